This is an optimization exercise on Yosys and OpenROAD, whose aim is small area, a short achievable clock period and few clock cycles, not a production implementation.
At most, simulation tests tie the RTL to the original design; equivalence was not proved.
Order is by start time. A run may have started before the one above it ended, and the first run may already hold edits.
Some runs may be left out. An edit can pass the tests and still lose a function that they never use.
For run 4, only the layout was checked, not whether the RTL still works.

File: flow/run.sh
#!/bin/bash
# synth_recipe.tcl (not shown) runs the flow's synth.tcl, then flattens the netlist and writes it again
# the make line also repeats each setting of config.mk as NAME=value (left out here)
make -C /OpenROAD-flow-scripts/flow DESIGN_CONFIG=/design/flow/config.mk WORK_HOME=/design/flow/orfs CLKGATE_MAP_FILE= SYNTH_SCRIPT=/design/flow/synth_recipe.tcl finish
File: flow/config.mk
export PLATFORM = sky130hd
export DESIGN_NAME = rtcc_rsdec
export DESIGN_NICKNAME = rtcc_rsdec
export VERILOG_FILES = /design/flow/design.v
export SDC_FILE = /design/flow/constraint.sdc
export NUM_CORES = 4
export LEC_CHECK = 0
export CAP_MARGIN = 20
export CORE_MARGIN = 2
export CORE_UTILIZATION = 30
export PLACE_DENSITY = 0.4
export SLEW_MARGIN = 20
File: flow/constraint.sdc
create_clock -name core_clock -period 18.0 [get_ports {clk}]
set_input_delay 3.6000 -clock core_clock [delete_from_list [all_inputs] [get_ports {clk}]]
set_output_delay 3.6000 -clock core_clock [all_outputs]
set_load 0.01 [all_outputs]
File: flow/design.v
module rtcc_gf_mul (
    input  wire [7:0] a,
    input  wire [7:0] b,
    input  wire [3:0] m,
    input  wire [8:0] poly,
    output reg  [7:0] p
);
    integer i;
    reg [8:0] t;
    always @* begin
        t = 9'd0;
        for (i = 7; i >= 0; i = i - 1) begin
            t = {t[7:0], 1'b0};
            if (t[m]) t = t ^ poly;
            if (b[i]) t = t ^ {1'b0, a};
        end
        p = t[7:0];
    end
endmodule
module rtcc_gf_consts (
    input  wire [3:0]  m,
    output reg  [8:0]  poly,
    output reg  [7:0]  nmax,
    output reg  [63:0] apow,
    output reg  [63:0] ainv
);
    always @* begin
        case (m)
        4'd3: begin poly = 9'h00b; nmax = 8'd7; apow = {8'h02,8'h01,8'h05,8'h07,8'h06,8'h03,8'h04,8'h02}; ainv = {8'h05,8'h01,8'h02,8'h04,8'h03,8'h06,8'h07,8'h05}; end
        4'd4: begin poly = 9'h013; nmax = 8'd15; apow = {8'h05,8'h0b,8'h0c,8'h06,8'h03,8'h08,8'h04,8'h02}; ainv = {8'h0b,8'h05,8'h0a,8'h07,8'h0e,8'h0f,8'h0d,8'h09}; end
        4'd5: begin poly = 9'h025; nmax = 8'd31; apow = {8'h0d,8'h14,8'h0a,8'h05,8'h10,8'h08,8'h04,8'h02}; ainv = {8'h0f,8'h1e,8'h19,8'h17,8'h0b,8'h16,8'h09,8'h12}; end
        4'd6: begin poly = 9'h043; nmax = 8'd63; apow = {8'h0c,8'h06,8'h03,8'h20,8'h10,8'h08,8'h04,8'h02}; ainv = {8'h2e,8'h1f,8'h3e,8'h3f,8'h3d,8'h39,8'h31,8'h21}; end
        4'd7: begin poly = 9'h089; nmax = 8'd127; apow = {8'h12,8'h09,8'h40,8'h20,8'h10,8'h08,8'h04,8'h02}; ainv = {8'h62,8'h4d,8'h13,8'h26,8'h4c,8'h11,8'h22,8'h44}; end
        default: begin poly = 9'h11d; nmax = 8'd255; apow = {8'h1d,8'h80,8'h40,8'h20,8'h10,8'h08,8'h04,8'h02}; ainv = {8'h83,8'h1b,8'h36,8'h6c,8'hd8,8'had,8'h47,8'h8e}; end
        endcase
    end
endmodule
module rtcc_rsdec (
    input  wire       clk,
    input  wire       rst,
    input  wire [3:0] cfg_m,
    input  wire [3:0] cfg_r,
    input  wire [7:0] cfg_n,
    input  wire       in_valid,
    output wire       in_ready,
    input  wire [7:0] in_sym,
    output reg        cor_valid,
    output reg  [7:0] cor_pos,
    output reg  [7:0] cor_val,
    output reg        done,
    output reg        res_fail,
    output reg  [1:0] res_reason,
    output reg  [3:0] res_ncorr,
    output reg  [3:0] res_degl,
    output reg  [3:0] res_len
);
    localparam ST_RECV   = 4'd0;
    localparam ST_START  = 4'd1;
    localparam ST_BM_D   = 4'd2;
    localparam ST_BM_INV = 4'd3;
    localparam ST_BM_UPD = 4'd4;
    localparam ST_OMEGA  = 4'd5;
    localparam ST_CINIT  = 4'd6;
    localparam ST_CHIEN  = 4'd7;
    localparam ST_CHECK  = 4'd8;
    localparam ST_FN_INV = 4'd9;
    localparam ST_FN_OUT = 4'd10;
    integer i;
    reg  [3:0] state;
    reg  [3:0] m_q;
    reg  [3:0] r_q;
    reg  [7:0] n_q;
    reg  [7:0] cnt;
    wire [8:0]  poly;
    wire [7:0]  nmax;
    wire [63:0] apow;
    wire [63:0] ainv;
    rtcc_gf_consts u_consts (.m(m_q), .poly(poly), .nmax(nmax), .apow(apow), .ainv(ainv));
    reg  [7:0] syn   [0:7];      
    reg  [7:0] lam   [0:8];      
    reg  [7:0] bp    [0:8];      
    reg  [3:0] len_l;            
    reg  [3:0] shift_s;
    reg  [3:0] t;                
    reg  [7:0] b_q;
    reg  [7:0] d_q;
    reg  [7:0] om    [0:7];      
    reg  [7:0] chc   [1:8];      
    reg  [7:0] cho   [1:7];      
    reg  [7:0] ainv_e;           
    reg  [7:0] e_q;              
    reg  [3:0] nroots;
    reg  [7:0] rpos  [0:7];
    reg  [7:0] rnum  [0:7];      
    reg  [7:0] rden  [0:7];      
    reg  [3:0] k_q;
    reg  [7:0] inv_x;
    reg  [7:0] inv_acc;
    reg  [3:0] inv_cnt;
    assign in_ready = (state == ST_RECV);
    wire       accept = in_valid && in_ready;
    wire       first  = (cnt == 8'd0);
    wire [7:0] blk_n  = first ? cfg_n : n_q;
    wire       last   = (cnt + 8'd1 == blk_n);
    wire [7:0] syn_mul [0:7];
    genvar g;
    generate
        for (g = 0; g < 8; g = g + 1) begin : g_syn
            rtcc_gf_mul u_mul (.a(syn[g]), .b(apow[8*g +: 8]), .m(m_q), .poly(poly), .p(syn_mul[g]));
        end
    endgenerate
    wire [3:0] conv_lim = (state == ST_BM_D) ? len_l : 4'd8;
    wire [7:0] conv_prod [1:8];
    reg  [7:0] conv;
    generate
        for (g = 1; g <= 8; g = g + 1) begin : g_conv
            wire [2:0] idx = t[2:0] - g;
            rtcc_gf_mul u_mul (.a(lam[g]), .b(syn[idx]), .m(m_q), .poly(poly), .p(conv_prod[g]));
        end
    endgenerate
    always @* begin
        conv = syn[t[2:0]];
        for (i = 1; i <= 8; i = i + 1)
            if (i <= t && i <= conv_lim) conv = conv ^ conv_prod[i];
    end
    wire [7:0] coef;
    rtcc_gf_mul u_coef (.a(d_q), .b(inv_acc), .m(m_q), .poly(poly), .p(coef));
    reg  [7:0] bp_sh [1:8];
    wire [7:0] upd   [1:8];
    always @* begin
        for (i = 1; i <= 8; i = i + 1)
            bp_sh[i] = (i >= shift_s) ? bp[i - shift_s] : 8'd0;
    end
    generate
        for (g = 1; g <= 8; g = g + 1) begin : g_upd
            rtcc_gf_mul u_mul (.a(coef), .b(bp_sh[g]), .m(m_q), .poly(poly), .p(upd[g]));
        end
    endgenerate
    reg [3:0] deg_l;
    always @* begin
        deg_l = 4'd0;
        for (i = 1; i <= 8; i = i + 1)
            if (lam[i] != 8'd0) deg_l = i;
    end
    wire [7:0] chc_nxt [1:8];
    wire [7:0] cho_nxt [1:7];
    wire [7:0] ainv_e_nxt;
    generate
        for (g = 1; g <= 8; g = g + 1) begin : g_chc
            rtcc_gf_mul u_mul (.a(chc[g]), .b(ainv[8*(g-1) +: 8]), .m(m_q), .poly(poly), .p(chc_nxt[g]));
        end
        for (g = 1; g <= 7; g = g + 1) begin : g_cho
            rtcc_gf_mul u_mul (.a(cho[g]), .b(ainv[8*(g-1) +: 8]), .m(m_q), .poly(poly), .p(cho_nxt[g]));
        end
    endgenerate
    rtcc_gf_mul u_ainv_e (.a(ainv_e), .b(ainv[7:0]), .m(m_q), .poly(poly), .p(ainv_e_nxt));
    reg [7:0] sum_l;
    reg [7:0] sum_o;
    reg [7:0] sum_odd;
    always @* begin
        sum_l   = 8'd1;
        sum_odd = 8'd0;
        for (i = 1; i <= 8; i = i + 1) begin
            sum_l = sum_l ^ chc[i];
            if (i % 2 == 1) sum_odd = sum_odd ^ chc[i];
        end
        sum_o = om[0];
        for (i = 1; i <= 7; i = i + 1)
            sum_o = sum_o ^ cho[i];
    end
    wire [7:0] num;
    rtcc_gf_mul u_num (.a(ainv_e), .b(sum_o), .m(m_q), .poly(poly), .p(num));
    wire [7:0] inv_sq;
    wire [7:0] inv_accsq;
    rtcc_gf_mul u_sq  (.a(inv_x),   .b(inv_x),  .m(m_q), .poly(poly), .p(inv_sq));
    rtcc_gf_mul u_acc (.a(inv_acc), .b(inv_sq), .m(m_q), .poly(poly), .p(inv_accsq));
    wire [7:0] mag;
    rtcc_gf_mul u_mag (.a(rnum[k_q[2:0]]), .b(inv_acc), .m(m_q), .poly(poly), .p(mag));
    reg pad_hit;
    reg den_zero;
    always @* begin
        pad_hit  = 1'b0;
        den_zero = 1'b0;
        for (i = 0; i < 8; i = i + 1) begin
            if (i < nroots && rpos[i] >= n_q)     pad_hit  = 1'b1;
            if (i < nroots && rden[i] == 8'd0)    den_zero = 1'b1;
        end
    end
    reg syn_zero;
    always @* begin
        syn_zero = 1'b1;
        for (i = 0; i < 8; i = i + 1)
            if (i < r_q && syn[i] != 8'd0) syn_zero = 1'b0;
    end
    always @(posedge clk) begin
        cor_valid <= 1'b0;
        done      <= 1'b0;
        if (rst) begin
            state <= ST_RECV;
            cnt   <= 8'd0;
        end else begin
            case (state)
            ST_RECV: begin
                if (accept) begin
                    if (first) begin
                        m_q <= cfg_m;
                        r_q <= cfg_r;
                        n_q <= cfg_n;
                    end
                    for (i = 0; i < 8; i = i + 1)
                        syn[i] <= first ? in_sym : (syn_mul[i] ^ in_sym);
                    if (last) begin
                        cnt   <= 8'd0;
                        state <= ST_START;
                    end else begin
                        cnt   <= cnt + 8'd1;
                    end
                end
            end
            ST_START: begin
                if (syn_zero) begin
                    done       <= 1'b1;
                    res_fail   <= 1'b0;
                    res_reason <= 2'd0;
                    res_ncorr  <= 4'd0;
                    res_degl   <= 4'd0;
                    res_len    <= 4'd0;
                    state      <= ST_RECV;
                end else begin
                    for (i = 0; i <= 8; i = i + 1) begin
                        lam[i] <= (i == 0) ? 8'd1 : 8'd0;
                        bp[i]  <= (i == 0) ? 8'd1 : 8'd0;
                    end
                    len_l   <= 4'd0;
                    shift_s <= 4'd1;
                    b_q     <= 8'd1;
                    t       <= 4'd0;
                    state   <= ST_BM_D;
                end
            end
            ST_BM_D: begin
                if (conv == 8'd0) begin
                    shift_s <= shift_s + 4'd1;
                    if (t == r_q - 4'd1) begin
                        t     <= 4'd0;
                        state <= ST_OMEGA;
                        for (i = 0; i < 8; i = i + 1) om[i] <= 8'd0;
                    end else begin
                        t <= t + 4'd1;
                    end
                end else begin
                    d_q     <= conv;
                    inv_x   <= b_q;
                    inv_acc <= 8'd1;
                    inv_cnt <= m_q - 4'd1;
                    state   <= ST_BM_INV;
                end
            end
            ST_BM_INV: begin
                inv_x   <= inv_sq;
                inv_acc <= inv_accsq;
                inv_cnt <= inv_cnt - 4'd1;
                if (inv_cnt == 4'd1) state <= ST_BM_UPD;
            end
            ST_BM_UPD: begin
                for (i = 1; i <= 8; i = i + 1)
                    lam[i] <= lam[i] ^ upd[i];
                if ({len_l, 1'b0} <= {1'b0, t}) begin
                    for (i = 0; i <= 8; i = i + 1) bp[i] <= lam[i];
                    len_l   <= t + 4'd1 - len_l;
                    b_q     <= d_q;
                    shift_s <= 4'd1;
                end else begin
                    shift_s <= shift_s + 4'd1;
                end
                if (t == r_q - 4'd1) begin
                    t     <= 4'd0;
                    state <= ST_OMEGA;
                    for (i = 0; i < 8; i = i + 1) om[i] <= 8'd0;
                end else begin
                    t     <= t + 4'd1;
                    state <= ST_BM_D;
                end
            end
            ST_OMEGA: begin
                om[t[2:0]] <= conv;
                if (t == r_q - 4'd1) state <= ST_CINIT;
                else                 t     <= t + 4'd1;
            end
            ST_CINIT: begin
                for (i = 1; i <= 8; i = i + 1) chc[i] <= lam[i];
                for (i = 1; i <= 7; i = i + 1) cho[i] <= om[i];
                ainv_e <= 8'd1;
                e_q    <= 8'd0;
                nroots <= 4'd0;
                state  <= ST_CHIEN;
            end
            ST_CHIEN: begin
                if (sum_l == 8'd0) begin
                    if (nroots < 4'd8) begin
                        rpos[nroots[2:0]] <= e_q;
                        rnum[nroots[2:0]] <= num;
                        rden[nroots[2:0]] <= sum_odd;
                    end
                    nroots <= nroots + 4'd1;
                end
                for (i = 1; i <= 8; i = i + 1) chc[i] <= chc_nxt[i];
                for (i = 1; i <= 7; i = i + 1) cho[i] <= cho_nxt[i];
                ainv_e <= ainv_e_nxt;
                e_q    <= e_q + 8'd1;
                if (e_q == nmax - 8'd1) state <= ST_CHECK;
            end
            ST_CHECK: begin
                if (nroots != deg_l || deg_l != len_l || pad_hit || den_zero) begin
                    done       <= 1'b1;
                    res_fail   <= 1'b1;
                    res_reason <= (nroots != deg_l || deg_l != len_l) ? 2'd1 :
                                  pad_hit ? 2'd2 : 2'd3;
                    res_ncorr  <= 4'd0;
                    res_degl   <= deg_l;
                    res_len    <= len_l;
                    state      <= ST_RECV;
                end else begin
                    k_q     <= 4'd0;
                    inv_x   <= rden[0];
                    inv_acc <= 8'd1;
                    inv_cnt <= m_q - 4'd1;
                    state   <= ST_FN_INV;
                end
            end
            ST_FN_INV: begin
                inv_x   <= inv_sq;
                inv_acc <= inv_accsq;
                inv_cnt <= inv_cnt - 4'd1;
                if (inv_cnt == 4'd1) state <= ST_FN_OUT;
            end
            ST_FN_OUT: begin
                cor_valid <= 1'b1;
                cor_pos   <= n_q - 8'd1 - rpos[k_q[2:0]];
                cor_val   <= mag;
                if (k_q + 4'd1 == nroots) begin
                    done       <= 1'b1;
                    res_fail   <= 1'b0;
                    res_reason <= 2'd0;
                    res_ncorr  <= deg_l;
                    res_degl   <= deg_l;
                    res_len    <= len_l;
                    state      <= ST_RECV;
                end else begin
                    k_q     <= k_q + 4'd1;
                    inv_x   <= rden[k_q[2:0] + 3'd1];
                    inv_acc <= 8'd1;
                    inv_cnt <= m_q - 4'd1;
                    state   <= ST_FN_INV;
                end
            end
            default: state <= ST_RECV;
            endcase
        end
    end
endmodule
==> out/qor.txt, run 1 <==
outcome: complete, no violations
grt total ovfl: 0
number of H-tree levels: 3
time the final worst path needs with I/O delays and setup: 16.88 ns
residual DRC count: 0
1st-iter DRT viols: 16.91k
count of cell types in the netlist: 138
wire length of the first global-routing pass: 952200 microns
vias in the first global route: 116.1k
CTS sink cnt: 704
Clock Skew: 0.1101 ns
synthesized netlist cell count: 15.89k
adder-cell area share of the yosys netlist: 1.408%
family of cells with the greatest summed delay on the critical path: simple AND/OR/NAND/NOR gates
number of nets in the finished design: 15.51k
Routed WL per cell: 33.22 microns
summed instance area of the synthesized netlist: 118000 sq um
Clk Tree Root Cell: sky130_fd_sc_hd__clkbuf_16
Hold/Removal Path Class: reg -> reg
share of synthesized cell area in and, or, nand and nor gates: 23.22%
fraction of layout cells with a size suffix above 1: 9.391%
total of hold buffers inserted after clock tree synthesis: 0
final setup fails: 0
die height: 631.1 microns
net count after synthesis: 16.05k
multiplexer fraction of the synthesized cell area: 6.596%
maximum count of clock buffers along a single path: 4
post-route antenna net violation count: 0
largest stage delay on the critical path: 0.91 ns
largest net degree at the start of global routing: 96
Port Buf Inserts: 60
register area: 20970 sq um
share of async-settable or async-resettable flops after synthesis: 0%
clock network latency to the later pin of the worst-skew pair: 0.92 ns
Floorplan Core Area: 392000 sq um
synth warn: 15
area used by multi-input combinational logic: 92280 sq um
count of standard-cell rows: 230
Final GP Congestion: 0.9514
busiest grt layer: met2
kind of critical path: reg -> reg
worst-path maximum fanout: 52
slowest stage cell, crit path: sky130_fd_sc_hd__nor4_1
Die Area: 398300 sq um
worst-case headroom to the max-slew limit: 17.87%
count of flip-flops with a built-in enable after synthesis: 687
TritonCTS clock tree: built
clock slew seen by the registers of the worst setup and hold paths: 0.06 ns
number of max-capacitance violations reported: 0
area added between synthesis and finish: 9.667%
final slew viol count: 0
CP startpoint kind: register
met1 Resource Use GR: 44.13%
total clock buffers created by CTS: 102
CP Buf/Inv Count: 1
met3 demand-to-capacity share in global routing: 5.782%
final worst path period share: 93.76%
CP arrival: 17.64 ns
number of search-and-repair iterations in the first detailed-routing pass: 12
initial antenna violation count: 65
via count: 123.9k
sum of negative setup slack: 0 ns
Hold Violations, Final: 0
ys flop type: sky130_fd_sc_hd__edfxtp_1
count of filler cells inserted in the layout: 42.02k
met2 track utilization from global routing: 51.07%
most frequent standard cell in the layout excluding fill and tap cells: sky130_fd_sc_hd__nand2_1
Max Clk Rate: 59.25 MHz
required time worst endpoint: 18.77 ns
part of the Yosys area used for sequential elements: 17.77%
slew of the pin with the lowest slew margin: 1.232 ns
aggregate global-route resource usage: 33.06%
CP endpoint kind: register
number of vias per cell: 5.994
parity-gate share of the synthesized area counting xor and xnor cells: 27.82%
number of flip-flops and latches in the synthesized netlist: 704
commonest non-fill, non-tap cells in the layout: 2966 x sky130_fd_sc_hd__nand2_1, 2494 x sky130_fd_sc_hd__xnor2_1, 1554 x sky130_fd_sc_hd__nor2_1, 1019 x sky130_fd_sc_hd__xor2_1, 717 x sky130_fd_sc_hd__o21ai_0
unrepaired setup endpoints after global routing: yes
main combinational cell family by area after synthesis: XOR/XNOR gates
Ports: 61
mean cell area of the mapped netlist: 7.426 sq um
DRT Wirelength: 686600 microns
compound-cell area share of the yosys netlist: 18.42%
dominant cell type by count on the critical path: sky130_fd_sc_hd__mux2i_1
detailed-placement wirelength estimate: 480300 microns
Initial Util: 30.10%
Die X-Extent: 631.1 microns
==> tightest hold or removal path: stages (launching register included) <==
cell,delay (ns)
sky130_fd_sc_hd__edfxtp_1,0.32
sky130_fd_sc_hd__nand2_1,0.05
sky130_fd_sc_hd__nand4_1,0.07
==> cell families after synthesis <==
group | Yosys count
DFF | 704
buffers and inverters | 1467
xor gates and xnor gates | 3618
adders and majority gates | 132
and+or+nand+nor | 6235
muxes | 518
AOI/OAI and AO/OA | 3214
==> repair_timing <==
action / CTS / global route
gates resized for setup: 0 / 7
endpoints found under the hold margin: 0 / 0
setup buffers: 0 / 1
setup endpoints to repair: 0 / 21
==> per-stage QoR <==
| stage | area (sq um) | util (%) | worst slack (ns) | hold slack, ns | instances |
|---|---|---|---|---|---|
| floorplan | 118300 | - | 0.004482 | 0.4836 | 15890 |
| global placement | 125800 | 32.10 | 1.075 | 0.5006 | 20460 |
| detailed placement | 125900 | 32.12 | 1.087 | 0.4976 | 20460 |
| CTS | 129200 | 32.97 | 1.014 | 0.4490 | 20650 |
| global route | 129400 | 33.00 | -0.07417 | 0.4477 | 20650 |
| finish | 129400 | 33.01 | 1.123 | 0.4681 | 20670 |
==> synth_stat cells, types with 92 or more instances <==
| library cell | instances | share of area [%] |
|---|---|---|
| sky130_fd_sc_hd__and3_1 | 146 | 0.77 |
| sky130_fd_sc_hd__o21ai_0 | 725 | 3.1 |
| sky130_fd_sc_hd__xnor2_1 | 2516 | 19 |
| sky130_fd_sc_hd__or3_1 | 92 | 0.49 |
| sky130_fd_sc_hd__a21oi_1 | 700 | 3.0 |
| sky130_fd_sc_hd__clkbuf_1 | 1043 | 3.3 |
| sky130_fd_sc_hd__mux2i_1 | 188 | 1.6 |
| sky130_fd_sc_hd__o22ai_1 | 102 | 0.54 |
| sky130_fd_sc_hd__inv_1 | 113 | 0.36 |
| sky130_fd_sc_hd__nand4_1 | 119 | 0.63 |
| sky130_fd_sc_hd__nor2_1 | 1589 | 5.1 |
| sky130_fd_sc_hd__nor4_1 | 138 | 0.73 |
| sky130_fd_sc_hd__mux2_2 | 133 | 1.3 |
| sky130_fd_sc_hd__a221oi_1 | 108 | 0.80 |
| sky130_fd_sc_hd__nand2_1 | 2974 | 9.5 |
| sky130_fd_sc_hd__a22oi_1 | 229 | 1.5 |
| sky130_fd_sc_hd__nor3_1 | 241 | 1.0 |
| sky130_fd_sc_hd__nand2b_1 | 129 | 0.68 |
| sky130_fd_sc_hd__xor2_1 | 1020 | 7.6 |
| sky130_fd_sc_hd__a211oi_1 | 103 | 0.66 |
| sky130_fd_sc_hd__edfxtp_1 | 687 | 17 |
| sky130_fd_sc_hd__o211ai_1 | 121 | 0.77 |
| sky130_fd_sc_hd__a31oi_1 | 128 | 0.68 |
| sky130_fd_sc_hd__and2_1 | 183 | 0.97 |
| sky130_fd_sc_hd__buf_1 | 240 | 0.76 |
| sky130_fd_sc_hd__mux4_2 | 194 | 3.7 |
| sky130_fd_sc_hd__ha_1 | 128 | 1.4 |
| sky130_fd_sc_hd__nand3_1 | 302 | 1.3 |
==> state kept, by name, summed over array words and instances (netlist names), 56 cells and up, named ones only <==
| signal | cells |
|---|---|
| bp | 64 |
| chc | 64 |
| lam | 64 |
| om | 64 |
| rden | 64 |
| rnum | 64 |
| rpos | 64 |
| syn | 64 |
| cho | 56 |
==> cell type report <==
cell class,instances,area share [%]
timing repair buffer,706,4.431
inverter,120,0.3839
antenna,20,0.03868
clock buffer,124,2.091
sequential,704,16.21
clock inverter,59,0.4845
tap,5220,5.048
multi-input combinational,13720,71.32
==> metal layers <==
layer	wire length, microns	share of wire (%)	up-vias
li1	-	-	54390
met1	287500	42	61220
met2	295900	43	6713
met3	61820	9.0	1540
met4	41280	6.0	26
met5	162	0.024	-
==> path summary, 6_finish.rpt <==
kind,from,to,slack (ns),cells past startpoint
setup / recovery,m_q[1],inv_acc[3],1.12,47
hold / removal,b_q[6],inv_x[6],0.47,2
setup reg to reg,m_q[1],inv_acc[3],1.12,47
hold reg to reg,b_q[6],inv_x[6],0.47,2
Testbench counts, summed over its fixed seeds: cycles 62,037.
Power of run 1 is not shown: the default activity estimate is doubtful for this run.
==> run 2: changes to the inputs <==
==> flow/design.v (replaced) <==
module rtcc_gf_mul (
    input  wire [7:0] a,
    input  wire [7:0] b,
    input  wire [3:0] m,
    output reg  [7:0] p
);
    integer i, j;
    reg [14:0] c;
    function [7:0] red(input [14:0] x, input integer mm, input [8:0] poly);
        integer q;
        reg [14:0] y;
        begin
            y = x;
            for (q = 14; q >= mm; q = q - 1)
                if (q <= 2 * mm - 2 && y[q]) y = y ^ ({6'd0, poly} << (q - mm));
            red = y[7:0];
        end
    endfunction
    always @* begin
        c = 15'd0;
        for (i = 0; i < 8; i = i + 1)
            for (j = 0; j < 8; j = j + 1)
                c[i + j] = c[i + j] ^ (a[i] & b[j]);
        case (m)
        4'd3:    p = red(c, 3, 9'h00b);
        4'd4:    p = red(c, 4, 9'h013);
        4'd5:    p = red(c, 5, 9'h025);
        4'd6:    p = red(c, 6, 9'h043);
        4'd7:    p = red(c, 7, 9'h089);
        default: p = red(c, 8, 9'h11d);
        endcase
    end
endmodule
module rtcc_gf_cmul #(parameter integer K = 1) (
    input  wire [7:0] v,
    input  wire [3:0] m,
    output reg  [7:0] p
);
    function [7:0] f(input [7:0] x, input integer mm, input [8:0] poly);
        integer j;
        reg [8:0] y;
        reg [7:0] z;
        begin
            z = x;
            for (j = 0; j < (K < 0 ? -K : K); j = j + 1) begin
                if (K > 0) begin
                    y = {z, 1'b0};
                    if (y[mm]) y = y ^ poly;
                    z = y[7:0];
                end else begin
                    y = {1'b0, z};
                    if (z[0]) y = y ^ poly;
                    z = y[8:1];
                end
            end
            f = z;
        end
    endfunction
    always @* begin
        case (m)
        4'd3:    p = f(v, 3, 9'h00b);
        4'd4:    p = f(v, 4, 9'h013);
        4'd5:    p = f(v, 5, 9'h025);
        4'd6:    p = f(v, 6, 9'h043);
        4'd7:    p = f(v, 7, 9'h089);
        default: p = f(v, 8, 9'h11d);
        endcase
    end
endmodule
module rtcc_gf_sq (
    input  wire [7:0] v,
    input  wire [3:0] m,
    output reg  [7:0] p
);
    function [7:0] f(input [7:0] x, input integer mm, input [8:0] poly);
        integer q;
        reg [14:0] y;
        begin
            y = 15'd0;
            for (q = 0; q < 8; q = q + 1) y[2 * q] = x[q];
            for (q = 14; q >= mm; q = q - 1)
                if (q <= 2 * mm - 2 && y[q]) y = y ^ ({6'd0, poly} << (q - mm));
            f = y[7:0];
        end
    endfunction
    always @* begin
        case (m)
        4'd3:    p = f(v, 3, 9'h00b);
        4'd4:    p = f(v, 4, 9'h013);
        4'd5:    p = f(v, 5, 9'h025);
        4'd6:    p = f(v, 6, 9'h043);
        4'd7:    p = f(v, 7, 9'h089);
        default: p = f(v, 8, 9'h11d);
        endcase
    end
endmodule
module rtcc_rsdec (
    input  wire       clk,
    input  wire       rst,
    input  wire [3:0] cfg_m,
    input  wire [3:0] cfg_r,
    input  wire [7:0] cfg_n,
    input  wire       in_valid,
    output wire       in_ready,
    input  wire [7:0] in_sym,
    output reg        cor_valid,
    output reg  [7:0] cor_pos,
    output reg  [7:0] cor_val,
    output reg        done,
    output reg        res_fail,
    output reg  [1:0] res_reason,
    output reg  [3:0] res_ncorr,
    output reg  [3:0] res_degl,
    output reg  [3:0] res_len
);
    integer i;
    genvar g;
    reg  [7:0] a_cnt;
    reg  [3:0] a_m, a_r;
    reg  [7:0] a_n;
    reg  [7:0] as [0:7];
    reg        in_rdy;
    reg        q_full, q_zero;
    reg  [3:0] q_m, q_r;
    reg  [7:0] q_n;
    reg  [7:0] qs [0:7];
    assign in_ready = in_rdy;
    wire accept  = in_valid && in_rdy;
    wire a_first = (a_cnt == 8'd0);
    wire a_last  = !a_first && (a_cnt + 8'd1 == a_n);
    wire [7:0] as_mul [0:7];
    generate
        for (g = 0; g < 8; g = g + 1) begin : g_as
            rtcc_gf_cmul #(.K(g + 1)) u_c (.v(as[g]), .m(a_m), .p(as_mul[g]));
        end
    endgenerate
    reg [7:0] as_new [0:7];
    reg       as_new_zero;
    always @* begin
        as_new_zero = 1'b1;
        for (i = 0; i < 8; i = i + 1) begin
            as_new[i] = a_first ? in_sym : (as_mul[i] ^ in_sym);
            if (i < a_r && as_new[i] != 8'd0) as_new_zero = 1'b0;
        end
    end
    localparam P_IDLE = 4'd0;
    localparam P_BMT  = 4'd1;    
    localparam P_BMI  = 4'd2;    
    localparam P_CK   = 4'd3;    
    localparam P_CH1  = 4'd4;    
    localparam P_OM   = 4'd5;    
    localparam P_CH2I = 4'd6;    
    localparam P_CH2  = 4'd7;    
    localparam P_FN   = 4'd8;    
    reg  [3:0] p_st;
    reg  [3:0] p_m, p_r;
    reg  [7:0] p_n;
    reg  [7:0] nmax;
    reg  [7:0] ps   [0:7];       
    reg  [7:0] lam  [0:8];       
    reg  [7:0] bp   [0:8];       
    reg  [7:0] bm_b, bm_d, dacc, lnq;
    reg  [3:0] bm_L, bm_Ln, bm_s, bm_t, idx, msl;
    reg        bm_lc, pend;
    reg  [8:0] ce;               
    reg  [7:0] xe;               
    reg  [3:0] cin, call;
    reg        fast;
    reg  [3:0] served;
    reg  [3:0] emitted;
    reg  [3:0] ok;
    reg  [1:0] oc;
    reg  [7:0] oacc;
    reg  [7:0] fx, fden, facc, fz, fpos;
    reg  [3:0] fk, fi;
    reg        fh;               
    wire p_take = (p_st == P_IDLE) && q_full;
    reg [3:0] deg_l;
    always @* begin
        deg_l = 4'd0;
        for (i = 1; i <= 8; i = i + 1)
            if (lam[i] != 8'd0) deg_l = i;
    end
    reg  [7:0] m1a, m1b, m2a, m2b, m3a, m3b;
    wire [7:0] m1p, m2p, m3p;
    rtcc_gf_mul u_m1 (.a(m1a), .b(m1b), .m(p_m), .p(m1p));
    rtcc_gf_mul u_m2 (.a(m2a), .b(m2b), .m(p_m), .p(m2p));
    rtcc_gf_mul u_m3 (.a(m3a), .b(m3b), .m(p_m), .p(m3p));
    wire [7:0] sqp;
    rtcc_gf_sq  u_sq (.v(m2p), .m(p_m), .p(sqp));
    wire [7:0] l1 [1:8];         
    wire [7:0] l2 [1:4];         
    wire [7:0] l3 [1:4];         
    wire [7:0] l4 [1:4];         
    generate
        for (g = 1; g <= 8; g = g + 1) begin : g_l1
            rtcc_gf_cmul #(.K(-g)) u_c (.v(bp[g]), .m(p_m), .p(l1[g]));
        end
        for (g = 1; g <= 4; g = g + 1) begin : g_l234
            rtcc_gf_cmul #(.K(-2 * g)) u_c2 (.v(bp[g]), .m(p_m), .p(l2[g]));
            rtcc_gf_cmul #(.K(-3 * g)) u_c3 (.v(bp[g]), .m(p_m), .p(l3[g]));
            rtcc_gf_cmul #(.K(-4 * g)) u_c4 (.v(bp[g]), .m(p_m), .p(l4[g]));
        end
    endgenerate
    wire [7:0] xe1, xe4, ta1, ta2, ta3;
    rtcc_gf_cmul #(.K(-1)) u_xe1 (.v(xe), .m(p_m), .p(xe1));
    rtcc_gf_cmul #(.K(-4)) u_xe4 (.v(xe), .m(p_m), .p(xe4));
    rtcc_gf_cmul #(.K(-1)) u_ta1 (.v(8'd1), .m(p_m), .p(ta1));
    rtcc_gf_cmul #(.K(-2)) u_ta2 (.v(8'd1), .m(p_m), .p(ta2));
    rtcc_gf_cmul #(.K(-3)) u_ta3 (.v(8'd1), .m(p_m), .p(ta3));
    reg [7:0] lv   [0:3];        
    reg [7:0] lodd [0:3];        
    reg [3:0] lroot, linr;
    reg [2:0] cin_g, call_g;
    always @* begin
        lv[0]   = lam[0] ^ bp[1] ^ bp[2] ^ bp[3] ^ bp[4] ^ bp[5] ^ bp[6] ^ bp[7] ^ bp[8];
        lodd[0] = bp[1] ^ bp[3] ^ bp[5] ^ bp[7];
        lv[1]   = lam[0] ^ l1[1] ^ l1[2] ^ l1[3] ^ l1[4];
        lodd[1] = l1[1] ^ l1[3];
        lv[2]   = lam[0] ^ l2[1] ^ l2[2] ^ l2[3] ^ l2[4];
        lodd[2] = l2[1] ^ l2[3];
        lv[3]   = lam[0] ^ l3[1] ^ l3[2] ^ l3[3] ^ l3[4];
        lodd[3] = l3[1] ^ l3[3];
        cin_g  = 3'd0;
        call_g = 3'd0;
        for (i = 0; i < 4; i = i + 1) begin
            lroot[i] = (lv[i] == 8'd0) && (fast || i == 0) && (ce + i < {1'b0, nmax});
            linr[i]  = (ce + i < {1'b0, p_n});
            cin_g    = cin_g + (lroot[i] && linr[i]);
            call_g   = call_g + lroot[i];
        end
    end
    wire [3:0] cin_n  = cin + cin_g;
    wire [3:0] call_n = call + call_g;
    wire [8:0] ce_n   = ce + (fast ? 9'd4 : 9'd1);
    wire [3:0] rmask = lroot & linr & ~served;
    reg  [1:0] rj;
    always @* begin
        rj = 2'd0;
        if      (rmask[0]) rj = 2'd0;
        else if (rmask[1]) rj = 2'd1;
        else if (rmask[2]) rj = 2'd2;
        else               rj = 2'd3;
    end
    wire [7:0] bsel   = (idx >= bm_s) ? bp[idx - bm_s] : 8'd0;
    wire [7:0] lnew   = m1p ^ m2p;
    wire [7:0] dfin   = dacc ^ ((pend) ? m3p : 8'd0);
    wire [3:0] olim   = (ok < deg_l) ? ok : deg_l;
    wire [3:0] oi0    = {oc, 2'b00} - {2'b00, oc};    
    wire [3:0] oi1    = oi0 + 4'd1;
    wire [3:0] oi2    = oi0 + 4'd2;
    wire       ov0    = (oi0 <= olim);
    wire       ov1    = (oi1 <= olim);
    wire       ov2    = (oi2 <= olim);
    wire [7:0] osum   = oacc ^ (ov0 ? m1p : 8'd0) ^ (ov1 ? m2p : 8'd0) ^ (ov2 ? m3p : 8'd0);
    wire       olast  = (oi2 >= olim);
    reg  [7:0] tabj;
    always @* begin
        case (rj)
        2'd0:    tabj = 8'd1;
        2'd1:    tabj = ta1;
        2'd2:    tabj = ta2;
        default: tabj = ta3;
        endcase
    end
    always @* begin
        m1a = 8'd0; m1b = 8'd0;
        m2a = 8'd0; m2b = 8'd0;
        m3a = 8'd0; m3b = 8'd0;
        case (p_st)
        P_BMT, P_BMI: begin
            m1a = lam[idx];          m1b = bm_b;
            m2a = bsel;              m2b = bm_d;
            m3a = lnq;               m3b = ps[msl[2:0]];
        end
        P_OM: begin
            m1a = lam[oi0];          m1b = ps[ok[2:0] - oi0[2:0]];
            m2a = lam[oi1];          m2b = ps[ok[2:0] - oi1[2:0]];
            m3a = lam[oi2];          m3b = ps[ok[2:0] - oi2[2:0]];
        end
        P_CH2: begin
            m1a = xe;                m1b = tabj;
        end
        P_FN: begin
            m1a = facc ^ ps[fk[2:0]]; m1b = fx;
            m2a = fz;                m2b = fden;
            m3a = facc;              m3b = fz;
        end
        default: ;
        endcase
    end
    always @* begin
        case (p_m)
        4'd3:    nmax = 8'd7;
        4'd4:    nmax = 8'd15;
        4'd5:    nmax = 8'd31;
        4'd6:    nmax = 8'd63;
        4'd7:    nmax = 8'd127;
        default: nmax = 8'd255;
        endcase
    end
    wire       q_full_nx = (q_full && !p_take) || (accept && a_last);
    wire [7:0] cnt_nx    = accept ? (a_last ? 8'd0 : a_cnt + 8'd1) : a_cnt;
    wire [7:0] n_nx      = (accept && a_first) ? cfg_n : a_n;
    wire       last_nx   = (cnt_nx != 8'd0) && (cnt_nx + 8'd1 == n_nx);
    always @(posedge clk) begin
        cor_valid <= 1'b0;
        done      <= 1'b0;
        if (rst) begin
            a_cnt  <= 8'd0;
            in_rdy <= 1'b1;
            q_full <= 1'b0;
            p_st   <= P_IDLE;
        end else begin
            in_rdy <= !(last_nx && q_full_nx);
            q_full <= q_full_nx;
            if (accept) begin
                a_cnt <= a_last ? 8'd0 : a_cnt + 8'd1;
                if (a_first) begin
                    a_m <= cfg_m;
                    a_r <= cfg_r;
                    a_n <= cfg_n;
                end
                for (i = 0; i < 8; i = i + 1) as[i] <= as_new[i];
                if (a_last) begin
                    for (i = 0; i < 8; i = i + 1) qs[i] <= as_new[i];
                    q_m    <= a_m;
                    q_r    <= a_r;
                    q_n    <= a_n;
                    q_zero <= as_new_zero;
                end
            end
            case (p_st)
            P_IDLE: begin
                if (q_full) begin
                    if (q_zero) begin
                        done       <= 1'b1;
                        res_fail   <= 1'b0;
                        res_reason <= 2'd0;
                        res_ncorr  <= 4'd0;
                        res_degl   <= 4'd0;
                        res_len    <= 4'd0;
                    end else begin
                        for (i = 0; i < 8; i = i + 1) ps[i] <= qs[i];
                        p_m <= q_m;
                        p_r <= q_r;
                        p_n <= q_n;
                        for (i = 0; i <= 8; i = i + 1) begin
                            lam[i] <= (i == 0) ? 8'd1 : 8'd0;
                            bp[i]  <= (i == 0) ? 8'd1 : 8'd0;
                        end
                        bm_b  <= 8'd1;
                        bm_L  <= 4'd0;
                        bm_s  <= 4'd1;
                        bm_t  <= 4'd0;
                        dacc  <= qs[0];
                        pend  <= 1'b0;
                        p_st  <= P_BMT;
                    end
                end
            end
            P_BMT: begin
                if (bm_t == p_r) begin
                    p_st <= P_CK;
                end else begin
                    bm_d  <= dfin;
                    bm_lc <= (dfin != 8'd0) && ({bm_L, 1'b0} <= {1'b0, bm_t});
                    if ((dfin != 8'd0) && ({bm_L, 1'b0} <= {1'b0, bm_t})) begin
                        bm_Ln <= bm_t + 4'd1 - bm_L;
                        idx   <= bm_t + 4'd1 - bm_L;
                    end else begin
                        bm_Ln <= bm_L;
                        idx   <= bm_L;
                    end
                    dacc <= 8'd0;
                    pend <= 1'b0;
                    p_st <= P_BMI;
                end
            end
            P_BMI: begin
                lam[idx] <= lnew;
                if (bm_lc) bp[idx] <= lam[idx];
                dacc <= dfin;
                lnq  <= lnew;
                msl  <= bm_t + 4'd1 - idx;
                pend <= (bm_t + 4'd1 < p_r) && (idx <= bm_t + 4'd1);
                if (idx == 4'd0) begin
                    bm_t <= bm_t + 4'd1;
                    if (bm_lc) begin
                        bm_b <= bm_d;
                        bm_s <= 4'd1;
                    end else begin
                        bm_s <= bm_s + 4'd1;
                    end
                    bm_L <= bm_Ln;
                    p_st <= P_BMT;
                end else begin
                    idx <= idx - 4'd1;
                end
            end
            P_CK: begin
                if (deg_l != bm_L) begin
                    done       <= 1'b1;
                    res_fail   <= 1'b1;
                    res_reason <= 2'd1;
                    res_ncorr  <= 4'd0;
                    res_degl   <= deg_l;
                    res_len    <= bm_L;
                    p_st       <= P_IDLE;
                end else begin
                    for (i = 1; i <= 8; i = i + 1) bp[i] <= lam[i];
                    ce   <= 9'd0;
                    xe   <= 8'd1;
                    cin  <= 4'd0;
                    call <= 4'd0;
                    fast <= (deg_l <= 4'd4);
                    p_st <= P_CH1;
                end
            end
            P_CH1: begin
                if (cin_n == deg_l) begin
                    ok   <= p_r - 4'd1;
                    oc   <= 2'd0;
                    oacc <= 8'd0;
                    p_st <= P_OM;
                end else if (call_n == deg_l || ce_n >= {1'b0, nmax} ||
                             (deg_l == 4'd1 && ce_n >= {1'b0, p_n})) begin
                    done       <= 1'b1;
                    res_fail   <= 1'b1;
                    res_reason <= (call_n == deg_l || deg_l == 4'd1) ? 2'd2 : 2'd1;
                    res_ncorr  <= 4'd0;
                    res_degl   <= deg_l;
                    res_len    <= bm_L;
                    p_st       <= P_IDLE;
                end else begin
                    cin  <= cin_n;
                    call <= call_n;
                    ce   <= ce_n;
                    if (fast) begin
                        for (i = 1; i <= 4; i = i + 1) bp[i] <= l4[i];
                    end else begin
                        for (i = 1; i <= 8; i = i + 1) bp[i] <= l1[i];
                    end
                end
            end
            P_OM: begin
                if (olast) begin
                    ps[ok[2:0]] <= osum;
                    oacc <= 8'd0;
                    oc   <= 2'd0;
                    if (ok == 4'd0) p_st <= P_CH2I;
                    else            ok   <= ok - 4'd1;
                end else begin
                    oacc <= osum;
                    oc   <= oc + 2'd1;
                end
            end
            P_CH2I: begin
                for (i = 1; i <= 8; i = i + 1) bp[i] <= lam[i];
                ce      <= 9'd0;
                xe      <= 8'd1;
                served  <= 4'd0;
                emitted <= 4'd0;
                p_st    <= P_CH2;
            end
            P_CH2: begin
                if (rmask != 4'd0) begin
                    fx     <= m1p;
                    fden   <= lodd[rj];
                    fpos   <= p_n - 8'd1 - ce[7:0] - {6'd0, rj};
                    served <= served | (4'd1 << rj);
                    facc   <= 8'd0;
                    fz     <= 8'd1;
                    fk     <= p_r - 4'd1;
                    fh     <= 1'b1;
                    fi     <= p_m - 4'd1;
                    p_st   <= P_FN;
                end else begin
                    served <= 4'd0;
                    ce     <= ce_n;
                    xe     <= fast ? xe4 : xe1;
                    if (fast) begin
                        for (i = 1; i <= 4; i = i + 1) bp[i] <= l4[i];
                    end else begin
                        for (i = 1; i <= 8; i = i + 1) bp[i] <= l1[i];
                    end
                end
            end
            P_FN: begin
                if (fh) begin
                    facc <= m1p;
                    if (fk == 4'd0) fh <= 1'b0;
                    else            fk <= fk - 4'd1;
                end
                if (fi != 4'd0) begin
                    fz <= sqp;
                    fi <= fi - 4'd1;
                end
                if (!fh && fi == 4'd0) begin
                    cor_valid <= 1'b1;
                    cor_pos   <= fpos;
                    cor_val   <= m3p;
                    emitted   <= emitted + 4'd1;
                    if (emitted + 4'd1 == deg_l) begin
                        done       <= 1'b1;
                        res_fail   <= 1'b0;
                        res_reason <= 2'd0;
                        res_ncorr  <= deg_l;
                        res_degl   <= deg_l;
                        res_len    <= bm_L;
                        p_st       <= P_IDLE;
                    end else begin
                        p_st <= P_CH2;
                    end
                end
            end
            default: p_st <= P_IDLE;
            endcase
        end
    end
endmodule
==> run 2 against run 1 <==
Effect of this change: area after synthesis is 48% lower; global-route usage is 5.8 points lower; via count shrank 58%; clock-buffer cell count is 21 lower; core utilization up 0.67 points; hold slack got worse by 0.051 ns; wire length down 58%; fmax up 45%; clock skew fell by 0.050 ns; critical path type unchanged; largest cell class unchanged.
==> out/qor.txt, run 2 <==
Final GP Congestion: 0.9997
die height: 454.4 microns
detailed-placement wirelength estimate: 213800 microns
1st-iter DRT viols: 7195
number of search-and-repair iterations in the first detailed-routing pass: 6
Die Area: 206500 sq um
via count: 51.65k
number of nets in the finished design: 6068
largest registers: bp x128, lam x128
Initial Util: 30.14%
count of cell types in the netlist: 113
largest net degree at the start of global routing: 66
fraction of layout cells with a size suffix above 1: 13.55%
unrepaired setup endpoints after global routing: no
share of async-settable or async-resettable flops after synthesis: 0%
Final Cell Area: 68000 sq um
ys flop type: sky130_fd_sc_hd__edfxtp_1
count of flip-flops with a built-in enable after synthesis: 682
largest stage delay on the critical path: 0.85 ns
max layer used: met5
Port Buf Inserts: 60
routed metal-1 wirelength: 127400 microns
residual DRC count: 0
most frequent standard cell in the layout excluding fill and tap cells: sky130_fd_sc_hd__xnor2_1
grt total ovfl: 0
summed instance area of the synthesized netlist: 60850 sq um
met3 layer wire length in the routed design: 25840 microns
DRT Wirelength: 288000 microns
mean cell area of the mapped netlist: 10.17 sq um
number of vias per cell: 5.982
part of the Yosys area used for sequential elements: 34.51%
synth warn: 32
number of H-tree levels: 3
wire length of the first global-routing pass: 400400 microns
vias in the first global route: 48.49k
worst-path maximum fanout: 65
count of standard-cell rows: 165
maximum count of clock buffers along a single path: 3
met2 wire length: 123800 microns
post-CTS setup buffers: 0
synthesized netlist cell count: 5984
dominant cell by count in the synthesized netlist: sky130_fd_sc_hd__xnor2_1
CTS sink cnt: 708
utilization after layout: 33.68%
Floorplan Core Area: 201900 sq um
CP startpoint kind: register
Placed Area: 64810 sq um
final worst path period share: 64.45%
Clock Skew: 0.05968 ns
Max Clk Rate: 86.20 MHz
Die X-Extent: 454.4 microns
total clock buffers created by CTS: 88
clock slew seen by the registers of the worst setup and hold paths: 0.06 ns
final setup fails: 0
worst-case headroom to the max-slew limit: 19.25%
final slew viol count: 0
CP arrival: 11.98 ns
Routed WL per cell: 33.35 microns
post-route antenna net violation count: 0
CP endpoint kind: register
initial antenna violation count: 20
kind of critical path: reg -> reg
number of flip-flops and latches in the synthesized netlist: 708
Hold/Removal Path Class: reg -> reg
net count after synthesis: 6169
list of most frequent post-synthesis cells: 730 x sky130_fd_sc_hd__xnor2_1, 682 x sky130_fd_sc_hd__edfxtp_1, 494 x sky130_fd_sc_hd__nand2_1
aggregate global-route resource usage: 27.25%
number of max-capacitance violations reported: 0
Hold Violations, Final: 0
outcome: complete, no violations
total of hold buffers inserted after clock tree synthesis: 0
slowest stage cell, crit path: sky130_fd_sc_hd__nor2_1
number of gates resized after CTS: 0
slew of the pin with the lowest slew margin: 1.196 ns
cell type contributing the most total cell area after synthesis: sky130_fd_sc_hd__edfxtp_1
Clk Tree Root Cell: sky130_fd_sc_hd__clkbuf_16
required time worst endpoint: 18.38 ns
top post-synthesis cells by area: sky130_fd_sc_hd__edfxtp_1 34%, sky130_fd_sc_hd__xnor2_1 11%, sky130_fd_sc_hd__mux4_2 8.5%
commonest non-fill, non-tap cells in the layout: 726 x sky130_fd_sc_hd__xnor2_1, 682 x sky130_fd_sc_hd__edfxtp_1, 492 x sky130_fd_sc_hd__nand2_1, 436 x sky130_fd_sc_hd__nor2_1, 399 x sky130_fd_sc_hd__xor2_1
area added between synthesis and finish: 11.74%
time the final worst path needs with I/O delays and setup: 11.60 ns
TritonCTS clock tree: built
sum of negative setup slack: 0 ns
Ports: 61
area fraction of the dominant cell type after synthesis: 33.66%
clock network latency to the later pin of the worst-skew pair: 0.73 ns
==> run 2: path summary, 6_finish.rpt <==
kind         startpoint        to  slack [ns]  cells past startpoint
max              p_m[0]  bp[4][2]        6.40                     32
min              q_n[2]    p_n[2]        0.42                      0
max reg2reg      p_m[0]  bp[4][2]        6.40                     32
min reg2reg      q_n[2]    p_n[2]        0.42                      0
==> run 2: layout make-up <==
type / count / area (sq um)
Antenna cell: 8 / 20.02
Clock buffer: 103 / 2290
Clock inverter: 59 / 849.6
Fill cell: 20490 / 133900
Inverter: 156 / 588.1
Multi-Input combinational cell: 4649 / 37640
Sequential cell: 708 / 21000
Tap cell: 2672 / 3343
Timing Repair Buffer: 280 / 2265
==> run 2: worst max-delay path, delay by kind of cell (launching register included) <==
kind	cells	cell delay, ns
AND/OR/NAND/NOR	15	4.71
buffers and inverters	6	2.32
AO/OA/AOI/OAI	7	2.11
adder cells (fa/ha/maj)	4	1.71
flip-flops	1	0.32
==> run 2: metal layers <==
metal	vias up	GRT usage [%]
met4	8	9.220
met1	26340	39.51
met5	-	0
met3	463	5.113
met2	2855	40.38
li1	21990	-
==> run 2: cells by family after synthesis <==
| family | count (synthesis) | share of synthesized area [%] |
|---|---|---|
| XOR/XNOR | 1228 | 19.75 |
| flip-flops | 708 | 34.51 |
| AND/OR/NAND/NOR | 1456 | 11.04 |
| buffers and inverters | 627 | 4.092 |
| multiplexers | 429 | 11.96 |
| adder cells (fa/ha/maj) | 159 | 3.450 |
| AO/OA/AOI/OAI | 1377 | 15.20 |
==> run 2: per-stage QoR <==
stage | setup WS (ns) | hold slack [ns] | cells
2_1_floorplan | 8.298 | 0.4003 | 5984
3_5_place_dp | 6.763 | 0.4045 | 8464
6_report | 6.399 | 0.4169 | 8635
4_1_cts | 6.773 | 0.4160 | 8626
3_3_place_gp | 6.734 | 0.4037 | 8461
5_1_grt | 5.879 | 0.4262 | 8627
Testbench counts for the RTL of run 2, summed over its fixed seeds: cycles 19,200.
Power of run 2 is not shown: the default activity estimate is doubtful for this run.
==> run 3: changes to the inputs <==
==> flow/design.v (replaced) <==
module rtcc_gf_mul (
    input  wire [7:0] a,
    input  wire [7:0] b,
    input  wire [5:0] mh,
    output reg  [7:0] p
);
    integer i, j;
    reg [14:0] c;
    function [7:0] red(input [14:0] x, input integer mm, input [8:0] poly);
        integer q;
        reg [14:0] y;
        begin
            y = x;
            for (q = 14; q >= mm; q = q - 1)
                if (q <= 2 * mm - 2 && y[q]) y = y ^ ({6'd0, poly} << (q - mm));
            red = y[7:0];
        end
    endfunction
    always @* begin
        c = 15'd0;
        for (i = 0; i < 8; i = i + 1)
            for (j = 0; j < 8; j = j + 1)
                c[i + j] = c[i + j] ^ (a[i] & b[j]);
        p = ({8{mh[0]}} & red(c, 3, 9'h00b)) | ({8{mh[1]}} & red(c, 4, 9'h013)) |
            ({8{mh[2]}} & red(c, 5, 9'h025)) | ({8{mh[3]}} & red(c, 6, 9'h043)) |
            ({8{mh[4]}} & red(c, 7, 9'h089)) | ({8{mh[5]}} & red(c, 8, 9'h11d));
    end
endmodule
module rtcc_gf_cmul #(parameter integer K = 1) (
    input  wire [7:0] v,
    input  wire [5:0] mh,
    output reg  [7:0] p
);
    function [7:0] f(input [7:0] x, input integer mm, input [8:0] poly);
        integer j;
        reg [8:0] y;
        reg [7:0] z;
        begin
            z = x;
            for (j = 0; j < (K < 0 ? -K : K); j = j + 1) begin
                if (K > 0) begin
                    y = {z, 1'b0};
                    if (y[mm]) y = y ^ poly;
                    z = y[7:0];
                end else begin
                    y = {1'b0, z};
                    if (z[0]) y = y ^ poly;
                    z = y[8:1];
                end
            end
            f = z;
        end
    endfunction
    always @* begin
        p = ({8{mh[0]}} & f(v, 3, 9'h00b)) | ({8{mh[1]}} & f(v, 4, 9'h013)) |
            ({8{mh[2]}} & f(v, 5, 9'h025)) | ({8{mh[3]}} & f(v, 6, 9'h043)) |
            ({8{mh[4]}} & f(v, 7, 9'h089)) | ({8{mh[5]}} & f(v, 8, 9'h11d));
    end
endmodule
module rtcc_gf_sq (
    input  wire [7:0] v,
    input  wire [5:0] mh,
    output reg  [7:0] p
);
    function [7:0] f(input [7:0] x, input integer mm, input [8:0] poly);
        integer q;
        reg [14:0] y;
        begin
            y = 15'd0;
            for (q = 0; q < 8; q = q + 1) y[2 * q] = x[q];
            for (q = 14; q >= mm; q = q - 1)
                if (q <= 2 * mm - 2 && y[q]) y = y ^ ({6'd0, poly} << (q - mm));
            f = y[7:0];
        end
    endfunction
    always @* begin
        p = ({8{mh[0]}} & f(v, 3, 9'h00b)) | ({8{mh[1]}} & f(v, 4, 9'h013)) |
            ({8{mh[2]}} & f(v, 5, 9'h025)) | ({8{mh[3]}} & f(v, 6, 9'h043)) |
            ({8{mh[4]}} & f(v, 7, 9'h089)) | ({8{mh[5]}} & f(v, 8, 9'h11d));
    end
endmodule
module rtcc_rsdec (
    input  wire       clk,
    input  wire       rst,
    input  wire [3:0] cfg_m,
    input  wire [3:0] cfg_r,
    input  wire [7:0] cfg_n,
    input  wire       in_valid,
    output wire       in_ready,
    input  wire [7:0] in_sym,
    output reg        cor_valid,
    output reg  [7:0] cor_pos,
    output reg  [7:0] cor_val,
    output reg        done,
    output reg        res_fail,
    output reg  [1:0] res_reason,
    output reg  [3:0] res_ncorr,
    output reg  [3:0] res_degl,
    output reg  [3:0] res_len
);
    integer i;
    genvar g;
    reg  [7:0] a_cnt;
    reg  [5:0] a_mh;             
    reg  [3:0] a_r;
    reg  [7:0] a_n;
    reg  [7:0] as [0:7];
    reg        in_rdy;
    reg        q_full;
    reg  [5:0] q_mh;
    reg  [3:0] q_r;
    reg  [7:0] q_n;
    reg  [7:0] qs [0:7];
    assign in_ready = in_rdy;
    wire accept  = in_valid && in_rdy;
    wire a_first = (a_cnt == 8'd0);
    wire a_last  = !a_first && (a_cnt + 8'd1 == a_n);
    wire a_last1 = a_first ? (cfg_n == 8'd2) : (a_cnt + 8'd2 == a_n);
    wire [7:0] as_mul [0:7];
    generate
        for (g = 0; g < 8; g = g + 1) begin : g_as
            rtcc_gf_cmul #(.K(g + 1)) u_c (.v(as[g]), .mh(a_mh), .p(as_mul[g]));
        end
    endgenerate
    localparam S_IDLE = 0;
    localparam S_BMT  = 1;       
    localparam S_BMI  = 2;       
    localparam S_CK   = 3;       
    localparam S_CH1  = 4;       
    localparam S_OM   = 5;       
    localparam S_CH2I = 6;       
    localparam S_CH2  = 7;       
    localparam S_FN   = 8;       
    localparam S_TR   = 9;       
    localparam S_TR2  = 10;      
    localparam S_TR3  = 11;      
    reg  [11:0] st;
    reg  [5:0] p_mh;
    reg  [3:0] p_r;
    reg  [7:0] p_n;
    reg  [7:0] ps   [0:7];       
    reg  [7:0] lam  [0:8];       
    reg  [7:0] bp   [0:8];       
    reg  [7:0] bm_b, bm_d, dacc, lnq;
    reg  [3:0] bm_L, bm_Ln, bm_s, bm_t, bm_tl, idx, bidx, msl;
    reg        bm_lok, bm_lc, bval, pend;
    reg  [3:0] dl;               
    reg  [7:0] xe;               
    reg  [8:0] rN, rn;           
    reg  [3:0] vm, im;           
    reg  [3:0] cin, call;
    reg        fast;
    reg        c1v, c1eN, c1en;   
    reg  [2:0] c1in, c1all;
    reg  [3:0] r2m;              
    reg  [7:0] r2odd [0:3];
    reg  [7:0] r2xe, r2pb;
    reg  [3:0] emitted;
    reg  [3:0] ok, olim;
    reg  [3:0] oi0, oi1, oi2;
    reg  [2:0] os0, os1, os2;
    reg  [2:0] ov;
    reg        olast;
    reg  [3:0] fk, fi;
    reg        fh;
    wire p_take = st[S_IDLE] && q_full;
    wire [7:0] nmax = {p_mh[5], p_mh[5] | p_mh[4], |p_mh[5:3], |p_mh[5:2], |p_mh[5:1], 3'b111};
    wire [3:0] m_m1 = {1'b0, |p_mh[5:2], p_mh[0] | p_mh[1] | p_mh[4] | p_mh[5],
                       p_mh[1] | p_mh[3] | p_mh[5]};       
    wire [7:0] trmask = {2'b00, p_mh[5] | p_mh[3], 1'b0, p_mh[1] | p_mh[2], 2'b00,
                         p_mh[0] | p_mh[2] | p_mh[4]};     
    reg [3:0] deg_l;
    always @* begin
        deg_l = 4'd0;
        for (i = 1; i <= 8; i = i + 1)
            if (lam[i] != 8'd0) deg_l = i;
    end
    reg q_zero;
    always @* begin
        q_zero = 1'b1;
        for (i = 0; i < 8; i = i + 1)
            if (i < q_r && qs[i] != 8'd0) q_zero = 1'b0;
    end
    reg  [7:0] m1a, m1b, m2a, m2b, m3a, m3b;
    wire [7:0] m1p, m2p, m3p;
    rtcc_gf_mul u_m1 (.a(m1a), .b(m1b), .mh(p_mh), .p(m1p));
    rtcc_gf_mul u_m2 (.a(m2a), .b(m2b), .mh(p_mh), .p(m2p));
    rtcc_gf_mul u_m3 (.a(m3a), .b(m3b), .mh(p_mh), .p(m3p));
    wire [7:0] sqp;
    rtcc_gf_sq  u_sq (.v(m2p), .mh(p_mh), .p(sqp));
    wire [7:0] l1 [1:8];         
    wire [7:0] l2 [1:4];         
    wire [7:0] l3 [1:4];         
    wire [7:0] l4 [1:4];         
    generate
        for (g = 1; g <= 8; g = g + 1) begin : g_l1
            rtcc_gf_cmul #(.K(-g)) u_c (.v(bp[g]), .mh(p_mh), .p(l1[g]));
        end
        for (g = 1; g <= 4; g = g + 1) begin : g_l234
            rtcc_gf_cmul #(.K(-2 * g)) u_c2 (.v(bp[g]), .mh(p_mh), .p(l2[g]));
            rtcc_gf_cmul #(.K(-3 * g)) u_c3 (.v(bp[g]), .mh(p_mh), .p(l3[g]));
            rtcc_gf_cmul #(.K(-4 * g)) u_c4 (.v(bp[g]), .mh(p_mh), .p(l4[g]));
        end
    endgenerate
    wire [7:0] xe1, xe4, ta1, ta2, ta3;
    rtcc_gf_cmul #(.K(-1)) u_xe1 (.v(xe), .mh(p_mh), .p(xe1));
    rtcc_gf_cmul #(.K(-4)) u_xe4 (.v(xe), .mh(p_mh), .p(xe4));
    rtcc_gf_cmul #(.K(-1)) u_ta1 (.v(8'd1), .mh(p_mh), .p(ta1));
    rtcc_gf_cmul #(.K(-2)) u_ta2 (.v(8'd1), .mh(p_mh), .p(ta2));
    rtcc_gf_cmul #(.K(-3)) u_ta3 (.v(8'd1), .mh(p_mh), .p(ta3));
    reg [7:0] lv   [0:3];        
    reg [7:0] lodd [0:3];        
    reg [3:0] lroot;
    reg [2:0] cin_g, call_g;
    always @* begin
        lv[0]   = lam[0] ^ bp[1] ^ bp[2] ^ bp[3] ^ bp[4] ^ bp[5] ^ bp[6] ^ bp[7] ^ bp[8];
        lodd[0] = bp[1] ^ bp[3] ^ bp[5] ^ bp[7];
        lv[1]   = lam[0] ^ l1[1] ^ l1[2] ^ l1[3] ^ l1[4];
        lodd[1] = l1[1] ^ l1[3];
        lv[2]   = lam[0] ^ l2[1] ^ l2[2] ^ l2[3] ^ l2[4];
        lodd[2] = l2[1] ^ l2[3];
        lv[3]   = lam[0] ^ l3[1] ^ l3[2] ^ l3[3] ^ l3[4];
        lodd[3] = l3[1] ^ l3[3];
        cin_g  = 3'd0;
        call_g = 3'd0;
        for (i = 0; i < 4; i = i + 1) begin
            lroot[i] = (lv[i] == 8'd0) && vm[i];
            cin_g    = cin_g + (lroot[i] && im[i]);
            call_g   = call_g + lroot[i];
        end
    end
    wire [3:0] cin_n  = cin + c1in;
    wire [3:0] call_n = call + c1all;
    wire [8:0] step   = fast ? 9'd4 : 9'd1;
    wire [8:0] rN_n   = (rN > step) ? rN - step : 9'd0;
    wire [8:0] rn_n   = (rn > step) ? rn - step : 9'd0;
    wire [3:0] vm_n   = {fast && rN_n > 9'd3, fast && rN_n > 9'd2, fast && rN_n > 9'd1,
                         rN_n != 9'd0};
    wire [3:0] im_n   = {rn_n > 9'd3, rn_n > 9'd2, rn_n > 9'd1, rn_n != 9'd0};
    reg  [1:0] rj;
    always @* begin
        if      (r2m[0]) rj = 2'd0;
        else if (r2m[1]) rj = 2'd1;
        else if (r2m[2]) rj = 2'd2;
        else             rj = 2'd3;
    end
    reg  [7:0] tabj;
    always @* begin
        case (rj)
        2'd0:    tabj = 8'd1;
        2'd1:    tabj = ta1;
        2'd2:    tabj = ta2;
        default: tabj = ta3;
        endcase
    end
    wire [7:0] lnew = m1p ^ m2p;
    wire [7:0] dfin = dacc ^ (pend ? m3p : 8'd0);
    wire       lc   = (dfin != 8'd0) && bm_lok;
    wire [7:0] osum = dacc ^ (ov[0] ? m1p : 8'd0) ^ (ov[1] ? m2p : 8'd0) ^ (ov[2] ? m3p : 8'd0);
    wire [3:0] ok_n = ok - 4'd1;
    wire [3:0] olim_n = (ok_n < dl) ? ok_n : dl;
    always @* begin
        m1a = 8'd0; m1b = 8'd0;
        m2a = 8'd0; m2b = 8'd0;
        m3a = 8'd0; m3b = 8'd0;
        case (1'b1)
        st[S_BMT], st[S_BMI]: begin
            m1a = lam[idx];           m1b = bm_b;
            m2a = bval ? bp[bidx] : 8'd0; m2b = bm_d;
            m3a = lnq;                m3b = ps[msl[2:0]];
        end
        st[S_OM]: begin
            m1a = lam[oi0];           m1b = ps[os0];
            m2a = lam[oi1];           m2b = ps[os1];
            m3a = lam[oi2];           m3b = ps[os2];
        end
        st[S_CH2]: begin
            m1a = r2xe;               m1b = tabj;
        end
        st[S_FN]: begin
            m1a = dacc ^ ps[fk[2:0]]; m1b = bm_b;
            m2a = lnq;                m2b = bm_d;
            m3a = dacc;               m3b = lnq;
        end
        st[S_TR]: begin
            m2a = lnq;                m2b = bm_d;
        end
        st[S_TR2]: begin
            m1a = lam[0];             m1b = lam[2];
            m3a = lnq;                m3b = lnq;
        end
        st[S_TR3]: begin
            m1a = dacc;               m1b = lnq;
        end
        default: ;
        endcase
    end
    wire q_busy = q_full && !p_take;
    always @(posedge clk) begin
        cor_valid <= 1'b0;
        done      <= 1'b0;
        if (rst) begin
            a_cnt  <= 8'd0;
            in_rdy <= 1'b1;
            q_full <= 1'b0;
            st     <= 12'd1 << S_IDLE;
        end else begin
            in_rdy <= (accept && a_last) || !(q_busy && (a_last || a_last1));
            q_full <= q_busy || (accept && a_last);
            if (accept) begin
                a_cnt <= a_last ? 8'd0 : a_cnt + 8'd1;
                if (a_first) begin
                    a_mh <= {cfg_m == 4'd8, cfg_m == 4'd7, cfg_m == 4'd6,
                             cfg_m == 4'd5, cfg_m == 4'd4, cfg_m == 4'd3};
                    a_r  <= cfg_r;
                    a_n  <= cfg_n;
                end
                for (i = 0; i < 8; i = i + 1)
                    as[i] <= a_first ? in_sym : (as_mul[i] ^ in_sym);
                if (a_last) begin
                    for (i = 0; i < 8; i = i + 1) qs[i] <= as_mul[i] ^ in_sym;
                    q_mh <= a_mh;
                    q_r  <= a_r;
                    q_n  <= a_n;
                end
            end
            case (1'b1)
            st[S_IDLE]: begin
                if (q_full) begin
                    if (q_zero) begin
                        done       <= 1'b1;
                        res_fail   <= 1'b0;
                        res_reason <= 2'd0;
                        res_ncorr  <= 4'd0;
                        res_degl   <= 4'd0;
                        res_len    <= 4'd0;
                    end else begin
                        for (i = 0; i < 8; i = i + 1) ps[i] <= qs[i];
                        p_mh <= q_mh;
                        p_r  <= q_r;
                        p_n  <= q_n;
                        for (i = 0; i <= 8; i = i + 1) begin
                            lam[i] <= (i == 0) ? 8'd1 : 8'd0;
                            bp[i]  <= (i == 0) ? 8'd1 : 8'd0;
                        end
                        bm_b   <= 8'd1;
                        bm_L   <= 4'd0;
                        bm_s   <= 4'd1;
                        bm_t   <= 4'd0;
                        bm_tl  <= 4'd1;
                        bm_lok <= 1'b1;
                        dacc   <= qs[0];
                        pend   <= 1'b0;
                        st     <= 12'd1 << S_BMT;
                    end
                end
            end
            st[S_BMT]: begin
                if (bm_t == p_r) begin
                    st <= 12'd1 << S_CK;
                end else begin
                    bm_d  <= dfin;
                    bm_lc <= lc;
                    if (lc) begin
                        bm_Ln <= bm_tl;
                        idx   <= bm_tl;
                        bidx  <= bm_tl - bm_s;
                        bval  <= (bm_tl >= bm_s);
                    end else begin
                        bm_Ln <= bm_L;
                        idx   <= bm_L;
                        bidx  <= bm_L - bm_s;
                        bval  <= (bm_L >= bm_s);
                    end
                    dacc <= 8'd0;
                    pend <= 1'b0;
                    st   <= 12'd1 << S_BMI;
                end
            end
            st[S_BMI]: begin
                lam[idx] <= lnew;
                if (bm_lc) bp[idx] <= lam[idx];
                dacc <= dfin;
                lnq  <= lnew;
                msl  <= bm_t + 4'd1 - idx;
                pend <= (bm_t + 4'd1 < p_r) && (idx <= bm_t + 4'd1);
                bidx <= bidx - 4'd1;
                bval <= bval && (bidx != 4'd0);
                if (idx == 4'd0) begin
                    bm_t   <= bm_t + 4'd1;
                    bm_tl  <= bm_t + 4'd2 - bm_Ln;
                    bm_lok <= ({bm_Ln, 1'b0} <= {1'b0, bm_t} + 5'd1);
                    if (bm_lc) begin
                        bm_b <= bm_d;
                        bm_s <= 4'd1;
                    end else begin
                        bm_s <= bm_s + 4'd1;
                    end
                    bm_L <= bm_Ln;
                    st   <= 12'd1 << S_BMT;
                end else begin
                    idx <= idx - 4'd1;
                end
            end
            st[S_CK]: begin
                dl <= deg_l;
                if (deg_l != bm_L) begin
                    done       <= 1'b1;
                    res_fail   <= 1'b1;
                    res_reason <= 2'd1;
                    res_ncorr  <= 4'd0;
                    res_degl   <= deg_l;
                    res_len    <= bm_L;
                    st         <= 12'd1 << S_IDLE;
                end else begin
                    for (i = 1; i <= 8; i = i + 1) bp[i] <= lam[i];
                    rN   <= {1'b0, nmax};
                    rn   <= {1'b0, p_n};
                    vm   <= {deg_l <= 4'd4, deg_l <= 4'd4, deg_l <= 4'd4, 1'b1};
                    im   <= {p_n > 8'd3, p_n > 8'd2, 2'b11};
                    cin  <= 4'd0;
                    call <= 4'd0;
                    c1v  <= 1'b0;
                    fast <= (deg_l <= 4'd4);
                    st   <= 12'd1 << S_CH1;
                end
            end
            st[S_CH1]: begin
                c1v   <= 1'b1;
                c1in  <= cin_g;
                c1all <= call_g;
                c1eN  <= (rN_n == 9'd0);
                c1en  <= (rn_n == 9'd0);
                rN    <= rN_n;
                rn    <= rn_n;
                vm    <= vm_n;
                im    <= im_n;
                if (fast) begin
                    for (i = 1; i <= 4; i = i + 1) bp[i] <= l4[i];
                end else begin
                    for (i = 1; i <= 8; i = i + 1) bp[i] <= l1[i];
                end
                if (c1v) begin
                    cin  <= cin_n;
                    call <= call_n;
                    if (cin_n == dl) begin
                        ok    <= p_r - 4'd1;
                        olim  <= (p_r - 4'd1 < dl) ? p_r - 4'd1 : dl;
                        oi0   <= 4'd0;
                        oi1   <= 4'd1;
                        oi2   <= 4'd2;
                        os0   <= p_r[2:0] - 3'd1;
                        os1   <= p_r[2:0] - 3'd2;
                        os2   <= p_r[2:0] - 3'd3;
                        ov    <= {(p_r - 4'd1 < dl ? p_r - 4'd1 : dl) >= 4'd2,
                                  (p_r - 4'd1 < dl ? p_r - 4'd1 : dl) >= 4'd1, 1'b1};
                        olast <= ((p_r - 4'd1 < dl ? p_r - 4'd1 : dl) <= 4'd2);
                        dacc  <= 8'd0;
                        st    <= 12'd1 << S_OM;
                    end else if (call_n == dl || c1eN || (dl == 4'd1 && c1en)) begin
                        done       <= 1'b1;
                        res_fail   <= 1'b1;
                        res_reason <= (call_n == dl || dl == 4'd1) ? 2'd2 : 2'd1;
                        res_ncorr  <= 4'd0;
                        res_degl   <= dl;
                        res_len    <= bm_L;
                        st         <= 12'd1 << S_IDLE;
                    end else if (dl == 4'd2 && c1en) begin
                        if (lam[1] == 8'd0) begin
                            done       <= 1'b1;
                            res_fail   <= 1'b1;
                            res_reason <= 2'd1;
                            res_ncorr  <= 4'd0;
                            res_degl   <= dl;
                            res_len    <= bm_L;
                            st         <= 12'd1 << S_IDLE;
                        end else begin
                            bm_d <= lam[1];
                            lnq  <= 8'd1;
                            fi   <= m_m1;
                            st   <= 12'd1 << S_TR;
                        end
                    end
                end
            end
            st[S_TR]: begin
                lnq <= sqp;
                fi  <= fi - 4'd1;
                if (fi == 4'd1) st <= 12'd1 << S_TR2;
            end
            st[S_TR2]: begin
                dacc <= m1p;
                lnq  <= m3p;
                st   <= 12'd1 << S_TR3;
            end
            st[S_TR3]: begin
                done       <= 1'b1;
                res_fail   <= 1'b1;
                res_reason <= (^(m1p & trmask)) ? 2'd1 : 2'd2;
                res_ncorr  <= 4'd0;
                res_degl   <= dl;
                res_len    <= bm_L;
                st         <= 12'd1 << S_IDLE;
            end
            st[S_OM]: begin
                if (olast) begin
                    ps[ok[2:0]] <= osum;
                    dacc <= 8'd0;
                    if (ok == 4'd0) begin
                        st <= 12'd1 << S_CH2I;
                    end else begin
                        ok    <= ok_n;
                        olim  <= olim_n;
                        oi0   <= 4'd0;
                        oi1   <= 4'd1;
                        oi2   <= 4'd2;
                        os0   <= ok_n[2:0];
                        os1   <= ok_n[2:0] - 3'd1;
                        os2   <= ok_n[2:0] - 3'd2;
                        ov    <= {olim_n >= 4'd2, olim_n >= 4'd1, 1'b1};
                        olast <= (olim_n <= 4'd2);
                    end
                end else begin
                    dacc  <= osum;
                    oi0   <= oi0 + 4'd3;
                    oi1   <= oi1 + 4'd3;
                    oi2   <= oi2 + 4'd3;
                    os0   <= os0 - 3'd3;
                    os1   <= os1 - 3'd3;
                    os2   <= os2 - 3'd3;
                    ov    <= {oi2 + 4'd3 <= olim, oi1 + 4'd3 <= olim, oi0 + 4'd3 <= olim};
                    olast <= (oi2 + 4'd3 >= olim);
                end
            end
            st[S_CH2I]: begin
                for (i = 1; i <= 8; i = i + 1) bp[i] <= lam[i];
                xe      <= 8'd1;
                rN      <= {1'b0, nmax};
                rn      <= {1'b0, p_n};
                vm      <= {fast, fast, fast, 1'b1};
                im      <= {p_n > 8'd3, p_n > 8'd2, 2'b11};
                r2m     <= 4'd0;
                emitted <= 4'd0;
                st      <= 12'd1 << S_CH2;
            end
            st[S_CH2]: begin
                if (r2m != 4'd0) begin
                    bm_b    <= m1p;
                    bm_d    <= r2odd[rj];
                    cor_pos <= r2pb - {6'd0, rj};
                    r2m     <= r2m & ~(4'd1 << rj);
                    dacc    <= 8'd0;
                    lnq     <= 8'd1;
                    fk      <= p_r - 4'd1;
                    fh      <= 1'b1;
                    fi      <= m_m1;
                    st      <= 12'd1 << S_FN;
                end else begin
                    r2m  <= lroot & im;
                    for (i = 0; i < 4; i = i + 1) r2odd[i] <= lodd[i];
                    r2xe <= xe;
                    r2pb <= rn[7:0] - 8'd1;
                    rN   <= rN_n;
                    rn   <= rn_n;
                    vm   <= vm_n;
                    im   <= im_n;
                    xe   <= fast ? xe4 : xe1;
                    if (fast) begin
                        for (i = 1; i <= 4; i = i + 1) bp[i] <= l4[i];
                    end else begin
                        for (i = 1; i <= 8; i = i + 1) bp[i] <= l1[i];
                    end
                end
            end
            st[S_FN]: begin
                if (fh) begin
                    dacc <= m1p;
                    if (fk == 4'd0) fh <= 1'b0;
                    else            fk <= fk - 4'd1;
                end
                if (fi != 4'd0) begin
                    lnq <= sqp;
                    fi  <= fi - 4'd1;
                end
                if (!fh && fi == 4'd0) begin
                    cor_valid <= 1'b1;
                    cor_val   <= m3p;
                    emitted   <= emitted + 4'd1;
                    if (emitted + 4'd1 == dl) begin
                        done       <= 1'b1;
                        res_fail   <= 1'b0;
                        res_reason <= 2'd0;
                        res_ncorr  <= dl;
                        res_degl   <= dl;
                        res_len    <= bm_L;
                        st         <= 12'd1 << S_IDLE;
                    end else begin
                        st <= 12'd1 << S_CH2;
                    end
                end
            end
            default: st <= 12'd1 << S_IDLE;
            endcase
        end
    end
endmodule
==> run 3 against run 2 <==
Effect of this change: global-route usage decreased by 1.3 points; first-iteration DRC count decreased by 17%; synthesized cell count increased by 5.7%; non-clock buffer count decreased by 31; core utilization decreased by 0.31 points; wire length increased by 1.1%; design area increased by 5.0%; register-to-register slack improved by 4.2 ns; clock skew increased by 0.0068 ns; sequential cell count increased by 105; fmax increased by 39%; final cell count increased by 5.4%; critical path type is now in -> reg; highest routed layer is now met4.
==> out/qor.txt, run 3 <==
outcome: complete, no violations
clock network latency to the later pin of the worst-skew pair: 0.79 ns
number of search-and-repair iterations in the first detailed-routing pass: 12
Hold Violations, Final: 0
initial antenna violation count: 11
number of max-capacitance violations reported: 0
Max Clk Rate: 120.1 MHz
share of async-settable or async-resettable flops after synthesis: 0%
number of gates resized after CTS: 0
synthesized netlist cell count: 6323
die height: 467.5 microns
final worst path period share: 46.26%
Routed WL per cell: 31.99 microns
count of flip-flops with a built-in enable after synthesis: 754
time the final worst path needs with I/O delays and setup: 8.327 ns
TritonCTS clock tree: built
final setup fails: 0
count of standard-cell rows: 170
worst-path maximum fanout: 29
ys flop type: sky130_fd_sc_hd__edfxtp_1
dominant cell by count in the synthesized netlist: sky130_fd_sc_hd__edfxtp_1
CP endpoint kind: register
vias in the first global route: 50.90k
largest net degree at the start of global routing: 96
Floorplan Core Area: 214000 sq um
synth warn: 32
top post-synthesis cells by area: sky130_fd_sc_hd__edfxtp_1 35%, sky130_fd_sc_hd__xnor2_1 10%, sky130_fd_sc_hd__xor2_1 7.5%
part of the Yosys area used for sequential elements: 36.97%
clock slew seen by the registers of the worst setup and hold paths: 0.06 ns
Final GP Congestion: 0.9672
number of flip-flops and latches in the synthesized netlist: 813
CP arrival: 8.74 ns
summed instance area of the synthesized netlist: 64440 sq um
slowest stage cell, crit path: sky130_fd_sc_hd__nand2_1
unrepaired setup endpoints after global routing: no
Die X-Extent: 467.5 microns
number of vias per cell: 5.783
Initial Util: 30.12%
Port Buf Inserts: 60
via count: 52.62k
Worst Hold Launch: q_mh[3]
total clock buffers created by CTS: 101
net count after synthesis: 6451
aggregate global-route resource usage: 25.93%
kind of critical path: in -> reg
list of most frequent post-synthesis cells: 754 x sky130_fd_sc_hd__edfxtp_1, 744 x sky130_fd_sc_hd__xnor2_1, 574 x sky130_fd_sc_hd__nand2_1
post-CTS setup buffers: 0
count of cell types in the netlist: 121
1st-iter DRT viols: 5968
CP Buf/Inv Count: 6
fraction of layout cells with a size suffix above 1: 12.14%
post-route antenna net violation count: 0
cell type contributing the most total cell area after synthesis: sky130_fd_sc_hd__edfxtp_1
count of filler cells inserted in the layout: 22.04k
Ports: 61
Clock Skew: 0.06653 ns
maximum count of clock buffers along a single path: 3
Die Area: 218500 sq um
largest registers: bp x128, lam x128
number of nets in the finished design: 6299
mean cell area of the mapped netlist: 10.19 sq um
total of hold buffers inserted after clock tree synthesis: 0
number of H-tree levels: 3
most frequent standard cell in the layout excluding fill and tap cells: sky130_fd_sc_hd__edfxtp_1
residual DRC count: 0
final slew viol count: 0
area added between synthesis and finish: 10.79%
CTS sink cnt: 813
CP startpoint kind: input port
area fraction of the dominant cell type after synthesis: 35.13%
wire length of the first global-routing pass: 406200 microns
worst-case headroom to the max-slew limit: 20.84%
family of cells with the greatest summed delay on the critical path: simple AND/OR/NAND/NOR gates
grt total ovfl: 0
required time worst endpoint: 18.41 ns
largest stage delay on the critical path: 0.64 ns
Clk Tree Root Cell: sky130_fd_sc_hd__clkbuf_16
critical path launch point: rst
Critical Path, Cell by Cell: buf_2 -> buf_4 -> nor2_1 -> and3_1 -> and2_1 -> nand2b_1 -> or2_2 -> inv_2 -> buf_4 -> nand2_1 -> nand2_1 -> nor3_2 -> clkinv_1 -> buf_4 -> nor2_1 -> nand2_1
detailed-placement wirelength estimate: 215600 microns
slew of the pin with the lowest slew margin: 1.187 ns
sum of negative setup slack: 0 ns
Hold/Removal Path Class: reg -> reg
commonest non-fill, non-tap cells in the layout: 754 x sky130_fd_sc_hd__edfxtp_1, 740 x sky130_fd_sc_hd__xnor2_1, 572 x sky130_fd_sc_hd__nand2_1, 549 x sky130_fd_sc_hd__xor2_1, 481 x sky130_fd_sc_hd__nor2_1
DRT Wirelength: 291100 microns
-- run 3: cell count changes in the layout (fill, tap and decap cells not counted), moves of 66 or more --
cell	previous run	this run
sky130_fd_sc_hd__o22ai_1	164	89
sky130_fd_sc_hd__xor2_1	399	549
sky130_fd_sc_hd__mux2i_1	107	202
sky130_fd_sc_hd__edfxtp_1	682	754
sky130_fd_sc_hd__a222oi_1	9	75
sky130_fd_sc_hd__a22oi_1	62	138
sky130_fd_sc_hd__nand2_1	492	572
-- run 3: cells by family (layout without fill, tap and decap cells) --
| logic type | Yosys count | in the layout | share of synthesized area [%] |
|---|---|---|---|
| fa+ha+maj | 102 | 102 | 2.081 |
| flops | 813 | 813 | 36.97 |
| other cells | 0 | 8 | 0 |
| compound gates | 1301 | 1301 | 14.14 |
| buf+inv | 652 | 582 | 4.267 |
| mux | 504 | 504 | 11.73 |
| xor+xnor | 1353 | 1353 | 19.50 |
| simple gates | 1598 | 1598 | 11.31 |
-- run 3: final timing paths --
path / to / slack (ns) / depth (start not counted)
worst max register to register: idx[0] / 10.58 / 17
worst min-delay path: p_mh[3] / 0.38 / 0
worst min register to register: p_mh[3] / 0.38 / 0
worst max-delay path: bp[4][4] / 9.67 / 16
-- run 3: layout make-up --
class / count / area [sq um] / share of cell area [%]
timing repair buffer: 249 / 2027 / 2.839
sequential: 813 / 23840 / 33.39
multi-input combinational: 4858 / 38020 / 53.25
tap: 2838 / 3551 / 4.973
antenna: 8 / 20.02 / 0.02804
inverter: 148 / 555.5 / 0.7781
clock inverter: 59 / 709.4 / 0.9936
clock buffer: 126 / 2674 / 3.745
-- run 3: per-stage QoR --
step	setup WS, ns	hold WS (ns)	cells	cell area, sq um	utilization, %
after floorplan	10.03	0.4003	6323	64440	-
after global placement	9.178	0.4024	8905	67950	31.75
after detailed placement	9.035	0.4045	8905	67970	31.76
after CTS	9.831	0.3628	9090	71350	33.35
after global routing	9.336	0.4033	9092	71380	33.36
final	9.673	0.3821	9099	71400	33.37
-- run 3: per-layer routing --
metal  vias up  track usage (%)  share of wire [%]
met4         0            12.54                5.6
met5         -                0                  0
met1     26690            33.41                 41
met2      2407            42.52                 47
li1      22920                -                  -
met3       606            3.763                6.7
Testbench counts for the RTL of run 3, summed over its fixed seeds: cycles 19,090.
Power of run 3 is not shown: the default activity estimate is doubtful for this run.
==> run 4: changes to the inputs <==
--- a/flow/design.v
+++ b/flow/design.v
@@ -143,5 +143,6 @@
     reg  [7:0] bp   [0:8];       
     reg  [7:0] bm_b, bm_d, dacc, lnq;
-    reg  [3:0] bm_L, bm_Ln, bm_s, bm_t, bm_tl, idx, bidx, msl;
+    reg  [3:0] bm_L, bm_Ln, bm_s, bm_t, bm_tl, idx, bidx;
+    reg  [7:0] o1a, o2a, o3b;    
     reg        bm_lok, bm_lc, bval, pend;
     reg  [3:0] dl;               
@@ -152,5 +153,5 @@
     reg        fast;
     reg        c1v, c1eN, c1en;   
-    reg  [2:0] c1in, c1all;
+    reg  [3:0] c1mi, c1ma;      
     reg  [3:0] r2m;              
     reg  [7:0] r2odd [0:3];
@@ -212,5 +213,4 @@
     reg [7:0] lodd [0:3];        
     reg [3:0] lroot;
-    reg [2:0] cin_g, call_g;
     always @* begin
         lv[0]   = lam[0] ^ bp[1] ^ bp[2] ^ bp[3] ^ bp[4] ^ bp[5] ^ bp[6] ^ bp[7] ^ bp[8];
@@ -222,14 +222,10 @@
         lv[3]   = lam[0] ^ l3[1] ^ l3[2] ^ l3[3] ^ l3[4];
         lodd[3] = l3[1] ^ l3[3];
-        cin_g  = 3'd0;
-        call_g = 3'd0;
         for (i = 0; i < 4; i = i + 1) begin
             lroot[i] = (lv[i] == 8'd0) && vm[i];
-            cin_g    = cin_g + (lroot[i] && im[i]);
-            call_g   = call_g + lroot[i];
         end
     end
-    wire [3:0] cin_n  = cin + c1in;
-    wire [3:0] call_n = call + c1all;
+    wire [3:0] cin_n  = cin + c1mi[0] + c1mi[1] + c1mi[2] + c1mi[3];
+    wire [3:0] call_n = call + c1ma[0] + c1ma[1] + c1ma[2] + c1ma[3];
     wire [8:0] step   = fast ? 9'd4 : 9'd1;
     wire [8:0] rN_n   = (rN > step) ? rN - step : 9'd0;
@@ -265,13 +261,8 @@
         m3a = 8'd0; m3b = 8'd0;
         case (1'b1)
-        st[S_BMT], st[S_BMI]: begin
-            m1a = lam[idx];           m1b = bm_b;
-            m2a = bval ? bp[bidx] : 8'd0; m2b = bm_d;
-            m3a = lnq;                m3b = ps[msl[2:0]];
-        end
-        st[S_OM]: begin
-            m1a = lam[oi0];           m1b = ps[os0];
-            m2a = lam[oi1];           m2b = ps[os1];
-            m3a = lam[oi2];           m3b = ps[os2];
+        st[S_BMT], st[S_BMI], st[S_OM]: begin
+            m1a = o1a;                m1b = bm_b;
+            m2a = o2a;                m2b = bm_d;
+            m3a = lnq;                m3b = o3b;
         end
         st[S_CH2]: begin
@@ -279,5 +270,5 @@
         end
         st[S_FN]: begin
-            m1a = dacc ^ ps[fk[2:0]]; m1b = bm_b;
+            m1a = dacc ^ o1a;         m1b = bm_b;
             m2a = lnq;                m2b = bm_d;
             m3a = dacc;               m3b = lnq;
@@ -296,14 +287,15 @@
         endcase
     end
+    function [7:0] lam_at(input [3:0] k);
+        lam_at = (k <= 4'd8) ? lam[k] : 8'd0;
+    endfunction
+    function [7:0] bsh_at(input [3:0] k, input [3:0] sh);    
+        bsh_at = (k >= sh) ? bp[k - sh] : 8'd0;
+    endfunction
     wire q_busy = q_full && !p_take;
     always @(posedge clk) begin
         cor_valid <= 1'b0;
         done      <= 1'b0;
-        if (rst) begin
-            a_cnt  <= 8'd0;
-            in_rdy <= 1'b1;
-            q_full <= 1'b0;
-            st     <= 12'd1 << S_IDLE;
-        end else begin
+        begin
             in_rdy <= (accept && a_last) || !(q_busy && (a_last || a_last1));
             q_full <= q_busy || (accept && a_last);
@@ -367,4 +359,6 @@
                         bidx  <= bm_tl - bm_s;
                         bval  <= (bm_tl >= bm_s);
+                        o1a   <= lam_at(bm_tl);
+                        o2a   <= bsh_at(bm_tl, bm_s);
                     end else begin
                         bm_Ln <= bm_L;
@@ -372,4 +366,6 @@
                         bidx  <= bm_L - bm_s;
                         bval  <= (bm_L >= bm_s);
+                        o1a   <= lam_at(bm_L);
+                        o2a   <= bsh_at(bm_L, bm_s);
                     end
                     dacc <= 8'd0;
@@ -380,8 +376,10 @@
             st[S_BMI]: begin
                 lam[idx] <= lnew;
-                if (bm_lc) bp[idx] <= lam[idx];
+                if (bm_lc) bp[idx] <= o1a;
                 dacc <= dfin;
                 lnq  <= lnew;
-                msl  <= bm_t + 4'd1 - idx;
+                o3b  <= ps[bm_t[2:0] + 3'd1 - idx[2:0]];
+                o1a  <= lam_at(idx - 4'd1);
+                o2a  <= (bval && bidx != 4'd0) ? bp[bidx - 4'd1] : 8'd0;
                 pend <= (bm_t + 4'd1 < p_r) && (idx <= bm_t + 4'd1);
                 bidx <= bidx - 4'd1;
@@ -428,6 +426,6 @@
             st[S_CH1]: begin
                 c1v   <= 1'b1;
-                c1in  <= cin_g;
-                c1all <= call_g;
+                c1mi  <= lroot & im;
+                c1ma  <= lroot;
                 c1eN  <= (rN_n == 9'd0);
                 c1en  <= (rn_n == 9'd0);
@@ -457,4 +455,10 @@
                         olast <= ((p_r - 4'd1 < dl ? p_r - 4'd1 : dl) <= 4'd2);
                         dacc  <= 8'd0;
+                        o1a   <= lam[0];
+                        bm_b  <= ps[p_r[2:0] - 3'd1];
+                        o2a   <= lam[1];
+                        bm_d  <= ps[p_r[2:0] - 3'd2];
+                        lnq   <= lam[2];
+                        o3b   <= ps[p_r[2:0] - 3'd3];
                         st    <= 12'd1 << S_OM;
                     end else if (call_n == dl || c1eN || (dl == 4'd1 && c1en)) begin
@@ -520,4 +524,10 @@
                         ov    <= {olim_n >= 4'd2, olim_n >= 4'd1, 1'b1};
                         olast <= (olim_n <= 4'd2);
+                        o1a   <= lam[0];
+                        bm_b  <= ps[ok_n[2:0]];
+                        o2a   <= lam[1];
+                        bm_d  <= ps[ok_n[2:0] - 3'd1];
+                        lnq   <= lam[2];
+                        o3b   <= ps[ok_n[2:0] - 3'd2];
                     end
                 end else begin
@@ -531,4 +541,10 @@
                     ov    <= {oi2 + 4'd3 <= olim, oi1 + 4'd3 <= olim, oi0 + 4'd3 <= olim};
                     olast <= (oi2 + 4'd3 >= olim);
+                    o1a   <= lam_at(oi0 + 4'd3);
+                    bm_b  <= ps[os0 - 3'd3];
+                    o2a   <= lam_at(oi1 + 4'd3);
+                    bm_d  <= ps[os1 - 3'd3];
+                    lnq   <= lam_at(oi2 + 4'd3);
+                    o3b   <= ps[os2 - 3'd3];
                 end
             end
@@ -553,4 +569,5 @@
                     lnq     <= 8'd1;
                     fk      <= p_r - 4'd1;
+                    o1a     <= ps[p_r[2:0] - 3'd1];
                     fh      <= 1'b1;
                     fi      <= m_m1;
@@ -576,4 +593,5 @@
                 if (fh) begin
                     dacc <= m1p;
+                    o1a  <= ps[fk[2:0] - 3'd1];
                     if (fk == 4'd0) fh <= 1'b0;
                     else            fk <= fk - 4'd1;
@@ -603,4 +621,12 @@
             endcase
         end
+        if (rst) begin
+            a_cnt     <= 8'd0;
+            in_rdy    <= 1'b1;
+            q_full    <= 1'b0;
+            st        <= 12'd1 << S_IDLE;
+            cor_valid <= 1'b0;
+            done      <= 1'b0;
+        end
     end
 endmodule
==> flow/flow/run.sh (new file) <==
#!/bin/bash
# Standard ORFS layout (standard.sh, unchanged synthesis), with the timing
# repair steps asked to leave a larger setup margin. The tools' output goes to flow.log.
set -euo pipefail
MARGIN=$(cat flow/margin.txt)
bash standard.sh SETUP_SLACK_MARGIN=$MARGIN finish > flow.log 2>&1
==> flow/flow/margin.txt (new file) <==
12
==> flow/standard.sh (new file) <==
#!/bin/bash
# synth_recipe.tcl (not shown) runs the flow's synth.tcl, then flattens the netlist and writes it again
# the make line also repeats each setting of config.mk as NAME=value (left out here)
make -C /OpenROAD-flow-scripts/flow DESIGN_CONFIG=/design/flow/config.mk WORK_HOME=/design/flow/orfs CLKGATE_MAP_FILE= SYNTH_SCRIPT=/design/flow/synth_recipe.tcl "${@:-finish}"
removed: flow/run.sh
==> run 4 against run 3 <==
Effect of this change: still clean; synthesized cell count increased by 10%; clock skew fell by 0.015 ns; worst setup slack improved by 2.3 ns; sequential cell count decreased by 4; largest cell class unchanged.
==> out/qor.txt, run 4 <==
1st-iter DRT viols: 7708
TritonCTS clock tree: built
Port Buf Inserts: 60
fraction of layout cells with a size suffix above 1: 16.17%
vias in the first global route: 57.52k
commonest non-fill, non-tap cells in the layout: 777 x sky130_fd_sc_hd__edfxtp_1, 735 x sky130_fd_sc_hd__xnor2_1, 710 x sky130_fd_sc_hd__nand2_1, 534 x sky130_fd_sc_hd__xor2_1, 469 x sky130_fd_sc_hd__nor2_1
CP startpoint kind: register
aggregate global-route resource usage: 26.69%
share of async-settable or async-resettable flops after synthesis: 0%
final slew viol count: 0
number of max-capacitance violations reported: 0
slew of the pin with the lowest slew margin: 1.383 ns
post-route antenna net violation count: 0
start of the worst register-to-register path: st[7]
utilization after layout: 33.42%
part of the Yosys area used for sequential elements: 33.49%
ys flop type: sky130_fd_sc_hd__edfxtp_1
number of flip-flops and latches in the synthesized netlist: 809
Hold/Removal Path Class: reg -> reg
count of standard-cell rows: 179
DRT Wirelength: 334000 microns
number of H-tree levels: 3
count of cell types in the netlist: 125
list of most frequent post-synthesis cells: 777 x sky130_fd_sc_hd__edfxtp_1, 744 x sky130_fd_sc_hd__xnor2_1, 714 x sky130_fd_sc_hd__nand2_1
Worst Hold Launch: q_mh[4]
number of nets in the finished design: 6871
kind of critical path: reg -> reg
summed instance area of the synthesized netlist: 71590 sq um
Clock Skew: 0.05121 ns
cell type contributing the most total cell area after synthesis: sky130_fd_sc_hd__edfxtp_1
worst-case headroom to the max-slew limit: 6.808%
area fraction of the dominant cell type after synthesis: 32.59%
number of vias per cell: 6.048
final setup fails: 0
area added between synthesis and finish: 10.94%
Clk Tree Root Cell: sky130_fd_sc_hd__clkbuf_16
Max Clk Rate: 165.5 MHz
Floorplan Core Area: 237600 sq um
required time worst endpoint: 18.52 ns
worst-path maximum fanout: 30
number of search-and-repair iterations in the first detailed-routing pass: 7
clock slew seen by the registers of the worst setup and hold paths: 0.06 ns
CP arrival: 6.57 ns
initial antenna violation count: 22
Die Area: 242600 sq um
largest registers: bp x128, lam x128
CP endpoint kind: register
Initial Util: 30.13%
sum of negative setup slack: 0 ns
Routed WL per cell: 33.38 microns
CTS sink cnt: 809
slack of the worst reg-to-reg path: 11.96 ns
end point of the most critical hold path: p_mh[4]
count of flip-flops with a built-in enable after synthesis: 777
time the final worst path needs with I/O delays and setup: 6.044 ns
Die X-Extent: 492.5 microns
endpoint of the worst register-to-register path: lnq[0]
grt total ovfl: 0
Ports: 61
total of hold buffers inserted after clock tree synthesis: 0
Final GP Congestion: 0.9503
maximum count of clock buffers along a single path: 3
most frequent standard cell in the layout excluding fill and tap cells: sky130_fd_sc_hd__edfxtp_1
total clock buffers created by CTS: 101
die height: 492.5 microns
detailed-placement wirelength estimate: 240500 microns
dominant cell by count in the synthesized netlist: sky130_fd_sc_hd__edfxtp_1
wire length of the first global-routing pass: 466200 microns
worst hold path cell count: 0
unrepaired setup endpoints after global routing: yes
residual DRC count: 0
clock network latency to the later pin of the worst-skew pair: 0.79 ns
via count: 60.52k
outcome: complete, no violations
worst reg2reg path depth: 16
top post-synthesis cells by area: sky130_fd_sc_hd__edfxtp_1 33%, sky130_fd_sc_hd__mux4_2 15%, sky130_fd_sc_hd__xnor2_1 9.1%
mean cell area of the mapped netlist: 10.26 sq um
net count after synthesis: 7103
synth warn: 32
Hold Violations, Final: 0
largest net degree at the start of global routing: 93
synthesized netlist cell count: 6978
final worst path period share: 33.58%
[run 4: cell count changes in the layout (fill, tap and decap cells not counted), moves of 56 or more]
cell                      before  now
sky130_fd_sc_hd__a21oi_1     277  364
sky130_fd_sc_hd__buf_4       188  249
sky130_fd_sc_hd__mux2i_1     202  119
sky130_fd_sc_hd__o21ai_0     216  358
sky130_fd_sc_hd__nand2_1     572  710
sky130_fd_sc_hd__mux4_2      173  461
sky130_fd_sc_hd__mux2_2      102   46
[run 4: how the worst max path moves through the flow]
stage                     startpoint  endpoint  cells past startpoint
after detailed placement       st[1]    lnq[0]                     15
final                          st[7]    lnq[0]                     16
after global placement         st[1]  ps[4][3]                     14
after global routing           st[7]    lnq[0]                     16
after CTS                    p_mh[5]    lnq[0]                     16
after floorplan             in_valid   q_mh[0]                      4
[run 4: layout make-up]
class                           count  area, sq um
Tap cell                         3167         3963
Fill cell                       23990       158200
Timing Repair Buffer              319         2587
Multi-Input combinational cell   5371        44850
Antenna cell                        7        17.52
Sequential cell                   809        23990
Clock buffer                      122         2636
Inverter                          144        550.5
Clock inverter                     68        829.5
[run 4: worst max-delay path: stages, from the launching register on]
cell and delay, ns:
sky130_fd_sc_hd__dfxtp_2 0.57, sky130_fd_sc_hd__buf_6 0.37, sky130_fd_sc_hd__nand2b_2 0.36, sky130_fd_sc_hd__nand2_2 0.19, sky130_fd_sc_hd__a222oi_1 0.43, sky130_fd_sc_hd__buf_4 0.26, sky130_fd_sc_hd__a21oi_1 0.07, sky130_fd_sc_hd__xnor2_1 0.18
sky130_fd_sc_hd__xnor2_1 0.28, sky130_fd_sc_hd__xnor3_4 0.70, sky130_fd_sc_hd__xnor3_1 0.43, sky130_fd_sc_hd__and3_1 0.21, sky130_fd_sc_hd__o41ai_2 0.49, sky130_fd_sc_hd__nand3_4 0.26, sky130_fd_sc_hd__xor2_4 0.38, sky130_fd_sc_hd__inv_2 0.18
sky130_fd_sc_hd__a221o_1 0.37
[run 4: what timing repair did]
item / in CTS / in global routing
endpoints found under the setup margin: 198 / 88
setup buffers: 5 / 12
gates resized for setup: 14 / 21
pin swaps: 3 / 3
cloned: 1 / 0
[run 4: logic make-up (layout without fill, tap and decap cells)]
family / count (synthesis) / after routing / synth area share, %
AO/OA/AOI/OAI: 1528 / 1528 / 14.29
XOR/XNOR: 1352 / 1352 / 17.74
adder cells (fa/ha/maj): 98 / 98 / 1.818
buffers and inverters: 799 / 653 / 4.408
flip-flops: 809 / 809 / 33.49
multiplexers: 629 / 629 / 16.95
other: 0 / 7 / 0
AND/OR/NAND/NOR: 1763 / 1764 / 11.31
[run 4: layer usage]
layer,GRT usage (%),routed length (microns),up-vias,part of all wire [%]
met5,0,18,-,0.0054
met4,11.24,15650,2,4.7
met3,4.773,27700,566,8.3
met2,40.91,148800,3220,45
met1,36.95,141800,31190,42
li1,-,-,25540,-
[run 4: metrics by stage]
step                      hold slack, ns  cell area, sq um  setup slack, ns  cells
final                             0.4117             79420            11.96  10010
after CTS                         0.4128             79210            11.89   9988
after global routing              0.4233             79410            11.85  10000
after global placement            0.4032             75590            11.12   9789
after floorplan                   0.4003             71620            11.49   6978
after detailed placement          0.4045             75640            11.22   9792
Power of run 4 is not shown: the default activity estimate is doubtful for this run.
==> run 5: changes to the inputs <==
--- a/flow/design.v
+++ b/flow/design.v
@@ -112,4 +112,9 @@
     reg  [7:0] q_n;
     reg  [7:0] qs [0:7];
+    reg        q2_full;
+    reg  [5:0] q2_mh;
+    reg  [3:0] q2_r;
+    reg  [7:0] q2_n;
+    reg  [7:0] q2s [0:7];
     assign in_ready = in_rdy;
     wire accept  = in_valid && in_rdy;
@@ -293,5 +298,46 @@
         bsh_at = (k >= sh) ? bp[k - sh] : 8'd0;
     endfunction
-    wire q_busy = q_full && !p_take;
+    reg  [3:0] la_i, lb_i, lc_i, bb_i;
+    reg        bb_v;
+    reg  [2:0] p0_i, p1_i, p2_i;
+    always @* begin
+        la_i = 4'd0; lb_i = 4'd1; lc_i = 4'd2;
+        p0_i = p_r[2:0] - 3'd1;
+        p1_i = p_r[2:0] - 3'd2;
+        p2_i = p_r[2:0] - 3'd3;
+        bb_i = bm_L - bm_s;
+        bb_v = (bm_L >= bm_s);
+        if (st[S_BMT]) la_i = bm_L;
+        if (st[S_BMI]) begin
+            la_i = idx - 4'd1;
+            bb_i = bidx - 4'd1;
+            bb_v = bval && (bidx != 4'd0);
+            p2_i = bm_t[2:0] + 3'd1 - idx[2:0];
+        end
+        if (st[S_OM]) begin
+            if (olast) begin
+                p0_i = ok_n[2:0];
+                p1_i = ok_n[2:0] - 3'd1;
+                p2_i = ok_n[2:0] - 3'd2;
+            end else begin
+                la_i = oi0 + 4'd3;
+                lb_i = oi1 + 4'd3;
+                lc_i = oi2 + 4'd3;
+                p0_i = os0 - 3'd3;
+                p1_i = os1 - 3'd3;
+                p2_i = os2 - 3'd3;
+            end
+        end
+        if (st[S_FN]) p0_i = fk[2:0] - 3'd1;
+    end
+    wire [7:0] la_v = lam_at(la_i);
+    wire [7:0] lb_v = lam_at(lb_i);
+    wire [7:0] lc_v = lam_at(lc_i);
+    wire [7:0] bb_v8 = bb_v ? bp[bb_i] : 8'd0;
+    wire [7:0] p0_v = ps[p0_i];
+    wire [7:0] p1_v = ps[p1_i];
+    wire [7:0] p2_v = ps[p2_i];
+    wire q2_mv  = q2_full && (!q_full || p_take);
+    wire q_busy = q2_full && !q2_mv;
     always @(posedge clk) begin
         cor_valid <= 1'b0;
@@ -299,5 +345,12 @@
         begin
             in_rdy <= (accept && a_last) || !(q_busy && (a_last || a_last1));
-            q_full <= q_busy || (accept && a_last);
+            q2_full <= q_busy || (accept && a_last);
+            q_full  <= (q_full && !p_take) || q2_mv;
+            if (q2_mv) begin
+                for (i = 0; i < 8; i = i + 1) qs[i] <= q2s[i];
+                q_mh <= q2_mh;
+                q_r  <= q2_r;
+                q_n  <= q2_n;
+            end
             if (accept) begin
                 a_cnt <= a_last ? 8'd0 : a_cnt + 8'd1;
@@ -311,8 +364,8 @@
                     as[i] <= a_first ? in_sym : (as_mul[i] ^ in_sym);
                 if (a_last) begin
-                    for (i = 0; i < 8; i = i + 1) qs[i] <= as_mul[i] ^ in_sym;
-                    q_mh <= a_mh;
-                    q_r  <= a_r;
-                    q_n  <= a_n;
+                    for (i = 0; i < 8; i = i + 1) q2s[i] <= as_mul[i] ^ in_sym;
+                    q2_mh <= a_mh;
+                    q2_r  <= a_r;
+                    q2_n  <= a_n;
                 end
             end
@@ -359,5 +412,5 @@
                         bidx  <= bm_tl - bm_s;
                         bval  <= (bm_tl >= bm_s);
-                        o1a   <= lam_at(bm_tl);
+                        o1a   <= 8'd0;       
                         o2a   <= bsh_at(bm_tl, bm_s);
                     end else begin
@@ -366,6 +419,6 @@
                         bidx  <= bm_L - bm_s;
                         bval  <= (bm_L >= bm_s);
-                        o1a   <= lam_at(bm_L);
-                        o2a   <= bsh_at(bm_L, bm_s);
+                        o1a   <= la_v;
+                        o2a   <= bb_v8;
                     end
                     dacc <= 8'd0;
@@ -379,7 +432,7 @@
                 dacc <= dfin;
                 lnq  <= lnew;
-                o3b  <= ps[bm_t[2:0] + 3'd1 - idx[2:0]];
-                o1a  <= lam_at(idx - 4'd1);
-                o2a  <= (bval && bidx != 4'd0) ? bp[bidx - 4'd1] : 8'd0;
+                o3b  <= p2_v;
+                o1a  <= la_v;
+                o2a  <= bb_v8;
                 pend <= (bm_t + 4'd1 < p_r) && (idx <= bm_t + 4'd1);
                 bidx <= bidx - 4'd1;
@@ -411,4 +464,24 @@
                     res_len    <= bm_L;
                     st         <= 12'd1 << S_IDLE;
+                end else if (deg_l == 4'd1) begin
+                    fast  <= 1'b1;
+                    ok    <= p_r - 4'd1;
+                    olim  <= (p_r - 4'd1 < 4'd1) ? p_r - 4'd1 : 4'd1;
+                    oi0   <= 4'd0;
+                    oi1   <= 4'd1;
+                    oi2   <= 4'd2;
+                    os0   <= p_r[2:0] - 3'd1;
+                    os1   <= p_r[2:0] - 3'd2;
+                    os2   <= p_r[2:0] - 3'd3;
+                    ov    <= {1'b0, p_r != 4'd1, 1'b1};
+                    olast <= 1'b1;
+                    dacc  <= 8'd0;
+                    o1a   <= lam[0];
+                    bm_b  <= p0_v;
+                    o2a   <= lam[1];
+                    bm_d  <= p1_v;
+                    lnq   <= lam[2];
+                    o3b   <= p2_v;
+                    st    <= 12'd1 << S_OM;
                 end else begin
                     for (i = 1; i <= 8; i = i + 1) bp[i] <= lam[i];
@@ -456,9 +529,9 @@
                         dacc  <= 8'd0;
                         o1a   <= lam[0];
-                        bm_b  <= ps[p_r[2:0] - 3'd1];
+                        bm_b  <= p0_v;
                         o2a   <= lam[1];
-                        bm_d  <= ps[p_r[2:0] - 3'd2];
+                        bm_d  <= p1_v;
                         lnq   <= lam[2];
-                        o3b   <= ps[p_r[2:0] - 3'd3];
+                        o3b   <= p2_v;
                         st    <= 12'd1 << S_OM;
                     end else if (call_n == dl || c1eN || (dl == 4'd1 && c1en)) begin
@@ -525,9 +598,9 @@
                         olast <= (olim_n <= 4'd2);
                         o1a   <= lam[0];
-                        bm_b  <= ps[ok_n[2:0]];
+                        bm_b  <= p0_v;
                         o2a   <= lam[1];
-                        bm_d  <= ps[ok_n[2:0] - 3'd1];
+                        bm_d  <= p1_v;
                         lnq   <= lam[2];
-                        o3b   <= ps[ok_n[2:0] - 3'd2];
+                        o3b   <= p2_v;
                     end
                 end else begin
@@ -541,10 +614,10 @@
                     ov    <= {oi2 + 4'd3 <= olim, oi1 + 4'd3 <= olim, oi0 + 4'd3 <= olim};
                     olast <= (oi2 + 4'd3 >= olim);
-                    o1a   <= lam_at(oi0 + 4'd3);
-                    bm_b  <= ps[os0 - 3'd3];
-                    o2a   <= lam_at(oi1 + 4'd3);
-                    bm_d  <= ps[os1 - 3'd3];
-                    lnq   <= lam_at(oi2 + 4'd3);
-                    o3b   <= ps[os2 - 3'd3];
+                    o1a   <= la_v;
+                    bm_b  <= p0_v;
+                    o2a   <= lb_v;
+                    bm_d  <= p1_v;
+                    lnq   <= lc_v;
+                    o3b   <= p2_v;
                 end
             end
@@ -569,8 +642,16 @@
                     lnq     <= 8'd1;
                     fk      <= p_r - 4'd1;
-                    o1a     <= ps[p_r[2:0] - 3'd1];
+                    o1a     <= p0_v;
                     fh      <= 1'b1;
                     fi      <= m_m1;
                     st      <= 12'd1 << S_FN;
+                end else if (!im[0]) begin
+                    done       <= 1'b1;
+                    res_fail   <= 1'b1;
+                    res_reason <= 2'd2;
+                    res_ncorr  <= 4'd0;
+                    res_degl   <= dl;
+                    res_len    <= bm_L;
+                    st         <= 12'd1 << S_IDLE;
                 end else begin
                     r2m  <= lroot & im;
@@ -593,5 +674,5 @@
                 if (fh) begin
                     dacc <= m1p;
-                    o1a  <= ps[fk[2:0] - 3'd1];
+                    o1a  <= p0_v;
                     if (fk == 4'd0) fh <= 1'b0;
                     else            fk <= fk - 4'd1;
@@ -625,4 +706,5 @@
             in_rdy    <= 1'b1;
             q_full    <= 1'b0;
+            q2_full   <= 1'b0;
             st        <= 12'd1 << S_IDLE;
             cor_valid <= 1'b0;
==> flow/run.sh (new file) <==
#!/bin/bash
# synth_recipe.tcl (not shown) runs the flow's synth.tcl, then flattens the netlist and writes it again
# the make line also repeats each setting of config.mk as NAME=value (left out here)
make -C /OpenROAD-flow-scripts/flow DESIGN_CONFIG=/design/flow/config.mk WORK_HOME=/design/flow/orfs CLKGATE_MAP_FILE= SYNTH_SCRIPT=/design/flow/synth_recipe.tcl finish
removed: flow/flow/run.sh
removed: flow/flow/margin.txt
removed: flow/standard.sh
==> run 5 against run 4 <==
Effect of this change: sequential cell count rose by 19; die area fell by 11%; final cell count fell by 6.1%; still clean on timing, DRC and antenna; first-iteration DRC count decreased by 14%; sequential share of layout area rose by 4.3 points.
==> out/qor.txt, run 5 <==
CP Buf/Inv Count: 3
post-CTS setup buffers: 0
commonest non-fill, non-tap cells in the layout: 803 x sky130_fd_sc_hd__edfxtp_1, 801 x sky130_fd_sc_hd__nand2_1, 696 x sky130_fd_sc_hd__xnor2_1, 566 x sky130_fd_sc_hd__xor2_1, 480 x sky130_fd_sc_hd__nor2_1
start of the worst register-to-register path: st[5]
Hold/Removal Path Class: reg -> reg
Ports: 61
worst reg2reg path depth: 16
Floorplan Core Area: 212100 sq um
ys flop type: sky130_fd_sc_hd__edfxtp_1
dominant cell by count in the synthesized netlist: sky130_fd_sc_hd__nand2_1
outcome: complete, no violations
Die X-Extent: 465.8 microns
Hold Violations, Final: 0
area added between synthesis and finish: 11.64%
Critical Path, Cell by Cell: buf_4 -> or3_2 -> buf_4 -> nor2_2 -> a221oi_2 -> nor2_1 -> xnor2_1 -> xnor2_1 -> xnor3_1 -> xor2_1 -> o221a_2 -> a221oi_1 -> nor2_1 -> xnor2_2 -> inv_2 -> a221o_1
final slew viol count: 0
TritonCTS clock tree: built
die height: 465.8 microns
part of the Yosys area used for sequential elements: 38.48%
total of hold buffers inserted after clock tree synthesis: 0
logic depth of the worst setup path including buffers: 16
kind of critical path: reg -> reg
largest registers: bp x128, lam x72
number of search-and-repair iterations in the first detailed-routing pass: 8
family of cells with the greatest summed delay on the critical path: XOR/XNOR gates
critical path launch point: st[5]
worst hold path cell count: 0
number of flip-flops and latches in the synthesized netlist: 828
post-route antenna net violation count: 0
largest stage delay on the critical path: 0.80 ns
number of H-tree levels: 3
1st-iter DRT viols: 6628
DRT Wirelength: 287800 microns
via count: 53.97k
list of most frequent post-synthesis cells: 804 x sky130_fd_sc_hd__nand2_1, 803 x sky130_fd_sc_hd__edfxtp_1, 699 x sky130_fd_sc_hd__xnor2_1
worst-case headroom to the max-slew limit: 23.24%
required time worst endpoint: 18.51 ns
share of async-settable or async-resettable flops after synthesis: 0%
Die Area: 216900 sq um
total clock buffers created by CTS: 106
area fraction of the dominant cell type after synthesis: 37.69%
Worst Hold Launch: q2s[0][6]
number of nets in the finished design: 6603
vias in the first global route: 51.77k
clock network latency to the later pin of the worst-skew pair: 0.80 ns
maximum count of clock buffers along a single path: 3
initial antenna violation count: 8
count of cell types in the netlist: 109
Routed WL per cell: 30.64 microns
count of flip-flops with a built-in enable after synthesis: 803
top post-synthesis cells by area: sky130_fd_sc_hd__edfxtp_1 38%, sky130_fd_sc_hd__xnor2_1 9.6%, sky130_fd_sc_hd__xor2_1 7.8%
CTS sink cnt: 828
Port Buf Inserts: 60
number of gates resized after CTS: 0
count of standard-cell rows: 169
cell type contributing the most total cell area after synthesis: sky130_fd_sc_hd__edfxtp_1
residual DRC count: 0
largest register by flop count: bp
wire length of the first global-routing pass: 407400 microns
final setup fails: 0
detailed-placement wirelength estimate: 207600 microns
Final GP Congestion: 0.9401
slew of the pin with the lowest slew margin: 1.143 ns
synth warn: 34
CP arrival: 7.41 ns
mean cell area of the mapped netlist: 9.624 sq um
number of max-capacitance violations reported: 0
sum of negative setup slack: 0 ns
most frequent standard cell in the layout excluding fill and tap cells: sky130_fd_sc_hd__edfxtp_1
Max Clk Rate: 144.9 MHz
CP startpoint kind: register
Initial Util: 30.16%
max FFs per register: 128
final worst path period share: 38.33%
worst-path maximum fanout: 74
unrepaired setup endpoints after global routing: no
slowest stage cell, crit path: sky130_fd_sc_hd__a221oi_2
CP endpoint kind: register
time the final worst path needs with I/O delays and setup: 6.900 ns
grt total ovfl: 0
clock slew seen by the registers of the worst setup and hold paths: 0.06 ns
Clock Skew: 0.06962 ns
fraction of layout cells with a size suffix above 1: 9.960%
synthesized netlist cell count: 6647
summed instance area of the synthesized netlist: 63970 sq um
net count after synthesis: 6770
aggregate global-route resource usage: 25.80%
Clk Tree Root Cell: sky130_fd_sc_hd__clkbuf_16
number of vias per cell: 5.746
largest net degree at the start of global routing: 106
[run 5: metal layers]
metal  global-route usage, %  routed length, microns  share of wire (%)
met1                   37.38                  130900                 45
met2                   38.91                  124900                 43
met3                   3.756                   21070                7.3
met4                   9.012                   10900                3.8
met5                       0                       0                  0
[run 5: cells by family (layout without fill, tap and decap cells)]
group | Yosys count | after routing | share of synthesized area, %
AND/OR/NAND/NOR | 1884 | 1884 | 13.24
multiplexers | 237 | 237 | 5.524
XOR/XNOR | 1338 | 1338 | 19.74
buffers and inverters | 684 | 603 | 4.141
flip-flops | 828 | 828 | 38.48
adder cells (fa/ha/maj) | 96 | 96 | 1.995
AO/OA/AOI/OAI | 1580 | 1580 | 16.88
other | 0 | 6 | 0
[run 5: path summary, 6_finish.rpt]
check / end / slack [ns]
setup / recovery: lnq[0] / 11.10
hold / removal: qs[0][6] / 0.38
setup reg to reg: lnq[0] / 11.10
hold reg to reg: qs[0][6] / 0.38
[run 5: area by class of cell]
class | count | area (sq um)
diodes | 6 | 15.01
clock buffers | 123 | 2716
clock inverters | 71 | 870.8
fillers | 21650 | 140700
inverters | 147 | 553.0
multi-input cells | 5135 | 36970
flip-flops and latches | 828 | 24630
well taps | 2821 | 3530
repair buffers | 262 | 2132
[run 5: per-stage QoR]
stage          instances  utilization, %  instance area [sq um]  worst slack (ns)  hold slack, ns
2_1_floorplan       6647               -                  63970             10.57          0.4003
3_3_place_gp        9188           31.94                  67750             11.05          0.4023
3_5_place_dp        9191           31.96                  67790             11.12          0.4045
4_1_cts             9385           33.66                  71380             11.07          0.3742
5_1_grt             9389           33.67                  71410             10.78          0.3997
6_report            9393           33.67                  71420             11.10          0.3753
Testbench counts for the RTL of run 5, summed over its fixed seeds: cycles 17,921.
Power of run 5 is not shown: the default activity estimate is doubtful for this run.
==> run 6: changes to the inputs <==
==> flow/flow/run.sh (new file) <==
#!/bin/bash
# Standard ORFS layout (standard.sh, with its synthesis unchanged). The timing repair
# steps are asked to leave a larger setup margin, and may resize cells to any footprint.
# The tools' output goes to flow.log in this folder.
set -euo pipefail
ARGS=$(cat flow/repair_args.txt)
bash standard.sh $ARGS finish > flow.log 2>&1
==> flow/flow/repair_args.txt (new file) <==
SETUP_SLACK_MARGIN=13 MATCH_CELL_FOOTPRINT=0
==> flow/standard.sh (new file) <==
#!/bin/bash
# synth_recipe.tcl (not shown) runs the flow's synth.tcl, then flattens the netlist and writes it again
# the make line also repeats each setting of config.mk as NAME=value (left out here)
make -C /OpenROAD-flow-scripts/flow DESIGN_CONFIG=/design/flow/config.mk WORK_HOME=/design/flow/orfs CLKGATE_MAP_FILE= SYNTH_SCRIPT=/design/flow/synth_recipe.tcl "${@:-finish}"
removed: flow/run.sh
==> run 6 against run 5 <==
Effect of this change: still clean on timing, DRC and antenna; clock skew increased by 0.0057 ns; sequential share of layout area down 2.2 points; area after synthesis did not move; die area unchanged; global-route usage is 0.50 points higher; critical path depth up 3; clock-buffer cell count rose by 5; synthesized cell count did not move; core utilization is 2.3 points higher; hold slack better by 0.041 ns.
==> out/qor.txt, run 6 <==
Routed WL per cell: 30.69 microns
adder-cell area share of the yosys netlist: 1.995%
outcome: complete, no violations
start of the worst register-to-register path: st[2]
Setup WS pre-CTS: 11.20 ns
fraction of layout cells with a size suffix above 1: 17.64%
CP endpoint kind: register
final slew viol count: 0
Clock Skew: 0.07537 ns
Critical Path, Cell by Cell: buf_16 -> nor4_4 -> buf_4 -> buf_6 -> o211ai_1 -> a22oi_1 -> xnor2_1 -> xnor3_2 -> buf_12 -> xnor3_1 -> xnor2_2 -> o2111ai_2 -> nand2_1 -> a221oi_2 -> nand4b_1 -> buf_6 -> o41a_4 -> mux2_4 -> mux2_4
Worst Hold Launch: q2s[2][4]
cell type contributing the most total cell area after synthesis: sky130_fd_sc_hd__edfxtp_1
synthesized netlist cell count: 6647
slew of the pin with the lowest slew margin: 1.207 ns
clock slew seen by the registers of the worst setup and hold paths: 0.06 ns
Fin Hold WS: 0.4162 ns
1st-iter DRT viols: 7297
number of search-and-repair iterations in the first detailed-routing pass: 10
summed instance area of the synthesized netlist: 63970 sq um
net count after synthesis: 6770
final worst path period share: 29.89%
vias in the first global route: 52.94k
worst-case headroom to the max-slew limit: 19.01%
largest net degree at the start of global routing: 106
wire length of the first global-routing pass: 413800 microns
unrepaired setup endpoints after global routing: yes
post-route antenna net violation count: 0
area added between synthesis and finish: 19.31%
kind of critical path: reg -> reg
top post-synthesis cells by area: sky130_fd_sc_hd__edfxtp_1 38%, sky130_fd_sc_hd__xnor2_1 9.6%, sky130_fd_sc_hd__xor2_1 7.8%
residual DRC count: 0
CP arrival: 5.88 ns
sum of negative setup slack: 0 ns
count of filler cells inserted in the layout: 21.30k
number of vias per cell: 5.781
number of flip-flops and latches in the synthesized netlist: 828
synth warn: 34
DRT Wirelength: 296600 microns
Initial Util: 30.16%
part of the Yosys area used for sequential elements: 38.48%
critical path launch point: st[2]
number of max-capacitance violations reported: 0
aggregate global-route resource usage: 26.29%
total clock buffers created by CTS: 103
slowest stage cell, crit path: sky130_fd_sc_hd__o41a_4
Clk Tree Root Cell: sky130_fd_sc_hd__clkbuf_16
CTS sink cnt: 828
required time worst endpoint: 18.50 ns
TritonCTS clock tree: built
Final GP Congestion: 0.9362
count of standard-cell rows: 169
Max Clk Rate: 185.9 MHz
multiplexer fraction of the synthesized cell area: 5.524%
count of cell types in the netlist: 109
number of nets in the finished design: 6871
Port Buf Inserts: 60
largest registers: bp x128, lam x72
commonest non-fill, non-tap cells in the layout: 803 x sky130_fd_sc_hd__edfxtp_1, 790 x sky130_fd_sc_hd__nand2_1, 651 x sky130_fd_sc_hd__xnor2_1, 546 x sky130_fd_sc_hd__xor2_1, 433 x sky130_fd_sc_hd__nor2_1
Die Area: 216900 sq um
worst-path maximum fanout: 6
maximum count of clock buffers along a single path: 3
share of synthesized cell area in and, or, nand and nor gates: 13.24%
area fraction of the dominant cell type after synthesis: 37.69%
parity-gate share of the synthesized area counting xor and xnor cells: 19.74%
share of async-settable or async-resettable flops after synthesis: 0%
die height: 465.8 microns
compound-cell area share of the yosys netlist: 16.88%
initial antenna violation count: 11
time the final worst path needs with I/O delays and setup: 5.379 ns
main combinational cell family by area after synthesis: XOR/XNOR gates
max FFs per register: 128
Die X-Extent: 465.8 microns
Hold/Removal Path Class: reg -> reg
final setup fails: 0
Floorplan Core Area: 212100 sq um
detailed-placement wirelength estimate: 207900 microns
list of most frequent post-synthesis cells: 804 x sky130_fd_sc_hd__nand2_1, 803 x sky130_fd_sc_hd__edfxtp_1, 699 x sky130_fd_sc_hd__xnor2_1
ys flop type: sky130_fd_sc_hd__edfxtp_1
clock network latency to the later pin of the worst-skew pair: 0.76 ns
most frequent standard cell in the layout excluding fill and tap cells: sky130_fd_sc_hd__edfxtp_1
grt total ovfl: 0
largest stage delay on the critical path: 0.55 ns
dominant cell by count in the synthesized netlist: sky130_fd_sc_hd__nand2_1
Ports: 61
total of hold buffers inserted after clock tree synthesis: 0
Hold Violations, Final: 0
number of H-tree levels: 3
mean cell area of the mapped netlist: 9.624 sq um
crit path setup slack, layout: 12.62 ns
count of flip-flops with a built-in enable after synthesis: 803
via count: 55.86k
CP startpoint kind: register
largest register by flop count: bp
[run 6: timing repair]
| action | CTS | global route |
|---|---|---|
| endpoints found under the setup margin | 532 | 241 |
| cloned | 13 | 6 |
| hold endpoints to repair | 0 | 0 |
| pin swaps | 87 | 115 |
| setup buffers | 155 | 102 |
| resized for setup | 310 | 243 |
[run 6: final timing paths]
path              slack, ns  cells past startpoint  endpoint
setup / recovery      12.62                     19    idx[2]
hold / removal         0.42                      0  qs[2][4]
setup reg to reg      12.62                     19    idx[2]
hold reg to reg        0.42                      0  qs[2][4]
[run 6: area by class of cell]
type                            instances  area, sq um  area share (%)
Timing Repair Buffer                  528         4964           6.503
Multi-Input combinational cell       5139        39090           51.21
Clock inverter                         66        828.3           1.085
Timing Repair inverter                  1        5.005        0.006557
Antenna cell                            5        12.51         0.01639
Clock buffer                          128         2693           3.528
Inverter                              147        566.8          0.7426
Tap cell                             2821         3530           4.625
Sequential cell                       828        24640           32.28
[run 6: logic make-up (layout without fill, tap and decap cells)]
kind of cell	Yosys count	in the layout
AOI/OAI and AO/OA	1580	1582
xor gates and xnor gates	1338	1340
adders and majority gates	96	96
buffers and inverters	684	870
DFF	828	828
muxes	237	237
other	0	5
and+or+nand+nor	1884	1884
[run 6: per-stage QoR]
| stage | cells | utilization [%] | area (sq um) |
|---|---|---|---|
| final | 9663 | 35.99 | 76320 |
| after global routing | 9660 | 35.98 | 76320 |
| after CTS | 9550 | 34.94 | 74110 |
| after detailed placement | 9188 | 31.97 | 67790 |
| after global placement | 9186 | 31.95 | 67760 |
| after floorplan | 6647 | - | 64000 |
[run 6: worst max-delay path, delay by kind of cell, from the launching register on]
| kind | cells | cell delay, ns |
|---|---|---|
| compound gates | 5 | 1.59 |
| flops | 1 | 0.38 |
| mux | 2 | 0.60 |
| buf+inv | 5 | 0.78 |
| simple gates | 3 | 0.63 |
| xor+xnor | 4 | 1.13 |
[run 6: per-layer routing]
metal  part of all wire, %  vias up  wire, microns  GRT usage, %
li1                      -    24360              -             -
met1                    44    28220         131600         37.94
met2                    43     2756         128800         39.85
met3                   8.1      519          24120         3.845
met4                   4.1        4          12070         9.199
met5                 0.011        -             32             0
Power of run 6 is not shown: the default activity estimate is doubtful for this run.
==> run 7: changes to the inputs <==
--- a/flow/design.v
+++ b/flow/design.v
@@ -262,33 +262,7 @@
     wire [3:0] olim_n = (ok_n < dl) ? ok_n : dl;
     always @* begin
-        m1a = 8'd0; m1b = 8'd0;
-        m2a = 8'd0; m2b = 8'd0;
-        m3a = 8'd0; m3b = 8'd0;
-        case (1'b1)
-        st[S_BMT], st[S_BMI], st[S_OM]: begin
-            m1a = o1a;                m1b = bm_b;
-            m2a = o2a;                m2b = bm_d;
-            m3a = lnq;                m3b = o3b;
-        end
-        st[S_CH2]: begin
-            m1a = r2xe;               m1b = tabj;
-        end
-        st[S_FN]: begin
-            m1a = dacc ^ o1a;         m1b = bm_b;
-            m2a = lnq;                m2b = bm_d;
-            m3a = dacc;               m3b = lnq;
-        end
-        st[S_TR]: begin
-            m2a = lnq;                m2b = bm_d;
-        end
-        st[S_TR2]: begin
-            m1a = lam[0];             m1b = lam[2];
-            m3a = lnq;                m3b = lnq;
-        end
-        st[S_TR3]: begin
-            m1a = dacc;               m1b = lnq;
-        end
-        default: ;
-        endcase
+        m1a = st[S_CH2] ? r2xe : o1a;   m1b = st[S_CH2] ? tabj : bm_b;
+        m2a = o2a;                      m2b = bm_d;
+        m3a = lnq;                      m3b = o3b;
     end
     function [7:0] lam_at(input [3:0] k);
@@ -554,5 +528,7 @@
                         end else begin
                             bm_d <= lam[1];
-                            lnq  <= 8'd1;
+                            o2a  <= 8'd1;
+                            o1a  <= lam[0];
+                            bm_b <= lam[2];
                             fi   <= m_m1;
                             st   <= 12'd1 << S_TR;
@@ -562,11 +538,13 @@
             end
             st[S_TR]: begin
+                o2a <= sqp;
                 lnq <= sqp;
+                o3b <= sqp;
                 fi  <= fi - 4'd1;
                 if (fi == 4'd1) st <= 12'd1 << S_TR2;
             end
             st[S_TR2]: begin
-                dacc <= m1p;
-                lnq  <= m3p;
+                o1a  <= m1p;         
+                bm_b <= m3p;         
                 st   <= 12'd1 << S_TR3;
             end
@@ -635,12 +613,11 @@
             st[S_CH2]: begin
                 if (r2m != 4'd0) begin
-                    bm_b    <= m1p;
-                    bm_d    <= r2odd[rj];
+                    bm_b    <= m1p;              
+                    bm_d    <= r2odd[rj];        
                     cor_pos <= r2pb - {6'd0, rj};
                     r2m     <= r2m & ~(4'd1 << rj);
-                    dacc    <= 8'd0;
-                    lnq     <= 8'd1;
+                    o2a     <= 8'd1;             
                     fk      <= p_r - 4'd1;
-                    o1a     <= p0_v;
+                    o1a     <= p0_v;             
                     fh      <= 1'b1;
                     fi      <= m_m1;
@@ -673,10 +650,14 @@
             st[S_FN]: begin
                 if (fh) begin
-                    dacc <= m1p;
-                    o1a  <= p0_v;
-                    if (fk == 4'd0) fh <= 1'b0;
-                    else            fk <= fk - 4'd1;
+                    if (fk == 4'd0) begin
+                        o3b <= m1p;
+                        fh  <= 1'b0;
+                    end else begin
+                        o1a <= m1p ^ p0_v;
+                        fk  <= fk - 4'd1;
+                    end
                 end
                 if (fi != 4'd0) begin
+                    o2a <= sqp;
                     lnq <= sqp;
                     fi  <= fi - 4'd1;
==> run 7 against run 6 <==
Effect of this change: critical endpoint is now cor_val[3]; non-clock buffer count down 131; area after synthesis down 0.86%; design area down 4.3%; via count down 4.2%; still clean on timing, DRC and antenna.
==> out/qor.txt, run 7 <==
detailed-placement wirelength estimate: 208300 microns
largest register by flop count: bp
largest registers: bp x128, lam x74
aggregate global-route resource usage: 25.70%
grt total ovfl: 0
Fin Hold WS: 0.3913 ns
part of the Yosys area used for sequential elements: 38.91%
CP arrival: 1.48 ns
max FFs per register: 128
Clk Tree Root Cell: sky130_fd_sc_hd__clkbuf_16
Clock Skew: 0.1106 ns
final slew viol count: 0
die height: 463.8 microns
wire length of the first global-routing pass: 401700 microns
initial antenna violation count: 24
number of search-and-repair iterations in the first detailed-routing pass: 6
Routed WL per cell: 30.79 microns
final setup fails: 0
time the final worst path needs with I/O delays and setup: 5.084 ns
summed instance area of the synthesized netlist: 63420 sq um
via count: 53.49k
total clock buffers created by CTS: 106
Hold Violations, Final: 0
number of vias per cell: 5.726
Initial Util: 30.23%
slack of the worst reg-to-reg path: 13.07 ns
unrepaired setup endpoints after global routing: yes
CP Buf/Inv Count: 1
clock network latency to the later pin of the worst-skew pair: 0.82 ns
area added between synthesis and finish: 15.11%
Ports: 61
clock slew seen by the registers of the worst setup and hold paths: 0.06 ns
count of cell types in the netlist: 115
most frequent standard cell in the layout excluding fill and tap cells: sky130_fd_sc_hd__edfxtp_1
TritonCTS clock tree: built
largest net degree at the start of global routing: 98
count of flip-flops with a built-in enable after synthesis: 805
dominant cell by count in the synthesized netlist: sky130_fd_sc_hd__edfxtp_1
DRT Wirelength: 287600 microns
Max Clk Rate: 196.7 MHz
post-route insts no fill: 9341
sum of negative setup slack: 0 ns
Critical Path, Cell by Cell: clkbuf_2
number of max-capacitance violations reported: 0
family of cells with the greatest summed delay on the critical path: flip-flops
synth warn: 34
CTS sink cnt: 830
1st-iter DRT viols: 6987
list of most frequent post-synthesis cells: 805 x sky130_fd_sc_hd__edfxtp_1, 779 x sky130_fd_sc_hd__nand2_1, 690 x sky130_fd_sc_hd__xnor2_1
fraction of layout cells with a size suffix above 1: 14.68%
count of standard-cell rows: 168
vias in the first global route: 50.93k
worst-path maximum fanout: 1
slew of the pin with the lowest slew margin: 1.074 ns
cell type contributing the most total cell area after synthesis: sky130_fd_sc_hd__edfxtp_1
worst-case headroom to the max-slew limit: 28.16%
Final GP Congestion: 0.9733
Port Buf Inserts: 60
Die X-Extent: 463.8 microns
largest stage delay on the critical path: 0.52 ns
required time worst endpoint: 14.40 ns
number of nets in the finished design: 6559
Hold/Removal Path Class: reg -> reg
number of flip-flops and latches in the synthesized netlist: 830
ys flop type: sky130_fd_sc_hd__edfxtp_1
commonest non-fill, non-tap cells in the layout: 805 x sky130_fd_sc_hd__edfxtp_1, 773 x sky130_fd_sc_hd__nand2_1, 677 x sky130_fd_sc_hd__xnor2_1, 568 x sky130_fd_sc_hd__nor2_1, 536 x sky130_fd_sc_hd__xor2_1
Floorplan Core Area: 209800 sq um
Die Area: 215100 sq um
CP endpoint kind: output port
post-route antenna net violation count: 0
placed instance count: 8997
slowest stage cell, crit path: sky130_fd_sc_hd__edfxtp_1
total of hold buffers inserted after clock tree synthesis: 0
number of H-tree levels: 3
kind of critical path: reg -> out
outcome: complete, no violations
maximum count of clock buffers along a single path: 3
area fraction of the dominant cell type after synthesis: 38.12%
mean cell area of the mapped netlist: 9.834 sq um
residual DRC count: 0
share of async-settable or async-resettable flops after synthesis: 0%
net count after synthesis: 6572
synthesized netlist cell count: 6449
final worst path period share: 28.25%
CP startpoint kind: register
top post-synthesis cells by area: sky130_fd_sc_hd__edfxtp_1 38%, sky130_fd_sc_hd__xnor2_1 9.5%, sky130_fd_sc_hd__xor2_1 7.6%
## run 7: cell count changes after synthesis, sizes merged, moves of 25 or more
cell,before,now
o21ai,378,300
nand2,804,779
nor2,491,580
a22oi,156,128
clkbuf,422,383
a211oi,124,45
mux4,85,135
and2,69,34
## run 7: cell families after synthesis
kind of cell	Yosys count	share of synthesized area, %
compound gates	1343	14.41
simple gates	1915	13.34
buf+inv	652	4.003
flops	830	38.91
fa+ha+maj	96	2.012
mux	293	7.420
xor+xnor	1320	19.90
## run 7: path summary, 6_finish.rpt
kind               from          to  depth (start not counted)
max reg2reg       st[7]      lnq[6]                         16
min reg2reg   q2s[1][6]    qs[1][6]                          0
max          cor_val[3]  cor_val[3]                          1
min           q2s[1][6]    qs[1][6]                          0
## run 7: area by class of cell
| type | count | area, sq um |
|---|---|---|
| fillers | 21420 | 136800 |
| diodes | 9 | 22.52 |
| clock inverters | 76 | 1046 |
| inverters | 134 | 518.0 |
| repair buffers | 397 | 3373 |
| clock buffers | 123 | 2746 |
| well taps | 2805 | 3510 |
| flip-flops and latches | 830 | 24690 |
| multi-input cells | 4967 | 37100 |
## run 7: per-layer routing
metal | global-route usage [%] | routed length [microns] | vias to the layer above | part of all wire [%]
li1 | - | - | 23310 | -
met1 | 36.64 | 127000 | 27040 | 44
met2 | 39.29 | 126400 | 2682 | 44
met3 | 4.198 | 23180 | 450 | 8.1
met4 | 8.637 | 11000 | 4 | 3.8
met5 | 0 | 27 | - | 0.0094
## run 7: stage by stage
stage	instance area, sq um	worst slack [ns]	utilization (%)
2_1_floorplan	63450	11.49	-
3_3_place_gp	67230	11.37	32.05
3_5_place_dp	67280	11.27	32.07
4_1_cts	72030	12.82	34.34
5_1_grt	72990	12.84	34.79
6_report	73010	12.92	34.80
## run 7: what timing repair did
action                                  CTS  global route
endpoints found under the setup margin  339           198
gates resized for setup                 146            65
setup buffers                            64            66
cloned                                    2             3
pin swaps                                19            16
Testbench counts for the RTL of run 7, summed over its fixed seeds: cycles 17,921.
Power of run 7 is not shown: the default activity estimate is doubtful for this run.
==> run 8: changes to the inputs <==
--- a/flow/config.mk
+++ b/flow/config.mk
@@ -8,5 +8,5 @@
 export CAP_MARGIN = 20
 export CORE_MARGIN = 2
-export CORE_UTILIZATION = 30
-export PLACE_DENSITY = 0.4
+export CORE_UTILIZATION = 50
+export PLACE_DENSITY = 0.65
 export SLEW_MARGIN = 20
==> run 8 against run 7 <==
Effect of this change: hold slack better by 0.025 ns; wire length down 15%; critical endpoint is now o2a[1]; via count up 0.49%; first-iteration DRC count up 10%; final cell count down 14%; clock-buffer cell count down 14.
==> out/qor.txt, run 8 <==
worst-path maximum fanout: 32
number of flip-flops and latches in the synthesized netlist: 830
final slew viol count: 0
cell type contributing the most total cell area after synthesis: sky130_fd_sc_hd__edfxtp_1
Die X-Extent: 360.1 microns
TritonCTS clock tree: built
share of async-settable or async-resettable flops after synthesis: 0%
met3 layer wire length in the routed design: 29480 microns
count of cell types in the netlist: 115
via count: 53.75k
routed metal-1 wirelength: 91950 microns
Routed WL per cell: 30.28 microns
CP endpoint kind: register
max layer used: met5
initial antenna violation count: 17
largest registers: bp x128, lam x74
Clock Skew: 0.06018 ns
area fraction of the dominant cell type after synthesis: 38.12%
critical path launch point: st[2]
summed instance area of the synthesized netlist: 63420 sq um
count of flip-flops with a built-in enable after synthesis: 805
register area: 24680 sq um
final worst path period share: 27.79%
part of the Yosys area used for sequential elements: 38.91%
clock network latency to the later pin of the worst-skew pair: 0.75 ns
1st-iter DRT viols: 7685
CP arrival: 5.48 ns
kind of critical path: reg -> reg
Floorplan Core Area: 125700 sq um
post-route insts no fill: 8072
total of hold buffers inserted after clock tree synthesis: 0
Port Buf Inserts: 60
number of nets in the finished design: 6457
synth warn: 34
unrepaired setup endpoints after global routing: yes
Final GP Congestion: 1.054
ys flop type: sky130_fd_sc_hd__edfxtp_1
list of most frequent post-synthesis cells: 805 x sky130_fd_sc_hd__edfxtp_1, 779 x sky130_fd_sc_hd__nand2_1, 690 x sky130_fd_sc_hd__xnor2_1
aggregate global-route resource usage: 36.68%
placed instance count: 7807
Hold Violations, Final: 0
Setup WS pre-CTS: 11.39 ns
number of H-tree levels: 3
Die Area: 129700 sq um
synthesized netlist cell count: 6449
mean cell area of the mapped netlist: 9.834 sq um
Initial Util: 50.44%
detailed-placement wirelength estimate: 177100 microns
largest register by flop count: bp
sum of negative setup slack: 0 ns
number of vias per cell: 6.659
CTS sink cnt: 830
area added between synthesis and finish: 10.92%
number of search-and-repair iterations in the first detailed-routing pass: 7
residual DRC count: 0
net count after synthesis: 6572
top post-synthesis cells by area: sky130_fd_sc_hd__edfxtp_1 38%, sky130_fd_sc_hd__xnor2_1 9.5%, sky130_fd_sc_hd__xor2_1 7.6%
vias in the first global route: 50.96k
clock slew seen by the registers of the worst setup and hold paths: 0.06 ns
crit path setup slack, layout: 13.00 ns
grt total ovfl: 0
final setup fails: 0
worst-case headroom to the max-slew limit: 22.57%
Ports: 61
time the final worst path needs with I/O delays and setup: 5.003 ns
start of the worst register-to-register path: st[2]
commonest non-fill, non-tap cells in the layout: 805 x sky130_fd_sc_hd__edfxtp_1, 775 x sky130_fd_sc_hd__nand2_1, 674 x sky130_fd_sc_hd__xnor2_1, 572 x sky130_fd_sc_hd__nor2_1, 543 x sky130_fd_sc_hd__xor2_1
die height: 360.1 microns
outcome: complete, no violations
Clk Tree Root Cell: sky130_fd_sc_hd__clkbuf_16
required time worst endpoint: 18.48 ns
met2 wire length: 106800 microns
count of standard-cell rows: 130
largest net degree at the start of global routing: 71
CP startpoint kind: register
Max Clk Rate: 199.9 MHz
area used by multi-input combinational logic: 36910 sq um
Hold/Removal Path Class: reg -> reg
utilization after layout: 55.95%
maximum count of clock buffers along a single path: 3
DRT Wirelength: 244400 microns
dominant cell by count in the synthesized netlist: sky130_fd_sc_hd__edfxtp_1
wire length of the first global-routing pass: 354100 microns
fraction of layout cells with a size suffix above 1: 12.27%
slew of the pin with the lowest slew margin: 1.157 ns
post-route antenna net violation count: 0
max FFs per register: 128
total clock buffers created by CTS: 94
number of max-capacitance violations reported: 0
count of filler cells inserted in the layout: 10.95k
Worst Hold Launch: q_n[3]
most frequent standard cell in the layout excluding fill and tap cells: sky130_fd_sc_hd__edfxtp_1
[run 8: cell counts after synthesis]
No cell type changed its count.
[run 8: path summary, 6_finish.rpt]
path	to	slack, ns	depth (start not counted)
setup reg to reg	o2a[1]	13.00	11
hold / removal	p_n[3]	0.42	0
setup / recovery	o2a[1]	13.00	11
hold reg to reg	p_n[3]	0.42	0
[run 8: repair_timing]
item | 4_1_cts | 5_1_grt
setup buffers | 30 | 46
gates cloned | 3 | 1
pin swaps | 12 | 16
setup endpoints to repair | 320 | 213
gates resized for setup | 114 | 54
[run 8: through the flow]
step / instance area [sq um] / hold WS (ns)
floorplan: 63450 / 0.4003
finish: 70350 / 0.4164
detailed placement: 65500 / 0.4045
CTS: 69600 / 0.4175
global route: 70330 / 0.4197
global placement: 65460 / 0.4014
[run 8: worst max-delay path, stage by stage (launching register included)]
cell                       delay (ns)
sky130_fd_sc_hd__dfxtp_2         0.48
sky130_fd_sc_hd__buf_4           0.48
sky130_fd_sc_hd__clkinv_2        0.58
sky130_fd_sc_hd__o21ai_4         0.28
sky130_fd_sc_hd__buf_4           0.51
sky130_fd_sc_hd__mux4_2          0.58
sky130_fd_sc_hd__nor2b_1         0.14
sky130_fd_sc_hd__a211oi_1        0.81
sky130_fd_sc_hd__a21oi_1         0.23
sky130_fd_sc_hd__a221oi_1        0.30
sky130_fd_sc_hd__o21a_1          0.21
sky130_fd_sc_hd__a211oi_1        0.07
[run 8: cells by family after synthesis]
logic type,synth area share (%)
AOI/OAI and AO/OA,14.41
xor gates and xnor gates,19.90
adders and majority gates,2.012
buffers and inverters,4.003
DFF,38.91
muxes,7.420
and+or+nand+nor,13.34
[run 8: area by class of cell]
cell class,instances,area share [%]
clock inverters,69,1.305
flip-flops and latches,830,35.09
diodes,6,0.02134
multi-input cells,4967,52.47
well taps,1650,2.935
repair inverters,1,0.007114
repair buffers,306,4.011
inverters,134,0.7417
clock buffers,109,3.424
[run 8: layer usage]
layer  track usage (%)  up-vias
met5                 0        -
met4             21.46       20
met3             9.220      817
met2             55.03     3668
met1             48.09    26130
li1                  -    23110
Power of run 8 is not shown: the default activity estimate is doubtful for this run.
==> run 9: changes to the inputs <==
--- a/flow/design.v
+++ b/flow/design.v
@@ -134,5 +134,4 @@
     localparam S_CH1  = 4;       
     localparam S_OM   = 5;       
-    localparam S_CH2I = 6;       
     localparam S_CH2  = 7;       
     localparam S_FN   = 8;       
@@ -164,11 +163,13 @@
     reg  [3:0] emitted;
     reg  [3:0] ok, olim;
-    reg  [3:0] oi0, oi1, oi2;
-    reg  [2:0] os0, os1, os2;
+    reg  [3:0] oi0;              
+    reg  [2:0] os0;              
     reg  [2:0] ov;
     reg        olast;
     reg  [3:0] fk, fi;
     reg        fh;
-    wire p_take = st[S_IDLE] && q_full;
+    wire p_fin;
+    wire p_load = q_full && !q_zero && (st[S_IDLE] || p_fin);
+    wire p_take = (st[S_IDLE] && q_full) || p_load;
     wire [7:0] nmax = {p_mh[5], p_mh[5] | p_mh[4], |p_mh[5:3], |p_mh[5:2], |p_mh[5:1], 3'b111};
     wire [3:0] m_m1 = {1'b0, |p_mh[5:2], p_mh[0] | p_mh[1] | p_mh[4] | p_mh[5],
@@ -258,4 +259,11 @@
     wire [7:0] dfin = dacc ^ (pend ? m3p : 8'd0);
     wire       lc   = (dfin != 8'd0) && bm_lok;
+    wire       c1_go = (call_n == dl) || c1eN || (dl == 4'd1 && c1en);
+    assign p_fin = (st[S_CK] && deg_l != bm_L) ||
+                   (st[S_CH1] && c1v && cin_n != dl &&
+                    (c1_go || (dl == 4'd2 && c1en && lam[1] == 8'd0))) ||
+                   st[S_TR3] ||
+                   (st[S_CH2] && r2m == 4'd0 && !im[0]) ||
+                   (st[S_FN] && !fh && fi == 4'd0 && emitted + 4'd1 == dl);
     wire [7:0] osum = dacc ^ (ov[0] ? m1p : 8'd0) ^ (ov[1] ? m2p : 8'd0) ^ (ov[2] ? m3p : 8'd0);
     wire [3:0] ok_n = ok - 4'd1;
@@ -296,9 +304,9 @@
             end else begin
                 la_i = oi0 + 4'd3;
-                lb_i = oi1 + 4'd3;
-                lc_i = oi2 + 4'd3;
+                lb_i = oi0 + 4'd4;
+                lc_i = oi0 + 4'd5;
                 p0_i = os0 - 3'd3;
-                p1_i = os1 - 3'd3;
-                p2_i = os2 - 3'd3;
+                p1_i = os0 - 3'd4;
+                p2_i = os0 - 3'd5;
             end
         end
@@ -354,22 +362,4 @@
                         res_degl   <= 4'd0;
                         res_len    <= 4'd0;
-                    end else begin
-                        for (i = 0; i < 8; i = i + 1) ps[i] <= qs[i];
-                        p_mh <= q_mh;
-                        p_r  <= q_r;
-                        p_n  <= q_n;
-                        for (i = 0; i <= 8; i = i + 1) begin
-                            lam[i] <= (i == 0) ? 8'd1 : 8'd0;
-                            bp[i]  <= (i == 0) ? 8'd1 : 8'd0;
-                        end
-                        bm_b   <= 8'd1;
-                        bm_L   <= 4'd0;
-                        bm_s   <= 4'd1;
-                        bm_t   <= 4'd0;
-                        bm_tl  <= 4'd1;
-                        bm_lok <= 1'b1;
-                        dacc   <= qs[0];
-                        pend   <= 1'b0;
-                        st     <= 12'd1 << S_BMT;
                     end
                 end
@@ -423,5 +413,5 @@
                     end
                     bm_L <= bm_Ln;
-                    st   <= 12'd1 << S_BMT;
+                    st   <= (bm_t + 4'd1 == p_r) ? (12'd1 << S_CK) : (12'd1 << S_BMT);
                 end else begin
                     idx <= idx - 4'd1;
@@ -443,9 +433,5 @@
                     olim  <= (p_r - 4'd1 < 4'd1) ? p_r - 4'd1 : 4'd1;
                     oi0   <= 4'd0;
-                    oi1   <= 4'd1;
-                    oi2   <= 4'd2;
                     os0   <= p_r[2:0] - 3'd1;
-                    os1   <= p_r[2:0] - 3'd2;
-                    os2   <= p_r[2:0] - 3'd3;
                     ov    <= {1'b0, p_r != 4'd1, 1'b1};
                     olast <= 1'b1;
@@ -493,9 +479,5 @@
                         olim  <= (p_r - 4'd1 < dl) ? p_r - 4'd1 : dl;
                         oi0   <= 4'd0;
-                        oi1   <= 4'd1;
-                        oi2   <= 4'd2;
                         os0   <= p_r[2:0] - 3'd1;
-                        os1   <= p_r[2:0] - 3'd2;
-                        os2   <= p_r[2:0] - 3'd3;
                         ov    <= {(p_r - 4'd1 < dl ? p_r - 4'd1 : dl) >= 4'd2,
                                   (p_r - 4'd1 < dl ? p_r - 4'd1 : dl) >= 4'd1, 1'b1};
@@ -563,14 +545,18 @@
                     dacc <= 8'd0;
                     if (ok == 4'd0) begin
-                        st <= 12'd1 << S_CH2I;
+                        for (i = 1; i <= 8; i = i + 1) bp[i] <= lam[i];
+                        xe      <= 8'd1;
+                        rN      <= {1'b0, nmax};
+                        rn      <= {1'b0, p_n};
+                        vm      <= {fast, fast, fast, 1'b1};
+                        im      <= {p_n > 8'd3, p_n > 8'd2, 2'b11};
+                        r2m     <= 4'd0;
+                        emitted <= 4'd0;
+                        st      <= 12'd1 << S_CH2;
                     end else begin
                         ok    <= ok_n;
                         olim  <= olim_n;
                         oi0   <= 4'd0;
-                        oi1   <= 4'd1;
-                        oi2   <= 4'd2;
                         os0   <= ok_n[2:0];
-                        os1   <= ok_n[2:0] - 3'd1;
-                        os2   <= ok_n[2:0] - 3'd2;
                         ov    <= {olim_n >= 4'd2, olim_n >= 4'd1, 1'b1};
                         olast <= (olim_n <= 4'd2);
@@ -585,11 +571,7 @@
                     dacc  <= osum;
                     oi0   <= oi0 + 4'd3;
-                    oi1   <= oi1 + 4'd3;
-                    oi2   <= oi2 + 4'd3;
                     os0   <= os0 - 3'd3;
-                    os1   <= os1 - 3'd3;
-                    os2   <= os2 - 3'd3;
-                    ov    <= {oi2 + 4'd3 <= olim, oi1 + 4'd3 <= olim, oi0 + 4'd3 <= olim};
-                    olast <= (oi2 + 4'd3 >= olim);
+                    ov    <= {oi0 + 4'd5 <= olim, oi0 + 4'd4 <= olim, oi0 + 4'd3 <= olim};
+                    olast <= (oi0 + 4'd5 >= olim);
                     o1a   <= la_v;
                     bm_b  <= p0_v;
@@ -600,15 +582,4 @@
                 end
             end
-            st[S_CH2I]: begin
-                for (i = 1; i <= 8; i = i + 1) bp[i] <= lam[i];
-                xe      <= 8'd1;
-                rN      <= {1'b0, nmax};
-                rn      <= {1'b0, p_n};
-                vm      <= {fast, fast, fast, 1'b1};
-                im      <= {p_n > 8'd3, p_n > 8'd2, 2'b11};
-                r2m     <= 4'd0;
-                emitted <= 4'd0;
-                st      <= 12'd1 << S_CH2;
-            end
             st[S_CH2]: begin
                 if (r2m != 4'd0) begin
@@ -683,4 +654,23 @@
             endcase
         end
+        if (p_load) begin
+            for (i = 0; i < 8; i = i + 1) ps[i] <= qs[i];
+            p_mh <= q_mh;
+            p_r  <= q_r;
+            p_n  <= q_n;
+            for (i = 0; i <= 8; i = i + 1) begin
+                lam[i] <= (i == 0) ? 8'd1 : 8'd0;
+                bp[i]  <= (i == 0) ? 8'd1 : 8'd0;
+            end
+            bm_b   <= 8'd1;
+            bm_L   <= 4'd0;
+            bm_s   <= 4'd1;
+            bm_t   <= 4'd0;
+            bm_tl  <= 4'd1;
+            bm_lok <= 1'b1;
+            dacc   <= qs[0];
+            pend   <= 1'b0;
+            st     <= 12'd1 << S_BMT;
+        end
         if (rst) begin
             a_cnt     <= 8'd0;
==> run 9 against run 8 <==
Effect of this change: hold slack worse by 0.0061 ns; worst setup slack got worse by 0.11 ns; area after synthesis is 2.3% lower; design area down 1.7%; sequential cell count shrank 17; first-iteration DRC count rose by 13%; global-route usage is 2.3 points higher; largest cell class unchanged.
==> out/qor.txt, run 9 <==
CP arrival: 5.68 ns
largest stage delay on the critical path: 0.83 ns
1st-iter DRT viols: 8710
number of nets in the finished design: 6447
final slew viol count: 0
CTS sink cnt: 813
number of H-tree levels: 3
time the final worst path needs with I/O delays and setup: 5.108 ns
synth warn: 34
grt total ovfl: 0
DRT Wirelength: 254000 microns
Critical Path, Cell by Cell: buf_6 -> inv_4 -> buf_4 -> nand2_1 -> a211oi_2 -> xor2_1 -> xnor2_1 -> xnor2_1 -> nand4_1 -> nor3_1 -> and2_1 -> a22oi_1 -> nor2_1
share of async-settable or async-resettable flops after synthesis: 0%
largest register by flop count: bp
summed instance area of the synthesized netlist: 61950 sq um
clock network latency to the later pin of the worst-skew pair: 0.74 ns
list of most frequent post-synthesis cells: 807 x sky130_fd_sc_hd__nand2_1, 742 x sky130_fd_sc_hd__xnor2_1, 683 x sky130_fd_sc_hd__edfxtp_1
outcome: complete, no violations
total clock buffers created by CTS: 92
cell type contributing the most total cell area after synthesis: sky130_fd_sc_hd__edfxtp_1
wire length of the first global-routing pass: 362600 microns
slowest stage cell, crit path: sky130_fd_sc_hd__nor3_1
net count after synthesis: 6564
number of search-and-repair iterations in the first detailed-routing pass: 9
max FFs per register: 128
number of vias per cell: 6.796
number of flip-flops and latches in the synthesized netlist: 813
CP endpoint kind: register
top post-synthesis cells by area: sky130_fd_sc_hd__edfxtp_1 33%, sky130_fd_sc_hd__xnor2_1 10%, sky130_fd_sc_hd__xor2_1 7.4%
aggregate global-route resource usage: 38.95%
initial antenna violation count: 6
Clock Skew: 0.05089 ns
Final GP Congestion: 1.070
Max Clk Rate: 195.8 MHz
Hold Violations, Final: 0
synthesized netlist cell count: 6445
count of filler cells inserted in the layout: 10.91k
CP Buf/Inv Count: 3
dominant cell type by count on the critical path: sky130_fd_sc_hd__xnor2_1
die height: 356 microns
final setup fails: 0
count of standard-cell rows: 129
sum of negative setup slack: 0 ns
largest net degree at the start of global routing: 79
number of max-capacitance violations reported: 0
clock slew seen by the registers of the worst setup and hold paths: 0.06 ns
detailed-placement wirelength estimate: 180500 microns
CP startpoint kind: register
count of flip-flops with a built-in enable after synthesis: 683
Routed WL per cell: 31.55 microns
count of cell types in the netlist: 101
vias in the first global route: 51.17k
part of the Yosys area used for sequential elements: 37.31%
final worst path period share: 28.38%
family of cells with the greatest summed delay on the critical path: simple AND/OR/NAND/NOR gates
Port Buf Inserts: 60
slew of the pin with the lowest slew margin: 1.217 ns
area fraction of the dominant cell type after synthesis: 33.11%
most frequent standard cell in the layout excluding fill and tap cells: sky130_fd_sc_hd__nand2_1
via count: 54.73k
required time worst endpoint: 18.57 ns
mean cell area of the mapped netlist: 9.612 sq um
dominant cell by count in the synthesized netlist: sky130_fd_sc_hd__nand2_1
kind of critical path: reg -> reg
residual DRC count: 0
Initial Util: 50.24%
TritonCTS clock tree: built
Hold/Removal Path Class: reg -> reg
logic depth of the worst setup path including buffers: 13
Die Area: 126700 sq um
worst-case headroom to the max-slew limit: 16.80%
Floorplan Core Area: 123300 sq um
ys flop type: sky130_fd_sc_hd__edfxtp_1
post-route antenna net violation count: 0
fraction of layout cells with a size suffix above 1: 12.30%
worst-path maximum fanout: 57
Die X-Extent: 356 microns
commonest non-fill, non-tap cells in the layout: 788 x sky130_fd_sc_hd__nand2_1, 727 x sky130_fd_sc_hd__xnor2_1, 683 x sky130_fd_sc_hd__edfxtp_1, 524 x sky130_fd_sc_hd__xor2_1, 445 x sky130_fd_sc_hd__nor2_1
Ports: 61
largest registers: bp x128, lam x72
maximum count of clock buffers along a single path: 3
Fin Hold WS: 0.4103 ns
area added between synthesis and finish: 11.64%
worst hold path cell count: 0
worst reg2reg path depth: 13
Clk Tree Root Cell: sky130_fd_sc_hd__clkbuf_16
unrepaired setup endpoints after global routing: yes
[run 9: changes by cell type after synthesis, sizes merged, moves of 17 or more]
cell	change
mux2	-26
a221o	-20
nand2	+29
o21a	+51
nor3	-17
xnor2	+47
dfxtp	+105
clkbuf	+29
xor2	-25
nor2	-122
a211oi	+69
edfxtp	-122
[run 9: path summary, 6_finish.rpt]
kind / startpoint / end / slack, ns
max: p_mh[3] / r2m[1] / 12.89
min reg2reg: a_r[0] / q2_r[0] / 0.41
max reg2reg: p_mh[3] / r2m[1] / 12.89
min: a_r[0] / q2_r[0] / 0.41
[run 9: metrics by stage]
step / area, sq um / setup WS [ns] / instances / util, %
floorplan: 61990 / 11.49 / 6445 / -
global placement: 64010 / 11.65 / 7772 / 51.91
detailed placement: 64020 / 11.57 / 7773 / 51.92
CTS: 68190 / 12.96 / 7985 / 55.30
global route: 69140 / 12.95 / 8044 / 56.07
finish: 69160 / 12.89 / 8053 / 56.09
[run 9: per-layer routing]
layer / share of wire [%] / track usage, % / up-vias
met1: 38 / 51.97 / 26600
met2: 42 / 56.81 / 4104
met4: 7.1 / 23.29 / 6
met3: 13 / 10.14 / 840
li1: - / - / 23180
met5: 0.016 / 0.1887 / -
[run 9: cells by family after synthesis]
group	Yosys count	synth area share [%]
AO/OA/AOI/OAI	1477	16.21
XOR/XNOR	1339	20.41
adder cells (fa/ha/maj)	92	1.979
buffers and inverters	677	4.189
flip-flops	813	37.31
multiplexers	280	7.374
AND/OR/NAND/NOR	1767	12.53
[run 9: layout make-up]
cell class | instances | area, sq um | area share, %
inverter | 135 | 540.5 | 0.7815
timing repair buffer | 330 | 3118 | 4.508
multi-input combinational | 4956 | 37080 | 53.61
antenna | 9 | 22.52 | 0.03256
sequential | 813 | 23120 | 33.42
clock buffer | 114 | 2457 | 3.553
clock inverter | 59 | 782.0 | 1.131
tap | 1637 | 2048 | 2.961
[run 9: repair_timing]
item	CTS	global route
endpoints found under the setup margin	480	257
cloned	6	4
hold endpoints to repair	0	0
hold buffers	0	0
gates resized for setup	141	79
setup buffers	33	51
pin swaps	12	20
Testbench counts for the RTL of run 9, summed over its fixed seeds: cycles 17,661.
Power of run 9 is not shown: the default activity estimate is doubtful for this run.
==> run 10: changes to the inputs <==
==> flow/flow/repair_args.txt (replaced) <==
SETUP_SLACK_MARGIN=13.5 MATCH_CELL_FOOTPRINT=0
==> run 10 against run 9 <==
Effect of this change: still clean on timing, DRC and antenna; die area unchanged; sequential cell count unchanged; fmax increased by 1.7%; non-clock buffer count increased by 247; wire length increased by 5.2%; via count increased by 3.8%; core utilization increased by 3.3 points; clock-buffer cell count decreased by 2; critical path depth decreased by 12; critical endpoint is now res_reason[1]; largest cell class unchanged.
==> out/qor.txt, run 10 <==
outcome: complete, no violations
detailed-placement wirelength estimate: 175800 microns
die height: 356 microns
part of the Yosys area used for sequential elements: 37.31%
Clk Tree Root Cell: sky130_fd_sc_hd__clkbuf_16
dominant cell by count in the synthesized netlist: sky130_fd_sc_hd__nand2_1
clock slew seen by the registers of the worst setup and hold paths: 0.06 ns
largest registers: bp x128, lam x72
top post-synthesis cells by area: sky130_fd_sc_hd__edfxtp_1 33%, sky130_fd_sc_hd__xnor2_1 10%, sky130_fd_sc_hd__xor2_1 7.4%
1st-iter DRT viols: 9617
most frequent standard cell in the layout excluding fill and tap cells: sky130_fd_sc_hd__nand2_1
aggregate global-route resource usage: 40.17%
CTS sink cnt: 813
number of vias per cell: 6.845
total clock buffers created by CTS: 92
count of cell types in the netlist: 101
slowest stage cell, crit path: sky130_fd_sc_hd__edfxtp_1
synthesized netlist cell count: 6445
synth warn: 34
Routed WL per cell: 32.20 microns
CP startpoint kind: register
time the final worst path needs with I/O delays and setup: 5.023 ns
Hold Violations, Final: 0
via count: 56.81k
worst reg2reg path depth: 17
Die X-Extent: 356 microns
number of flip-flops and latches in the synthesized netlist: 813
commonest non-fill, non-tap cells in the layout: 772 x sky130_fd_sc_hd__nand2_1, 688 x sky130_fd_sc_hd__xnor2_1, 683 x sky130_fd_sc_hd__edfxtp_1, 500 x sky130_fd_sc_hd__xor2_1, 432 x sky130_fd_sc_hd__nor2_1
logic depth of the worst setup path including buffers: 1
grt total ovfl: 0
Fin Hold WS: 0.4174 ns
number of search-and-repair iterations in the first detailed-routing pass: 10
CP arrival: 1.42 ns
final slew viol count: 0
summed instance area of the synthesized netlist: 61950 sq um
count of standard-cell rows: 129
clock network latency to the later pin of the worst-skew pair: 0.74 ns
cell type contributing the most total cell area after synthesis: sky130_fd_sc_hd__edfxtp_1
final worst path period share: 27.91%
Clock Skew: 0.05284 ns
residual DRC count: 0
register area: 23120 sq um
required time worst endpoint: 14.40 ns
number of nets in the finished design: 6698
final setup fails: 0
Initial Util: 50.24%
area fraction of the dominant cell type after synthesis: 33.11%
max FFs per register: 128
Ports: 61
worst hold path cell count: 0
count of filler cells inserted in the layout: 10.37k
total of hold buffers inserted after clock tree synthesis: 0
Critical Path, Cell by Cell: clkbuf_2
Port Buf Inserts: 60
area used by multi-input combinational logic: 38770 sq um
count of flip-flops with a built-in enable after synthesis: 683
largest stage delay on the critical path: 0.51 ns
vias in the first global route: 51.72k
worst-case headroom to the max-slew limit: 10.51%
Hold/Removal Path Class: reg -> reg
share of async-settable or async-resettable flops after synthesis: 0%
utilization after layout: 59.39%
fraction of layout cells with a size suffix above 1: 19.24%
TritonCTS clock tree: built
Final GP Congestion: 1.027
kind of critical path: reg -> out
list of most frequent post-synthesis cells: 807 x sky130_fd_sc_hd__nand2_1, 742 x sky130_fd_sc_hd__xnor2_1, 683 x sky130_fd_sc_hd__edfxtp_1
largest register by flop count: bp
CP endpoint kind: output port
maximum count of clock buffers along a single path: 3
number of max-capacitance violations reported: 0
largest net degree at the start of global routing: 75
worst-path maximum fanout: 1
initial antenna violation count: 8
net count after synthesis: 6564
Max Clk Rate: 199.1 MHz
CP Buf/Inv Count: 1
Die Area: 126700 sq um
post-route antenna net violation count: 0
unrepaired setup endpoints after global routing: yes
number of H-tree levels: 3
wire length of the first global-routing pass: 371300 microns
mean cell area of the mapped netlist: 9.612 sq um
DRT Wirelength: 267200 microns
slew of the pin with the lowest slew margin: 1.339 ns
ys flop type: sky130_fd_sc_hd__edfxtp_1
Floorplan Core Area: 123300 sq um
area added between synthesis and finish: 18.20%
sum of negative setup slack: 0 ns
family of cells with the greatest summed delay on the critical path: flip-flops
==> run 10: cell counts after synthesis <==
Identical to the previous run, type by type.
==> run 10: layout make-up <==
cell class	count	share of cell area, %
Multi-Input combinational cell	4959	52.94
Sequential cell	813	31.57
Timing Repair Buffer	577	7.533
Clock buffer	112	3.342
Tap cell	1637	2.797
Clock inverter	62	1.037
Inverter	135	0.7535
Timing Repair inverter	1	0.01196
Antenna cell	3	0.01025
==> run 10: repair_timing <==
action,CTS,global route
gates cloned,25,18
resized for setup,364,317
setup endpoints to repair,771,442
pin swaps,63,128
endpoints found under the hold margin,0,0
setup buffers,145,162
==> run 10: logic make-up after synthesis <==
family	share of synthesized area, %
AO/OA/AOI/OAI	16.21
XOR/XNOR	20.41
adder cells (fa/ha/maj)	1.979
buffers and inverters	4.189
flip-flops	37.31
multiplexers	7.374
AND/OR/NAND/NOR	12.53
==> run 10: routing by layer <==
layer  share of wire, %  vias up  global-route usage (%)
li1                   -    23660                       -
met1                 36    27390                   52.79
met2                 41     4658                   56.76
met3                 15     1094                   13.41
met4                8.2       10                   25.21
met5              0.024        -                       0
==> run 10: path summary, 6_finish.rpt <==
path                            slack, ns             to           from
worst max-delay path                12.98  res_reason[1]  res_reason[1]
worst min-delay path                 0.42         p_n[6]         q_n[6]
worst max register to register      13.19  res_reason[1]         r2m[1]
worst min register to register       0.42         p_n[6]         q_n[6]
==> run 10: stage by stage <==
stage,worst slack [ns],instances,area (sq um)
final,12.98,8299,73230
after global routing,12.94,8297,73230
after CTS,12.95,8115,70110
after detailed placement,11.49,7771,64080
after global placement,11.55,7771,64060
after floorplan,11.49,6445,62020
Power of run 10 is not shown: the default activity estimate is doubtful for this run.

==> static timing again, ports no longer ideal <==
Ports are ideal in the flow. The routed layouts listed here were re-timed in OpenROAD. Step 1, drivers: a clkbuf_16 drives clk and a buf_2 each remaining input, both assumed. Step 2 adds t to the input delays and takes it off the output delays; t is the mean of the earliest and latest rising clock arrival at the registers after step 1. Input paths then give back, and output paths get back, about the clock's delay inside the block. Three values: ideal, step 1, step 2; two values: the first two.
run | t (ns) | slack for setup (ns) | clock arrival spread, ns | worst data-port slew with drivers (ns)
run 1 | 0.977 | 1.123 / 1.123 / 1.123 | 0.111 / 0.112 | 0.04
run 2 | 0.798 | 6.399 / 6.399 / 6.399 | 0.068 / 0.069 | 0.06
run 3 | 0.846 | 9.673 / 9.739 / 8.894 | 0.067 / 0.067 | 0.10
run 4 | 0.855 | 11.956 / 11.956 / 11.956 | 0.053 / 0.053 | 0.03
run 5 | 0.853 | 11.100 / 11.100 / 11.100 | 0.069 / 0.070 | 0.03
run 6 | 0.826 | 12.621 / 12.621 / 12.383 | 0.076 / 0.076 | 0.03
run 7 | 0.855 | 12.916 / 12.830 / 12.342 | 0.111 / 0.111 | 0.04
run 8 | 0.794 | 12.997 / 12.945 / 12.345 | 0.061 / 0.062 | 0.05
run 9 | 0.795 | 12.892 / 12.892 / 12.317 | 0.051 / 0.052 | 0.04
run 10 | 0.797 | 12.977 / 12.893 / 12.738 | 0.055 / 0.055 | 0.04
After both steps setup and hold are still met in every run listed. The setup slack of run 3, which loses most, moves by +0.066 ns with the drivers and by -0.779 ns with both steps.
